What follows belongs to an exercise in optimizing a design on an open flow for small area; a production flow would make more cautious choices. At most, simulation tests tie the RTL to the original design; equivalence was not proved. Order is by start time. A run may have started before the one above it ended, and the first run may already hold edits. Some runs may be left out. An edit can pass the tests and still lose a function that they never use. For runs 1 and 11, only the layout was checked, not whether the RTL still works.

File: run.sh
#!/bin/bash
# synth_recipe.tcl (not shown) runs the flow's synth.tcl, then flattens the netlist and writes it again
# the make line also repeats each setting of config.mk as NAME=value (left out here)
make -C /OpenROAD-flow-scripts/flow DESIGN_CONFIG=/design/flow/config.mk WORK_HOME=/design/flow/orfs CLKGATE_MAP_FILE= SYNTH_SCRIPT=/design/flow/synth_recipe.tcl finish
File: config.mk
export PLATFORM = sky130hd
export DESIGN_NAME = cwe_engine
export DESIGN_NICKNAME = cwe_engine
export VERILOG_FILES = /design/flow/design.v
export SDC_FILE = /design/flow/constraint.sdc
export NUM_CORES = 4
export LEC_CHECK = 0
export CAP_MARGIN = 20
export CORE_MARGIN = 2
export CORE_UTILIZATION = 40
export SLEW_MARGIN = 20
File: constraint.sdc
create_clock -name core_clock -period 10.0 [get_ports {clk}]
set_input_delay 2.0000 -clock core_clock [delete_from_list [all_inputs] [get_ports {clk}]]
set_output_delay 2.0000 -clock core_clock [all_outputs]
set_load 0.01 [all_outputs]
File: design.v
module cwe_table (
    input  wire [4:0]  id,
    output reg  [31:0] rt0,         
    output reg  [31:0] rt1,         
    output reg  [31:0] wt0,         
    output reg  [31:0] wt1,         
    output reg  [31:0] value_max,
    output reg  [4:0]  value_shift,
    output reg         len8         
);
    always @(*) begin
        rt0         = 32'h0E000000 | {27'd0, id};
        rt1         = 32'h00000000;
        wt0         = 32'h0F000000;
        wt1         = 32'h00000000;
        value_max   = 32'h0000FFFF;
        value_shift = 5'd0;
        len8        = 1'b0;
        case (id)
            5'h03: begin
                rt0 = 32'h0A030000; wt0 = 32'h0B030000;
                value_max = 32'h00000FFF; value_shift = 5'd0;
            end
            5'h05: begin
                rt0 = 32'h0C050000; rt1 = 32'h0C060000;
                wt0 = 32'h0C850000; wt1 = 32'h0C860000;
                value_max = 32'd1000; value_shift = 5'd4; len8 = 1'b1;
            end
            5'h07: begin
                rt0 = 32'h0A070000; wt0 = 32'h0D070001;
                value_max = 32'd5; value_shift = 5'd13;
            end
            5'h10: begin
                rt0 = 32'h0A100000; wt0 = 32'h00000000;
                value_max = 32'd255; value_shift = 5'd0;
            end
            5'h11: begin
                rt0 = 32'h0A110000; wt0 = 32'h00000000;
                value_max = 32'hFFFFFFFF; value_shift = 5'd0;
            end
            default: ;
        endcase
    end
endmodule
module cwe_codec #(
    parameter TABLE_SIZE = 18
) (
    input  wire [31:0] reg_id,
    input  wire [31:0] value,
    input  wire        dir_write,    
    input  wire [31:0] wbuf0,        
    input  wire [31:0] wbuf1,
    output wire        valid_id,     
    output wire [31:0] enc_x0,       
    output wire [31:0] enc_x1,
    output wire        enc_len8,
    output wire [31:0] dec_value     
);
    wire [31:0] rt0, rt1, wt0, wt1, vmax;
    wire [4:0]  shift;
    wire        len8;
    assign valid_id = (reg_id < TABLE_SIZE);
    cwe_table u_table (
        .id(reg_id[4:0]), .rt0(rt0), .rt1(rt1), .wt0(wt0), .wt1(wt1),
        .value_max(vmax), .value_shift(shift), .len8(len8)
    );
    reg [31:0] mask;
    integer i;
    always @(*) begin
        mask = 32'd0;
        for (i = 0; i < 32; i = i + 1)
            if (vmax >= (32'd1 << i))
                mask[i] = 1'b1;
    end
    wire [31:0] field = (value & mask) << shift;
    wire [31:0] t0 = dir_write ? wt0 : rt0;
    wire [31:0] t1 = len8 ? (dir_write ? wt1 : rt1) : 32'd0;
    assign enc_len8 = len8;
    assign enc_x0   = (dir_write && !len8) ? (t0 | field) : t0;
    assign enc_x1   = (dir_write &&  len8) ? (t1 | field) : t1;
    wire [31:0] lane = len8 ? wbuf1 : wbuf0;
    assign dec_value = (lane >> shift) & mask;
endmodule
module cwe_engine (
    input  wire        clk,
    input  wire        rst,             
    input  wire        req_valid,
    output wire        req_ready,
    input  wire [3:0]  req_op,
    input  wire        req_dir,         
    input  wire [31:0] req_a0,
    input  wire [31:0] req_a1,
    output reg         res_valid,
    output reg  [3:0]  res_status,
    output reg  [31:0] res_value,
    output reg  [31:0] res_x1,
    output reg         res_len8,
    output reg  [7:0]  res_terr,
    output reg         t_req_valid,
    output reg  [1:0]  t_req_kind,      
    output reg  [31:0] t_req_word,      
    output reg  [15:0] t_req_len,       
    input  wire        t_ack,
    input  wire        t_err,
    input  wire [7:0]  t_errcode,
    input  wire [31:0] t_rdata,         
    output reg         p_resume_req,    
    input  wire        p_done,
    input  wire        p_ok,
    output reg         p_release,       
    input  wire        completion,
    input  wire        cmode,           
    input  wire        tick,
    input  wire [31:0] now,
    output reg  [31:0] last_resp,
    output reg  [31:0] last_ts,
    output reg         last_valid
);
    localparam [15:0] OPC_WDB          = 16'h0A01;
    localparam [12:0] T_ACK_TIMEOUT    = 13'd5000;
    localparam [31:0] MAX_CHUNK        = 32'd1024;
    localparam [3:0]  T_INTERCHUNK     = 4'd10;
    localparam [3:0]  T_ACK_RETRY      = 4'd2;
    localparam [1:0]  ACK_MAX_ATTEMPTS = 2'd3;
    localparam [3:0] ST_OK = 4'd0, ST_INVADDR = 4'd1, ST_TIMEOUT = 4'd2,
                     ST_PROTO = 4'd3, ST_ACKTO = 4'd4, ST_PWRFAIL = 4'd5,
                     ST_TRANSPORT = 4'd7, ST_UNSUPPORTED = 4'd8;
    localparam [1:0] K_SEND_PRI = 2'd0, K_SEND_HBW = 2'd1,
                     K_HBW_WRITE = 2'd2, K_HBW_READ = 2'd3;
    localparam [4:0]
        S_IDLE      = 5'd0,
        S_RESUME    = 5'd1,
        S_BODY      = 5'd2,
        S_ENC       = 5'd3,
        S_EX_START  = 5'd4,
        S_EX_SEND   = 5'd5,
        S_EX_WAIT   = 5'd6,
        S_EX_DONE   = 5'd7,
        S_WB_LOOP   = 5'd8,
        S_WB_DELAY  = 5'd9,
        S_WB_CMD    = 5'd10,
        S_WB_DATA   = 5'd11,
        S_WB_ACKRD  = 5'd12,
        S_WB_ACKCHK = 5'd13,
        S_WB_ACKDLY = 5'd14,
        S_BODY_END  = 5'd15,
        S_FINISH    = 5'd16,
        S_CODEC     = 5'd17;
    reg [4:0] state;
    reg [3:0]  op;
    reg        dir;
    reg [31:0] a0, a1;
    reg [31:0] wbuf0, wbuf1;
    reg        msglen8;
    reg        lane;            
    reg [31:0] resp;
    reg        exec_sr;         
    reg        exec_mode;       
    reg [31:0] exec_word;
    reg        exec_hbw;        
    reg        pend, cseen;
    reg [12:0] tmr;
    reg [3:0]  dcnt;
    reg        pvote;
    reg [31:0] rem, moved;
    reg [15:0] chunk;
    reg        first;
    reg [31:0] ackw;
    reg [1:0]  ackcnt;
    wire        c_valid;
    wire [31:0] c_x0, c_x1, c_dec;
    wire        c_len8;
    wire        c_dir_write = (op[2:0] == 3'd6) ? dir : (op[2:0] == 3'd2);
    cwe_codec u_codec (
        .reg_id(a0), .value(a1), .dir_write(c_dir_write),
        .wbuf0(wbuf0), .wbuf1(wbuf1),
        .valid_id(c_valid), .enc_x0(c_x0), .enc_x1(c_x1), .enc_len8(c_len8),
        .dec_value(c_dec)
    );
    assign req_ready = (state == S_IDLE);
    wire [31:0] ack_word = {t_rdata[7:0], t_rdata[15:8], t_rdata[23:16], t_rdata[31:24]};
    wire [31:0] next_chunk = (rem < MAX_CHUNK) ? rem : MAX_CHUNK;
    always @(posedge clk) begin
        if (rst) begin
            state        <= S_IDLE;
            res_valid    <= 1'b0;
            t_req_valid  <= 1'b0;
            p_resume_req <= 1'b0;
            p_release    <= 1'b0;
            pend         <= 1'b0;
            cseen        <= 1'b0;
            tmr          <= 13'd0;
            pvote        <= 1'b0;
            last_valid   <= 1'b0;
        end else begin
            res_valid <= 1'b0;
            p_release <= 1'b0;
            if (pend && completion)
                cseen <= 1'b1;
            case (state)
            S_IDLE: begin
                if (req_valid) begin
                    op  <= req_op;
                    dir <= req_dir;
                    a0  <= req_a0;
                    a1  <= req_a1;
                    res_status <= ST_OK;
                    if (req_op[3] && req_op[2:0] <= 3'd3)
                        state <= S_RESUME;
                    else if (!req_op[3] && req_op[2:0] <= 3'd3)
                        state <= S_BODY;
                    else if (req_op == 4'h6 || req_op == 4'h7)
                        state <= S_CODEC;
                    else begin
                        res_status <= ST_UNSUPPORTED;
                        state <= S_FINISH;
                    end
                end
            end
            S_RESUME: begin
                p_resume_req <= 1'b1;
                if (p_resume_req && p_done) begin
                    p_resume_req <= 1'b0;
                    if (p_ok) begin
                        pvote <= 1'b1;
                        state <= S_BODY;
                    end else begin
                        res_status <= ST_PWRFAIL;
                        state <= S_FINISH;
                    end
                end
            end
            S_BODY_END: begin
                if (pvote) begin
                    p_release <= 1'b1;
                    pvote     <= 1'b0;
                end
                state <= S_FINISH;
            end
            S_FINISH: begin
                res_valid <= 1'b1;
                state     <= S_IDLE;
            end
            S_BODY: begin
                case (op[2:0])
                3'd0: begin
                    exec_word <= a0;
                    exec_hbw  <= 1'b0;
                    state     <= S_EX_START;
                end
                3'd1, 3'd2: state <= S_ENC;
                default: begin
                    rem    <= a1;
                    moved  <= 32'd0;
                    first  <= 1'b1;
                    state  <= S_WB_LOOP;
                end
                endcase
            end
            S_ENC: begin
                if (!c_valid) begin
                    res_status <= ST_INVADDR;
                    state      <= S_BODY_END;
                end else begin
                    wbuf0     <= c_x0;
                    wbuf1     <= c_x1;
                    msglen8   <= c_len8;
                    lane      <= 1'b0;
                    exec_word <= c_x0;
                    exec_hbw  <= 1'b0;
                    state     <= S_EX_START;
                end
            end
            S_CODEC: begin
                if (!c_valid) begin
                    res_status <= ST_INVADDR;
                end else if (op[0] == 1'b0) begin
                    wbuf0     <= c_x0;
                    wbuf1     <= c_x1;
                    msglen8   <= c_len8;
                    res_value <= c_x0;
                    res_x1    <= c_x1;
                    res_len8  <= c_len8;
                end else begin
                    res_value <= c_dec;
                end
                state <= S_FINISH;
            end
            S_EX_START: begin
                exec_sr   <= exec_word[28];
                exec_mode <= cmode;
                if (cmode && !exec_word[28]) begin
                    pend  <= 1'b1;
                    cseen <= 1'b0;
                end
                t_req_valid <= 1'b1;
                t_req_kind  <= exec_hbw ? K_SEND_HBW : K_SEND_PRI;
                t_req_word  <= exec_word;
                t_req_len   <= 16'd0;
                state       <= S_EX_SEND;
            end
            S_EX_SEND: begin
                if (t_ack) begin
                    t_req_valid <= 1'b0;
                    if (t_err) begin
                        pend       <= 1'b0;
                        cseen      <= 1'b0;
                        res_status <= ST_TRANSPORT;
                        res_terr   <= t_errcode;
                        state      <= S_BODY_END;
                    end else if (exec_sr) begin
                        state <= S_EX_DONE;
                    end else if (!exec_mode) begin
                        resp       <= t_rdata;
                        last_resp  <= t_rdata;
                        last_ts    <= now;
                        last_valid <= 1'b1;
                        state      <= S_EX_DONE;
                    end else begin
                        resp  <= t_rdata;
                        tmr   <= T_ACK_TIMEOUT;
                        state <= S_EX_WAIT;
                    end
                end
            end
            S_EX_WAIT: begin
                if (cseen || completion) begin
                    pend       <= 1'b0;
                    cseen      <= 1'b0;
                    tmr        <= 13'd0;
                    last_resp  <= resp;
                    last_ts    <= now;
                    last_valid <= 1'b1;
                    state      <= S_EX_DONE;
                end else if (tmr == 13'd0) begin
                    pend       <= 1'b0;
                    cseen      <= 1'b0;
                    res_status <= ST_TIMEOUT;
                    state      <= S_BODY_END;
                end else if (tick) begin
                    tmr <= tmr - 13'd1;
                end
            end
            S_EX_DONE: begin
                case (op[2:0])
                3'd0: begin
                    res_value <= resp;
                    state     <= S_BODY_END;
                end
                3'd1, 3'd2: begin
                    if (!lane && msglen8) begin
                        lane      <= 1'b1;
                        exec_word <= wbuf1;
                        state     <= S_EX_START;
                    end else begin
                        res_value <= {16'd0, last_resp[15:0]};
                        state     <= S_BODY_END;
                    end
                end
                default: begin
                    if (resp[31:16] != OPC_WDB) begin
                        res_status <= ST_PROTO;
                        state      <= S_BODY_END;
                    end else begin
                        t_req_valid <= 1'b1;
                        t_req_kind  <= K_HBW_WRITE;
                        t_req_word  <= moved;
                        t_req_len   <= chunk;
                        state       <= S_WB_DATA;
                    end
                end
                endcase
            end
            S_WB_LOOP: begin
                if (rem == 32'd0) begin
                    res_value <= moved;
                    state     <= S_BODY_END;
                end else if (!first) begin
                    dcnt  <= T_INTERCHUNK;
                    state <= S_WB_DELAY;
                end else begin
                    state <= S_WB_CMD;
                end
            end
            S_WB_DELAY: begin
                if (dcnt == 4'd0)
                    state <= S_WB_CMD;
                else if (tick)
                    dcnt <= dcnt - 4'd1;
            end
            S_WB_CMD: begin
                first     <= 1'b0;
                chunk     <= next_chunk[15:0];
                exec_word <= {OPC_WDB, next_chunk[15:0]};
                exec_hbw  <= 1'b1;
                state     <= S_EX_START;
            end
            S_WB_DATA: begin
                if (t_ack) begin
                    t_req_valid <= 1'b0;
                    if (t_err) begin
                        res_status <= ST_TRANSPORT;
                        res_terr   <= t_errcode;
                        state      <= S_BODY_END;
                    end else begin
                        ackcnt      <= 2'd0;
                        t_req_valid <= 1'b1;
                        t_req_kind  <= K_HBW_READ;
                        t_req_word  <= 32'd0;
                        t_req_len   <= 16'd4;
                        state       <= S_WB_ACKRD;
                    end
                end
            end
            S_WB_ACKRD: begin
                if (t_ack) begin
                    t_req_valid <= 1'b0;
                    if (t_err) begin
                        res_status <= ST_TRANSPORT;
                        res_terr   <= t_errcode;
                        state      <= S_BODY_END;
                    end else begin
                        ackw   <= ack_word;
                        ackcnt <= ackcnt + 2'd1;
                        state  <= S_WB_ACKCHK;
                    end
                end
            end
            S_WB_ACKCHK: begin
                if (ackw == {OPC_WDB, 16'd0}) begin
                    moved <= moved + {16'd0, chunk};
                    rem   <= rem - {16'd0, chunk};
                    state <= S_WB_LOOP;
                end else if (ackcnt == ACK_MAX_ATTEMPTS) begin
                    res_status <= ST_ACKTO;
                    state      <= S_BODY_END;
                end else begin
                    dcnt  <= T_ACK_RETRY;
                    state <= S_WB_ACKDLY;
                end
            end
            S_WB_ACKDLY: begin
                if (dcnt == 4'd0) begin
                    t_req_valid <= 1'b1;
                    t_req_kind  <= K_HBW_READ;
                    t_req_word  <= 32'd0;
                    t_req_len   <= 16'd4;
                    state       <= S_WB_ACKRD;
                end else if (tick) begin
                    dcnt <= dcnt - 4'd1;
                end
            end
            default: state <= S_IDLE;
            endcase
        end
    end
endmodule
==> run notes, run 1 <==
* Gpl congestion at 0.909
* Fmax at 0.218 GHz
* Gr usage total at 0.251
* Area of the core at 0.0580 mm2
* First-pass GRT wire length at 112,000 um
* XOR/XNOR Fraction of Synth Area at 0.0230
* I/O pins at 348
* Slew headroom at 0.184
* Share of layout cells above drive strength 1 at 0.0672
* Fin. Hold Viols at 0
* Asr flop ratio synth at 0
* Endpoints failing setup at 0
* Total grt overflow at 0
* Area occupied by multi-input gates at 0.00758 mm2
* Clock Skew at 0.0292 ns
* Design area at 0.0300 mm2
* Setup TNS Final at 0 ns
* Critical path type: reg -> out
* Reg area at 0.0156 mm2
* Hold Path End: last_valid
* FF-to-FF path depth at 9
* CP bufs+invs at 2
* Cells after Synth at 1,923
* Worst EP required at 8.00 ns
* CTS tree: done
* Number of synthesized register bits at 529
* Post-Route Utilization at 0.517
* Simple-gate share of the synthesized area at 0.136
* Area growth syn-to-layout at 27.3%
* Clock Latency Late Sink at 0.63 ns
* Total Wirelength at 77,500 um
* Die span in y at 247 um
* Placed cell area at 0.0281 mm2
* CP endpoint kind: output pin
* Largest net degree at the start of global routing at 76
* Setup slack, reg-to-reg at 6.05 ns
* Number of port buffers at 347
* Ys flop type: edfxtp_1
* Initial Util at 0.406
* Vias in the first global route at 16,942
* Max-slew violations at 0
* Initial antenna violation count at 1
* Yosys cell types at 83
* Post-synth EDFFs at 503
* Startpoint types: register
* Hpwl dp at 57,200 um
* DRC viols at 0
* Total CTS buffers at 57
* Synth Warn # at 3
* Crit-path cells: nor3_1, nand2_1, inv_1, clkdlybuf4s50_1
* Hold Path Class: reg -> reg
* Via Count at 17,491
* Critical path peak fanout at 21
* Worst Setup SP: state[4]
* Die Width at 247 um
* Adder-cell share of the synthesized area at 0.0208
* Mux cell area share after synthesis at 0.0132
* Clock Tree Root: clkbuf_16
* Area fraction in compound gates after synthesis at 0.119
* Iter 0 DRT Violations at 2,064
* Largest family of logic cells by synthesized area: simple AND/OR/NAND/NOR gates
* Drt first pass iters at 8
* Sequential fraction of the synthesis area at 0.663
* RSZ-0062 raised after global routing: no
* Post-CTS sizing at 0
* Reg-to-reg startpoint: state[4]
* Nets at 2,495
* Worst slew pin tran at 1.21 ns
* Antenna diode count at 0
* Worst r2r dst: exec_word[0]
* CP peak stage delay at 0.61 ns
* Hold Path Depth at 1
* Hold Startpoint: last_valid
* Area of the mapped netlist at 0.0236 mm2
* Status: finished clean
* WL/cell at 24.9 um
* Avg Inst Size Synth at 12.3 um2
* Worst path slowest cell: dfxtp_1
* Vias per inst at 5.62
* # fillers at 5,035
* WP data arrival at 2.59 ns
* Delay-heaviest family, CP: buffers and inverters
* # rows at 88
* Clock Path Buffers at 3
* Clock sinks at 529
* Clk pin slew, worst setup/hold paths at 0.06 ns
* Hold buffers post-CTS at 0
* Period utilisation layout at 0.459
* Setup Fix Bufs, Post-CTS at 0
* Maximum Capacitance Violations at 0
* Post-route ant nets at 0
* CTS H-Tree Depth at 2
* DIE AREA at 0.0609 mm2
* Fin crit period at 4.59 ns
[worst register-to-register path, stage by stage (launching register included)]
cell and delay, ns:
dfxtp_1 0.94, nor3b_1 0.23, nand3_1 0.15, buf_4 0.41, inv_2 0.32, buf_4 0.40, nor2_1 0.44, nand2_1 0.45
nor2_1 0.27, a31oi_1 0.06
[cells in the final DEF, fill, tap and decap left out, types with 16 or more instances in the layout]
cell and n:
nand2_1 268, xnor2_1 29, a21oi_1 93, ha_1 36, conb_1 39, mux2i_1 31, nor3_1 31, dfxtp_1 26
buf_4 33, edfxtp_1 503, a22o_1 33, clkdlybuf4s50_1 347, inv_1 56, o211ai_1 16, clkbuf_16 58, and3_1 28
nand3_1 33, o21ai_0 121, nor2_1 162, xor2_1 33, a22oi_1 31, nor4_1 31
[metrics by stage]
step,worst slack [ns],hold WS (ns),cells
after global placement,5.17,0.444,3012
after CTS,5.40,0.470,3115
after detailed placement,5.17,0.446,3012
after floorplan,2.40,0.426,1961
after global routing,5.28,0.497,3115
final,5.41,0.465,3115
[per-layer routing]
layer / global-route usage / wire, um
met4: 0.0817 / 2320
met1: 0.346 / 32300
met3: 0.0479 / 6530
met2: 0.401 / 36300
met5: 0 / 13
[final cells by class]
class / instances / share of cell area
clock buffers: 67 / 0.0495
clock inverters: 36 / 0.0137
inverters: 60 / 0.00759
multi-input cells: 1278 / 0.253
flip-flops and latches: 529 / 0.521
well taps: 765 / 0.0319
repair buffers: 380 / 0.124
[kinds of logic after synthesis]
| kind of cell | count (synthesis) |
|---|---|
| DFF | 529 |
| muxes | 31 |
| adders and majority gates | 38 |
| AOI/OAI and AO/OA | 424 |
| buffers and inverters | 154 |
| xor gates and xnor gates | 62 |
| other | 1 |
| and+or+nand+nor | 684 |
[synth_stat cells, types with 13 or more instances]
cell type / instances / area [um2]
a211oi_1: 15 / 113
a21oi_1: 93 / 465
a222oi_1: 13 / 130
a22o_1: 33 / 289
a22oi_1: 31 / 233
and2_1: 13 / 81.3
and3_1: 30 / 188
buf_1: 14 / 52.6
clkbuf_1: 71 / 267
dfxtp_1: 26 / 521
edfxtp_1: 503 / 15100
ha_1: 36 / 450
inv_1: 57 / 214
mux2i_1: 31 / 310
nand2_1: 270 / 1010
nand2b_1: 13 / 81.3
nand3_1: 33 / 165
nor2_1: 168 / 631
nor2b_1: 15 / 93.8
nor3_1: 37 / 185
nor4_1: 32 / 200
o211ai_1: 16 / 120
o21ai_0: 121 / 606
or3_1: 15 / 93.8
xnor2_1: 29 / 254
xor2_1: 33 / 289
[worst max-delay path by stage]
stage | end | depth (start not counted)
2_1_floorplan | last_resp[0] | 3
3_3_place_gp | t_req_word[20] | 9
3_5_place_dp | t_req_word[31] | 9
4_1_cts | req_ready | 4
5_1_grt | req_ready | 4
6_report | req_ready | 4
Power of run 1 is not shown: the default activity estimate is doubtful for this run.
==> run 2: changes to the inputs <==
==> design.v (replaced) <==
module cwe_table (
    input  wire [31:0] id,
    output wire        valid,       
    output wire        c03,
    output wire        c05,         
    output wire        c07,
    output wire        c10,
    output wire        c11,
    output wire        cgen         
);
    assign valid = (id[31:5] == 27'd0) && (id[4:0] < 5'd18);
    assign c03   = (id[4:0] == 5'h03);
    assign c05   = (id[4:0] == 5'h05);
    assign c07   = (id[4:0] == 5'h07);
    assign c10   = (id[4:0] == 5'h10);
    assign c11   = (id[4:0] == 5'h11);
    assign cgen  = !(c03 || c05 || c07 || c10 || c11);
endmodule
module cwe_codec (
    input  wire [31:0] reg_id,
    input  wire [31:0] value,
    input  wire        dir_write,
    input  wire [31:0] w,
    input  wire        f,
    output wire        valid_id,
    output reg  [31:0] enc_w,
    output wire        enc_f,
    output wire [31:0] x0,           
    output reg  [31:0] dec_value
);
    wire c03, c05, c07, c10, c11, cgen;
    cwe_table u_table (
        .id(reg_id), .valid(valid_id), .c03(c03), .c05(c05), .c07(c07),
        .c10(c10), .c11(c11), .cgen(cgen)
    );
    assign enc_f = c05;
    always @(*) begin
        if (!dir_write) begin
            enc_w = {8'h0E, 19'd0, reg_id[4:0]};
            if (c03) enc_w = 32'h0A030000;
            if (c05) enc_w = 32'h0C060000;
            if (c07) enc_w = 32'h0A070000;
            if (c10) enc_w = 32'h0A100000;
            if (c11) enc_w = 32'h0A110000;
        end else begin
            enc_w = {16'h0F00, value[15:0]};
            if (c03) enc_w = {20'h0B030, value[11:0]};
            if (c05) enc_w = {16'h0C86, 2'b00, value[9:0], 4'd0};
            if (c07) enc_w = {16'h0D07, value[2:0], 13'd1};
            if (c10) enc_w = {24'd0, value[7:0]};
            if (c11) enc_w = value;
        end
    end
    assign x0 = f ? {8'h0C, w[23], 7'h05, 16'h0000} : w;
    always @(*) begin
        dec_value = {16'd0, x0[15:0] & {16{!f}}};
        if (c03) dec_value = {20'd0, x0[11:0] & {12{!f}}};
        if (c05) dec_value = {22'd0, w[13:4] & {10{f}}};
        if (c07) dec_value = {29'd0, x0[15:13] & {3{!f}}};
        if (c10) dec_value = {24'd0, x0[7:0] & {8{!f}}};
        if (c11) dec_value = x0;
    end
endmodule
module cwe_engine (
    input  wire        clk,
    input  wire        rst,             
    input  wire        req_valid,
    output wire        req_ready,
    input  wire [3:0]  req_op,
    input  wire        req_dir,         
    input  wire [31:0] req_a0,
    input  wire [31:0] req_a1,
    output wire        res_valid,
    output wire [3:0]  res_status,
    output wire [31:0] res_value,
    output wire [31:0] res_x1,
    output wire        res_len8,
    output wire [7:0]  res_terr,
    output wire        t_req_valid,
    output wire [1:0]  t_req_kind,      
    output wire [31:0] t_req_word,      
    output wire [15:0] t_req_len,       
    input  wire        t_ack,
    input  wire        t_err,
    input  wire [7:0]  t_errcode,
    input  wire [31:0] t_rdata,
    output wire        p_resume_req,    
    input  wire        p_done,
    input  wire        p_ok,
    output wire        p_release,       
    input  wire        completion,
    input  wire        cmode,           
    input  wire        tick,
    input  wire [31:0] now,
    output reg  [31:0] last_resp,
    output reg  [31:0] last_ts,
    output reg         last_valid
);
    localparam [15:0] OPC_WDB = 16'h0A01;
    localparam [3:0] ST_OK = 4'd0, ST_INVADDR = 4'd1, ST_TIMEOUT = 4'd2,
                     ST_PROTO = 4'd3, ST_ACKTO = 4'd4, ST_PWRFAIL = 4'd5,
                     ST_TRANSPORT = 4'd7, ST_UNSUPPORTED = 4'd8;
    localparam [3:0]
        S_IDLE   = 4'd0,
        S_RESUME = 4'd1,
        S_ENC    = 4'd2,    
        S_LOADW  = 4'd3,    
        S_SENDX  = 4'd4,    
        S_WAIT   = 4'd5,    
        S_EXD    = 4'd6,    
        S_SEND2  = 4'd7,    
        S_SEND3  = 4'd8,    
        S_DLYR   = 4'd9,    
        S_DLYC   = 4'd10,   
        S_WBEND  = 4'd11,   
        S_FIN    = 4'd12;   
    reg [3:0]  state;
    reg [3:0]  op;
    reg        dirw;
    reg        lane;
    reg        cseen;
    reg [1:0]  ackcnt;
    reg [3:0]  status;
    reg [31:0] r0, r1;
    reg [31:0] w;
    reg        f;
    reg [21:0] m;
    reg [12:0] t;
    wire s_idle   = (state == S_IDLE);
    wire s_resume = (state == S_RESUME);
    wire s_enc    = (state == S_ENC);
    wire s_loadw  = (state == S_LOADW);
    wire s_sendx  = (state == S_SENDX);
    wire s_wait   = (state == S_WAIT);
    wire s_exd    = (state == S_EXD);
    wire s_send2  = (state == S_SEND2);
    wire s_send3  = (state == S_SEND3);
    wire s_dlyr   = (state == S_DLYR);
    wire s_dlyc   = (state == S_DLYC);
    wire s_wbend  = (state == S_WBEND);
    wire s_fin    = (state == S_FIN);
    wire        c_valid, c_f;
    wire [31:0] c_w, c_x0, c_dec;
    cwe_codec u_codec (
        .reg_id(r0), .value(r1), .dir_write(dirw), .w(w), .f(f),
        .valid_id(c_valid), .enc_w(c_w), .enc_f(c_f), .x0(c_x0), .dec_value(c_dec)
    );
    wire        partial = (m == r1[31:10]);
    wire [10:0] chunk   = partial ? {1'b0, r1[9:0]} : 11'd1024;
    wire        wbdone  = partial && (r1[9:0] == 10'd0);
    wire        ack_ok  = (t_rdata == 32'h0000010A);    
    wire t5000 = t[12] & t[9] & t[8] & t[7] & t[3];
    wire t10   = t[3] & t[1];
    wire t2    = t[1];
    wire done_wait = !cmode || cseen || completion;
    assign req_ready    = s_idle;
    assign res_valid    = s_fin;
    assign res_status   = status;
    assign res_value    = r0;
    assign res_x1       = f ? w : 32'd0;
    assign res_len8     = f;
    assign res_terr     = r0[7:0];
    assign t_req_valid  = s_sendx | s_send2 | s_send3;
    assign t_req_kind   = s_send3 ? 2'd3 : s_send2 ? 2'd2 : {1'b0, op[1] & op[0]};
    assign t_req_word   = r0;
    assign t_req_len    = s_send3 ? 16'd4 : {5'd0, chunk};
    assign p_resume_req = s_resume;
    assign p_release    = s_fin && op[3] && !op[2] && (status != ST_PWRFAIL);
    function [3:0] body;
        input [3:0] o;
        begin
            if (o[2])               body = S_ENC;     
            else if (o[1:0] == 2'd0) body = S_SENDX;   
            else if (o[1:0] == 2'd3) body = S_DLYC;    
            else                    body = S_ENC;     
        end
    endfunction
    wire req_unsup = req_op[2] && (req_op[3] || !req_op[1]);
    always @(posedge clk) begin
        if (s_idle) begin
            r1     <= req_a1;
            op     <= req_op;
            dirw   <= (req_op == 4'h6) ? req_dir : (req_op[1:0] == 2'd2);
            status <= req_unsup ? ST_UNSUPPORTED : ST_OK;
        end
        if (s_wait || s_dlyr || s_dlyc)
            t <= t + {12'd0, tick};
        else
            t <= 13'd0;
        cseen <= (s_sendx && (cseen || completion)) || (s_wait && cseen);
        if (s_idle) begin
            m    <= 22'd0;
            lane <= 1'b0;
        end
        if (s_send2)
            ackcnt <= 2'd0;
        if (s_idle)
            r0 <= req_a0;
        if ((s_sendx || s_send2 || s_send3) && t_ack)
            r0 <= {t_rdata[31:8], t_err ? t_errcode : t_rdata[7:0]};
        if (s_loadw)
            r0 <= (op[2] && op[0]) ? c_dec : (op[2] || !lane) ? c_x0 : w;
        if (s_exd) begin
            if (op[1:0] == 2'd3)
                r0 <= {m, 10'd0};
            else if (op[1:0] != 2'd0)
                r0[31:16] <= 16'd0;
        end
        if (s_dlyc)
            r0 <= {OPC_WDB, 5'd0, chunk};
        if (s_wbend)
            r0 <= {m, r1[9:0]};
        if (s_enc && c_valid && !(op[2] && op[0])) begin
            w <= c_w;
            f <= c_f;
        end
        if (s_wait && done_wait) begin
            last_resp  <= r0;
            last_ts    <= now;
            last_valid <= 1'b1;
        end
        case (state)
        S_IDLE:
            if (req_valid) begin
                if (req_unsup)
                    state <= S_FIN;
                else if (req_op[3])
                    state <= S_RESUME;
                else
                    state <= body(req_op);
            end
        S_RESUME:
            if (p_done) begin
                if (p_ok)
                    state <= body(op);
                else begin
                    status <= ST_PWRFAIL;
                    state  <= S_FIN;
                end
            end
        S_ENC:
            if (c_valid)
                state <= S_LOADW;
            else begin
                status <= ST_INVADDR;
                state  <= S_FIN;
            end
        S_LOADW:
            state <= op[2] ? S_FIN : S_SENDX;
        S_SENDX:
            if (t_ack) begin
                if (t_err) begin
                    status <= ST_TRANSPORT;
                    state  <= S_FIN;
                end else if (r0[28])
                    state <= S_EXD;
                else
                    state <= S_WAIT;
            end
        S_WAIT:
            if (done_wait)
                state <= S_EXD;
            else if (t5000) begin
                status <= ST_TIMEOUT;
                state  <= S_FIN;
            end
        S_EXD:
            case (op[1:0])
            2'd0: state <= S_FIN;
            2'd3:
                if (r0[31:16] == OPC_WDB)
                    state <= S_SEND2;
                else begin
                    status <= ST_PROTO;
                    state  <= S_FIN;
                end
            default:
                if (f && !lane) begin
                    lane  <= 1'b1;
                    state <= S_LOADW;
                end else
                    state <= S_FIN;
            endcase
        S_SEND2:
            if (t_ack) begin
                if (t_err) begin
                    status <= ST_TRANSPORT;
                    state  <= S_FIN;
                end else
                    state <= S_SEND3;
            end
        S_SEND3:
            if (t_ack) begin
                if (t_err) begin
                    status <= ST_TRANSPORT;
                    state  <= S_FIN;
                end else if (ack_ok) begin
                    if (partial)
                        state <= S_WBEND;
                    else begin
                        m     <= m + 22'd1;
                        state <= S_DLYC;
                    end
                end else if (ackcnt == 2'd2) begin
                    status <= ST_ACKTO;
                    state  <= S_FIN;
                end else begin
                    ackcnt <= ackcnt + 2'd1;
                    state  <= S_DLYR;
                end
            end
        S_DLYR:
            if (t2)
                state <= S_SEND3;
        S_DLYC:
            if (wbdone)
                state <= S_WBEND;
            else if (t10)
                state <= S_SENDX;
        S_WBEND:
            state <= S_FIN;
        default:
            state <= S_IDLE;
        endcase
        if (rst) begin
            state      <= S_IDLE;
            last_valid <= 1'b0;
        end
    end
endmodule
==> run 2 against run 1 <==
Compared with the run above: hold slack better by 0.019 ns; die area down 53%; wire length down 45%; critical path type unchanged.
==> run notes, run 2 <==
* Critical path type: reg -> out
* Clock Tree Root: clkbuf_16
* # rows at 60 (-32%)
* Share of layout cells above drive strength 1 at 0.0619 (-0.00532)
* Hpwl dp at 32,100 um (-44%)
* Clk pin slew, worst setup/hold paths at 0.06 ns (about the same)
* Hold Path End: last_valid
* Antenna diode count at 0 (unchanged)
* Worst slew pin tran at 1.08 ns (-0.136 ns)
* FF-to-FF path depth at 9 (unchanged)
* Setup TNS Final at 0 ns (unchanged)
* Max-slew violations at 0 (unchanged)
* WL/cell at 24.5 um (-1.4%)
* Avg Inst Size Synth at 9.99 um2 (-19%)
* Vias in the first global route at 9,201 (-46%)
* Initial Util at 0.407 (+0.000656)
* Drt first pass iters at 5 (-3)
* Area of the core at 0.0269 mm2 (-54%)
* Hold buffers post-CTS at 0 (unchanged)
* Commonest non-fill, non-tap cell in the layout: clkdlybuf4s50_1
* Synth cell count leaders: edfxtp_1 (134), nand2_1 (128), dfxtp_1 (80), a21oi_1 (68), nor2_1 (66)
* Status: finished clean
* Worst EP required at 8.00 ns (about the same)
* Fin crit period at 5.45 ns (+0.856 ns)
* Post-CTS sizing at 0 (unchanged)
* Ys flop type: edfxtp_1
* Asr flop ratio synth at 0 (unchanged)
* Endpoints failing setup at 0 (unchanged)
* RSZ-0062 raised after global routing: no
* Clock sinks at 214 (-60%)
* Setup Fix Bufs, Post-CTS at 0 (unchanged)
* Top cell type's share of synthesized area at 0.368 (-0.273)
* Vias per inst at 5.72 (+1.8%)
* Cells after Synth at 1,095 (-43%)
* Clock Latency Late Sink at 0.53 ns (-0.10 ns)
* Sequential fraction of the synthesis area at 0.514 (-0.148)
* Slew headroom at 0.278 (+0.0941)
* Fmax at 0.184 GHz (-16%)
* DIE AREA at 0.0287 mm2 (-53%)
* Period utilisation layout at 0.545 (+0.0856)
* Setup slack, reg-to-reg at 6.45 ns (+0.40 ns)
* Gr usage total at 0.285 (+0.0340)
* Worst r2r dst: r0[16]
* Area growth syn-to-layout at 38.4%
* Clock Skew at 0.0207 ns (-0.00847 ns)
* Worst path slowest cell: nor2_1
* Synth Warn # at 2 (-1)
* Yosys cell types at 84 (+1.2%)
* Total grt overflow at 0 (unchanged)
* Total Wirelength at 42,400 um (-45%)
* Die Width at 169 um (-31%)
* CTS tree: done
* Total CTS buffers at 24 (-58%)
* Reg-to-reg startpoint: state[0]
* First-pass GRT wire length at 60,900 um (-46%)
* I/O pins at 348 (unchanged)
* Crit-path cells: xor2_1, nor4_1, nand4_2, nor2_1, and3_1, clkdlybuf4s50_1
* CP bufs+invs at 1 (-1)
* Fin. Hold Viols at 0 (unchanged)
* Hold Startpoint: last_valid
* Hold Path Depth at 2 (+1)
* Maximum Capacitance Violations at 0 (unchanged)
* CTS H-Tree Depth at 1 (-1)
* Die span in y at 169 um (-31%)
* Most common cell in the netlist: edfxtp_1
* Most frequent cells in the layout: clkdlybuf4s50_1 (342), edfxtp_1 (134), nand2_1 (128)
* Delay-heaviest family, CP: simple AND/OR/NAND/NOR gates
* Initial antenna violation count at 0 (-1)
* Iter 0 DRT Violations at 936 (-55%)
* Via Count at 9,889 (-43%)
* Nets at 1,528 (-39%)
* Number of port buffers at 342 (-1.4%)
* Critical path peak fanout at 12 (-43%)
* Post-route ant nets at 0 (unchanged)
* Area of the mapped netlist at 0.0109 mm2 (-54%)
* CP endpoint kind: output pin
* Startpoint types: register
* Post-synth EDFFs at 134 (-73%)
* Clock Path Buffers at 3 (unchanged)
* Area contributors post-synth: edfxtp_1 (37%), dfxtp_1 (15%), nand2_1 (4.4%), buf_4 (3.3%), a21oi_1 (3.1%)
* WP data arrival at 3.45 ns (+0.86 ns)
* Number of synthesized register bits at 214 (-60%)
* Gpl congestion at 0.976 (+7.4%)
* Dominant cell type by area after synthesis: edfxtp_1
* Hold Path Class: reg -> reg
* CP peak stage delay at 0.89 ns (+0.28 ns)
* Largest net degree at the start of global routing at 67 (-12%)
* DRC viols at 0 (unchanged)
==> run 2: cell types whose count changed after synthesis, sizes merged, moves of 21 or more <==
cell	previous run	this run
a21oi	94	68
nor3	39	18
mux2i	31	9
clkbuf	71	39
dfxtp	26	80
edfxtp	503	134
buf	23	70
o21ai	124	61
ha	36	6
nand2	270	128
inv	58	24
and2	13	44
nor2	170	67
==> run 2: worst min-delay path, delay by kind of cell, from the launching register on <==
family | cells | cell delay (ns)
DFF | 1 | 0.33
and+or+nand+nor | 2 | 0.12
==> run 2: cells by family (layout without fill, tap and decap cells) <==
group,count (synthesis),after routing,synth area share
other,1,5,0.000343
AO/OA/AOI/OAI,273,273,0.170
buffers and inverters,133,423,0.0655
multiplexers,17,17,0.0165
AND/OR/NAND/NOR,410,410,0.194
adder cells (fa/ha/maj),6,6,0.00686
XOR/XNOR,41,41,0.0328
flip-flops,214,214,0.514
==> run 2: per-layer routing <==
layer,track usage,part of all wire,up-vias
met4,0.0769,0.026,0
li1,-,-,4544
met5,0,0,-
met1,0.415,0.45,4745
met3,0.0602,0.092,62
met2,0.432,0.43,538
==> run 2: worst max-delay path by stage <==
stage | cells past startpoint | to | startpoint | slack (ns)
final | 6 | t_req_len[5] | r1[11] | 4.55
after detailed placement | 9 | m[19] | t_rdata[26] | 5.09
after global placement | 9 | m[19] | t_rdata[26] | 5.02
after floorplan | 2 | last_resp[0] | cmode | 2.80
after CTS | 6 | t_req_len[5] | r1[11] | 4.63
after global routing | 6 | t_req_len[5] | m[8] | 4.50
==> run 2: layout make-up <==
type                            instances  area (um2)
Clock buffer                           31         702
Clock inverter                         13         144
Fill cell                            2429       11700
Inverter                               24        90.1
Multi-Input combinational cell        752        4630
Sequential cell                       214        5630
Tap cell                              341         427
Timing Repair Buffer                  355        3520
==> run 2: through the flow <==
step | area [um2] | instances | utilization | hold slack [ns] | setup slack [ns]
2_1_floorplan | 11000 | 1099 | - | 0.445 | 2.80
3_3_place_gp | 14300 | 1686 | 0.532 | 0.453 | 5.02
5_1_grt | 15100 | 1730 | 0.563 | 0.523 | 4.50
6_report | 15100 | 1730 | 0.563 | 0.484 | 4.55
3_5_place_dp | 14300 | 1686 | 0.532 | 0.471 | 5.09
4_1_cts | 15100 | 1730 | 0.563 | 0.485 | 4.63
Power of run 2 is not shown: the default activity estimate is doubtful for this run.
==> run 3: changes to the inputs <==
--- a/config.mk
+++ b/config.mk
@@ -9,3 +9,3 @@
 export CORE_MARGIN = 2
-export CORE_UTILIZATION = 40
+export CORE_UTILIZATION = 70
 export SLEW_MARGIN = 20
==> run 3 against run 2 <==
Compared with the run above: the run now fails in global routing; synthesized cell count stayed put; synthesized area stayed put.
==> run notes, run 3 <==
* Die span in y at 129 um (-24%)
* First-pass GRT wire length at 92,700 um
* Last stage the flow got to: global routing
* Cells after Synth at 1,095 (unchanged)
* I/O pins at 348 (unchanged)
* Sequential fraction of the synthesis area at 0.514 (unchanged)
* Hold buffers post-CTS at 0 (unchanged)
* Asr flop ratio synth at 0 (unchanged)
* Die Width at 129 um (-24%)
* Post-synth EDFFs at 134 (unchanged)
* Synth cell count leaders: edfxtp_1 (134), nand2_1 (128), dfxtp_1 (80), a21oi_1 (68), nor2_1 (66)
* Vias in the first global route at 14,101
* Ys flop type: edfxtp_1
* Top cell type's share of synthesized area at 0.368 (unchanged)
* Area of the mapped netlist at 0.0109 mm2 (unchanged)
* Yosys cell types at 84 (unchanged)
* Total grt overflow at 9
* Avg Inst Size Synth at 9.99 um2 (unchanged)
* Gpl congestion at 1.17 (+20%)
* Total CTS buffers at 23 (-4.2%)
* Clock Tree Root: clkbuf_16
* Setup Fix Bufs, Post-CTS at 0 (unchanged)
* Initial Util at 0.717 (+0.310)
* Area contributors post-synth: edfxtp_1 (37%), dfxtp_1 (15%), nand2_1 (4.4%), buf_4 (3.3%), a21oi_1 (3.1%)
* # rows at 45 (-25%)
* Hpwl dp at 33,400 um (+3.9%)
* Status: stopped before the end
* Clock sinks at 214 (unchanged)
* Pre-CTS setup slack at 5.11 ns (+0.0150 ns)
* Gr usage total at 0.773
* Synth Warn # at 2 (unchanged)
* Number of synthesized register bits at 214 (unchanged)
* DP Cell Count at 1,554 (-7.8%)
* Most common cell in the netlist: edfxtp_1
* CTS H-Tree Depth at 1 (unchanged)
* Stop err: [ERROR GRT-0116] Global routing finished with congestion. Check the congestion regions in the DRC Viewer.
* Largest net degree at the start of global routing at 52
* Number of port buffers at 342 (unchanged)
* Dominant cell type by area after synthesis: edfxtp_1
* Clock Path Buffers at 3 (unchanged)
* Post-CTS sizing at 0 (unchanged)
==> run 3: cell counts after synthesis <==
No cell type changed its count.
==> run 3: metal layers <==
| metal | GRT overflow | GRT usage |
|---|---|---|
| met1 | 0 | 0.760 |
| met2 | 4 | 0.927 |
| met3 | 0 | 0.652 |
| met4 | 5 | 0.753 |
| met5 | 0 | 0.421 |
==> run 3: worst min path at each step <==
stage                     slack [ns]          to  cells after the start        from
after detailed placement        0.48   ackcnt[1]                      1   ackcnt[1]
after CTS                       0.50   ackcnt[0]                      1   ackcnt[0]
after floorplan                 0.45   ackcnt[1]                      1   ackcnt[1]
after global placement          0.45  last_valid                      2  last_valid
==> run 3: per-stage QoR <==
stage,util,hold WS (ns),area [um2]
CTS,0.971,0.504,14800
detailed placement,0.924,0.479,14100
global placement,0.924,0.452,14100
floorplan,-,0.445,11000
==> run 3: cells by family after synthesis <==
family                     share of synthesized area
AOI/OAI and AO/OA                              0.170
xor gates and xnor gates                      0.0328
adders and majority gates                    0.00686
buffers and inverters                         0.0655
DFF                                            0.514
muxes                                         0.0165
other                                       0.000343
and+or+nand+nor                                0.194
==> run 4: changes to the inputs <==
--- a/config.mk
+++ b/config.mk
@@ -9,3 +9,4 @@
 export CORE_MARGIN = 2
-export CORE_UTILIZATION = 70
+export CORE_UTILIZATION = 55
+export CTS_BUF_LIST = sky130_fd_sc_hd__clkbuf_4
 export SLEW_MARGIN = 20
==> run 4 against run 3 <==
Compared with the run above: synthesized area unchanged; the run now finishes clean; synthesized cell count unchanged.
==> run notes, run 4 <==
* Iter 0 DRT Violations at 1,556
* Post-CTS sizing at 0 (unchanged)
* Maximum Capacitance Violations at 0
* Post-route ant nets at 0
* # fillers at 1,365
* Status: finished clean
* Commonest non-fill, non-tap cell in the layout: clkdlybuf4s50_1
* Yosys cell types at 84 (unchanged)
* Drt first pass iters at 5
* Reg area at 0.00563 mm2
* Slew headroom at 0.295
* Clock Tree Root: clkbuf_4
* Number of synthesized register bits at 214 (unchanged)
* FF-to-FF path depth at 8
* Placed cell area at 0.0142 mm2 (+0.54%)
* Hold Path Depth at 1
* Endpoints failing setup at 0
* Hold Path Class: reg -> reg
* Initial antenna violation count at 4
* Setup Fix Bufs, Post-CTS at 0 (unchanged)
* CTS tree: done
* Hold Startpoint: ackcnt[0]
* WL/cell at 24.1 um
* Gpl congestion at 0.987 (-16%)
* Area of the mapped netlist at 0.0109 mm2 (unchanged)
* Fin. Hold Viols at 0
* Share of layout cells above drive strength 1 at 0.0928
* Initial Util at 0.562 (-0.155)
* DIE AREA at 0.0210 mm2
* Clk pin slew, worst setup/hold paths at 0.06 ns
* Synth cell count leaders: edfxtp_1 (134), nand2_1 (128), dfxtp_1 (80), a21oi_1 (68), nor2_1 (66)
* Clock Latency Late Sink at 0.69 ns
* CTS H-Tree Depth at 2 (+1)
* CP endpoint kind: output pin
* Ys flop type: edfxtp_1
* First-pass GRT wire length at 60,700 um
* Worst EP required at 8.00 ns
* Fmax at 0.179 GHz
* Avg Inst Size Synth at 9.99 um2 (unchanged)
* Clock Skew at 0.0446 ns
* Setup TNS Final at 0 ns
* Hpwl dp at 30,600 um (-8.2%)
* Synth Warn # at 2 (unchanged)
* Worst path slowest cell: nor2_1
* Area occupied by multi-input gates at 0.00462 mm2
* Largest net degree at the start of global routing at 62
* Post-synth EDFFs at 134 (unchanged)
* Worst r2r dst: r0[27]
* Fin crit period at 5.58 ns
* Gr usage total at 0.378
* DRC viols at 0
* Period utilisation layout at 0.558
* Crit-path cells: xor2_1, nor4_1, nand4_2, nor2_1, and3_1, clkdlybuf4s50_1
* Total CTS buffers at 53 (+130%)
* Hold Path End: ackcnt[0]
* Reg-to-reg startpoint: state[2]
* Vias per inst at 6.16
* # rows at 51 (+13%)
* Dominant cell type by area after synthesis: edfxtp_1
* Clock Path Buffers at 3 (unchanged)
* Area growth syn-to-layout at 36.2%
* Clock sinks at 214 (unchanged)
* Vias in the first global route at 9,784
* Design area at 0.0149 mm2
* Post-Route Utilization at 0.765
* Sequential fraction of the synthesis area at 0.514 (unchanged)
* Die span in y at 145 um (+12%)
* WP data arrival at 3.58 ns
* Hold buffers post-CTS at 0 (unchanged)
* Top cell type's share of synthesized area at 0.368 (unchanged)
* Worst slew pin tran at 1.05 ns
* I/O pins at 348 (unchanged)
* Critical path peak fanout at 12
* Total grt overflow at 0
* Nets at 1,557
* Die Width at 145 um (+12%)
* Asr flop ratio synth at 0 (unchanged)
* Area of the core at 0.0195 mm2
* Max-slew violations at 0
* CP peak stage delay at 0.78 ns
* Critical path type: reg -> out
* Final worst setup slack at 4.42 ns
* Via Count at 10,541
* Most common cell in the netlist: edfxtp_1
* Startpoint types: register
* RSZ-0062 raised after global routing: no
* Total Wirelength at 41,300 um
* Pre-CTS setup slack at 5.18 ns (+0.0775 ns)
* Number of port buffers at 342 (unchanged)
* Cells after Synth at 1,095 (unchanged)
* Area contributors post-synth: edfxtp_1 (37%), dfxtp_1 (15%), nand2_1 (4.4%), buf_4 (3.3%), a21oi_1 (3.1%)
* Most frequent cells in the layout: clkdlybuf4s50_1 (342), edfxtp_1 (134), nand2_1 (128)
* Setup slack, reg-to-reg at 6.43 ns
run 4: cell counts after synthesis:
No cell type changed its count.
run 4: cells by family after synthesis:
logic type,Yosys count,share of synthesized area
compound gates,273,0.170
xor+xnor,41,0.0328
fa+ha+maj,6,0.00686
buf+inv,133,0.0655
flops,214,0.514
mux,17,0.0165
other cells,1,0.000343
simple gates,410,0.194
run 4: per-stage QoR:
stage,hold slack [ns],instances
2_1_floorplan,0.445,1099
3_3_place_gp,0.451,1609
3_5_place_dp,0.480,1609
4_1_cts,0.509,1708
5_1_grt,0.540,1712
6_report,0.507,1712
run 4: metal layers:
layer | part of all wire | vias to the layer above | track usage | routed length, um
met5 | 0.00027 | - | 0 | 11
met4 | 0.045 | 2 | 0.160 | 1880
met3 | 0.12 | 137 | 0.0906 | 4830
met2 | 0.48 | 811 | 0.616 | 19600
met1 | 0.36 | 4965 | 0.485 | 15000
li1 | - | 4626 | - | -
run 4: cell type report:
type / instances / share of cell area
Antenna cell: 3 / 0.000504
Inverter: 24 / 0.00605
Timing Repair Buffer: 355 / 0.237
Clock inverter: 15 / 0.00445
Tap cell: 265 / 0.0223
Sequential cell: 214 / 0.378
Clock buffer: 84 / 0.0423
Multi-Input combinational cell: 752 / 0.310
run 4: worst max-delay path by stage:
stage           start            to
2_1_floorplan   cmode  last_resp[0]
3_3_place_gp   r1[11]  t_req_len[0]
3_5_place_dp   r1[11]  t_req_len[0]
4_1_cts        r1[30]  t_req_len[0]
5_1_grt          m[6]  t_req_len[0]
6_report       r1[30]  t_req_len[0]
run 4: critical path, delay by kind of cell, from the launching register on:
family / cells / cell delay, ns
simple gates: 4 / 1.72
buf+inv: 1 / 0.54
flops: 1 / 0.42
xor+xnor: 1 / 0.21
Power of run 4 is not shown: the default activity estimate is doubtful for this run.
==> run 5: changes to the inputs <==
--- a/config.mk
+++ b/config.mk
@@ -9,4 +9,5 @@
 export CORE_MARGIN = 2
-export CORE_UTILIZATION = 55
-export CTS_BUF_LIST = sky130_fd_sc_hd__clkbuf_4
+export CORE_UTILIZATION = 50
+export CTS_BUF_LIST = sky130_fd_sc_hd__clkbuf_8
+export CTS_CLUSTER_SIZE = 30
 export SLEW_MARGIN = 20
==> run 5 against run 4 <==
Compared with the run above: sequential cell count unchanged; synthesized cell count unchanged; first-iteration DRC count down 20%; fmax grew 2.3%; non-clock buffer count grew 1; hold slack lost 0.023 ns; largest cell class unchanged; highest routed layer unchanged.
==> run notes, run 5 <==
* Top cell type's share of synthesized area at 0.368 (unchanged)
* Fin crit period at 5.46 ns (-0.128 ns)
* Worst path slowest cell: nor2_1
* Area occupied by multi-input gates at 0.00462 mm2 (about the same)
* Post-CTS sizing at 0 (unchanged)
* Number of synthesized register bits at 214 (unchanged)
* Commonest non-fill, non-tap cell in the layout: clkdlybuf4s50_1
* Largest family of logic cells by synthesized area: simple AND/OR/NAND/NOR gates
* Hold Path End: last_valid
* Status: finished clean
* Total CTS buffers at 36 (-32%)
* Setup TNS Final at 0 ns (unchanged)
* Worst hold slack at 0.484 ns (-0.0233 ns)
* Setup slack, reg-to-reg at 6.62 ns (+0.19 ns)
* Die span in y at 152 um (+4.7%)
* Area of the core at 0.0216 mm2 (+11%)
* Fin. Hold Viols at 0 (unchanged)
* Pre-CTS setup slack at 5.08 ns (-0.101 ns)
* Sequential fraction of the synthesis area at 0.514 (unchanged)
* XOR/XNOR Fraction of Synth Area at 0.0328 (unchanged)
* Final worst setup slack at 4.54 ns (+0.128 ns)
* Gpl congestion at 0.957 (-3.1%)
* Adder-cell share of the synthesized area at 0.00686 (unchanged)
* Worst slew pin tran at 1.02 ns (-0.0305 ns)
* Post-Route Utilization at 0.687 (-0.0780)
* Reg area at 0.00563 mm2 (unchanged)
* Number of port buffers at 342 (unchanged)
* Area growth syn-to-layout at 35.9%
* Hold Path Class: reg -> reg
* Via Count at 10,098 (-4.2%)
* Hold Path Depth at 2 (+1)
* Synth Warn # at 2 (unchanged)
* Max-slew violations at 0 (unchanged)
* Worst r2r dst: r0[27]
* I/O pins at 348 (unchanged)
* Clock Tree Root: clkbuf_8
* Share of layout cells above drive strength 1 at 0.0638 (-0.0290)
* Hold Startpoint: last_valid
* DRC viols at 0 (unchanged)
* Simple-gate share of the synthesized area at 0.194 (unchanged)
* Most common cell in the netlist: edfxtp_1
* Dominant cell type by area after synthesis: edfxtp_1
* Clk pin slew, worst setup/hold paths at 0.06 ns (about the same)
* WL/cell at 24.8 um (+2.7%)
* Maximum Capacitance Violations at 0 (unchanged)
* Hpwl dp at 32,000 um (+4.3%)
* Area of the mapped netlist at 0.0109 mm2 (unchanged)
* CP endpoint kind: output pin
* Clock Path Buffers at 3 (unchanged)
* Initial antenna violation count at 2 (-2)
* Ys flop type: edfxtp_1
* Endpoints failing setup at 0 (unchanged)
* Nets at 1,541 (-1.0%)
* Hold buffers post-CTS at 0 (unchanged)
* Drt first pass iters at 5 (unchanged)
* Cells after Synth at 1,095 (unchanged)
* CTS H-Tree Depth at 2 (unchanged)
* Total Wirelength at 42,000 um (+1.5%)
* DIE AREA at 0.0231 mm2 (+9.7%)
* Mux cell area share after synthesis at 0.0165 (unchanged)
* WP data arrival at 3.46 ns (-0.12 ns)
* Clock Skew at 0.0394 ns (-0.00521 ns)
* Die Width at 152 um (+4.7%)
* Area fraction in compound gates after synthesis at 0.170 (unchanged)
* Vias in the first global route at 9,599 (-1.9%)
* First-pass GRT wire length at 61,600 um (+1.5%)
* Period utilisation layout at 0.546 (-0.0128)
* Fmax at 0.183 GHz (+2.3%)
* CTS tree: done
* Avg Inst Size Synth at 9.99 um2 (unchanged)
* Iter 0 DRT Violations at 1,243 (-20%)
* Clock sinks at 214 (unchanged)
* Slew headroom at 0.315 (+0.0195)
* CP peak stage delay at 0.73 ns (-0.05 ns)
* Largest net degree at the start of global routing at 67 (+8.1%)
* Total grt overflow at 0 (unchanged)
* Reg-to-reg startpoint: state[0]
* Startpoint types: register
* # rows at 54 (+5.9%)
* Vias per inst at 5.97 (-3.1%)
* Yosys cell types at 84 (unchanged)
* Setup Fix Bufs, Post-CTS at 0 (unchanged)
* Gr usage total at 0.350 (-0.0283)
* Area contributors post-synth: edfxtp_1 (37%), dfxtp_1 (15%), nand2_1 (4.4%), buf_4 (3.3%), a21oi_1 (3.1%)
* Clock Latency Late Sink at 0.56 ns (-0.13 ns)
* Post-route ant nets at 0 (unchanged)
* Critical path type: reg -> out
* Initial Util at 0.506 (-0.0561)
* # fillers at 1,734 (+27%)
* Asr flop ratio synth at 0 (unchanged)
* Crit-path cells: xor2_1, nor4_1, nand4_2, nor2_1, and3_1, clkdlybuf4s50_1
* RSZ-0062 raised after global routing: no
* FF-to-FF path depth at 7 (-1)
* Worst EP required at 8.00 ns (about the same)
* Critical path peak fanout at 12 (unchanged)
* Synth cell count leaders: edfxtp_1 (134), nand2_1 (128), dfxtp_1 (80), a21oi_1 (68), nor2_1 (66)
* Post-synth EDFFs at 134 (unchanged)
* Most frequent cells in the layout: clkdlybuf4s50_1 (342), edfxtp_1 (134), nand2_1 (128)
-- run 5: per-layer routing --
layer	vias up	share of wire	track usage
met1	4764	0.39	0.455
met5	-	0.00031	0
li1	4565	-	-
met2	657	0.47	0.573
met4	2	0.044	0.150
met3	110	0.094	0.0693
-- run 5: kinds of logic after synthesis --
family          count (synthesis)
mux                            17
fa+ha+maj                       6
other cells                     1
compound gates                273
buf+inv                       133
flops                         214
simple gates                  410
xor+xnor                       41
-- run 5: final cells by class --
cell class | instances | share of cell area
multi-input cells | 752 | 0.311
clock buffers | 38 | 0.0352
inverters | 24 | 0.00606
well taps | 280 | 0.0236
diodes | 1 | 0.000168
clock inverters | 27 | 0.00817
flip-flops and latches | 214 | 0.378
repair buffers | 356 | 0.237
-- run 5: critical path, delay by kind of cell (launching register included) --
| kind | cells | cell delay [ns] |
|---|---|---|
| flops | 1 | 0.45 |
| buf+inv | 1 | 0.55 |
| simple gates | 4 | 1.73 |
| xor+xnor | 1 | 0.19 |
-- run 5: worst max path at each step --
| stage | cells after the start | start | end |
|---|---|---|---|
| 3_5_place_dp | 9 | t_rdata[24] | m[19] |
| 3_3_place_gp | 9 | t_rdata[24] | m[19] |
| 2_1_floorplan | 2 | cmode | last_resp[0] |
| 5_1_grt | 6 | r1[11] | t_req_len[0] |
| 6_report | 6 | r1[11] | t_req_len[0] |
| 4_1_cts | 6 | r1[11] | t_req_len[0] |
-- run 5: stage by stage --
| stage | instances | area, um2 |
|---|---|---|
| floorplan | 1099 | 11000 |
| global placement | 1626 | 14200 |
| detailed placement | 1626 | 14200 |
| CTS | 1691 | 14900 |
| global route | 1692 | 14900 |
| finish | 1692 | 14900 |
Power of run 5 is not shown: the default activity estimate is doubtful for this run.
==> run 6: changes to the inputs <==
==> flow/run.sh (new file) <==
#!/bin/bash
# Layout flow: the standard ORFS flow (standard.sh), with the port
# buffers that global placement inserts on every input and output made of
# the platform's smallest buffer (buf_1) instead of the resizer's default
# choice. Everything else is the standard flow, unchanged.
set -euo pipefail
export BUFFER_PORTS_ARGS="-buffer_cell sky130_fd_sc_hd__buf_1"
bash standard.sh > flow_make.log 2>&1
==> standard.sh (new file) <==
#!/bin/bash
# synth_recipe.tcl (not shown) runs the flow's synth.tcl, then flattens the netlist and writes it again
# the make line also repeats each setting of config.mk as NAME=value (left out here)
make -C /OpenROAD-flow-scripts/flow DESIGN_CONFIG=/design/flow/config.mk WORK_HOME=/design/flow/orfs CLKGATE_MAP_FILE= SYNTH_SCRIPT=/design/flow/synth_recipe.tcl "${@:-finish}"
removed: run.sh
==> run 6 against run 5 <==
Compared with the run above: clock skew shrank 0.017 ns; fmax grew 9.9%; die area is the same; via count shrank 1.2%; largest cell class unchanged; first-iteration DRC count shrank 30%; synthesized area is the same; setup slack gained 0.49 ns; critical endpoint unchanged.
==> run notes, run 6 <==
* Critical path type: reg -> out
* Total Wirelength at 40,400 um (-3.8%)
* Nets at 1,542 (+0.065%)
* Endpoints failing setup at 0 (unchanged)
* Largest net degree at the start of global routing at 67 (unchanged)
* Area growth syn-to-layout at 16.5%
* Max-slew violations at 0 (unchanged)
* Setup TNS Final at 0 ns (unchanged)
* DIE AREA at 0.0231 mm2 (unchanged)
* DRC viols at 0 (unchanged)
* Period utilisation layout at 0.497 (-0.0491)
* Dominant cell type by area after synthesis: edfxtp_1
* Status: finished clean
* Hold Path Class: reg -> reg
* RSZ-0062 raised after global routing: no
* CP endpoint kind: output pin
* # rows at 54 (unchanged)
* Max layer used: met4
* Clock Latency Late Sink at 0.52 ns (-0.04 ns)
* DR WL met2 at 19,100 um (-3.3%)
* # fillers at 1,999 (+15%)
* Asr flop ratio synth at 0 (unchanged)
* Synth Warn # at 2 (unchanged)
* Worst Setup SP: r1[11]
* Iter 0 DRT Violations at 865 (-30%)
* Post-synth EDFFs at 134 (unchanged)
* Setup Fix Bufs, Post-CTS at 0 (unchanged)
* Cells after Synth at 1,095 (unchanged)
* Die Width at 152 um (unchanged)
* Clock Tree Root: clkbuf_8
* Maximum Capacitance Violations at 0 (unchanged)
* Post-CTS sizing at 0 (unchanged)
* Setup slack, reg-to-reg at 6.44 ns (-0.18 ns)
* Share of layout cells above drive strength 1 at 0.0645 (+0.000709)
* First-pass GRT wire length at 58,800 um (-4.4%)
* Clk pin slew, worst setup/hold paths at 0.06 ns (about the same)
* Ys flop type: edfxtp_1
* Wire length on met1 at 16,300 um (-0.79%)
* Worst r2r dst: r0[19]
* Area contributors post-synth: edfxtp_1 (37%), dfxtp_1 (15%), nand2_1 (4.4%), buf_4 (3.3%), a21oi_1 (3.1%)
* Sequential fraction of the synthesis area at 0.514 (unchanged)
* Drt first pass iters at 8 (+3)
* Setup crit end: t_req_len[0]
* Wire length on met3 at 3370 um (-14%)
* Reg-to-reg startpoint: state[2]
* WP data arrival at 2.97 ns (-0.49 ns)
* Commonest non-fill, non-tap cell in the layout: buf_1
* Most frequent cells in the layout: buf_1 (342), edfxtp_1 (134), nand2_1 (128)
* Initial Util at 0.506 (unchanged)
* Area of the mapped netlist at 0.0109 mm2 (unchanged)
* Fmax at 0.201 GHz (+9.9%)
* Critical path peak fanout at 12 (unchanged)
* DP Cell Count at 1,625 (-0.062%)
* CTS H-Tree Depth at 2 (unchanged)
* Most common cell in the netlist: edfxtp_1
* Fin. Hold Viols at 0 (unchanged)
* Pre-CTS setup slack at 5.50 ns (+0.420 ns)
* CTS tree: done
* Slew headroom at 0.306 (-0.00911)
* Total CTS buffers at 37 (+2.8%)
* Clock Skew at 0.0221 ns (-0.0173 ns)
* Fin crit period at 4.97 ns (-0.491 ns)
* Hold buffers post-CTS at 0 (unchanged)
* Clock sinks at 214 (unchanged)
* Total grt overflow at 0 (unchanged)
* Via Count at 9,972 (-1.2%)
* FF-to-FF path depth at 8 (+1)
* Vias in the first global route at 9,022 (-6.0%)
* Vias per inst at 5.89 (-1.4%)
* I/O pins at 348 (unchanged)
* Clock Path Buffers at 3 (unchanged)
* Final worst setup slack at 5.03 ns (+0.491 ns)
* Gr usage total at 0.336 (-0.0137)
* Startpoint types: register
* Synth cell count leaders: edfxtp_1 (134), nand2_1 (128), dfxtp_1 (80), a21oi_1 (68), nor2_1 (66)
* Die span in y at 152 um (unchanged)
* WL/cell at 23.8 um (-3.9%)
* Yosys cell types at 84 (unchanged)
* Worst EP required at 8.00 ns (about the same)
* Area of the core at 0.0216 mm2 (unchanged)
* Final Non-Filler Cells at 1,694 (+0.12%)
* Gpl congestion at 0.965 (+0.92%)
* Top cell type's share of synthesized area at 0.368 (unchanged)
* Initial antenna violation count at 3 (+1)
* Worst slew pin tran at 1.04 ns (+0.0136 ns)
* Number of synthesized register bits at 214 (unchanged)
* Hpwl dp at 30,800 um (-3.5%)
* Avg Inst Size Synth at 9.99 um2 (unchanged)
* Post-route ant nets at 0 (unchanged)
* Number of port buffers at 342 (unchanged)
run 6: per-layer routing:
layer  vias up  GRT usage
met5         -          0
met4         0      0.134
met3        93     0.0707
met2       549      0.540
met1      4763      0.447
li1       4567          -
run 6: logic make-up (layout without fill, tap and decap cells):
group,Yosys count,in the layout,synth area share
muxes,17,17,0.0165
adders and majority gates,6,6,0.00686
xor gates and xnor gates,41,41,0.0328
AOI/OAI and AO/OA,273,273,0.170
and+or+nand+nor,410,410,0.194
buffers and inverters,133,445,0.0655
other,1,8,0.000343
DFF,214,214,0.514
run 6: final cells by class:
cell class / count / area, um2 / area share
Tap cell: 280 / 350 / 0.0275
Antenna cell: 3 / 7.51 / 0.000589
Inverter: 24 / 90.1 / 0.00707
Clock inverter: 26 / 131 / 0.0103
Multi-Input combinational cell: 752 / 4620 / 0.362
Timing Repair Buffer: 356 / 1390 / 0.109
Sequential cell: 214 / 5630 / 0.441
Clock buffer: 39 / 537 / 0.0421
run 6: how the worst min path moves through the flow:
stage / from / to / cells after the start
final: last_valid / last_valid / 2
after global placement: last_valid / last_valid / 2
after floorplan: ackcnt[1] / ackcnt[1] / 1
after CTS: last_valid / last_valid / 2
after global routing: ackcnt[1] / ackcnt[1] / 1
after detailed placement: last_valid / last_valid / 2
run 6: critical path, stage by stage, from the launching register on:
cell      delay [ns]
edfxtp_1        0.45
xor2_1          0.19
nor4_1          0.39
nand4_2         0.26
nor2_1          0.70
and3_1          0.30
buf_1           0.17
run 6: stage by stage:
step	util	cell area, um2	hold slack [ns]
floorplan	-	11000	0.445
global placement	0.558	12100	0.454
detailed placement	0.558	12100	0.463
CTS	0.589	12700	0.477
global route	0.590	12700	0.507
finish	0.590	12700	0.480
Power of run 6 is not shown: the default activity estimate is doubtful for this run.
==> run 7: changes to the inputs <==
==> design.v (replaced) <==
module cwe_table (
    input  wire [31:0] id,
    output wire        valid,       
    output wire        c03,
    output wire        c05,         
    output wire        c07,
    output wire        c10,
    output wire        c11,
    output wire        cgen         
);
    assign valid = (id[31:5] == 27'd0) && (id[4:0] < 5'd18);
    assign c03   = (id[4:0] == 5'h03);
    assign c05   = (id[4:0] == 5'h05);
    assign c07   = (id[4:0] == 5'h07);
    assign c10   = (id[4:0] == 5'h10);
    assign c11   = (id[4:0] == 5'h11);
    assign cgen  = !(c03 || c05 || c07 || c10 || c11);
endmodule
module cwe_codec (
    input  wire [31:0] reg_id,
    input  wire [31:0] value,
    input  wire        dir_write,
    input  wire [31:0] w,
    input  wire        f,
    output wire        valid_id,
    output reg  [31:0] enc_w,
    output wire        enc_f,
    output wire [31:0] x0,           
    output reg  [31:0] dec_value
);
    wire c03, c05, c07, c10, c11, cgen;
    cwe_table u_table (
        .id(reg_id), .valid(valid_id), .c03(c03), .c05(c05), .c07(c07),
        .c10(c10), .c11(c11), .cgen(cgen)
    );
    assign enc_f = c05;
    always @(*) begin
        if (!dir_write) begin
            enc_w = {8'h0E, 19'd0, reg_id[4:0]};
            if (c03) enc_w = 32'h0A030000;
            if (c05) enc_w = 32'h0C060000;
            if (c07) enc_w = 32'h0A070000;
            if (c10) enc_w = 32'h0A100000;
            if (c11) enc_w = 32'h0A110000;
        end else begin
            enc_w = {16'h0F00, value[15:0]};
            if (c03) enc_w = {20'h0B030, value[11:0]};
            if (c05) enc_w = {16'h0C86, 2'b00, value[9:0], 4'd0};
            if (c07) enc_w = {16'h0D07, value[2:0], 13'd1};
            if (c10) enc_w = {24'd0, value[7:0]};
            if (c11) enc_w = value;
        end
    end
    assign x0 = f ? {8'h0C, w[23], 7'h05, 16'h0000} : w;
    always @(*) begin
        dec_value = {16'd0, x0[15:0] & {16{!f}}};
        if (c03) dec_value = {20'd0, x0[11:0] & {12{!f}}};
        if (c05) dec_value = {22'd0, w[13:4] & {10{f}}};
        if (c07) dec_value = {29'd0, x0[15:13] & {3{!f}}};
        if (c10) dec_value = {24'd0, x0[7:0] & {8{!f}}};
        if (c11) dec_value = x0;
    end
endmodule
module cwe_engine (
    input  wire        clk,
    input  wire        rst,             
    input  wire        req_valid,
    output wire        req_ready,
    input  wire [3:0]  req_op,
    input  wire        req_dir,         
    input  wire [31:0] req_a0,
    input  wire [31:0] req_a1,
    output wire        res_valid,
    output wire [3:0]  res_status,
    output wire [31:0] res_value,
    output wire [31:0] res_x1,
    output wire        res_len8,
    output wire [7:0]  res_terr,
    output wire        t_req_valid,
    output wire [1:0]  t_req_kind,      
    output wire [31:0] t_req_word,      
    output wire [15:0] t_req_len,       
    input  wire        t_ack,
    input  wire        t_err,
    input  wire [7:0]  t_errcode,
    input  wire [31:0] t_rdata,
    output wire        p_resume_req,    
    input  wire        p_done,
    input  wire        p_ok,
    output wire        p_release,       
    input  wire        completion,
    input  wire        cmode,           
    input  wire        tick,
    input  wire [31:0] now,
    output reg  [31:0] last_resp,
    output reg  [31:0] last_ts,
    output reg         last_valid
);
    localparam [15:0] OPC_WDB = 16'h0A01;
    reg s_idle;      
    reg s_resume;    
    reg s_enc;       
    reg s_loadw;     
    reg s_sendx;     
    reg s_wait;      
    reg s_exd;       
    reg s_send2;     
    reg s_send3;     
    reg s_dlyr;      
    reg s_dlyc;      
    reg s_wbend;     
    reg s_fin;       
    reg [3:0]  op;       
    reg        lane;
    reg        cseen;
    reg [1:0]  ackcnt;
    reg [3:0]  status;
    reg [31:0] r0, r1;
    reg [31:0] w;
    reg        f;
    reg [21:0] m;
    reg [12:0] t;
    wire s_call = s_sendx | s_send2 | s_send3;
    wire        c_valid, c_f;
    wire [31:0] c_w, c_x0, c_dec;
    cwe_codec u_codec (
        .reg_id(r0), .value(r1), .dir_write(op[1]), .w(w), .f(f),
        .valid_id(c_valid), .enc_w(c_w), .enc_f(c_f), .x0(c_x0), .dec_value(c_dec)
    );
    wire        partial = (m == r1[31:10]);
    wire        wbdone  = partial && (r1[9:0] == 10'd0);
    wire        ack_ok  = (t_rdata == 32'h0000010A);    
    wire        resp_ok = (r0[31:16] == OPC_WDB);
    wire t5000 = t[12] & t[9] & t[8] & t[7] & t[3];
    wire t10   = t[3] & t[1];
    wire t2    = t[1];
    wire done_wait = !cmode || cseen || completion;
    wire op_ex  = !op[2] && (op[1:0] == 2'd0);
    wire op_wb  = !op[2] && (op[1:0] == 2'd3);
    wire op_reg = !op[2] && (op[1] ^ op[0]);
    wire op_dec = op[2] && op[0];
    assign req_ready    = s_idle;
    assign res_valid    = s_fin;
    assign res_status   = status;
    assign res_value    = r0;
    assign res_x1       = f ? w : 32'd0;
    assign res_len8     = f;
    assign res_terr     = r0[7:0];
    assign t_req_valid  = s_call;
    assign t_req_kind   = {s_send2 | s_send3, s_send3 | (s_sendx & op_wb)};
    assign t_req_word   = r0;
    assign t_req_len    = s_send3 ? 16'd4 : {5'd0, !partial, partial ? r1[9:0] : 10'd0};
    assign p_resume_req = s_resume;
    assign p_release    = s_fin && op[3] && !op[2] && (status != 4'd5);
    wire req_unsup = req_op[2] && (req_op[3] || !req_op[1]);
    wire acc       = s_idle && req_valid;
    wire acc_body  = acc && !req_op[3] && !req_unsup;    
    wire pok       = s_resume && p_done && p_ok;
    wire ack       = t_ack && !t_err;
    wire ev_pfail  = s_resume && p_done && !p_ok;
    wire ev_inv    = s_enc && !c_valid;
    wire ev_terr   = s_call && t_ack && t_err;
    wire ev_tout   = s_wait && !done_wait && t5000;
    wire ev_proto  = s_exd && op_wb && !resp_ok;
    wire ev_ackto  = s_send3 && ack && !ack_ok && ackcnt[1];
    wire lane1     = s_exd && op_reg && f && !lane;
    wire chunk_ok  = s_send3 && ack && ack_ok;
    wire b_sendx = (acc_body && req_op[2:0] == 3'd0) || (pok && op[1:0] == 2'd0);
    wire b_dlyc  = (acc_body && req_op[2:0] == 3'd3) || (pok && op[1:0] == 2'd3);
    wire b_enc   = (acc_body && (req_op[2] || (req_op[1] ^ req_op[0]))) ||
                   (pok && (op[1] ^ op[0]));
    wire n_fin = (acc && req_unsup) || ev_pfail || ev_inv || (s_loadw && op[2]) ||
                 ev_terr || ev_tout || (s_exd && (op_ex || ev_proto || (op_reg && !(f && !lane)))) ||
                 ev_ackto || s_wbend;
    wire ld_a0  = s_idle;
    wire ld_rd  = s_call && t_ack;
    wire ld_cw  = s_loadw;
    wire ld_m   = (s_exd && op_wb) || s_wbend;       
    wire ld_lo  = s_wbend || (s_dlyc && partial);   
    wire ld_cmd = s_dlyc;                           
    wire [31:0] c_word = op_dec ? c_dec : (op[2] || !lane) ? c_x0 : w;
    wire [31:0] rd     = {t_rdata[31:8], t_err ? t_errcode : t_rdata[7:0]};
    wire [31:0] r0_d =
          ({32{ld_a0}} & req_a0)
        | ({32{ld_rd}} & rd)
        | ({32{ld_cw}} & c_word)
        | ({32{ld_m}}  & {m, 10'd0})
        | ({32{ld_lo}} & {22'd0, r1[9:0]})
        | ({32{ld_cmd}} & {OPC_WDB, 5'd0, !partial, 10'd0});
    wire r0_en_lo = ld_a0 || ld_rd || ld_cw || ld_m || s_dlyc;
    wire r0_en_hi = r0_en_lo || (s_exd && op_reg);
    wire st_en = s_idle || ev_pfail || ev_inv || ev_terr || ev_tout || ev_proto || ev_ackto;
    wire [3:0] st_d = {s_idle && req_unsup,
                       ev_pfail || ev_terr || ev_ackto,
                       ev_terr || ev_tout || ev_proto,
                       ev_pfail || ev_inv || ev_terr || ev_proto};
    always @(posedge clk) begin
        if (s_idle) begin
            r1 <= req_a1;
            op <= {req_op[3:2], (req_op == 4'h6) ? req_dir : req_op[1], req_op[0]};
        end
        if (st_en)
            status <= st_d;
        if (s_wait || s_dlyr || s_dlyc)
            t <= t + {12'd0, tick};
        else
            t <= 13'd0;
        cseen <= (s_sendx && (cseen || completion)) || (s_wait && cseen);
        if (s_idle || (chunk_ok && !partial))
            m <= (m + 22'd1) & {22{!s_idle}};
        if (s_idle || lane1)
            lane <= !s_idle;
        if (s_send2 || (s_send3 && ack && !ack_ok))
            ackcnt <= (ackcnt + 2'd1) & {2{!s_send2}};
        if (r0_en_hi)
            r0[31:16] <= r0_d[31:16];
        if (r0_en_lo)
            r0[15:0] <= r0_d[15:0];
        if (s_enc && c_valid && !op_dec) begin
            w <= c_w;
            f <= c_f;
        end
        if (s_wait && done_wait) begin
            last_resp  <= r0;
            last_ts    <= now;
            last_valid <= 1'b1;
        end
        s_idle   <= s_fin || (s_idle && !req_valid);
        s_resume <= (acc && req_op[3] && !req_unsup) || (s_resume && !p_done);
        s_enc    <= b_enc;
        s_loadw  <= (s_enc && c_valid) || lane1;
        s_sendx  <= b_sendx || (s_loadw && !op[2]) || (s_sendx && !t_ack) ||
                    (s_dlyc && !wbdone && t10);
        s_wait   <= (s_sendx && ack && !r0[28]) || (s_wait && !done_wait && !t5000);
        s_exd    <= (s_sendx && ack && r0[28]) || (s_wait && done_wait);
        s_send2  <= (s_exd && op_wb && resp_ok) || (s_send2 && !t_ack);
        s_send3  <= (s_send2 && ack) || (s_dlyr && t2) || (s_send3 && !t_ack);
        s_dlyr   <= (s_send3 && ack && !ack_ok && !ackcnt[1]) || (s_dlyr && !t2);
        s_dlyc   <= b_dlyc || (chunk_ok && !partial) || (s_dlyc && !wbdone && !t10);
        s_wbend  <= (chunk_ok && partial) || (s_dlyc && wbdone);
        s_fin    <= n_fin;
        if (rst) begin
            s_idle   <= 1'b1;
            s_resume <= 1'b0;
            s_enc    <= 1'b0;
            s_loadw  <= 1'b0;
            s_sendx  <= 1'b0;
            s_wait   <= 1'b0;
            s_exd    <= 1'b0;
            s_send2  <= 1'b0;
            s_send3  <= 1'b0;
            s_dlyr   <= 1'b0;
            s_dlyc   <= 1'b0;
            s_wbend  <= 1'b0;
            s_fin    <= 1'b0;
            last_valid <= 1'b0;
        end
    end
endmodule
==> run 7 against run 6 <==
Compared with the run above: still clean; wire length shrank 15%; fmax decreased by 3.5%; non-clock buffer count down 7; highest routed layer is now met5.
==> run notes, run 7 <==
* Nets at 1,341 (-13%)
* Clk pin slew, worst setup/hold paths at 0.06 ns (about the same)
* CTS H-Tree Depth at 2 (unchanged)
* Total grt overflow at 0 (unchanged)
* Area growth syn-to-layout at 19.0%
* Hold buffers post-CTS at 0 (unchanged)
* Synth Warn # at 2 (unchanged)
* CTS tree: done
* Vias in the first global route at 8,032 (-11%)
* Number of port buffers at 342 (unchanged)
* # fillers at 1,813 (-9.3%)
* Vias per inst at 5.72 (-2.7%)
* WP data arrival at 3.15 ns (+0.18 ns)
* Antenna diode count at 0 (-3)
* Area occupied by multi-input gates at 0.00350 mm2 (-24%)
* Area of the mapped netlist at 0.0104 mm2 (-4.6%)
* DIE AREA at 0.0220 mm2 (-4.5%)
* Max-slew violations at 0 (unchanged)
* Hold Path Class: reg -> reg
* Critical path peak fanout at 9 (-3)
* DRC viols at 0 (unchanged)
* Clock Tree Root: clkbuf_8
* Endpoints failing setup at 0 (unchanged)
* Post-CTS sizing at 0 (unchanged)
* Total CTS buffers at 38 (+2.7%)
* Worst EP required at 8.00 ns (about the same)
* Asr flop ratio synth at 0 (unchanged)
* Area of the core at 0.0204 mm2 (-5.8%)
* Post-route ant nets at 0 (unchanged)
* Post-Route Utilization at 0.610 (+0.0206)
* DR WL met2 at 16,100 um (-16%)
* # rows at 52 (-3.7%)
* Setup Fix Bufs, Post-CTS at 0 (unchanged)
* Clock sinks at 222 (+3.7%)
* Startpoint types: register
* Fin crit period at 5.15 ns (+0.181 ns)
* Reg area at 0.00639 mm2 (+14%)
* Area contributors post-synth: edfxtp_1 (56%), dfxtp_1 (5.4%), and2_1 (3.3%), buf_4 (3.2%), xor2_1 (3.0%)
* Top cell type's share of synthesized area at 0.558 (+0.190)
* WL/cell at 23.2 um (-2.7%)
* Most common cell in the netlist: edfxtp_1
* Die Width at 148 um (-2.3%)
* Status: finished clean
* Period utilisation layout at 0.515 (+0.0181)
* Setup TNS Final at 0 ns (unchanged)
* Max layer used: met5
* Ys flop type: edfxtp_1
* Wire length on met1 at 13,600 um (-17%)
* Total Wirelength at 34,300 um (-15%)
* Post-synth EDFFs at 194 (+45%)
* Via Count at 8,467 (-15%)
* Yosys cell types at 66 (-21%)
* Most frequent cells in the layout: buf_1 (342), edfxtp_1 (194), nor2_1 (64)
* I/O pins at 348 (unchanged)
* Clock Path Buffers at 3 (unchanged)
* Maximum Capacitance Violations at 0 (unchanged)
* Synth cell count leaders: edfxtp_1 (194), nor2_1 (65), nand2_1 (59), and2_1 (55), buf_4 (45)
* Cells after Synth at 869 (-21%)
* Sequential fraction of the synthesis area at 0.612 (+0.0976)
* Wire length on met3 at 3390 um (+0.53%)
* Number of synthesized register bits at 222 (+3.7%)
* Hold Path Depth at 1 (-1)
* Drt first pass iters at 7 (-1)
* Hpwl dp at 26,000 um (-16%)
* Slew headroom at 0.323 (+0.0176)
* Gpl congestion at 0.959 (-0.65%)
* Worst slew pin tran at 1.01 ns (-0.0249 ns)
* Initial antenna violation count at 1 (-2)
* First-pass GRT wire length at 48,700 um (-17%)
* Die span in y at 148 um (-2.3%)
* FF-to-FF path depth at 5 (-3)
* Clock Skew at 0.0345 ns (+0.0124 ns)
* Clock Latency Late Sink at 0.53 ns (about the same)
* RSZ-0062 raised after global routing: no
* Gr usage total at 0.300 (-0.0367)
* CP endpoint kind: output pin
* Largest net degree at the start of global routing at 65 (-3.0%)
* Critical path type: reg -> out
* Fin. Hold Viols at 0 (unchanged)
* Iter 0 DRT Violations at 716 (-17%)
* Initial Util at 0.513 (+0.00657)
* Fmax at 0.194 GHz (-3.5%)
* Share of layout cells above drive strength 1 at 0.0645 (about the same)
* Avg Inst Size Synth at 12.0 um2 (+20%)
* Dominant cell type by area after synthesis: edfxtp_1
* Commonest non-fill, non-tap cell in the layout: buf_1
[run 7: cell count changes after synthesis, moves of 19 or more]
cell	delta
o21ai_1	-22
nand2_1	-69
a221o_1	+19
edfxtp_1	+60
dfxtp_1	-52
and3_1	-22
a21oi_1	-38
a22o_1	-21
[run 7: critical path: stages (launching register included)]
cell      delay (ns)
edfxtp_1        0.50
xor2_1          0.19
nor4_1          0.32
nand4_1         0.34
nor3_1          0.86
and2_1          0.24
buf_1           0.16
[run 7: final cells by class]
type,instances,share of cell area
Clock buffer,39,0.0432
Multi-Input combinational cell,548,0.282
Timing Repair Buffer,349,0.108
Inverter,23,0.00695
Sequential cell,222,0.514
Clock inverter,28,0.0189
Tap cell,270,0.0272
[run 7: kinds of logic after synthesis]
| logic type | after synthesis | share of synthesized area |
|---|---|---|
| fa+ha+maj | 8 | 0.00959 |
| buf+inv | 103 | 0.0547 |
| mux | 12 | 0.0116 |
| simple gates | 312 | 0.159 |
| xor+xnor | 47 | 0.0394 |
| flops | 222 | 0.612 |
| other cells | 1 | 0.000359 |
| compound gates | 164 | 0.114 |
[run 7: stage by stage]
| stage | worst slack, ns | instances | hold slack [ns] | instance area, um2 |
|---|---|---|---|---|
| floorplan | 6.17 | 873 | 0.455 | 10500 |
| global route | 4.64 | 1479 | 0.495 | 12400 |
| finish | 4.85 | 1479 | 0.477 | 12400 |
| detailed placement | 5.40 | 1412 | 0.462 | 11700 |
| global placement | 5.41 | 1412 | 0.447 | 11700 |
| CTS | 4.82 | 1479 | 0.479 | 12400 |
[run 7: path summary, 6_finish.rpt]
| path | startpoint | slack (ns) | endpoint |
|---|---|---|---|
| max | m[2] | 4.85 | t_req_len[6] |
| min | last_valid | 0.48 | last_valid |
| max reg2reg | r0[0] | 6.67 | r0[5] |
| min reg2reg | last_valid | 0.48 | last_valid |
[run 7: metal layers]
| layer | GRT usage | up-vias |
|---|---|---|
| met4 | 0.112 | 2 |
| met3 | 0.0748 | 79 |
| li1 | - | 3845 |
| met2 | 0.476 | 500 |
| met1 | 0.401 | 4041 |
| met5 | 0 | - |
Power of run 7 is not shown: the default activity estimate is doubtful for this run.
==> run 8: changes to the inputs <==
--- a/config.mk
+++ b/config.mk
@@ -10,3 +10,4 @@
 export CORE_UTILIZATION = 50
-export CTS_BUF_LIST = sky130_fd_sc_hd__clkbuf_8
+export CTS_BUF_LIST = sky130_fd_sc_hd__clkbuf_16
+export CTS_CLUSTER_DIAMETER = 60
 export CTS_CLUSTER_SIZE = 30
==> run 8 against run 7 <==
Compared with the run above: core utilization down 1.0 points; still clean on timing, DRC and antenna; critical path depth unchanged; highest routed layer is now met4; global-route usage down 0.50 points; non-clock buffer count unchanged; synthesized area unchanged; final area down 1.7%; die area unchanged.
==> run notes, run 8 <==
* Initial antenna violation count at 0 (-1)
* Total CTS buffers at 17 (-55%)
* CP peak stage delay at 0.81 ns (-0.05 ns)
* Via Count at 8,344 (-1.5%)
* FF-to-FF path depth at 5 (unchanged)
* DIE AREA at 0.0220 mm2 (unchanged)
* Area of the mapped netlist at 0.0104 mm2 (unchanged)
* Slew headroom at 0.307 (-0.0159)
* Iter 0 DRT Violations at 893 (+25%)
* Clk pin slew, worst setup/hold paths at 0.08 ns (+0.02 ns)
* Clock Latency Late Sink at 0.51 ns (-0.02 ns)
* Most common cell in the netlist: edfxtp_1
* Fin crit period at 5.08 ns (-0.0641 ns)
* Clock Path Buffers at 3 (unchanged)
* Post-CTS sizing at 0 (unchanged)
* Worst r2r dst: r0[8]
* Cells after Synth at 869 (unchanged)
* Reg-to-reg startpoint: r0[0]
* Post-synth EDFFs at 194 (unchanged)
* Vias per inst at 5.79 (+1.1%)
* Commonest non-fill, non-tap cell in the layout: buf_1
* Hold Startpoint: last_valid
* Delay-heaviest family, CP: simple AND/OR/NAND/NOR gates
* Area growth syn-to-layout at 17.1%
* Drt first pass iters at 9 (+2)
* Hold Path Class: reg -> reg
* # fillers at 1,800 (-0.72%)
* Gpl congestion at 0.959 (unchanged)
* Die Width at 148 um (unchanged)
* Area contributors post-synth: edfxtp_1 (56%), dfxtp_1 (5.4%), and2_1 (3.3%), buf_4 (3.2%), xor2_1 (3.0%)
* Top cell type's share of synthesized area at 0.558 (unchanged)
* Initial Util at 0.513 (unchanged)
* WP data arrival at 3.08 ns (-0.07 ns)
* Asr flop ratio synth at 0 (unchanged)
* RSZ-0062 raised after global routing: no
* Hold Path Depth at 1 (unchanged)
* Design area at 0.0122 mm2 (-1.7%)
* Endpoints failing setup at 0 (unchanged)
* Critical path peak fanout at 9 (unchanged)
* Dominant cell type by area after synthesis: edfxtp_1
* Status: finished clean
* Setup TNS Final at 0 ns (unchanged)
* Ys flop type: edfxtp_1
* CP bufs+invs at 1 (unchanged)
* Number of synthesized register bits at 222 (unchanged)
* Hold buffers post-CTS at 0 (unchanged)
* Clock sinks at 222 (unchanged)
* Setup Fix Bufs, Post-CTS at 0 (unchanged)
* I/O pins at 348 (unchanged)
* Vias in the first global route at 7,747 (-3.5%)
* CTS tree: done
* Worst slew pin tran at 1.04 ns (+0.0238 ns)
* Share of layout cells above drive strength 1 at 0.0452 (-0.0193)
* Placed cell area at 0.0117 mm2 (unchanged)
* Clock Skew at 0.0287 ns (-0.00577 ns)
* Die span in y at 148 um (unchanged)
* Yosys cell types at 66 (unchanged)
* DRC viols at 0 (unchanged)
* Sequential fraction of the synthesis area at 0.612 (unchanged)
* Max-slew violations at 0 (unchanged)
* Avg Inst Size Synth at 12.0 um2 (unchanged)
* # rows at 52 (unchanged)
* CP endpoint kind: output pin
* Maximum Capacitance Violations at 0 (unchanged)
* Nets at 1,320 (-1.6%)
* Gr usage total at 0.295 (-0.00501)
* Total grt overflow at 0 (unchanged)
* CTS H-Tree Depth at 1 (-1)
* Fmax at 0.197 GHz (+1.3%)
* Synth cell count leaders: edfxtp_1 (194), nor2_1 (65), nand2_1 (59), and2_1 (55), buf_4 (45)
* Worst EP required at 8.00 ns (about the same)
* Number of port buffers at 342 (unchanged)
* Hold Path End: last_valid
* Worst hold slack at 0.482 ns (+0.00551 ns)
* Startpoint types: register
* Antenna diode count at 0 (unchanged)
* Crit-path cells: xor2_1, nor4_1, nand4_1, nor3_1, and2_1, buf_1
* Period utilisation layout at 0.508 (-0.00642)
* First-pass GRT wire length at 48,300 um (-0.85%)
* Worst path slowest cell: nor3_1
* Most frequent cells in the layout: buf_1 (342), edfxtp_1 (194), nor2_1 (64)
* Area of the core at 0.0204 mm2 (unchanged)
* Largest net degree at the start of global routing at 65 (unchanged)
* Fin. Hold Viols at 0 (unchanged)
* Setup slack, reg-to-reg at 6.67 ns (about the same)
* Post-route ant nets at 0 (unchanged)
* Clock Tree Root: clkbuf_16
* Hpwl dp at 26,000 um (unchanged)
* Critical path type: reg -> out
* WL/cell at 23.4 um (+1.0%)
* Total Wirelength at 33,800 um (-1.5%)
* Synth Warn # at 2 (unchanged)
[run 8: cell count changes in the layout (fill, tap and decap cells not counted), sizes merged]
cell,delta
inv,-1
clkinv,-9
bufinv,-4
clkbuf,-22
clkinvlp,-1
[run 8: area by class of cell]
type / count / area [um2] / share of cell area
inverter: 23 / 86.3 / 0.00706
timing repair buffer: 349 / 1340 / 0.109
tap: 270 / 338 / 0.0276
clock inverter: 13 / 141 / 0.0116
sequential: 222 / 6390 / 0.523
clock buffer: 17 / 425 / 0.0348
multi-input combinational: 548 / 3500 / 0.287
[run 8: cells by family (layout without fill, tap and decap cells)]
| kind of cell | after synthesis | count (layout) | share of synthesized area |
|---|---|---|---|
| simple gates | 312 | 312 | 0.159 |
| flops | 222 | 222 | 0.612 |
| compound gates | 164 | 164 | 0.114 |
| buf+inv | 103 | 402 | 0.0547 |
| xor+xnor | 47 | 47 | 0.0394 |
| mux | 12 | 12 | 0.0116 |
| fa+ha+maj | 8 | 8 | 0.00959 |
| other cells | 1 | 5 | 0.000359 |
[run 8: metrics by stage]
stage	std cells	setup slack (ns)	util
floorplan	873	6.17	-
global placement	1412	5.41	0.572
detailed placement	1412	5.40	0.572
CTS	1442	4.87	0.600
global route	1442	4.68	0.600
finish	1442	4.92	0.600
[run 8: layer usage]
layer,vias up,wire length [um],GRT usage
met5,-,0,0
met4,0,1120,0.0938
met3,58,3320,0.0460
met2,506,15800,0.474
met1,3993,13500,0.414
li1,3787,-,-
[run 8: how the worst max path moves through the flow]
stage	cells past startpoint	from	to	slack (ns)
after floorplan	3	cmode	last_resp[0]	6.17
after global placement	6	m[2]	t_req_len[0]	5.41
after CTS	6	m[2]	t_req_len[6]	4.87
final	6	m[2]	t_req_len[6]	4.92
after global routing	6	m[12]	t_req_len[6]	4.68
after detailed placement	6	m[2]	t_req_len[6]	5.40
Power of run 8 is not shown: the default activity estimate is doubtful for this run.
==> run 9: changes to the inputs <==
--- a/design.v
+++ b/design.v
@@ -111,2 +111,3 @@
     reg s_wbend;     
+    reg s_msh;       
     reg s_fin;       
@@ -121,2 +122,3 @@
     reg [21:0] m;
+    reg        mz, mc;   
     reg [12:0] t;
@@ -134,3 +136,4 @@
     wire t5000 = t[12] & t[9] & t[8] & t[7] & t[3];
-    wire t10   = t[3] & t[1];
+    wire t22   = t[4] & t[2] & t[1];    
+    wire t32   = t[5];                  
     wire t2    = t[1];
@@ -168,3 +171,3 @@
     wire b_sendx = (acc_body && req_op[2:0] == 3'd0) || (pok && op[1:0] == 2'd0);
-    wire b_dlyc  = (acc_body && req_op[2:0] == 3'd3) || (pok && op[1:0] == 2'd3);
+    wire b_wb    = (acc_body && req_op[2:0] == 3'd3) || (pok && op[1:0] == 2'd3);
     wire b_enc   = (acc_body && (req_op[2] || (req_op[1] ^ req_op[0]))) ||
@@ -188,3 +191,4 @@
         | ({32{ld_lo}} & {22'd0, r1[9:0]})
-        | ({32{ld_cmd}} & {OPC_WDB, 5'd0, !partial, 10'd0});
+        | ({32{ld_cmd}} & {OPC_WDB, 5'd0, !partial, 10'd0})
+        | ({{16{!r0_en_hi}}, {16{!r0_en_lo}}} & r0);
     wire r0_en_lo = ld_a0 || ld_rd || ld_cw || ld_m || s_dlyc;
@@ -203,4 +207,4 @@
             status <= st_d;
-        if (s_wait || s_dlyr || s_dlyc)
-            t <= t + {12'd0, tick};
+        if (s_wait || s_dlyr || s_dlyc || s_msh)
+            t <= t + {12'd0, tick || s_msh};
         else
@@ -208,4 +212,10 @@
         cseen <= (s_sendx && (cseen || completion)) || (s_wait && cseen);
-        if (s_idle || (chunk_ok && !partial))
-            m <= (m + 22'd1) & {22{!s_idle}};
+        if (s_msh && !t22) begin
+            m  <= {(m[0] ^ mc) & !mz, m[21:1]};
+            mc <= m[0] & mc;
+        end
+        if (b_wb || chunk_ok) begin
+            mz <= b_wb;
+            mc <= 1'b1;
+        end
         if (s_idle || lane1)
@@ -214,6 +224,3 @@
             ackcnt <= (ackcnt + 2'd1) & {2{!s_send2}};
-        if (r0_en_hi)
-            r0[31:16] <= r0_d[31:16];
-        if (r0_en_lo)
-            r0[15:0] <= r0_d[15:0];
+        r0 <= r0_d;
         if (s_enc && c_valid && !op_dec) begin
@@ -232,3 +239,3 @@
         s_sendx  <= b_sendx || (s_loadw && !op[2]) || (s_sendx && !t_ack) ||
-                    (s_dlyc && !wbdone && t10);
+                    (s_dlyc && !wbdone && t32);
         s_wait   <= (s_sendx && ack && !r0[28]) || (s_wait && !done_wait && !t5000);
@@ -238,3 +245,4 @@
         s_dlyr   <= (s_send3 && ack && !ack_ok && !ackcnt[1]) || (s_dlyr && !t2);
-        s_dlyc   <= b_dlyc || (chunk_ok && !partial) || (s_dlyc && !wbdone && !t10);
+        s_msh    <= b_wb || (chunk_ok && !partial) || (s_msh && !t22);
+        s_dlyc   <= (s_msh && t22) || (s_dlyc && !wbdone && !t32);
         s_wbend  <= (chunk_ok && partial) || (s_dlyc && wbdone);
@@ -254,2 +262,3 @@
             s_wbend  <= 1'b0;
+            s_msh    <= 1'b0;
             s_fin    <= 1'b0;
==> run 9 against run 8 <==
Compared with the run above: critical path depth is the same; fmax grew 8.1%; setup slack gained 0.38 ns; clock skew shrank 0.018 ns; die area shrank 4.1%; final cell count shrank 2.9%; hold slack lost 0.015 ns; core utilization grew 0.82 points; first-iteration DRC count grew 22%; sequential cell count grew 3; final area shrank 2.8%; non-clock buffer count grew 2; largest cell class unchanged.
==> run notes, run 9 <==
* Setup TNS Final at 0 ns (unchanged)
* Clock Skew at 0.0103 ns (-0.0184 ns)
* Area growth syn-to-layout at 18.8%
* Startpoint types: register
* Hold buffers post-CTS at 0 (unchanged)
* CTS H-Tree Depth at 1 (unchanged)
* Vias in the first global route at 7,649 (-1.3%)
* Drt first pass iters at 6 (-3)
* Worst Setup SP: m[16]
* CP peak stage delay at 0.50 ns (-0.31 ns)
* Post-synth EDFFs at 163 (-16%)
* Status: finished clean
* DIE AREA at 0.0211 mm2 (-4.1%)
* Fin. Hold Viols at 0 (unchanged)
* Area contributors post-synth: edfxtp_1 (49%), dfxtp_1 (12%), buf_4 (3.5%), and2_1 (2.6%), xor2_1 (2.5%)
* Max-slew violations at 0 (unchanged)
* CP endpoint kind: output pin
* Worst slew pin tran at 1.12 ns (+0.0883 ns)
* Maximum Capacitance Violations at 0 (unchanged)
* CTS tree: done
* First-pass GRT wire length at 46,200 um (-4.3%)
* Area of the mapped netlist at 0.0100 mm2 (-4.2%)
* CP bufs+invs at 1 (unchanged)
* DRC viols at 0 (unchanged)
* Total Wirelength at 30,600 um (-9.4%)
* # rows at 51 (-1.9%)
* Fmax at 0.213 GHz (+8.1%)
* Clock Tree Root: clkbuf_16
* Vias per inst at 5.66 (-2.2%)
* Most common cell in the netlist: edfxtp_1
* Largest net degree at the start of global routing at 74 (+14%)
* Antenna diode count at 0 (unchanged)
* I/O pins at 348 (unchanged)
* Die Width at 145 um (-2.1%)
* Iter 0 DRT Violations at 1,092 (+22%)
* Initial Util at 0.512 (about the same)
* Setup Fix Bufs, Post-CTS at 0 (unchanged)
* Post-route ant nets at 0 (unchanged)
* Hold Path Class: reg -> reg
* Die span in y at 145 um (-2.1%)
* Initial antenna violation count at 0 (unchanged)
* Share of layout cells above drive strength 1 at 0.0493 (+0.00412)
* Sequential fraction of the synthesis area at 0.614 (+0.00169)
* Cells after Synth at 832 (-4.3%)
* Endpoints failing setup at 0 (unchanged)
* Crit-path cells: xor2_1, nor4_1, nand4_1, or2_1, nor3b_1, buf_1
* Avg Inst Size Synth at 12.0 um2 (about the same)
* Nets at 1,282 (-2.9%)
* Synth Warn # at 2 (unchanged)
* Slew headroom at 0.250 (-0.0572)
* Clock Latency Late Sink at 0.50 ns (about the same)
* Gr usage total at 0.284 (-0.0104)
* Reg-to-reg startpoint: r0[28]
* Dominant cell type by area after synthesis: edfxtp_1
* Commonest non-fill, non-tap cell in the layout: buf_1
* Total grt overflow at 0 (unchanged)
* Hold Startpoint: last_valid
* Asr flop ratio synth at 0 (unchanged)
* Clk pin slew, worst setup/hold paths at 0.09 ns (about the same)
* Area of the core at 0.0195 mm2 (-4.1%)
* Total CTS buffers at 18 (+1)
* Gpl congestion at 0.888 (-7.4%)
* Yosys cell types at 63 (-4.5%)
* Top cell type's share of synthesized area at 0.489 (-0.0687)
* WL/cell at 21.8 um (-6.7%)
* RSZ-0062 raised after global routing: no
* # fillers at 1,698 (-5.7%)
* Number of port buffers at 342 (unchanged)
* Via Count at 7,922 (-5.1%)
* Delay-heaviest family, CP: simple AND/OR/NAND/NOR gates
* WP data arrival at 2.70 ns (-0.38 ns)
* Hpwl dp at 22,700 um (-13%)
* Synth cell count leaders: edfxtp_1 (163), dfxtp_1 (62), nand2_1 (60), nor2_1 (52), buf_4 (47)
* Number of synthesized register bits at 225 (+1.4%)
* Period utilisation layout at 0.470 (-0.0379)
* Critical path peak fanout at 13 (+4)
* Clock sinks at 225 (+1.4%)
* Ys flop type: edfxtp_1
* Worst EP required at 8.00 ns (about the same)
* Fin crit period at 4.70 ns (-0.379 ns)
* Critical path type: reg -> out
* Post-CTS sizing at 0 (unchanged)
* Worst path slowest cell: or2_1
* Most frequent cells in the layout: buf_1 (342), edfxtp_1 (163), dfxtp_1 (61)
* Clock Path Buffers at 3 (unchanged)
==> run 9: logic make-up after synthesis <==
family          count (synthesis)  share of synthesized area
xor+xnor                       33                     0.0289
buf+inv                       113                     0.0613
flops                         225                      0.614
simple gates                  271                      0.146
fa+ha+maj                       8                     0.0100
compound gates                167                      0.126
other cells                     1                   0.000375
mux                            14                     0.0143
==> run 9: cell type report <==
class | instances | area, um2 | area share
clock buffers | 19 | 475 | 0.0400
clock inverters | 13 | 184 | 0.0155
multi-input cells | 498 | 3290 | 0.277
flip-flops and latches | 225 | 6140 | 0.517
repair buffers | 351 | 1350 | 0.114
well taps | 265 | 332 | 0.0279
inverters | 29 | 109 | 0.00916
==> run 9: worst paths after layout <==
| path | end | slack, ns | cells past startpoint |
|---|---|---|---|
| worst min register to register | last_valid | 0.47 | 1 |
| worst max-delay path | t_req_len[8] | 5.30 | 6 |
| worst min-delay path | last_valid | 0.47 | 1 |
| worst max register to register | w[2] | 7.02 | 6 |
==> run 9: layer usage <==
layer  vias to the layer above  wire, um  global-route usage
met2                       424     14100               0.443
li1                       3673         -                   -
met3                        47      3010              0.0636
met1                      3778     12800               0.408
met5                         -         0                   0
met4                         0       704              0.0676
==> run 9: stage by stage <==
step / utilization / hold WS [ns] / area, um2 / worst slack, ns / cells
2_1_floorplan: - / 0.433 / 10000 / 6.17 / 836
3_3_place_gp: 0.575 / 0.446 / 11200 / 5.66 / 1368
3_5_place_dp: 0.575 / 0.451 / 11200 / 5.63 / 1368
4_1_cts: 0.608 / 0.472 / 11900 / 5.29 / 1400
5_1_grt: 0.608 / 0.510 / 11900 / 5.09 / 1400
6_report: 0.608 / 0.467 / 11900 / 5.30 / 1400
==> run 9: worst register-to-register path, cell delays in order, from the launching register on <==
cell and delay [ns]:
dfxtp_1 0.44, nor4_1 0.53, nand4_1 0.37, nor3_1 0.28
nand2_1 0.13, a21oi_4 0.50, buf_4 0.39
Power of run 9 is not shown: the default activity estimate is doubtful for this run.
==> run 10: changes to the inputs <==
--- a/config.mk
+++ b/config.mk
@@ -9,3 +9,3 @@
 export CORE_MARGIN = 2
-export CORE_UTILIZATION = 50
+export CORE_UTILIZATION = 62
 export CTS_BUF_LIST = sky130_fd_sc_hd__clkbuf_16
==> run 10 against run 9 <==
Compared with the run above: clock skew increased by 0.014 ns; clock-buffer cell count decreased by 4; via count increased by 5.3%; critical path depth unchanged; synthesized cell count unchanged; final area decreased by 1.7%; fmax increased by 0.82%; non-clock buffer count increased by 3; setup slack improved by 0.038 ns; die area decreased by 19%; critical path type unchanged; critical endpoint is now t_req_len[2]; largest cell class unchanged.
==> run notes, run 10 <==
* Fin crit period at 4.67 ns (-0.0384 ns)
* RSZ-0062 raised after global routing: no
* Total CTS buffers at 15 (-3)
* Gr usage total at 0.326 (+0.0420)
* Synth cell count leaders: edfxtp_1 (163), dfxtp_1 (62), nand2_1 (60), nor2_1 (52), buf_4 (47)
* Worst path slowest cell: or2_1
* Fin. Hold Viols at 0 (unchanged)
* Die Width at 131 um (-9.9%)
* Worst slew pin tran at 1.01 ns (-0.116 ns)
* Via Count at 8,341 (+5.3%)
* First-pass GRT wire length at 41,800 um (-9.7%)
* Share of layout cells above drive strength 1 at 0.0424 (-0.00690)
* Die span in y at 131 um (-9.9%)
* Setup Fix Bufs, Post-CTS at 0 (unchanged)
* Fmax at 0.214 GHz (+0.82%)
* Post-route ant nets at 0 (unchanged)
* Area of the mapped netlist at 0.0100 mm2 (unchanged)
* Hold Startpoint: last_valid
* Initial Util at 0.632 (+0.120)
* I/O pins at 348 (unchanged)
* Reg-to-reg startpoint: s_send3
* Hold Path End: last_valid
* Max-slew violations at 0 (unchanged)
* Post-synth EDFFs at 163 (unchanged)
* Largest net degree at the start of global routing at 66 (-11%)
* Post-CTS sizing at 0 (unchanged)
* Critical path type: reg -> out
* Slew headroom at 0.322 (+0.0720)
* Hold Path Class: reg -> reg
* GR met3 Demand/Resource at 0.0676 (+0.00395)
* Area of the core at 0.0158 mm2 (-19%)
* Total Wirelength at 29,200 um (-4.5%)
* Hold Path Depth at 1 (unchanged)
* Clock Tree Root: clkbuf_16
* Most common cell in the netlist: edfxtp_1
* CTS tree: done
* Area growth syn-to-layout at 16.7%
* Worst r2r dst: r0[19]
* Cells after Synth at 832 (unchanged)
* Yosys cell types at 63 (unchanged)
* Nets at 1,282 (unchanged)
* Synth Warn # at 2 (unchanged)
* Worst EP required at 8.00 ns (about the same)
* Total grt overflow at 0 (unchanged)
* Setup TNS Final at 0 ns (unchanged)
* Area contributors post-synth: edfxtp_1 (49%), dfxtp_1 (12%), buf_4 (3.5%), and2_1 (2.6%), xor2_1 (2.5%)
* DRC viols at 0 (unchanged)
* Maximum Capacitance Violations at 0 (unchanged)
* Met2 Resource Use GR at 0.502 (+0.0586)
* Hpwl dp at 21,700 um (-4.5%)
* Number of synthesized register bits at 225 (unchanged)
* WL/cell at 21.7 um (-0.77%)
* Clock sinks at 225 (unchanged)
* Clk pin slew, worst setup/hold paths at 0.10 ns (about the same)
* Vias in the first global route at 7,292 (-4.7%)
* Endpoints failing setup at 0 (unchanged)
* FF-to-FF path depth at 6 (unchanged)
* Avg Inst Size Synth at 12.0 um2 (unchanged)
* CP peak stage delay at 0.48 ns (-0.02 ns)
* Sequential fraction of the synthesis area at 0.614 (unchanged)
* WP data arrival at 2.67 ns (-0.03 ns)
* Crit-path cells: xor2_1, nor4_1, nand4_1, or2_1, o21ai_0, buf_1
* Period utilisation layout at 0.467 (-0.00384)
* Top cell type's share of synthesized area at 0.489 (unchanged)
* Hold buffers post-CTS at 0 (unchanged)
* Vias per inst at 6.19 (+9.4%)
* # rows at 46 (-9.8%)
* Critical path peak fanout at 13 (unchanged)
* DIE AREA at 0.0172 mm2 (-19%)
* Clock Skew at 0.0245 ns (+0.0142 ns)
* CP endpoint kind: output pin
* Commonest non-fill, non-tap cell in the layout: buf_1
* Grt met1 use at 0.467 (+0.0581)
* GR peak layer: met2
* Ys flop type: edfxtp_1
* Iter 0 DRT Violations at 1,049 (-3.9%)
* Status: finished clean
* Initial antenna violation count at 0 (unchanged)
* Most frequent cells in the layout: buf_1 (342), edfxtp_1 (163), dfxtp_1 (61)
* Gpl congestion at 0.969 (+9.1%)
* CTS H-Tree Depth at 1 (unchanged)
* Number of port buffers at 342 (unchanged)
* Drt first pass iters at 7 (+1)
* Clock Latency Late Sink at 0.49 ns (about the same)
* Clock Path Buffers at 3 (unchanged)
* Asr flop ratio synth at 0 (unchanged)
* Startpoint types: register
* Dominant cell type by area after synthesis: edfxtp_1
* Setup slack, reg-to-reg at 7.06 ns (+0.04 ns)
-- run 10: cell counts after synthesis --
Identical to the previous run, type by type.
-- run 10: routing by layer --
layer  part of all wire  wire length (um)  vias up
met5                  0                 0        -
met1               0.37             10900     3956
li1                   -                 -     3669
met3               0.13              3730       84
met2               0.46             13500      632
met4              0.038              1110        0
-- run 10: worst max-delay path: cells and delay by family (launching register included) --
family                 cells  cell delay [ns]
XOR/XNOR                   1             0.18
AO/OA/AOI/OAI              1             0.31
flip-flops                 1             0.42
AND/OR/NAND/NOR            3             1.08
buffers and inverters      1             0.19
-- run 10: kinds of logic (layout without fill, tap and decap cells) --
| group | count (synthesis) | count (layout) | synth area share |
|---|---|---|---|
| AOI/OAI and AO/OA | 167 | 167 | 0.126 |
| xor gates and xnor gates | 33 | 33 | 0.0289 |
| adders and majority gates | 8 | 8 | 0.0100 |
| buffers and inverters | 113 | 408 | 0.0613 |
| DFF | 225 | 225 | 0.614 |
| muxes | 14 | 14 | 0.0143 |
| other | 1 | 6 | 0.000375 |
| and+or+nand+nor | 271 | 271 | 0.146 |
-- run 10: worst max-delay path by stage --
stage | startpoint | to | cells after the start
2_1_floorplan | cmode | last_resp[0] | 3
3_3_place_gp | t_ack | r0[25] | 7
3_5_place_dp | t_ack | r0[19] | 7
4_1_cts | r1[20] | t_req_len[2] | 6
5_1_grt | r1[20] | t_req_len[0] | 6
6_report | r1[20] | t_req_len[2] | 6
-- run 10: cell type report --
type,instances,area (um2)
inverters,29,109
fillers,1175,4150
well taps,216,270
repair buffers,354,1370
clock buffers,15,375
flip-flops and latches,225,6140
clock inverters,10,138
diodes,1,2.50
multi-input cells,498,3270
-- run 10: stage by stage --
step                instances   util  hold WS [ns]  worst slack [ns]  instance area (um2)
floorplan                 836      -         0.433              6.17                10000
global placement         1321  0.705         0.446              5.74                11200
detailed placement       1321  0.705         0.456              5.71                11200
CTS                      1346  0.737         0.478              5.36                11700
global route             1347  0.737         0.488              5.17                11700
finish                   1348  0.738         0.472              5.33                11700
Power of run 10 is not shown: the default activity estimate is doubtful for this run.
==> run 11: changes to the inputs <==
--- a/design.v
+++ b/design.v
@@ -150,3 +150,3 @@
     assign res_len8     = f;
-    assign res_terr     = r0[7:0];
+    assign res_terr     = t[7:0];
     assign t_req_valid  = s_call;
@@ -184,3 +184,3 @@
     wire [31:0] c_word = op_dec ? c_dec : (op[2] || !lane) ? c_x0 : w;
-    wire [31:0] rd     = {t_rdata[31:8], t_err ? t_errcode : t_rdata[7:0]};
+    wire [31:0] rd     = t_rdata;
     wire [31:0] r0_d =
@@ -210,3 +210,3 @@
         else
-            t <= 13'd0;
+            t <= {5'd0, t_errcode & {8{ev_terr}}};
         cseen <= (s_sendx && (cseen || completion)) || (s_wait && cseen);
--- a/config.mk
+++ b/config.mk
@@ -9,3 +9,3 @@
 export CORE_MARGIN = 2
-export CORE_UTILIZATION = 62
+export CORE_UTILIZATION = 70
 export CTS_BUF_LIST = sky130_fd_sc_hd__clkbuf_16
==> run 11 against run 10 <==
Compared with the run above: register-to-register slack worse by 0.74 ns; synthesized area is 0.41% lower; core utilization is 9.6 points higher.
==> run notes, run 11 <==
* Commonest non-fill, non-tap cell in the layout: buf_1
* Final Non-Filler Cells at 1,318 (-2.2%)
* Hold Path Class: reg -> reg
* Critical path type: reg -> out
* CTS tree: done
* Worst Setup SP: m[9]
* Asr flop ratio synth at 0 (unchanged)
* Period utilisation layout at 0.496 (+0.0290)
* Max-slew violations at 0 (unchanged)
* Clock Tree Root: clkbuf_16
* Clock Latency Late Sink at 0.49 ns (about the same)
* Initial Util at 0.718 (+0.0856)
* Startpoint types: register
* Clk pin slew, worst setup/hold paths at 0.11 ns (about the same)
* CP peak stage delay at 0.65 ns (+0.17 ns)
* Maximum Capacitance Violations at 0 (unchanged)
* CTS H-Tree Depth at 1 (unchanged)
* Via Count at 8,600 (+3.1%)
* Area growth syn-to-layout at 16.1%
* Area of the mapped netlist at 0.00996 mm2 (-0.41%)
* Clock Skew at 0.0287 ns (+0.00414 ns)
* Fin. Hold Viols at 0 (unchanged)
* Setup TNS Final at 0 ns (unchanged)
* Clock sinks at 225 (unchanged)
* Post-CTS sizing at 0 (unchanged)
* Post-Route Utilization at 0.833 (+0.0957)
* Share of layout cells above drive strength 1 at 0.0413 (-0.00114)
* Dominant cell type by area after synthesis: edfxtp_1
* Cells after Synth at 842 (+1.2%)
* Reg-to-reg startpoint: op[1]
* Top cell type's share of synthesized area at 0.491 (+0.00203)
* Antenna diode count at 0 (-1)
* Ys flop type: edfxtp_1
* Gpl congestion at 0.971 (+0.24%)
* Total CTS buffers at 14 (-1)
* Sequential fraction of the synthesis area at 0.616 (+0.00254)
* Area contributors post-synth: edfxtp_1 (49%), dfxtp_1 (12%), buf_4 (3.5%), nand2_1 (3.5%), a222oi_1 (2.9%)
* Most frequent cells in the layout: buf_1 (342), edfxtp_1 (163), nand2_1 (92)
* Area occupied by multi-input gates at 0.00326 mm2 (-0.23%)
* Setup Fix Bufs, Post-CTS at 0 (unchanged)
* Worst path slowest cell: nor3_1
* Post-synth EDFFs at 163 (unchanged)
* Endpoints failing setup at 0 (unchanged)
* Worst slew pin tran at 1.15 ns (+0.136 ns)
* Hold Startpoint: last_valid
* Area of the core at 0.0139 mm2 (-12%)
* I/O pins at 348 (unchanged)
* Largest net degree at the start of global routing at 73 (+11%)
* # rows at 43 (-6.5%)
* Number of synthesized register bits at 225 (unchanged)
* DRC viols at 0 (unchanged)
* Most common cell in the netlist: edfxtp_1
* Post-route ant nets at 0 (unchanged)
* Avg Inst Size Synth at 11.8 um2 (-1.6%)
* Critical path peak fanout at 9 (-4)
* WL/cell at 23.2 um (+7.2%)
* Yosys cell types at 68 (+7.9%)
* Drt first pass iters at 9 (+2)
* Synth cell count leaders: edfxtp_1 (163), nand2_1 (92), dfxtp_1 (62), nor2_1 (53), buf_4 (46)
* Die Width at 123 um (-5.9%)
* Vias per inst at 6.53 (+5.5%)
* Gr usage total at 0.388 (+0.0618)
* Hpwl dp at 21,800 um (+0.52%)
* DIE AREA at 0.0152 mm2 (-11%)
* Clock Path Buffers at 3 (unchanged)
* Worst EP required at 8.00 ns (about the same)
* RSZ-0062 raised after global routing: no
* Die span in y at 123 um (-5.9%)
* WP data arrival at 2.96 ns (+0.29 ns)
* Fin crit period at 4.96 ns (+0.290 ns)
* Fmax at 0.202 GHz (-5.8%)
* DP Cell Count at 1,294 (-2.0%)
* Synth Warn # at 2 (unchanged)
* Nets at 1,289 (+0.55%)
* Crit-path cells: xor2_1, nor4_1, nand4_1, nor3_1, and2_1, buf_1
* CP endpoint kind: output pin
* Initial antenna violation count at 0 (unchanged)
* Total grt overflow at 0 (unchanged)
* Hold buffers post-CTS at 0 (unchanged)
* # fillers at 817 (-30%)
* Reg area at 0.00614 mm2 (unchanged)
* Iter 0 DRT Violations at 1,472 (+40%)
* Number of port buffers at 342 (unchanged)
* First-pass GRT wire length at 44,200 um (+6.0%)
* Vias in the first global route at 7,759 (+6.4%)
* Total Wirelength at 30,600 um (+4.8%)
* Slew headroom at 0.236 (-0.0858)
* Status: finished clean
==> run 11: cell type report <==
cell class | instances | area share
Clock buffer | 15 | 0.0325
Clock inverter | 9 | 0.0119
Inverter | 21 | 0.00682
Multi-Input combinational cell | 517 | 0.282
Sequential cell | 225 | 0.531
Tap cell | 180 | 0.0195
Timing Repair Buffer | 351 | 0.117
==> run 11: critical path: cells and delay by family, from the launching register on <==
family        cells  cell delay (ns)
simple gates      4             1.63
buf+inv           1             0.16
xor+xnor          1             0.20
flops             1             0.47
==> run 11: per-stage QoR <==
step	hold WS [ns]	cell area (um2)	setup slack, ns
3_3_place_gp	0.457	11000	5.66
2_1_floorplan	0.433	9970	6.14
5_1_grt	0.509	11600	4.84
6_report	0.502	11600	5.04
4_1_cts	0.502	11600	5.05
3_5_place_dp	0.469	11100	5.54
==> run 11: path summary, 6_finish.rpt <==
| check | endpoint | slack (ns) | cells past startpoint |
|---|---|---|---|
| worst min-delay path | last_valid | 0.50 | 1 |
| worst max-delay path | t_req_len[7] | 5.04 | 6 |
| worst max register to register | r0[27] | 6.32 | 6 |
| worst min register to register | last_valid | 0.50 | 1 |
==> run 11: cells by family after synthesis <==
kind of cell / synth area share
AND/OR/NAND/NOR: 0.159
AO/OA/AOI/OAI: 0.121
other: 0.000377
buffers and inverters: 0.0584
XOR/XNOR: 0.0290
flip-flops: 0.616
multiplexers: 0.00628
adder cells (fa/ha/maj): 0.0101
==> run 11: per-layer routing <==
metal / routed length (um) / global-route usage
met5: 0 / 0
met4: 1360 / 0.175
met3: 4110 / 0.0715
met2: 14500 / 0.620
met1: 10700 / 0.522
Power of run 11 is not shown: the default activity estimate is doubtful for this run.
==> run 12: changes to the inputs <==
--- a/design.v
+++ b/design.v
@@ -117,3 +117,2 @@
     reg [1:0]  ackcnt;
-    reg [3:0]  status;
     reg [31:0] r0, r1;
@@ -146,3 +145,3 @@
     assign res_valid    = s_fin;
-    assign res_status   = status;
+    assign res_status   = t[11:8];
     assign res_value    = r0;
@@ -156,3 +155,3 @@
     assign p_resume_req = s_resume;
-    assign p_release    = s_fin && op[3] && !op[2] && (status != 4'd5);
+    assign p_release    = s_fin && op[3] && !op[2] && (t[11:8] != 4'd5);
     wire req_unsup = req_op[2] && (req_op[3] || !req_op[1]);
@@ -195,4 +194,3 @@
     wire r0_en_hi = r0_en_lo || (s_exd && op_reg);
-    wire st_en = s_idle || ev_pfail || ev_inv || ev_terr || ev_tout || ev_proto || ev_ackto;
-    wire [3:0] st_d = {s_idle && req_unsup,
+    wire [3:0] st_d = {acc && req_unsup,
                        ev_pfail || ev_terr || ev_ackto,
@@ -205,8 +203,6 @@
         end
-        if (st_en)
-            status <= st_d;
-        if (s_wait || s_dlyr || s_dlyc || s_msh)
+        if ((s_wait || s_dlyr || s_dlyc || s_msh) && !n_fin)
             t <= t + {12'd0, tick || s_msh};
         else
-            t <= {5'd0, t_errcode & {8{ev_terr}}};
+            t <= {1'b0, st_d, t_errcode & {8{ev_terr}}};
         cseen <= (s_sendx && (cseen || completion)) || (s_wait && cseen);
--- a/config.mk
+++ b/config.mk
@@ -9,3 +9,3 @@
 export CORE_MARGIN = 2
-export CORE_UTILIZATION = 70
+export CORE_UTILIZATION = 62
 export CTS_BUF_LIST = sky130_fd_sc_hd__clkbuf_16
==> run 12 against run 11 <==
Compared with the run above: still clean; sequential cell count fell by 4; critical path depth did not move; final cell count rose by 1.1%; synthesized cell count fell by 1.7%; critical path type unchanged; largest cell class unchanged; highest routed layer unchanged.
==> run notes, run 12 <==
* Critical path peak fanout at 9 (unchanged)
* Delay-heaviest family, CP: simple AND/OR/NAND/NOR gates
* Nets at 1,267 (-1.7%)
* Critical path type: reg -> out
* # fillers at 1,181 (+45%)
* Via Count at 8,104 (-5.8%)
* Hpwl dp at 21,100 um (-3.5%)
* Antenna diode count at 0 (unchanged)
* Status: finished clean
* Area of the mapped netlist at 0.0100 mm2 (+0.39%)
* FF-to-FF path depth at 7 (+1)
* Clk pin slew, worst setup/hold paths at 0.10 ns (about the same)
* Clock sinks at 221 (-1.8%)
* CTS H-Tree Depth at 1 (unchanged)
* Die Width at 131 um (+6.3%)
* Initial Util at 0.632 (-0.0858)
* Gr usage total at 0.314 (-0.0740)
* First-pass GRT wire length at 40,600 um (-8.2%)
* Cells after Synth at 828 (-1.7%)
* Final Non-Filler Cells at 1,332 (+1.1%)
* Die span in y at 131 um (+6.3%)
* Clock Skew at 0.0129 ns (-0.0158 ns)
* Setup TNS Final at 0 ns (unchanged)
* Fin crit period at 4.84 ns (-0.113 ns)
* Total Wirelength at 28,200 um (-8.0%)
* DRC viols at 0 (unchanged)
* Clock Tree Root: clkbuf_16
* Post-CTS sizing at 0 (unchanged)
* WL/cell at 21.1 um (-9.0%)
* Maximum Capacitance Violations at 0 (unchanged)
* Wire length on met1 at 11,200 um (+4.4%)
* Setup Fix Bufs, Post-CTS at 0 (unchanged)
* Reg-to-reg startpoint: op[1]
* Placed cell area at 0.0111 mm2 (+0.10%)
* Period utilisation layout at 0.484 (-0.0113)
* Total grt overflow at 0 (unchanged)
* Yosys cell types at 73 (+7.4%)
* Hold Path Depth at 2 (+1)
* Vias in the first global route at 7,129 (-8.1%)
* Post-synth EDFFs at 159 (-2.5%)
* Slew headroom at 0.314 (+0.0782)
* Asr flop ratio synth at 0 (unchanged)
* Wire length on met3 at 2780 um (-32%)
* Synth cell count leaders: edfxtp_1 (159), nand2_1 (68), dfxtp_1 (62), and2_1 (52), buf_4 (50)
* Vias per inst at 6.08 (-6.8%)
* Clock Path Buffers at 3 (unchanged)
* Pre-CTS setup slack at 5.65 ns (+0.102 ns)
* Max-slew violations at 0 (unchanged)
* Clock Latency Late Sink at 0.48 ns (about the same)
* Area growth syn-to-layout at 15.4%
* Hold Path End: last_valid
* Fin. Hold Viols at 0 (unchanged)
* Total CTS buffers at 14 (unchanged)
* Largest net degree at the start of global routing at 73 (unchanged)
* Worst EP required at 8.00 ns (about the same)
* Worst path slowest cell: edfxtp_1
* Most frequent cells in the layout: buf_1 (342), edfxtp_1 (159), nand2_1 (68)
* Area of the core at 0.0158 mm2 (+14%)
* # rows at 46 (+7.0%)
* Endpoints failing setup at 0 (unchanged)
* Gpl congestion at 0.885 (-8.9%)
* DR WL met2 at 13,300 um (-7.8%)
* Top cell type's share of synthesized area at 0.478 (-0.0139)
* Fmax at 0.207 GHz (+2.3%)
* Worst slew pin tran at 1.02 ns (-0.123 ns)
* Sequential fraction of the synthesis area at 0.602 (-0.0144)
* Share of layout cells above drive strength 1 at 0.0511 (+0.00977)
* CP endpoint kind: output pin
* I/O pins at 348 (unchanged)
* Most common cell in the netlist: edfxtp_1
* Initial antenna violation count at 0 (unchanged)
* Commonest non-fill, non-tap cell in the layout: buf_1
* DIE AREA at 0.0172 mm2 (+13%)
* Dominant cell type by area after synthesis: edfxtp_1
* Hold Path Class: reg -> reg
* Design area at 0.0115 mm2 (-0.25%)
* Ys flop type: edfxtp_1
* Final worst setup slack at 5.16 ns (+0.113 ns)
* DP Cell Count at 1,308 (+1.1%)
* Max layer used: met4
* CTS tree: done
* Crit-path cells: xor2_1, nor4_1, nand4_1, nor3_2, and2_1, buf_1
* Area contributors post-synth: edfxtp_1 (48%), dfxtp_1 (12%), buf_4 (3.8%), and2_1 (3.3%), a222oi_1 (2.9%)
* Synth Warn # at 2 (unchanged)
* Hold buffers post-CTS at 0 (unchanged)
* Iter 0 DRT Violations at 1,149 (-22%)
* Number of port buffers at 342 (unchanged)
* Number of synthesized register bits at 221 (-1.8%)
* Avg Inst Size Synth at 12.1 um2 (+2.1%)
* Setup slack, reg-to-reg at 6.65 ns (+0.33 ns)
* Hold Startpoint: last_valid
* Drt first pass iters at 8 (-1)
* CP peak stage delay at 0.51 ns (-0.14 ns)
* Post-route ant nets at 0 (unchanged)
* RSZ-0062 raised after global routing: no
* Worst r2r dst: t[9]
* WP data arrival at 2.84 ns (-0.12 ns)
* Startpoint types: register
* CP bufs+invs at 1 (unchanged)
[run 12: cell count changes in the layout (fill, tap and decap cells not counted), sizes merged, moves of 8 or more]
cell,before,now
a221o,10,19
and3,15,6
inv,23,31
nand2,92,68
nor2,53,41
nor3,11,19
o211ai,9,1
o22ai,12,3
[run 12: per-stage QoR]
stage / hold slack (ns) / util
final: 0.508 / 0.729
after global routing: 0.535 / 0.729
after CTS: 0.510 / 0.729
after detailed placement: 0.476 / 0.699
after global placement: 0.465 / 0.699
after floorplan: 0.449 / -
[run 12: area by class of cell]
| cell class | count | area (um2) | area share |
|---|---|---|---|
| clock buffer | 15 | 375 | 0.0325 |
| clock inverter | 9 | 96.3 | 0.00835 |
| inverter | 26 | 97.6 | 0.00846 |
| multi-input combinational | 499 | 3370 | 0.292 |
| sequential | 221 | 6020 | 0.522 |
| tap | 216 | 270 | 0.0234 |
| timing repair buffer | 346 | 1310 | 0.114 |
[run 12: metal layers]
metal,global-route usage,vias to the layer above
met1,0.448,3829
met3,0.0472,68
met4,0.106,0
li1,-,3642
met5,0,-
met2,0.498,565
[run 12: worst max path at each step]
stage / from / slack [ns] / cells past startpoint / end
2_1_floorplan: completion / 6.15 / 4 / last_resp[0]
3_3_place_gp: t_ack / 5.73 / 6 / r0[19]
3_5_place_dp: t_ack / 5.65 / 6 / r0[22]
4_1_cts: m[1] / 5.19 / 6 / t_req_len[0]
5_1_grt: m[1] / 4.98 / 6 / t_req_len[1]
6_report: m[1] / 5.16 / 6 / t_req_len[0]
[run 12: kinds of logic after synthesis]
| logic type | after synthesis | synth area share |
|---|---|---|
| adder cells (fa/ha/maj) | 8 | 0.0100 |
| AO/OA/AOI/OAI | 168 | 0.134 |
| flip-flops | 221 | 0.602 |
| AND/OR/NAND/NOR | 278 | 0.153 |
| other | 1 | 0.000375 |
| multiplexers | 6 | 0.00613 |
| XOR/XNOR | 34 | 0.0298 |
| buffers and inverters | 112 | 0.0648 |
[run 12: worst register-to-register path: stages (launching register included)]
cell and delay [ns]:
edfxtp_1 0.82, inv_1 0.50, ha_1 0.44, nand3b_1 0.20, o21bai_1 0.15, nor4b_2 0.47, nand3_2 0.38, o311ai_1 0.31
Power of run 12 is not shown: the default activity estimate is doubtful for this run.
==> run 13: changes to the inputs <==
--- a/config.mk
+++ b/config.mk
@@ -7,8 +7,8 @@
 export LEC_CHECK = 0
-export CAP_MARGIN = 20
+export CAP_MARGIN = 0
 export CORE_MARGIN = 2
-export CORE_UTILIZATION = 62
+export CORE_UTILIZATION = 70
 export CTS_BUF_LIST = sky130_fd_sc_hd__clkbuf_16
-export CTS_CLUSTER_DIAMETER = 60
-export CTS_CLUSTER_SIZE = 30
-export SLEW_MARGIN = 20
+export CTS_CLUSTER_DIAMETER = 50
+export CTS_CLUSTER_SIZE = 34
+export SLEW_MARGIN = 0
==> run 13 against run 12 <==
Compared with the run above: hold slack got worse by 0.014 ns; highest routed layer unchanged; critical endpoint unchanged; synthesized area stayed put; setup slack gained 0.055 ns; die area fell by 11%; fmax up 1.2%; final cell count decreased by 2.3%; global-route usage grew 5.9 points; sequential cell count did not move; first-iteration DRC count rose by 8.8%.
==> run notes, run 13 <==
* Final Non-Filler Cells at 1,301 (-2.3%)
* Antenna diode count at 0 (unchanged)
* Area of the core at 0.0139 mm2 (-12%)
* Gr usage total at 0.373 (+0.0586)
* Iter 0 DRT Violations at 1,250 (+8.8%)
* Period utilisation layout at 0.479 (-0.00554)
* Setup TNS Final at 0 ns (unchanged)
* Setup crit end: t_req_len[0]
* Area of the mapped netlist at 0.0100 mm2 (unchanged)
* Area contributors post-synth: edfxtp_1 (48%), dfxtp_1 (12%), buf_4 (3.8%), and2_1 (3.3%), a222oi_1 (2.9%)
* # fillers at 835 (-29%)
* Post-synth EDFFs at 159 (unchanged)
* Simple-gate share of the synthesized area at 0.153 (unchanged)
* Clock Path Buffers at 3 (unchanged)
* Reg-to-reg startpoint: op[1]
* Synth cell count leaders: edfxtp_1 (159), nand2_1 (68), dfxtp_1 (62), and2_1 (52), buf_4 (50)
* Yosys cell types at 73 (unchanged)
* Initial antenna violation count at 0 (unchanged)
* Clock Tree Root: clkbuf_16
* Synth Warn # at 2 (unchanged)
* Clock Skew at 0.0170 ns (+0.00415 ns)
* Slew headroom at 0.219 (-0.0954)
* Area growth syn-to-layout at 15.8%
* Asr flop ratio synth at 0 (unchanged)
* Total grt overflow at 0 (unchanged)
* Gpl congestion at 0.918 (+3.8%)
* Largest net degree at the start of global routing at 73 (unchanged)
* Setup slack, reg-to-reg at 6.51 ns (-0.14 ns)
* Adder-cell share of the synthesized area at 0.0100 (unchanged)
* Die Width at 124 um (-5.7%)
* Worst slew pin tran at 1.17 ns (+0.149 ns)
* WL/cell at 22.4 um (+6.0%)
* Most common cell in the netlist: edfxtp_1
* Number of synthesized register bits at 221 (unchanged)
* I/O pins at 348 (unchanged)
* Status: finished clean
* Worst EP required at 8.00 ns (about the same)
* Largest family of logic cells by synthesized area: simple AND/OR/NAND/NOR gates
* Post-route ant nets at 0 (unchanged)
* DRC viols at 0 (unchanged)
* Top cell type's share of synthesized area at 0.478 (unchanged)
* Total CTS buffers at 16 (+2)
* Nets at 1,270 (+0.24%)
* Total Wirelength at 29,200 um (+3.5%)
* Startpoint types: register
* DP Cell Count at 1,273 (-2.7%)
* Maximum Capacitance Violations at 0 (unchanged)
* Clock sinks at 221 (unchanged)
* Hpwl dp at 21,200 um (+0.51%)
* Via Count at 8,350 (+3.0%)
* Number of port buffers at 342 (unchanged)
* Critical path peak fanout at 9 (unchanged)
* Post-CTS sizing at 0 (unchanged)
* FF-to-FF path depth at 7 (unchanged)
* Critical path type: reg -> out
* Ys flop type: edfxtp_1
* Cells after Synth at 828 (unchanged)
* Sequential fraction of the synthesis area at 0.602 (unchanged)
* CP endpoint kind: output pin
* Hold Path Class: reg -> reg
* Initial Util at 0.718 (+0.0858)
* Commonest non-fill, non-tap cell in the layout: buf_1
* Most frequent cells in the layout: buf_1 (342), edfxtp_1 (159), nand2_1 (68)
* Vias in the first global route at 7,574 (+6.2%)
* DIE AREA at 0.0153 mm2 (-11%)
* RSZ-0062 raised after global routing: no
* Fin. Hold Viols at 0 (unchanged)
* Vias per inst at 6.42 (+5.5%)
* Endpoints failing setup at 0 (unchanged)
* Fin crit period at 4.79 ns (-0.0554 ns)
* Clk pin slew, worst setup/hold paths at 0.09 ns (about the same)
* Fmax at 0.209 GHz (+1.2%)
* XOR/XNOR Fraction of Synth Area at 0.0298 (unchanged)
* WP data arrival at 2.79 ns (-0.05 ns)
* Hold buffers post-CTS at 0 (unchanged)
* Drt first pass iters at 11 (+3)
* Clock Latency Late Sink at 0.49 ns (about the same)
* Die span in y at 124 um (-5.7%)
* Avg Inst Size Synth at 12.1 um2 (unchanged)
* Setup Fix Bufs, Post-CTS at 0 (unchanged)
* Worst r2r dst: t[9]
* Mux cell area share after synthesis at 0.00613 (unchanged)
* CTS H-Tree Depth at 1 (unchanged)
* First-pass GRT wire length at 42,800 um (+5.5%)
* Share of layout cells above drive strength 1 at 0.0535 (+0.00245)
* Worst Setup SP: m[1]
* Max-slew violations at 0 (unchanged)
* Dominant cell type by area after synthesis: edfxtp_1
* # rows at 43 (-6.5%)
* CTS tree: done
* Area fraction in compound gates after synthesis at 0.134 (unchanged)
[run 13: worst min path at each step]
stage	from	end	slack, ns	cells after the start
6_report	w[30]	r0[30]	0.49	2
5_1_grt	w[24]	r0[24]	0.51	2
4_1_cts	w[30]	r0[30]	0.49	2
3_5_place_dp	w[30]	r0[30]	0.48	2
3_3_place_gp	last_valid	last_valid	0.46	2
2_1_floorplan	w[23]	r0[23]	0.45	2
[run 13: metrics by stage]
step           hold slack (ns)  setup WS (ns)  utilization  area, um2
2_1_floorplan            0.449           6.15            -      10000
3_3_place_gp             0.465           5.79        0.791      11000
3_5_place_dp             0.477           5.67        0.791      11000
4_1_cts                  0.494           5.26        0.831      11600
5_1_grt                  0.512           5.05        0.831      11600
6_report                 0.494           5.21        0.831      11600
[run 13: cell type report]
cell class	instances	area, um2	share of cell area
clock inverter	11	133	0.0115
tap	180	225	0.0194
inverter	26	97.6	0.00843
multi-input combinational	499	3360	0.290
sequential	221	6020	0.520
clock buffer	17	425	0.0367
timing repair buffer	347	1320	0.114
[run 13: worst max-delay path: stages (launching register included)]
cell and delay, ns:
edfxtp_1 0.50, xor2_1 0.20, nor4_1 0.30, nand4_1 0.40, nor3_2 0.52, and2_1 0.22, buf_1 0.16
[run 13: routing by layer]
| layer | GRT usage | vias to the layer above | wire [um] |
|---|---|---|---|
| met1 | 0.529 | 3935 | 10800 |
| met5 | 0 | - | 0 |
| met3 | 0.0618 | 103 | 3360 |
| met4 | 0.125 | 0 | 1150 |
| met2 | 0.590 | 667 | 13800 |
| li1 | - | 3645 | - |
[run 13: cells by family after synthesis]
group,Yosys count
AOI/OAI and AO/OA,168
xor gates and xnor gates,34
adders and majority gates,8
buffers and inverters,112
DFF,221
muxes,6
other,1
and+or+nand+nor,278
Power of run 13 is not shown: the default activity estimate is doubtful for this run.
==> run 14: changes to the inputs <==
--- a/config.mk
+++ b/config.mk
@@ -7,8 +7,8 @@
 export LEC_CHECK = 0
-export CAP_MARGIN = 0
+export CAP_MARGIN = 20
 export CORE_MARGIN = 2
-export CORE_UTILIZATION = 70
+export CORE_UTILIZATION = 62
 export CTS_BUF_LIST = sky130_fd_sc_hd__clkbuf_16
-export CTS_CLUSTER_DIAMETER = 50
-export CTS_CLUSTER_SIZE = 34
-export SLEW_MARGIN = 0
+export CTS_CLUSTER_DIAMETER = 100
+export CTS_CLUSTER_SIZE = 30
+export SLEW_MARGIN = 20
==> run 14 against run 13 <==
Compared with the run above: clock-buffer cell count decreased by 6; global-route usage fell by 5.8 points; synthesized area unchanged; first-iteration DRC count decreased by 16%; synthesized cell count unchanged; final cell count up 1.8%; hold slack better by 0.022 ns; critical path type unchanged; critical endpoint unchanged.
==> run notes, run 14 <==
* Status: finished clean
* Fin. Hold Viols at 0 (unchanged)
* WL/cell at 21.3 um (-5.1%)
* DRC viols at 0 (unchanged)
* Clock Path Buffers at 3 (unchanged)
* Area of the mapped netlist at 0.0100 mm2 (unchanged)
* I/O pins at 348 (unchanged)
* Synth Warn # at 2 (unchanged)
* Period utilisation layout at 0.484 (+0.00500)
* Hold buffers post-CTS at 0 (unchanged)
* Commonest non-fill, non-tap cell in the layout: buf_1
* Critical path type: reg -> out
* Worst slew pin tran at 0.964 ns (-0.207 ns)
* Area of the core at 0.0158 mm2 (+14%)
* Area growth syn-to-layout at 13.8%
* Setup TNS Final at 0 ns (unchanged)
* Die span in y at 131 um (+6.1%)
* Post-synth EDFFs at 159 (unchanged)
* Critical path peak fanout at 9 (unchanged)
* Max-slew violations at 0 (unchanged)
* Iter 0 DRT Violations at 1,054 (-16%)
* First-pass GRT wire length at 40,600 um (-5.1%)
* Maximum Capacitance Violations at 0 (unchanged)
* Ys flop type: edfxtp_1
* Total grt overflow at 0 (unchanged)
* Number of port buffers at 342 (unchanged)
* Reg-to-reg startpoint: op[1]
* Clock Tree Root: clkbuf_16
* Antenna diode count at 0 (unchanged)
* Clock sinks at 221 (unchanged)
* CP endpoint kind: output pin
* Initial Util at 0.632 (-0.0858)
* DIE AREA at 0.0172 mm2 (+12%)
* # fillers at 1,196 (+43%)
* Final Non-Filler Cells at 1,325 (+1.8%)
* Pre-CTS setup slack at 5.65 ns (-0.0208 ns)
* Post-route ant nets at 0 (unchanged)
* Asr flop ratio synth at 0 (unchanged)
* Hpwl dp at 21,100 um (-0.50%)
* Number of synthesized register bits at 221 (unchanged)
* CTS tree: done
* Setup slack, reg-to-reg at 6.61 ns (+0.10 ns)
* Hold Startpoint: w[29]
* Drt first pass iters at 8 (-3)
* Vias per inst at 6.08 (-5.3%)
* Worst Setup SP: m[1]
* Most frequent cells in the layout: buf_1 (342), edfxtp_1 (159), nand2_1 (68)
* DP Cell Count at 1,308 (+2.7%)
* Yosys cell types at 73 (unchanged)
* Fmax at 0.207 GHz (-1.0%)
* Hold Path Depth at 2 (unchanged)
* Total Wirelength at 28,200 um (-3.4%)
* Startpoint types: register
* RSZ-0062 raised after global routing: no
* Dominant cell type by area after synthesis: edfxtp_1
* Top cell type's share of synthesized area at 0.478 (unchanged)
* Clock Skew at 0.0278 ns (+0.0108 ns)
* Die Width at 131 um (+6.1%)
* Total CTS buffers at 11 (-5)
* WP data arrival at 2.84 ns (+0.05 ns)
* Most common cell in the netlist: edfxtp_1
* Worst r2r dst: t[9]
* Cells after Synth at 828 (unchanged)
* Gpl congestion at 0.885 (-3.7%)
* Largest net degree at the start of global routing at 73 (unchanged)
* Nets at 1,264 (-0.47%)
* Share of layout cells above drive strength 1 at 0.0424 (-0.0111)
* Clock Latency Late Sink at 0.47 ns (-0.02 ns)
* # rows at 46 (+7.0%)
* Post-CTS sizing at 0 (unchanged)
* Fin crit period at 4.84 ns (+0.0500 ns)
* CTS H-Tree Depth at 1 (unchanged)
* Final worst setup slack at 5.16 ns (-0.0500 ns)
* Initial antenna violation count at 0 (unchanged)
* Area contributors post-synth: edfxtp_1 (48%), dfxtp_1 (12%), buf_4 (3.8%), and2_1 (3.3%), a222oi_1 (2.9%)
* Worst EP required at 8.00 ns (about the same)
* Vias in the first global route at 7,084 (-6.5%)
* Avg Inst Size Synth at 12.1 um2 (unchanged)
* Worst hold slack at 0.516 ns (+0.0221 ns)
* FF-to-FF path depth at 7 (unchanged)
* Clk pin slew, worst setup/hold paths at 0.11 ns (+0.02 ns)
* Hold Path Class: reg -> reg
* Endpoints failing setup at 0 (unchanged)
* Synth cell count leaders: edfxtp_1 (159), nand2_1 (68), dfxtp_1 (62), and2_1 (52), buf_4 (50)
* Via Count at 8,053 (-3.6%)
* Hold Path End: r0[29]
* Slew headroom at 0.354 (+0.135)
* Sequential fraction of the synthesis area at 0.602 (unchanged)
* Setup Fix Bufs, Post-CTS at 0 (unchanged)
* Gr usage total at 0.314 (-0.0582)
==> run 14: worst max path at each step <==
| stage | to |
|---|---|
| floorplan | last_resp[0] |
| global placement | r0[19] |
| detailed placement | r0[22] |
| CTS | t_req_len[0] |
| global route | t_req_len[1] |
| finish | t_req_len[0] |
==> run 14: kinds of logic (layout without fill, tap and decap cells) <==
family                   count (synthesis)  in the layout  share of synthesized area
AND/OR/NAND/NOR                        278            278                      0.153
other                                    1              5                   0.000375
XOR/XNOR                                34             34                     0.0298
adder cells (fa/ha/maj)                  8              8                     0.0100
multiplexers                             6              6                    0.00613
flip-flops                             221            221                      0.602
AO/OA/AOI/OAI                          168            168                      0.134
buffers and inverters                  112            389                     0.0648
==> run 14: routing by layer <==
layer / global-route usage / share of wire
met3: 0.0489 / 0.099
met1: 0.454 / 0.40
met4: 0.0970 / 0.033
met2: 0.495 / 0.47
met5: 0 / 0
==> run 14: metrics by stage <==
step	cell area [um2]	util
detailed placement	11100	0.699
global placement	11100	0.699
global route	11400	0.719
CTS	11400	0.719
finish	11400	0.719
floorplan	10000	-
==> run 14: cell type report <==
| class | count | area (um2) | area share |
|---|---|---|---|
| inverters | 26 | 97.6 | 0.00858 |
| multi-input cells | 499 | 3370 | 0.296 |
| clock inverters | 6 | 38.8 | 0.00341 |
| clock buffers | 11 | 275 | 0.0242 |
| flip-flops and latches | 221 | 6020 | 0.529 |
| well taps | 216 | 270 | 0.0237 |
| repair buffers | 346 | 1310 | 0.115 |
==> run 14: critical path, cell delays in order, from the launching register on <==
cell      delay (ns)
edfxtp_1        0.51
xor2_1          0.20
nor4_1          0.34
nand4_1         0.42
nor3_2          0.52
and2_1          0.20
buf_1           0.17
Power of run 14 is not shown: the default activity estimate is doubtful for this run.
==> run 15: changes to the inputs <==
--- a/config.mk
+++ b/config.mk
@@ -7,3 +7,3 @@
 export LEC_CHECK = 0
-export CAP_MARGIN = 20
+export CAP_MARGIN = 0
 export CORE_MARGIN = 2
@@ -11,4 +11,4 @@
 export CTS_BUF_LIST = sky130_fd_sc_hd__clkbuf_16
-export CTS_CLUSTER_DIAMETER = 100
+export CTS_CLUSTER_DIAMETER = 60
 export CTS_CLUSTER_SIZE = 30
-export SLEW_MARGIN = 20
+export SLEW_MARGIN = 0
==> run 15 against run 14 <==
Compared with the run above: via count increased by 0.65%; clock-buffer cell count increased by 4; critical path depth unchanged; final area increased by 1.4%; hold slack got worse by 0.0081 ns; synthesized area unchanged; wire length about the same; critical endpoint unchanged; highest routed layer unchanged.
==> run notes, run 15 <==
* Setup slack, reg-to-reg at 6.64 ns (+0.03 ns)
* Fmax at 0.207 GHz (about the same)
* Number of synthesized register bits at 221 (unchanged)
* Initial antenna violation count at 0 (unchanged)
* Setup Fix Bufs, Post-CTS at 0 (unchanged)
* Worst Setup SP: m[1]
* Clock Tree Root: clkbuf_16
* Area of the mapped netlist at 0.0100 mm2 (unchanged)
* Total grt overflow at 0 (unchanged)
* DIE AREA at 0.0172 mm2 (unchanged)
* Critical path type: reg -> out
* Gpl congestion at 0.885 (unchanged)
* Clock sinks at 221 (unchanged)
* Setup TNS Final at 0 ns (unchanged)
* First-pass GRT wire length at 40,600 um (about the same)
* CP endpoint kind: output pin
* WP data arrival at 2.84 ns (about the same)
* Status: finished clean
* Hold Startpoint: last_valid
* Drt first pass iters at 8 (unchanged)
* Fin. Hold Viols at 0 (unchanged)
* Initial Util at 0.632 (unchanged)
* Hold Path Class: reg -> reg
* Vias per inst at 6.08 (+0.12%)
* Synth cell count leaders: edfxtp_1 (159), nand2_1 (68), dfxtp_1 (62), and2_1 (52), buf_4 (50)
* Area contributors post-synth: edfxtp_1 (48%), dfxtp_1 (12%), buf_4 (3.8%), and2_1 (3.3%), a222oi_1 (2.9%)
* Area of the core at 0.0158 mm2 (unchanged)
* Post-CTS sizing at 0 (unchanged)
* DRC viols at 0 (unchanged)
* CTS H-Tree Depth at 1 (unchanged)
* Maximum Capacitance Violations at 0 (unchanged)
* Sequential fraction of the synthesis area at 0.602 (unchanged)
* Nets at 1,267 (+0.24%)
* Crit-path cells: xor2_1, nor4_1, nand4_1, nor3_2, and2_1, buf_1
* Hold buffers post-CTS at 0 (unchanged)
* Asr flop ratio synth at 0 (unchanged)
* Post-route ant nets at 0 (unchanged)
* Iter 0 DRT Violations at 1,149 (+9.0%)
* I/O pins at 348 (unchanged)
* CP peak stage delay at 0.51 ns (about the same)
* Commonest non-fill, non-tap cell in the layout: buf_1
* Clock Path Buffers at 3 (unchanged)
* Slew headroom at 0.229 (-0.125)
* Antenna diode count at 0 (unchanged)
* Dominant cell type by area after synthesis: edfxtp_1
* WL/cell at 21.1 um (-0.54%)
* Worst path slowest cell: edfxtp_1
* # fillers at 1,179 (-1.4%)
* Area growth syn-to-layout at 15.4%
* Clock Skew at 0.0128 ns (-0.0150 ns)
* Die Width at 131 um (unchanged)
* Critical path peak fanout at 9 (unchanged)
* # rows at 46 (unchanged)
* Gr usage total at 0.314 (-0.000441)
* Endpoints failing setup at 0 (unchanged)
* Ys flop type: edfxtp_1
* Most frequent cells in the layout: buf_1 (342), edfxtp_1 (159), nand2_1 (68)
* Total CTS buffers at 14 (+3)
* Number of port buffers at 342 (unchanged)
* Period utilisation layout at 0.484 (about the same)
* Avg Inst Size Synth at 12.1 um2 (unchanged)
* Reg-to-reg startpoint: op[1]
* Hpwl dp at 21,100 um (unchanged)
* Clock Latency Late Sink at 0.48 ns (about the same)
* Startpoint types: register
* Worst slew pin tran at 1.16 ns (+0.193 ns)
* Worst EP required at 8.00 ns (about the same)
* Yosys cell types at 73 (unchanged)
* Cells after Synth at 828 (unchanged)
* Synth Warn # at 2 (unchanged)
* Share of layout cells above drive strength 1 at 0.0502 (+0.00780)
* RSZ-0062 raised after global routing: no
* Max-slew violations at 0 (unchanged)
* Total Wirelength at 28,200 um (about the same)
* Largest net degree at the start of global routing at 73 (unchanged)
* Die span in y at 131 um (unchanged)
* CTS tree: done
* Top cell type's share of synthesized area at 0.478 (unchanged)
* Vias in the first global route at 7,129 (+0.64%)
* Clk pin slew, worst setup/hold paths at 0.10 ns (about the same)
* Via Count at 8,105 (+0.65%)
* Post-synth EDFFs at 159 (unchanged)
* Fin crit period at 4.84 ns (+0.00144 ns)
* Most common cell in the netlist: edfxtp_1
run 15: cell types whose count changed in the layout (fill, tap and decap cells not counted):
cell,previous run,this run
and2_1,51,52
clkinv_8,0,2
inv_1,29,26
inv_12,0,1
clkbuf_16,11,15
and2_2,1,0
clkinvlp_4,0,1
clkinv_4,0,1
inv_2,2,3
run 15: cell type report:
type                            count  area (um2)  share of cell area
Clock inverter                      9        96.3             0.00835
Multi-Input combinational cell    499        3370               0.292
Inverter                           26        97.6             0.00846
Clock buffer                       15         375              0.0325
Timing Repair Buffer              346        1310               0.114
Tap cell                          216         270              0.0234
Sequential cell                   221        6020               0.522
run 15: critical path: cells and delay by family, from the launching register on:
family | cells | cell delay, ns
simple gates | 4 | 1.48
flops | 1 | 0.51
xor+xnor | 1 | 0.20
buf+inv | 1 | 0.17
run 15: final timing paths:
path,cells past startpoint,to
worst max-delay path,6,t_req_len[0]
worst min-delay path,2,last_valid
worst max register to register,7,t[9]
worst min register to register,2,last_valid
run 15: routing by layer:
metal | track usage | vias to the layer above | share of wire
met2 | 0.498 | 571 | 0.47
met1 | 0.448 | 3825 | 0.40
met5 | 0 | - | 0
li1 | - | 3643 | -
met4 | 0.106 | 0 | 0.032
met3 | 0.0472 | 66 | 0.099
run 15: metrics by stage:
| step | hold slack, ns | util | setup WS, ns | std cells | instance area, um2 |
|---|---|---|---|---|---|
| after detailed placement | 0.476 | 0.699 | 5.65 | 1308 | 11100 |
| after floorplan | 0.449 | - | 6.15 | 832 | 10000 |
| after CTS | 0.510 | 0.729 | 5.19 | 1332 | 11500 |
| after global routing | 0.535 | 0.729 | 4.98 | 1332 | 11500 |
| final | 0.508 | 0.729 | 5.16 | 1332 | 11500 |
| after global placement | 0.465 | 0.699 | 5.73 | 1308 | 11100 |
run 15: kinds of logic after synthesis:
group	after synthesis	synth area share
AO/OA/AOI/OAI	168	0.134
XOR/XNOR	34	0.0298
adder cells (fa/ha/maj)	8	0.0100
buffers and inverters	112	0.0648
flip-flops	221	0.602
multiplexers	6	0.00613
other	1	0.000375
AND/OR/NAND/NOR	278	0.153
Power of run 15 is not shown: the default activity estimate is doubtful for this run.
==> run 16: changes to the inputs <==
--- a/design.v
+++ b/design.v
@@ -99,16 +99,17 @@
     localparam [15:0] OPC_WDB = 16'h0A01;
-    reg s_idle;      
-    reg s_resume;    
-    reg s_enc;       
-    reg s_loadw;     
-    reg s_sendx;     
-    reg s_wait;      
-    reg s_exd;       
-    reg s_send2;     
-    reg s_send3;     
-    reg s_dlyr;      
-    reg s_dlyc;      
-    reg s_wbend;     
-    reg s_msh;       
-    reg s_fin;       
+    reg [3:0] st;
+    wire s_idle   = (st == 4'b0000);   
+    wire s_resume = (st == 4'b0001);   
+    wire s_enc    = (st == 4'b0010);   
+    wire s_loadw  = (st == 4'b0011);   
+    wire s_exd    = (st == 4'b0100);   
+    wire s_fin    = (st == 4'b0101);   
+    wire s_wbend  = (st == 4'b0110);   
+    wire s_wait   = (st == 4'b1000);   
+    wire s_dlyr   = (st == 4'b1001);   
+    wire s_dlyc   = (st == 4'b1010);   
+    wire s_msh    = (st == 4'b1011);   
+    wire s_sendx  = (st == 4'b1100);   
+    wire s_send2  = (st == 4'b1101);   
+    wire s_send3  = (st == 4'b1110);   
     reg [3:0]  op;       
@@ -198,2 +199,15 @@
                        ev_pfail || ev_inv || ev_terr || ev_proto};
+    wire n_resume = (acc && req_op[3] && !req_unsup) || (s_resume && !p_done);
+    wire n_enc    = b_enc;
+    wire n_loadw  = (s_enc && c_valid) || lane1;
+    wire n_sendx  = b_sendx || (s_loadw && !op[2]) || (s_sendx && !t_ack) ||
+                    (s_dlyc && !wbdone && t32);
+    wire n_wait   = (s_sendx && ack && !r0[28]) || (s_wait && !done_wait && !t5000);
+    wire n_exd    = (s_sendx && ack && r0[28]) || (s_wait && done_wait);
+    wire n_send2  = (s_exd && op_wb && resp_ok) || (s_send2 && !t_ack);
+    wire n_send3  = (s_send2 && ack) || (s_dlyr && t2) || (s_send3 && !t_ack);
+    wire n_dlyr   = (s_send3 && ack && !ack_ok && !ackcnt[1]) || (s_dlyr && !t2);
+    wire n_msh    = b_wb || (chunk_ok && !partial) || (s_msh && !t22);
+    wire n_dlyc   = (s_msh && t22) || (s_dlyc && !wbdone && !t32);
+    wire n_wbend  = (chunk_ok && partial) || (s_dlyc && wbdone);
     always @(posedge clk) begin
@@ -230,32 +244,8 @@
         end
-        s_idle   <= s_fin || (s_idle && !req_valid);
-        s_resume <= (acc && req_op[3] && !req_unsup) || (s_resume && !p_done);
-        s_enc    <= b_enc;
-        s_loadw  <= (s_enc && c_valid) || lane1;
-        s_sendx  <= b_sendx || (s_loadw && !op[2]) || (s_sendx && !t_ack) ||
-                    (s_dlyc && !wbdone && t32);
-        s_wait   <= (s_sendx && ack && !r0[28]) || (s_wait && !done_wait && !t5000);
-        s_exd    <= (s_sendx && ack && r0[28]) || (s_wait && done_wait);
-        s_send2  <= (s_exd && op_wb && resp_ok) || (s_send2 && !t_ack);
-        s_send3  <= (s_send2 && ack) || (s_dlyr && t2) || (s_send3 && !t_ack);
-        s_dlyr   <= (s_send3 && ack && !ack_ok && !ackcnt[1]) || (s_dlyr && !t2);
-        s_msh    <= b_wb || (chunk_ok && !partial) || (s_msh && !t22);
-        s_dlyc   <= (s_msh && t22) || (s_dlyc && !wbdone && !t32);
-        s_wbend  <= (chunk_ok && partial) || (s_dlyc && wbdone);
-        s_fin    <= n_fin;
+        st <= {n_wait | n_dlyr | n_dlyc | n_msh | n_sendx | n_send2 | n_send3,
+               n_exd | n_fin | n_wbend | n_sendx | n_send2 | n_send3,
+               n_enc | n_loadw | n_wbend | n_dlyc | n_msh | n_send3,
+               n_resume | n_loadw | n_fin | n_dlyr | n_msh | n_send2};
         if (rst) begin
-            s_idle   <= 1'b1;
-            s_resume <= 1'b0;
-            s_enc    <= 1'b0;
-            s_loadw  <= 1'b0;
-            s_sendx  <= 1'b0;
-            s_wait   <= 1'b0;
-            s_exd    <= 1'b0;
-            s_send2  <= 1'b0;
-            s_send3  <= 1'b0;
-            s_dlyr   <= 1'b0;
-            s_dlyc   <= 1'b0;
-            s_wbend  <= 1'b0;
-            s_msh    <= 1'b0;
-            s_fin    <= 1'b0;
+            st <= 4'b0000;
             last_valid <= 1'b0;
--- a/config.mk
+++ b/config.mk
@@ -7,3 +7,3 @@
 export LEC_CHECK = 0
-export CAP_MARGIN = 0
+export CAP_MARGIN = 20
 export CORE_MARGIN = 2
@@ -11,4 +11,4 @@
 export CTS_BUF_LIST = sky130_fd_sc_hd__clkbuf_16
-export CTS_CLUSTER_DIAMETER = 60
+export CTS_CLUSTER_DIAMETER = 100
 export CTS_CLUSTER_SIZE = 30
-export SLEW_MARGIN = 0
+export SLEW_MARGIN = 20
==> run 16 against run 15 <==
Compared with the run above: still clean; non-clock buffer count rose by 8; clock skew increased by 0.0063 ns; setup slack worse by 0.026 ns; critical path type unchanged; critical endpoint is now t_req_len[4]; sequential share of layout area down 1.0 points; clock-buffer cell count decreased by 4.
==> run notes, run 16 <==
* Clock sinks at 211 (-4.5%)
* Area growth syn-to-layout at 14.3%
* Critical path peak fanout at 14 (+5)
* Total Wirelength at 31,100 um (+11%)
* Fin crit period at 4.86 ns (+0.0262 ns)
* Number of port buffers at 342 (unchanged)
* Worst slew pin tran at 1.01 ns (-0.149 ns)
* Synth cell count leaders: edfxtp_1 (159), nand2_1 (80), buf_4 (54), dfxtp_1 (52), nor2_1 (47)
* Most common cell in the netlist: edfxtp_1
* Max-slew violations at 0 (unchanged)
* Slew headroom at 0.325 (+0.0959)
* Commonest non-fill, non-tap cell in the layout: buf_1
* Fin. Hold Viols at 0 (unchanged)
* Cells after Synth at 856 (+3.4%)
* Vias per inst at 6.20 (+1.8%)
* Largest net degree at the start of global routing at 58 (-21%)
* Status: finished clean
* Worst EP required at 8.00 ns (about the same)
* CTS H-Tree Depth at 1 (unchanged)
* Vias in the first global route at 7,408 (+3.9%)
* Maximum Capacitance Violations at 0 (unchanged)
* Final Non-Filler Cells at 1,357 (+1.9%)
* Post-Route Utilization at 0.721 (-0.00789)
* Die Width at 131 um (-0.27%)
* # rows at 46 (unchanged)
* Asr flop ratio synth at 0 (unchanged)
* Period utilisation layout at 0.486 (+0.00262)
* Sequential fraction of the synthesis area at 0.585 (-0.0168)
* Dominant cell type by area after synthesis: edfxtp_1
* Startpoint types: register
* Share of layout cells above drive strength 1 at 0.0421 (-0.00804)
* Most frequent cells in the layout: buf_1 (342), edfxtp_1 (159), nand2_1 (80)
* Post-route ant nets at 0 (unchanged)
* Ys flop type: edfxtp_1
* Total CTS buffers at 11 (-3)
* Initial Util at 0.631 (-0.00119)
* Iter 0 DRT Violations at 1,566 (+36%)
* Crit-path cells: xnor2_1, nand4_1, nor4_1, and2_1, and3_1, buf_1
* Drt first pass iters at 9 (+1)
* WL/cell at 22.9 um (+8.5%)
* Clock Tree Root: clkbuf_16
* Delay-heaviest family, CP: simple AND/OR/NAND/NOR gates
* Top cell type's share of synthesized area at 0.480 (+0.00264)
* Clk pin slew, worst setup/hold paths at 0.11 ns (about the same)
* Setup Fix Bufs, Post-CTS at 0 (unchanged)
* CTS tree: done
* Synth Warn # at 2 (unchanged)
* DIE AREA at 0.0171 mm2 (-0.53%)
* Max layer used: met4
* # fillers at 1,223 (+3.7%)
* Yosys cell types at 80 (+9.6%)
* CP bufs+invs at 1 (unchanged)
* Setup TNS Final at 0 ns (unchanged)
* Wire length on met3 at 3580 um (+28%)
* CP peak stage delay at 0.64 ns (+0.13 ns)
* Total grt overflow at 0 (unchanged)
* Hold buffers post-CTS at 0 (unchanged)
* WP data arrival at 2.86 ns (+0.02 ns)
* CP endpoint kind: output pin
* Area of the core at 0.0158 mm2 (-0.36%)
* Clock Latency Late Sink at 0.47 ns (about the same)
* DRC viols at 0 (unchanged)
* Hold Path Class: reg -> reg
* Worst path slowest cell: nor4_1
* Clock Path Buffers at 3 (unchanged)
* I/O pins at 348 (unchanged)
* Area of the mapped netlist at 0.00994 mm2 (-0.55%)
* Critical path type: reg -> out
* Hpwl dp at 23,300 um (+11%)
* Clock Skew at 0.0191 ns (+0.00628 ns)
* Nets at 1,294 (+2.1%)
* Post-CTS sizing at 0 (unchanged)
* Fmax at 0.206 GHz (-0.54%)
* Number of synthesized register bits at 211 (-4.5%)
* Gpl congestion at 0.990 (+12%)
* Die span in y at 131 um (-0.27%)
* DP Cell Count at 1,338 (+2.3%)
* DR WL met2 at 14,700 um (+10%)
* Via Count at 8,407 (+3.7%)
* RSZ-0062 raised after global routing: no
* Wire length on met1 at 11,800 um (+6.0%)
* Endpoints failing setup at 0 (unchanged)
* Avg Inst Size Synth at 11.6 um2 (-3.8%)
* Gr usage total at 0.346 (+0.0317)
* Area contributors post-synth: edfxtp_1 (48%), dfxtp_1 (10%), buf_4 (4.1%), nand2_1 (3.0%), and2_1 (2.8%)
* First-pass GRT wire length at 43,900 um (+8.2%)
* Post-synth EDFFs at 159 (unchanged)
* Initial antenna violation count at 0 (unchanged)
==> run 16: cell types whose count changed in the layout (fill, tap and decap cells not counted), sizes merged, moves of 7 or more <==
cell,before,now
a21oi,30,21
a221o,19,10
and2,53,45
and3,6,19
buf,346,354
dfxtp,62,52
nand2,68,80
nand3,20,37
nor2,41,48
o21ai,24,33
o31ai,8,1
xnor2,7,28
xor2,27,6
==> run 16: layout make-up <==
type                       instances  area, um2  share of cell area
tap                              216        270              0.0238
inverter                          22       82.6             0.00726
clock inverter                     6       51.3             0.00451
antenna                            2       5.00            0.000440
multi-input combinational        535       3500               0.307
sequential                       211       5820               0.511
clock buffer                      11        275              0.0242
timing repair buffer             354       1370               0.121
==> run 16: final timing paths <==
kind	from	cells past startpoint	to	slack, ns
worst max-delay path	m[9]	6	t_req_len[4]	5.14
worst min register to register	last_valid	2	last_valid	0.48
worst min-delay path	last_valid	2	last_valid	0.48
worst max register to register	r0[2]	6	r0[7]	6.90
==> run 16: layer usage <==
metal | up-vias | GRT usage
met5 | - | 0
met4 | 0 | 0.111
met3 | 87 | 0.0745
met2 | 646 | 0.539
met1 | 3945 | 0.489
li1 | 3729 | -
==> run 16: cell families after synthesis <==
| kind of cell | Yosys count | synth area share |
|---|---|---|
| mux | 6 | 0.00629 |
| flops | 211 | 0.585 |
| simple gates | 318 | 0.174 |
| compound gates | 164 | 0.128 |
| other cells | 1 | 0.000377 |
| fa+ha+maj | 8 | 0.0101 |
| xor+xnor | 34 | 0.0299 |
| buf+inv | 114 | 0.0667 |
==> run 16: metrics by stage <==
step	hold slack, ns	area (um2)	worst slack (ns)
final	0.480	11400	5.14
after global routing	0.525	11400	4.95
after CTS	0.486	11400	5.15
after detailed placement	0.460	11000	5.67
after global placement	0.460	11000	5.73
after floorplan	0.445	9960	4.42
==> run 16: worst reg2reg max path, cell delays in order, from the launching register on <==
cell	delay (ns)
dfxtp_1	0.64
nand4bb_1	0.85
nor2_4	0.63
and3_1	0.41
a22oi_1	0.14
o21ai_1	0.24
a221o_1	0.15
Power of run 16 is not shown: the default activity estimate is doubtful for this run.
==> run 17: changes to the inputs <==
--- a/config.mk
+++ b/config.mk
@@ -11,3 +11,3 @@
 export CTS_BUF_LIST = sky130_fd_sc_hd__clkbuf_16
-export CTS_CLUSTER_DIAMETER = 100
+export CTS_CLUSTER_DIAMETER = 60
 export CTS_CLUSTER_SIZE = 30
==> run 17 against run 16 <==
Compared with the run above: fmax decreased by 1.1%; critical path depth unchanged; clock skew increased by 0.010 ns; synthesized cell count unchanged; final cell count increased by 0.44%; global-route usage increased by 0.36 points; sequential cell count unchanged; register-to-register slack improved by 0.06 ns; wire length increased by 0.72%; clock-buffer cell count increased by 4; critical endpoint is now t_req_len[9]; largest cell class unchanged; highest routed layer unchanged.
==> run notes, run 17 <==
* Clock Skew at 0.0291 ns (+0.00999 ns)
* Hold Path Depth at 2 (unchanged)
* Critical path type: reg -> out
* Vias per inst at 6.21 (+0.29%)
* Clock Latency Late Sink at 0.49 ns (+0.02 ns)
* Startpoint types: register
* Hold buffers post-CTS at 0 (unchanged)
* Hpwl dp at 23,300 um (unchanged)
* Simple-gate share of the synthesized area at 0.174 (unchanged)
* Slew headroom at 0.305 (-0.0196)
* Setup Fix Bufs, Post-CTS at 0 (unchanged)
* Setup TNS Final at 0 ns (unchanged)
* Share of layout cells above drive strength 1 at 0.0497 (+0.00760)
* Commonest non-fill, non-tap cell in the layout: buf_1
* Post-CTS sizing at 0 (unchanged)
* CTS H-Tree Depth at 1 (unchanged)
* Initial antenna violation count at 0 (unchanged)
* Hold Startpoint: w[21]
* DIE AREA at 0.0171 mm2 (unchanged)
* Worst path slowest cell: nor4_1
* RSZ-0062 raised after global routing: no
* Max-slew violations at 0 (unchanged)
* WL/cell at 23.0 um (+0.27%)
* DRC viols at 0 (unchanged)
* Setup slack, reg-to-reg at 6.96 ns (+0.06 ns)
* Gr usage total at 0.349 (+0.00359)
* Sequential fraction of the synthesis area at 0.585 (unchanged)
* Yosys cell types at 80 (unchanged)
* Clock sinks at 211 (unchanged)
* Nets at 1,297 (+0.23%)
* Via Count at 8,469 (+0.74%)
* Worst EP required at 8.00 ns (about the same)
* Total CTS buffers at 14 (+3)
* First-pass GRT wire length at 44,300 um (+0.88%)
* Synth cell count leaders: edfxtp_1 (159), nand2_1 (80), buf_4 (54), dfxtp_1 (52), nor2_1 (47)
* Clk pin slew, worst setup/hold paths at 0.11 ns (about the same)
* Critical path peak fanout at 14 (unchanged)
* Top cell type's share of synthesized area at 0.480 (unchanged)
* Avg Inst Size Synth at 11.6 um2 (unchanged)
* Asr flop ratio synth at 0 (unchanged)
* Clock Path Buffers at 3 (unchanged)
* Vias in the first global route at 7,483 (+1.0%)
* # rows at 46 (unchanged)
* Status: finished clean
* Worst r2r dst: r0[7]
* Area fraction in compound gates after synthesis at 0.128 (unchanged)
* Initial Util at 0.631 (unchanged)
* Hold Path End: r0[21]
* Largest net degree at the start of global routing at 58 (unchanged)
* Cells after Synth at 856 (unchanged)
* Maximum Capacitance Violations at 0 (unchanged)
* Worst slew pin tran at 1.04 ns (+0.0292 ns)
* XOR/XNOR Fraction of Synth Area at 0.0299 (unchanged)
* FF-to-FF path depth at 6 (unchanged)
* Fin. Hold Viols at 0 (unchanged)
* Adder-cell share of the synthesized area at 0.0101 (unchanged)
* Total grt overflow at 0 (unchanged)
* Number of port buffers at 342 (unchanged)
* Clock Tree Root: clkbuf_16
* Die span in y at 131 um (unchanged)
* CP endpoint kind: output pin
* Most frequent cells in the layout: buf_1 (342), edfxtp_1 (159), nand2_1 (80)
* Gpl congestion at 0.990 (unchanged)
* Ys flop type: edfxtp_1
* Fmax at 0.203 GHz (-1.1%)
* Total Wirelength at 31,400 um (+0.72%)
* Mux cell area share after synthesis at 0.00629 (unchanged)
* Fin crit period at 4.92 ns (+0.0520 ns)
* Number of synthesized register bits at 211 (unchanged)
* Die Width at 131 um (unchanged)
* Hold Path Class: reg -> reg
* Most common cell in the netlist: edfxtp_1
* Synth Warn # at 2 (unchanged)
* Iter 0 DRT Violations at 1,398 (-11%)
* Period utilisation layout at 0.492 (+0.00520)
* Area of the mapped netlist at 0.00994 mm2 (unchanged)
* Endpoints failing setup at 0 (unchanged)
* Drt first pass iters at 12 (+3)
* Area of the core at 0.0158 mm2 (unchanged)
* Area contributors post-synth: edfxtp_1 (48%), dfxtp_1 (10%), buf_4 (4.1%), nand2_1 (3.0%), and2_1 (2.8%)
* CTS tree: done
* Area growth syn-to-layout at 15.9%
* Post-synth EDFFs at 159 (unchanged)
* Largest family of logic cells by synthesized area: simple AND/OR/NAND/NOR gates
* # fillers at 1,208 (-1.2%)
* WP data arrival at 2.92 ns (+0.06 ns)
* Crit-path cells: xnor2_1, nand4_1, nor4_1, and2_1, and3_1, buf_1
* CP peak stage delay at 0.71 ns (+0.07 ns)
* I/O pins at 348 (unchanged)
* Post-route ant nets at 0 (unchanged)
* Reg-to-reg startpoint: r0[2]
* Dominant cell type by area after synthesis: edfxtp_1
-- run 17: cell type report --
| cell class | count | area (um2) | area share |
|---|---|---|---|
| sequential | 211 | 5820 | 0.505 |
| multi-input combinational | 535 | 3500 | 0.303 |
| timing repair buffer | 354 | 1370 | 0.119 |
| clock buffer | 15 | 375 | 0.0326 |
| tap | 216 | 270 | 0.0235 |
| clock inverter | 9 | 105 | 0.00912 |
| inverter | 22 | 82.6 | 0.00717 |
| antenna | 1 | 2.50 | 0.000217 |
-- run 17: worst max path at each step --
stage | from | end | depth (start not counted)
2_1_floorplan | cmode | last_resp[0] | 2
3_3_place_gp | r1[14] | t_req_len[7] | 6
3_5_place_dp | m[9] | t_req_len[4] | 6
4_1_cts | m[0] | t_req_len[4] | 6
5_1_grt | m[9] | t_req_len[7] | 6
6_report | m[0] | t_req_len[9] | 6
-- run 17: metrics by stage --
stage | setup WS [ns] | hold WS [ns] | area, um2 | utilization | instances
floorplan | 4.42 | 0.445 | 9960 | - | 860
global placement | 5.73 | 0.460 | 11000 | 0.700 | 1338
detailed placement | 5.67 | 0.460 | 11000 | 0.700 | 1338
finish | 5.08 | 0.466 | 11500 | 0.731 | 1363
CTS | 5.16 | 0.464 | 11500 | 0.730 | 1362
global route | 4.97 | 0.503 | 11500 | 0.730 | 1362
-- run 17: worst max-delay path: cells and delay by family (launching register included) --
kind | cells | cell delay (ns)
xor+xnor | 1 | 0.24
buf+inv | 1 | 0.15
flops | 1 | 0.45
simple gates | 4 | 1.60
-- run 17: cells by family after synthesis --
kind of cell | after synthesis
AND/OR/NAND/NOR | 318
flip-flops | 211
AO/OA/AOI/OAI | 164
buffers and inverters | 114
XOR/XNOR | 34
adder cells (fa/ha/maj) | 8
multiplexers | 6
other | 1
-- run 17: metal layers --
layer,vias to the layer above,part of all wire,GRT usage
met4,0,0.037,0.136
li1,3740,-,-
met2,636,0.47,0.537
met3,84,0.12,0.0851
met5,-,0,0
met1,4009,0.37,0.484
Power of run 17 is not shown: the default activity estimate is doubtful for this run.

## what the ideal ports hide
The results above use ideal ports. As a check the final layouts listed here were re-extracted and re-timed, cells and wires unchanged.
Step 1 sets driving cells, clkbuf_16 on the clock port and buf_2 on the other inputs (assumed; they add their load-dependent delay and slew).
Step 2 adds t to the input delays and takes it off the output delays; t is the mean of the earliest and latest rising clock arrival at the registers after step 1. Input paths then give back, and output paths get back, about the clock's delay inside the block.
Slacks: ideal ports / drivers / drivers and shift; pairs: ideal ports / drivers.
| run | t (ns) | slack for setup (ns) | hold slack, ns | latest minus earliest clock arrival (ns) | worst slew at a driven data input, ns |
|---|---|---|---|---|---|
| run 1 | 0.679 | 5.407 / 5.347 / 5.096 | 0.465 / 0.465 / 0.465 | 0.030 / 0.030 | 0.07 |
| run 2 | 0.564 | 4.551 / 4.503 / 5.006 | 0.484 / 0.484 / 0.484 | 0.021 / 0.021 | 0.08 |
| run 4 | 0.718 | 4.416 / 4.368 / 5.086 | 0.507 / 0.507 / 0.507 | 0.048 / 0.047 | 0.10 |
| run 5 | 0.583 | 4.543 / 4.500 / 5.057 | 0.484 / 0.484 / 0.484 | 0.040 / 0.040 | 0.13 |
| run 6 | 0.556 | 5.034 / 4.988 / 5.451 | 0.480 / 0.480 / 0.480 | 0.023 / 0.022 | 0.11 |
| run 7 | 0.556 | 4.853 / 4.811 / 5.367 | 0.477 / 0.477 / 0.477 | 0.035 / 0.035 | 0.05 |
| run 8 | 0.544 | 4.917 / 4.871 / 5.415 | 0.482 / 0.482 / 0.482 | 0.029 / 0.029 | 0.05 |
| run 9 | 0.546 | 5.296 / 5.249 / 5.558 | 0.467 / 0.467 / 0.467 | 0.011 / 0.011 | 0.06 |
| run 10 | 0.522 | 5.334 / 5.292 / 5.591 | 0.472 / 0.472 / 0.472 | 0.024 / 0.025 | 0.07 |
| run 11 | 0.520 | 5.045 / 5.000 / 5.390 | 0.502 / 0.502 / 0.502 | 0.028 / 0.028 | 0.05 |
| run 12 | 0.520 | 5.158 / 5.114 / 5.633 | 0.508 / 0.508 / 0.508 | 0.017 / 0.017 | 0.07 |
| run 13 | 0.528 | 5.213 / 5.166 / 5.486 | 0.494 / 0.494 / 0.494 | 0.017 / 0.017 | 0.05 |
| run 14 | 0.506 | 5.163 / 5.118 / 5.624 | 0.516 / 0.516 / 0.516 | 0.028 / 0.028 | 0.08 |
| run 15 | 0.520 | 5.161 / 5.118 / 5.637 | 0.508 / 0.508 / 0.508 | 0.017 / 0.017 | 0.07 |
| run 16 | 0.502 | 5.135 / 5.095 / 5.596 | 0.480 / 0.480 / 0.480 | 0.022 / 0.021 | 0.09 |
| run 17 | 0.522 | 5.083 / 5.039 / 5.561 | 0.466 / 0.466 / 0.466 | 0.029 / 0.029 | 0.09 |
After both steps every run listed still meets setup and hold. The setup slack of run 1, which loses most, moves by -0.060 ns with the drivers and by -0.311 ns with both steps.
